Context: an optimization exercise on an open-source flow, tuned for small area and a short achievable clock period. The choices shown serve that exercise and are no tape-out recipe. The RTL was checked by simulation tests, not by an equivalence proof against the original design. The runs stand in the order in which they began. Some may have run side by side, so a run need not build on the results above it, and the first need not be the original design. Not every run is shown, and edits may drop behaviour that the tests do not exercise. The clock port is modelled as an ideal driver; clocking choices that lean on that would not hold on a real chip. No activity file was given, so power comes from the tool's default toggle rates.

### design/flow/run.sh
#!/bin/bash
# synth_recipe.tcl (not shown) runs the flow's synth.tcl, then flattens the netlist and writes it again
# the make line also repeats each setting of config.mk as NAME=value (left out here)
make -C /OpenROAD-flow-scripts/flow DESIGN_CONFIG=/design/flow/config.mk WORK_HOME=/design/flow/orfs CLKGATE_MAP_FILE= SYNTH_SCRIPT=/design/flow/synth_recipe.tcl finish
### design/flow/config.mk
export PLATFORM = sky130hd
export DESIGN_NAME = frame_link_responder
export DESIGN_NICKNAME = frame_link_responder
export VERILOG_FILES = /design/flow/design.v
export SDC_FILE = /design/flow/constraint.sdc
export NUM_CORES = 4
export LEC_CHECK = 0
export CAP_MARGIN = 20
export CORE_MARGIN = 2
export CORE_UTILIZATION = 40
export SLEW_MARGIN = 20
### design/flow/constraint.sdc
create_clock -name core_clock -period 5.5 [get_ports {clk}]
set_input_delay 1.1000 -clock core_clock [delete_from_list [all_inputs] [get_ports {clk}]]
set_output_delay 1.1000 -clock core_clock [all_outputs]
set_load 0.01 [all_outputs]
### design/flow/design.v
module frame_link_responder (
    input  wire        clk,
    input  wire        rst,           
    input  wire        byte_valid,
    input  wire [7:0]  rx_byte,
    output wire [7:0]  tx_byte,
    output wire        s_sync,
    input  wire        tbl_we,
    input  wire [3:0]  tbl_idx,
    input  wire        tbl_en,
    input  wire [15:0] tbl_id,
    input  wire [31:0] tbl_val,
    output reg         pull_query,
    output reg  [3:0]  pull_idx,
    output reg         frame_valid,
    output reg         frame_pull,
    output reg  [15:0] frame_id,
    output reg  [31:0] frame_value,
    input  wire        wd_inc,
    input  wire        wd_expire,
    input  wire [15:0] wd_threshold,
    output reg         wd_safety,
    output reg         wd_tripped
);
    reg        tbl_en_r  [0:15];
    reg [15:0] tbl_id_r  [0:15];
    reg [31:0] tbl_val_r [0:15];
    integer i;
    always @(posedge clk) begin
        if (tbl_we) begin
            tbl_id_r[tbl_idx]  <= tbl_id;
            tbl_val_r[tbl_idx] <= tbl_val;
        end
    end
    always @(posedge clk) begin
        if (rst) begin
            for (i = 0; i < 16; i = i + 1)
                tbl_en_r[i] <= 1'b0;
        end else if (tbl_we) begin
            tbl_en_r[tbl_idx] <= tbl_en;
        end
    end
    reg        sync_r;
    reg [3:0]  sync_pos;
    reg [3:0]  frame_pos;
    reg [7:0]  id_bytes [0:1];
    reg [7:0]  value_bytes [0:3];
    reg        is_pull;
    reg [7:0]  tx_reg;
    assign tx_byte = tx_reg;
    assign s_sync  = sync_r;
    reg [7:0] seq_byte;
    always @(*) begin
        case (sync_pos)
            4'd0:    seq_byte = 8'h08;
            4'd1:    seq_byte = 8'h07;
            4'd2:    seq_byte = 8'h06;
            4'd3:    seq_byte = 8'h05;
            4'd4:    seq_byte = 8'h04;
            4'd5:    seq_byte = 8'h03;
            4'd6:    seq_byte = 8'h02;
            4'd7:    seq_byte = 8'h01;
            default: seq_byte = 8'hFF;
        endcase
    end
    wire [3:0] vpos = frame_pos - 4'd2;
    wire [15:0] slave_id = {id_bytes[1], id_bytes[0]};
    reg         hit;
    reg  [3:0]  hit_idx;
    reg  [31:0] hit_val;
    always @(*) begin
        hit     = 1'b0;
        hit_idx = 4'd0;
        hit_val = 32'd0;
        for (i = 15; i >= 0; i = i - 1) begin
            if (tbl_en_r[i] && tbl_id_r[i] == slave_id) begin
                hit     = 1'b1;
                hit_idx = i[3:0];
                hit_val = tbl_val_r[i];
            end
        end
    end
    always @(posedge clk) begin
        if (rst) begin
            sync_r         <= 1'b0;
            sync_pos       <= 4'd0;
            frame_pos      <= 4'd0;
            id_bytes[0]    <= 8'd0;
            id_bytes[1]    <= 8'd0;
            value_bytes[0] <= 8'd0;
            value_bytes[1] <= 8'd0;
            value_bytes[2] <= 8'd0;
            value_bytes[3] <= 8'd0;
            is_pull        <= 1'b0;
            tx_reg         <= 8'd0;
            pull_query     <= 1'b0;
            pull_idx       <= 4'd0;
            frame_valid    <= 1'b0;
            frame_pull     <= 1'b0;
            frame_id       <= 16'd0;
            frame_value    <= 32'd0;
        end else begin
            pull_query  <= 1'b0;
            frame_valid <= 1'b0;
            if (byte_valid) begin
                if (!sync_r) begin
                    if (rx_byte == seq_byte) begin
                        if (sync_pos == 4'd8) begin           
                            sync_r   <= 1'b1;
                            sync_pos <= 4'd0;
                            tx_reg   <= 8'h00;
                        end else begin                        
                            sync_pos <= sync_pos + 4'd1;
                            tx_reg   <= seq_byte;
                        end
                    end else begin                            
                        sync_pos <= 4'd0;
                        tx_reg   <= 8'h00;
                    end
                end else begin
                    case (frame_pos)
                        4'd0, 4'd1: begin                     
                            id_bytes[frame_pos[0]] <= rx_byte;
                            tx_reg    <= rx_byte;
                            frame_pos <= frame_pos + 4'd1;
                        end
                        4'd2: begin                           
                            if (hit) begin
                                is_pull        <= 1'b1;
                                value_bytes[0] <= hit_val[7:0];
                                value_bytes[1] <= hit_val[15:8];
                                value_bytes[2] <= hit_val[23:16];
                                value_bytes[3] <= hit_val[31:24];
                                tx_reg         <= hit_val[7:0];
                                pull_query     <= 1'b1;
                                pull_idx       <= hit_idx;
                            end else begin
                                is_pull        <= 1'b0;
                                value_bytes[0] <= rx_byte;
                                tx_reg         <= rx_byte;
                            end
                            frame_pos <= 4'd3;
                        end
                        4'd3, 4'd4, 4'd5: begin               
                            if (is_pull) begin
                                tx_reg <= value_bytes[vpos[1:0]];
                            end else begin
                                value_bytes[vpos[1:0]] <= rx_byte;
                                tx_reg <= rx_byte;
                            end
                            frame_pos <= frame_pos + 4'd1;
                        end
                        4'd6, 4'd7: begin
                            if (rx_byte == 8'hFF) begin       
                                tx_reg    <= id_bytes[frame_pos[0]];
                                frame_pos <= frame_pos + 4'd1;
                            end else begin                    
                                tx_reg    <= 8'h00;
                                frame_pos <= 4'd0;
                                sync_r    <= 1'b0;
                            end
                        end
                        default: begin                        
                            tx_reg      <= 8'h00;
                            frame_pos   <= 4'd0;
                            frame_valid <= 1'b1;
                            frame_pull  <= is_pull;
                            frame_id    <= {id_bytes[1], id_bytes[0]};
                            frame_value <= {value_bytes[3], value_bytes[2],
                                            value_bytes[1], value_bytes[0]};
                        end
                    endcase
                end
            end
        end
    end
    reg [15:0] wd_counter;
    always @(posedge clk) begin
        if (rst) begin
            wd_counter <= 16'd0;
            wd_safety  <= 1'b0;
            wd_tripped <= 1'b0;
        end else begin
            wd_safety <= 1'b0;
            if (wd_expire) begin                              
                if (wd_counter < wd_threshold) begin
                    wd_tripped <= 1'b1;
                    wd_safety  <= 1'b1;
                end else begin
                    wd_tripped <= 1'b0;
                end
                wd_counter <= wd_inc ? 16'd1 : 16'd0;
            end else if (wd_inc && wd_counter != 16'hFFFF) begin  
                wd_counter <= wd_counter + 16'd1;
            end
        end
    end
endmodule
==> metrics.md, run 1 <==
| Metric | Value |
|---|---|
| Maximum root-to-sink buffer count | 3 |
| Main synth FF type | edfxtp_1 |
| Synthesized area | 0.0398 mm² |
| Port bufs | 148 |
| Largest register FFs | 512 |
| Pre-antenna DRT Iters | 5 |
| Die area | 0.102 mm² |
| Max rail drop VDD | 214 µV |
| CORE AREA | 0.0984 mm² |
| Antenna violations before repair | 4 |
| Post-Route WL | 133,000 µm |
| Max_cap viols | 0 |
| CTS root buf | clkbuf_16 |
| CTS H-tree depth | 3 |
| #FFs+latches synth | 928 |
| Worst path slowest cell | edfxtp_1 |
| Clock slew at reported path FFs | 0.07 ns |
| RSZ-0062 raised after global routing | no |
| Critical Path AT | 5.29 ns |
| Post-synthesis sequential area ratio | 67.7% |
| DP HPWL | 88,900 µm |
| Biggest regs | tbl_val_r x512, tbl_id_r x256 |
| Vias | 27,100 |
| Min-delay worst type | reg -> reg |
| CTS Sinks | 928 |
| Final Max Slew Viols | 0 |
| Rel. slew slack | 21.9% |
| Row Count | 115 |
| Vias per cell | 6.10 |
| Share of cells above drive strength 1 | 11.0% |
| Worst Path Required | 5.79 ns |
| Wire per inst | 30.0 µm |
| PostCTS Resize Cnt | 0 |
| Leakage | 14.6 nW |
| Cells after synthesis | 2,882 |
| CP Capture Type | flip-flop |
| Layout Skew | 0.0225 ns |
| Crit-path max cell delay | 1.05 ns |
| Hold Buf Count CTS | 0 |
| Syn avg cell area | 13.8 µm² |
| Area growth syn-to-layout | 16.0% |
| PD cells | 324 mW/mm² |
| Pin count of the biggest net entering global routing | 72 |
| DIE HEIGHT | 319 µm |
| Initial core utilization | 40.4% |
| Fmax achieved | 200 MHz |
| CTS tree | done |
| Postcts setup bufs | 0 |
| CTS buffer count | 95 |
| Final Hold Viols | 0 |
| EDFF count, synth | 832 |
| First-pass GRT wire length | 190,000 µm |
| Critical path cell sequence | buf_4 > xor2_1 > nand4b_1 > nand4bb_1 > nor2_4 > nor4_1 > nand4_1 > a21oi_1 > nand2_1 |
| All-Layer GR Usage | 25.7% |
| Fin crit share | 90.8% |
| Synth warn | 1 |
| CP startpoint kind | flip-flop |
| GRT overflow | 0 |
| Top-Level Pins | 149 |
| Setup CP Type | reg -> reg |
| Hold depth | 2 |
| Setup TNS | 0 ns |
| Antenna violation net count after detailed routing | 0 |
| Reg2reg path depth | 9 |
| Gpl congestion | 0.929 |
| Setup-failing EPs final | 0 |
| Worst-path maximum fanout | 13 |
| Clk Latency, worst-skew pair | 0.67 ns |
| Syn_nets | 2,989 |
| Reg with most FFs | tbl_val_r |
| Worst Tran Pin Value | 1.16 ns |
| Die X-Extent | 319 µm |
| Post-synth ARST share | 0% |
| Total power | 0.0149 W |
| Drt initial violations | 3,617 |
| Fin nets | 3,177 |
| Status | finished clean |
| Distinct cells, synth | 93 |
| Final min period | 4.99 ns |
| DRC viols | 0 |
| Vias in the first global route | 26,400 |
[per-stage QoR]
step,utilization (%),cell area (µm²),setup WS (ns),cells,hold WS [ns]
final,46.8,46100,0.506,4437,0.454
after CTS,46.8,46100,0.726,4433,0.454
after detailed placement,43.7,43000,0.754,4258,0.446
after global routing,46.8,46100,0.380,4436,0.481
after floorplan,-,39800,1.26,2882,0.481
after global placement,43.7,43000,0.896,4257,0.438
[cells in the mapped netlist, types with 10 or more instances]
cell type | n | area (µm²)
a2111oi_0 | 45 | 394
ha_1 | 24 | 300
and3_1 | 16 | 100
a311oi_1 | 10 | 87.6
o221a_2 | 25 | 282
a211oi_1 | 31 | 233
inv_1 | 56 | 210
o31ai_1 | 15 | 113
edfxtp_1 | 832 | 25000
mux2i_1 | 19 | 190
nor2_1 | 141 | 529
clkbuf_1 | 102 | 383
or3_1 | 22 | 138
a311o_1 | 10 | 100
and4_1 | 10 | 87.6
a22oi_1 | 24 | 180
nand2_1 | 222 | 833
buf_6 | 12 | 135
a221oi_1 | 26 | 228
o211ai_1 | 21 | 158
a22o_1 | 26 | 228
nor4_1 | 48 | 300
buf_1 | 12 | 45.0
buf_4 | 23 | 173
xor2_1 | 110 | 963
a2111o_1 | 10 | 113
or4_1 | 13 | 97.6
and2_1 | 39 | 244
or2_2 | 17 | 106
a21o_1 | 10 | 75.1
nand4_1 | 62 | 388
o21ai_0 | 97 | 485
dfxtp_1 | 96 | 1920
nand2b_1 | 20 | 125
nor3_1 | 70 | 350
a221o_1 | 27 | 270
xnor2_1 | 160 | 1400
o221ai_1 | 34 | 298
a21oi_1 | 115 | 576
nand3_1 | 59 | 295
[cell families after synthesis]
group | share of synthesized area, %
buffers and inverters | 2.50
AOI/OAI and AO/OA | 11.2
xor gates and xnor gates | 6.14
and+or+nand+nor | 10.8
DFF | 67.7
muxes | 0.960
adders and majority gates | 0.755
[critical path, delay by kind of cell, from the launching register on]
family	cells	cell delay (ns)
and+or+nand+nor	6	2.14
DFF	1	1.05
AOI/OAI and AO/OA	1	0.87
buffers and inverters	1	0.35
xor gates and xnor gates	1	0.19
[area by class of cell]
| class | count | area, µm² |
|---|---|---|
| clock buffer | 116 | 2500 |
| antenna | 2 | 5.00 |
| fill | 8624 | 52300 |
| clock inverter | 59 | 554 |
| sequential | 928 | 26900 |
| tap | 1287 | 1610 |
| inverter | 56 | 210 |
| multi-input combinational | 1739 | 12000 |
| timing repair buffer | 250 | 2300 |
[layout by cell type (no fill, tap or decap), types with 16 or more instances in the layout]
cell,Yosys,final
and2_1,39,39
o21ai_0,97,97
clkbuf_1,102,18
o211ai_1,21,21
or2_2,17,17
a221o_1,27,27
or3_1,22,22
a22oi_1,24,24
a211oi_1,31,31
nand2_1,222,222
nor2_1,141,125
edfxtp_1,832,832
a2111oi_0,45,43
xnor2_1,160,160
a221oi_1,26,26
clkinv_1,0,24
o221a_2,25,25
a21oi_1,115,115
clkinv_2,0,17
and3_1,16,16
mux2i_1,19,19
inv_1,56,52
xor2_1,110,110
clkbuf_16,0,96
nor4_1,48,43
dfxtp_1,96,96
nand3_1,59,59
buf_4,23,94
a22o_1,26,26
o221ai_1,34,34
nand4_1,62,62
nand2b_1,20,19
ha_1,24,24
nor3_1,70,69
clkdlybuf4s50_1,0,141
[worst paths after layout]
check	from	endpoint	slack, ns
setup / recovery	id_bytes[0][7]$_SDFFCE_PN0P_	value_bytes[2][6]$_DFFE_PP_	0.51
hold / removal	frame_id[0]$_SDFFE_PP0P_	frame_id[0]$_SDFFE_PP0P_	0.45
setup reg to reg	id_bytes[0][7]$_SDFFCE_PN0P_	value_bytes[2][6]$_DFFE_PP_	0.51
hold reg to reg	frame_id[0]$_SDFFE_PP0P_	frame_id[0]$_SDFFE_PP0P_	0.45
[power by group]
group | total (W) | internal (W) | switching, W
registers | 0.00791 | 0.00783 | 0.0000869
clock network | 0.00640 | 0.00366 | 0.00275
logic | 0.000618 | 0.000183 | 0.000435
total | 0.0149 | 0.0117 | 0.00327
[routing by layer]
layer | vias to the layer above | track usage [%] | wire length (µm)
met5 | - | 0 | 0
met4 | 0 | 8.96 | 4610
met3 | 247 | 5.19 | 13400
met2 | 1507 | 40.4 | 61100
met1 | 13700 | 35.5 | 54100
li1 | 11600 | - | -
==> run 2: changes to the inputs <==
==> design/flow/design.v (replaced) <==
module frame_link_responder (
    input  wire        clk,
    input  wire        rst,           
    input  wire        byte_valid,
    input  wire [7:0]  rx_byte,
    output wire [7:0]  tx_byte,
    output wire        s_sync,
    input  wire        tbl_we,
    input  wire [3:0]  tbl_idx,
    input  wire        tbl_en,
    input  wire [15:0] tbl_id,
    input  wire [31:0] tbl_val,
    output reg         pull_query,
    output reg  [3:0]  pull_idx,
    output reg         frame_valid,
    output wire        frame_pull,
    output wire [15:0] frame_id,
    output wire [31:0] frame_value,
    input  wire        wd_inc,
    input  wire        wd_expire,
    input  wire [15:0] wd_threshold,
    output reg         wd_safety,
    output reg         wd_tripped
);
    reg        sync_r;
    reg [3:0]  pos;           
    reg [7:0]  id0, id1;
    reg [31:0] vb;            
    reg        is_pull;
    reg [7:0]  tx_reg;
    assign tx_byte     = tx_reg;
    assign s_sync      = sync_r;
    assign frame_pull  = is_pull;
    assign frame_id    = {id1, id0};
    assign frame_value = vb;
    wire [15:0] q = {id1, id0};
    wire [15:0] m;
    wire [31:0] val [0:15];
    genvar g;
    generate
        for (g = 0; g < 16; g = g + 1) begin : ent
            reg [15:0] t_id;
            reg [31:0] t_val;
            reg        t_en;
            wire we = tbl_we && (tbl_idx == g);
            always @(posedge clk)
                if (we) begin
                    t_id  <= tbl_id;
                    t_val <= tbl_val;
                end
            always @(posedge clk)
                if (rst)     t_en <= 1'b0;
                else if (we) t_en <= tbl_en;
            assign m[g]   = t_en && (t_id == q);
            assign val[g] = t_val;
        end
    endgenerate
    wire [15:0] sel;
    assign sel[0] = m[0];
    generate
        for (g = 1; g < 16; g = g + 1) begin : pri
            assign sel[g] = m[g] && !(|m[g-1:0]);
        end
    endgenerate
    wire hit = |m;
    reg [31:0] hv;
    reg [3:0]  hidx;
    integer i;
    always @(*) begin
        hv   = 32'd0;
        hidx = 4'd0;
        for (i = 0; i < 16; i = i + 1) begin
            hv   = hv | (val[i] & {32{sel[i]}});
            hidx = hidx | (i[3:0] & {4{sel[i]}});
        end
    end
    wire [7:0] seq_byte = pos[3] ? 8'hFF : (8'd8 - {4'd0, pos});
    wire [7:0] vtop = is_pull ? vb[7:0] : rx_byte;
    always @(posedge clk) begin
        if (rst) begin
            sync_r      <= 1'b0;
            pos         <= 4'd0;
            tx_reg      <= 8'd0;
            pull_query  <= 1'b0;
            frame_valid <= 1'b0;
        end else begin
            pull_query  <= 1'b0;
            frame_valid <= 1'b0;
            if (byte_valid) begin
                if (!sync_r) begin
                    if (rx_byte == seq_byte) begin
                        if (pos[3]) begin                    
                            sync_r <= 1'b1;
                            pos    <= 4'd0;
                            tx_reg <= 8'h00;
                        end else begin                       
                            pos    <= pos + 4'd1;
                            tx_reg <= seq_byte;
                        end
                    end else begin                           
                        pos    <= 4'd0;
                        tx_reg <= 8'h00;
                    end
                end else begin
                    case (pos)
                        4'd0: begin
                            id0    <= rx_byte;
                            tx_reg <= rx_byte;
                            pos    <= 4'd1;
                        end
                        4'd1: begin
                            id1    <= rx_byte;
                            tx_reg <= rx_byte;
                            pos    <= 4'd2;
                        end
                        4'd2: begin                           
                            is_pull <= hit;
                            if (hit) begin
                                vb         <= {hv[7:0], hv[31:8]};
                                tx_reg     <= hv[7:0];
                                pull_query <= 1'b1;
                                pull_idx   <= hidx;
                            end else begin
                                vb     <= {rx_byte, vb[31:8]};
                                tx_reg <= rx_byte;
                            end
                            pos <= 4'd3;
                        end
                        4'd3, 4'd4, 4'd5: begin               
                            vb     <= {vtop, vb[31:8]};
                            tx_reg <= vtop;
                            pos    <= pos + 4'd1;
                        end
                        4'd6, 4'd7: begin
                            if (rx_byte == 8'hFF) begin       
                                tx_reg <= pos[0] ? id1 : id0;
                                pos    <= pos + 4'd1;
                            end else begin                    
                                tx_reg <= 8'h00;
                                pos    <= 4'd0;
                                sync_r <= 1'b0;
                            end
                        end
                        default: begin                        
                            tx_reg      <= 8'h00;
                            pos         <= 4'd0;
                            frame_valid <= 1'b1;
                        end
                    endcase
                end
            end
        end
    end
    reg [15:0] wd_counter;
    always @(posedge clk) begin
        if (rst) begin
            wd_counter <= 16'd0;
            wd_safety  <= 1'b0;
            wd_tripped <= 1'b0;
        end else begin
            wd_safety <= 1'b0;
            if (wd_expire) begin                              
                if (wd_counter < wd_threshold) begin
                    wd_tripped <= 1'b1;
                    wd_safety  <= 1'b1;
                end else begin
                    wd_tripped <= 1'b0;
                end
                wd_counter <= {15'd0, wd_inc};
            end else if (wd_inc && wd_counter != 16'hFFFF) begin  
                wd_counter <= wd_counter + 16'd1;
            end
        end
    end
endmodule
==> run 2 against run 1 <==
Utilization is 0.29 points higher. Largest power group unchanged. Sequential power down 6.3%. Total power fell by 6.1%. Final cell count decreased by 9.4%. Via count decreased by 12%. Synthesized cell count shrank 12%. Critical endpoint is now pull_idx[2]$_DFFE_PP_. Combinational power down 36%. First-iteration DRC count fell by 33%.
==> metrics.md, run 2 <==
| Metric | Value |
|---|---|
| Status | finished clean |
| Setup CP Type | reg -> reg |
| Hold depth | 1 (-1) |
| Gr busiest metal | met2 |
| Commonest non-fill, non-tap cell in the layout | edfxtp_1 |
| PD cells | 325 mW/mm² (+0.47%) |
| Clock slew at reported path FFs | 0.06 ns (about the same) |
| R2R Path Start | id0[1]$_DFFE_PP_ |
| Hold Buf Count CTS | 0 (unchanged) |
| Min-delay worst type | reg -> reg |
| EDFF count, synth | 821 (-1.3%) |
| Fin crit share | 90.7% (-0.13 points) |
| Met2 Resource Use GR | 41.5% (+1.2 points) |
| Worst-path maximum fanout | 11 (-2) |
| Top-Level Pins | 149 (unchanged) |
| Row Count | 111 (-3.5%) |
| Rel. slew slack | 16.7% (-5.2 points) |
| Main synth FF type | edfxtp_1 |
| Vias per cell | 5.94 (-2.7%) |
| Area growth syn-to-layout | 17.1% |
| Post-synthesis sequential area ratio | 69.7% (+2.0 points) |
| Max rail drop VDD | 271 µV (+27%) |
| Initial core utilization | 40.2% (-0.16 points) |
| Leakage | 13.9 nW (-4.3%) |
| CTS H-tree depth | 3 (unchanged) |
| Wire per inst | 29.3 µm (-2.4%) |
| Total power | 0.0140 W (-6.1%) |
| First-pass GRT wire length | 168,000 µm (-12%) |
| Commonest cells after routing, fill and taps aside | edfxtp_1, xnor2_1, nor2_1 |
| Share of the synthesized area in the top cell type | 67.0% (+4.2 points) |
| DIE HEIGHT | 307 µm (-3.8%) |
| Antenna violation net count after detailed routing | 0 (unchanged) |
| Filler instances | 7,883 (-8.6%) |
| Multi-input logic area | 0.0104 mm² (-13%) |
| Top-count cell post-synth | edfxtp_1 |
| CP Capture Type | flip-flop |
| Fmax achieved | 201 MHz (+0.14%) |
| #FFs+latches synth | 870 (-6.3%) |
| DP HPWL | 76,700 µm (-14%) |
| Max_cap viols | 0 (unchanged) |
| End of the worst hold path | wd_tripped$_SDFFE_PP0P_ |
| Drt initial violations | 2,411 (-33%) |
| Pre-antenna DRT Iters | 5 (unchanged) |
| Hold slack final | 0.450 ns (-0.00370 ns) |
| Worst Path Required | 5.82 ns (+0.03 ns) |
| Synthesized area | 0.0368 mm² (-7.5%) |
| Setup-failing EPs final | 0 (unchanged) |
| Synth warn | 1 (unchanged) |
| PostCTS Resize Cnt | 0 (unchanged) |
| Pin count of the biggest net entering global routing | 50 (-31%) |
| Gpl congestion | 0.920 (-0.92%) |
| Register area | 0.0256 mm² (-4.7%) |
| DRC viols | 0 (unchanged) |
| Antenna violations before repair | 2 (-2) |
| CTS buffer count | 91 (-4.2%) |
| Worst Tran Pin Value | 1.25 ns (+0.0824 ns) |
| CTS root buf | clkbuf_16 |
| Grt met1 use | 32.5% (-3.0 points) |
| Postcts setup bufs | 0 (unchanged) |
| Util after Layout | 47.1% (+0.29 points) |
| Die area | 0.0944 mm² (-7.4%) |
| Layout Skew | 0.0333 ns (+0.0108 ns) |
| Fin nets | 2,863 (-9.9%) |
| Largest register FFs | 512 (unchanged) |
| Vias in the first global route | 23,800 (-9.9%) |
| Setup TNS | 0 ns (unchanged) |
| Post-synth ARST share | 0% (unchanged) |
| RSZ-0062 raised after global routing | no |
| Routing usage on met3 | 3.91% (-1.3 points) |
| Vias | 23,900 (-12%) |
| CTS tree | done |
| Port bufs | 148 (unchanged) |
| Clk Latency, worst-skew pair | 0.68 ns (about the same) |
| Critical Path AT | 5.31 ns (+0.02 ns) |
| Biggest regs | ent.t_val x512, ent.t_id x256, vb x32 |
| R2R Path End | pull_idx[2]$_DFFE_PP_ |
| Syn avg cell area | 14.6 µm² (+5.6%) |
| Cells after synthesis | 2,523 (-12%) |
| All-Layer GR Usage | 24.7% (-0.97 points) |
| Final min period | 4.99 ns (-0.00691 ns) |
| CP startpoint kind | flip-flop |
| Flop2flop setup slack | 0.51 ns (about the same) |
| Synth area leaders | edfxtp_1, xnor2_1, dfxtp_1 |
| GRT overflow | 0 (unchanged) |
| Reg2reg path depth | 9 (unchanged) |
| Distinct cells, synth | 87 (-6.5%) |
| Final Max Slew Viols | 0 (unchanged) |
| Worst hold path startpoint | wd_tripped$_SDFFE_PP0P_ |
| Maximum root-to-sink buffer count | 3 (unchanged) |
| Syn_nets | 2,627 (-12%) |
| CORE AREA | 0.0914 mm² (-7.1%) |
| Commonest cells in the netlist | edfxtp_1, nor2_1, xnor2_1, nand2_1, xor2_1 |
| Final Hold Viols | 0 (unchanged) |
| Synth area leader | edfxtp_1 |
| Post-Route WL | 118,000 µm (-12%) |
| Die X-Extent | 307 µm (-3.8%) |
| Share of cells above drive strength 1 | 11.5% (+0.47 points) |
| CTS Sinks | 870 (-6.3%) |
| Reg with most FFs | ent.t_val |
run 2: cell type report:
class | instances | share of cell area, %
clock inverters | 47 | 1.33
inverters | 70 | 0.610
repair buffers | 245 | 5.20
multi-input cells | 1481 | 24.3
clock buffers | 122 | 5.65
well taps | 1186 | 3.44
diodes | 1 | 0.00581
flip-flops and latches | 870 | 59.5
run 2: cell families (layout without fill, tap and decap cells):
kind of cell               after synthesis  after routing  share of synthesized area, %
DFF                                    870            870                          69.7
and+or+nand+nor                        728            728                          11.0
AOI/OAI and AO/OA                      439            439                          9.14
xor gates and xnor gates               272            272                          6.48
buffers and inverters                  172            484                          2.42
adders and majority gates               21             21                         0.715
muxes                                   21             21                         0.582
other                                    0              1                             0
run 2: critical path, cell delays in order (launching register included):
cell and delay [ns]:
edfxtp_1 0.86, xnor2_1 0.22, nand4_1 0.13, or4b_4 0.57, nor4_2 0.85, nor3_1 0.38
nand4_1 0.31, nor2b_1 0.17, a2111oi_0 0.84, o2111ai_1 0.31
run 2: worst max-delay path by stage:
stage | from | to | slack, ns | depth (start not counted)
6_report | id0[1]$_DFFE_PP_ | pull_idx[2]$_DFFE_PP_ | 0.51 | 9
5_1_grt | id0[1]$_DFFE_PP_ | tx_reg[6]$_SDFFE_PP0P_ | 0.26 | 11
4_1_cts | id0[1]$_DFFE_PP_ | pull_idx[2]$_DFFE_PP_ | 0.53 | 9
3_5_place_dp | id0[1]$_DFFE_PP_ | pull_idx[2]$_DFFE_PP_ | 0.63 | 9
3_3_place_gp | id0[0]$_DFFE_PP_ | pull_idx[2]$_DFFE_PP_ | 0.28 | 9
2_1_floorplan | tbl_idx[0] | ent[2].t_en$_SDFFE_PP0P_ | 0.19 | 4
run 2: routing by layer:
metal  share of wire (%)  vias up
met3                 7.2      204
li1                    -    10300
met1                  41    12300
met4                 3.6        2
met5               0.011        -
met2                  48     1083
run 2: report_power, final:
group	leakage [nW]	switching, W	internal [W]
Sequential	7.80	0.0000432	0.00737
Combinational	4.66	0.000275	0.000117
Clock	1.46	0.00265	0.00356
Total	13.9	0.00297	0.0110
run 2: per-stage QoR:
| step | std cells | instance area, µm² | worst slack, ns |
|---|---|---|---|
| floorplan | 2523 | 36800 | 0.191 |
| global placement | 3851 | 40100 | 0.279 |
| detailed placement | 3852 | 40100 | 0.627 |
| CTS | 4021 | 43100 | 0.528 |
| global route | 4021 | 43100 | 0.257 |
| finish | 4022 | 43100 | 0.513 |
==> run 3: changes to the inputs <==
--- a/design/flow/config.mk
+++ b/design/flow/config.mk
@@ -8,4 +8,5 @@
 export CAP_MARGIN = 20
 export CORE_MARGIN = 2
 export CORE_UTILIZATION = 40
+export SETUP_SLACK_MARGIN = 3.0
 export SLEW_MARGIN = 20
==> run 3 against run 2 <==
First-iteration DRC count up 39%. Critical endpoint is now vb[30]$_DFFE_PP_. Still clean. Clock-buffer cell count shrank 11. Maximum frequency grew 32%. Highest routed layer unchanged. Non-clock buffer count rose by 263. Critical path depth grew 2. Sequential power hardly changed. Synthesized cell count is the same.
==> metrics.md, run 3 <==
| Metric | Value |
|---|---|
| Met2 Resource Use GR | 43.5% (+1.9 points) |
| Post-Route WL | 130,000 µm (+10%) |
| Area growth syn-to-layout | 31.4% |
| Clock group share of total power | 43.2% (-1.1 points) |
| Cell with the most instances on the worst path | nor2_4 |
| CTS root buf | clkbuf_16 |
| Initial core utilization | 40.2% (unchanged) |
| Status | finished clean |
| Worst-path maximum fanout | 5 (-6) |
| Top-Level Pins | 149 (unchanged) |
| Min-delay worst type | reg -> reg |
| Crit-path max cell delay | 0.55 ns (-0.31 ns) |
| CP Capture Type | flip-flop |
| Maximum root-to-sink buffer count | 3 (unchanged) |
| Pin count of the biggest net entering global routing | 50 (unchanged) |
| Row Count | 111 (unchanged) |
| CTS tree | done |
| Vias per cell | 6.01 (+1.2%) |
| Bufs and invs on worst path | 1 (+1) |
| R2R Path End | vb[30]$_DFFE_PP_ |
| Cell Int Power | 0.0108 W (-2.6%) |
| Gr busiest metal | met2 |
| Distinct cells, synth | 87 (unchanged) |
| #FFs+latches synth | 870 (unchanged) |
| Reg2reg path depth | 11 (+2) |
| Largest register FFs | 512 (unchanged) |
| RSZ-0062 raised after global routing | yes |
| Worst Tran Pin Value | 1.20 ns (-0.0468 ns) |
| Hold slack final | 0.483 ns (+0.0326 ns) |
| Syn avg cell area | 14.6 µm² (unchanged) |
| Main synth FF type | edfxtp_1 |
| CTS H-tree depth | 3 (unchanged) |
| Syn_nets | 2,627 (unchanged) |
| Synth area leader | edfxtp_1 |
| Die area | 0.0944 mm² (unchanged) |
| Layout Skew | 0.0296 ns (-0.00371 ns) |
| Switching power | 0.00303 W (+2.0%) |
| PD cells | 285 mW/mm² (-12%) |
| Post-synth ARST share | 0% (unchanged) |
| Synthesized area | 0.0368 mm² (unchanged) |
| Reg with most FFs | ent.t_val |
| Synth area leaders | edfxtp_1, xnor2_1, dfxtp_1 |
| Top-count cell post-synth | edfxtp_1 |
| Clock slew at reported path FFs | 0.06 ns (about the same) |
| Critical Path AT | 4.18 ns (-1.13 ns) |
| Fin crit share | 68.5% (-22 points) |
| CTS Sinks | 870 (unchanged) |
| Share of cells above drive strength 1 | 29.1% (+18 points) |
| Sw Share | 22.0% (+0.79 points) |
| Crit path depth | 11 (+2) |
| Setup CP Type | reg -> reg |
| Gpl congestion | 0.981 (+6.6%) |
| Cells after synthesis | 2,523 (unchanged) |
| Commonest cells after routing, fill and taps aside | edfxtp_1, buf_4, nor2_1 |
| Flop2flop setup slack | 1.73 ns (+1.22 ns) |
| Pre-antenna DRT Iters | 6 (+1) |
| CP delay by family, top | simple AND/OR/NAND/NOR gates |
| Setup TNS | 0 ns (unchanged) |
| Leakage | 16.4 nW (+18%) |
| CP startpoint | id1[0]$_DFFE_PP_ |
| DP HPWL | 76,700 µm (about the same) |
| Clk Latency, worst-skew pair | 0.68 ns (about the same) |
| Total power | 0.0138 W (-1.6%) |
| DRC viols | 0 (unchanged) |
| Max rail drop VDD | 344 µV (+27%) |
| Final Hold Viols | 0 (unchanged) |
| Worst Path Required | 5.91 ns (+0.09 ns) |
| Comb power frac | 3.1% (+0.3 points) |
| Antenna violation net count after detailed routing | 0 (unchanged) |
| Fmax achieved | 265 MHz (+32%) |
| Rel. slew slack | 19.8% (+3.1 points) |
| Filler instances | 7,422 (-5.8%) |
| First-pass GRT wire length | 181,000 µm (+7.7%) |
| Critical path cell sequence | buf_6 > xor2_2 > nor4b_2 > or4bb_4 > nor2_4 > nor2_4 > nand4b_1 > o22ai_1 > or4_4 > or4b_1 > nor2b_4 |
| Worst path slowest cell | or4_4 |
| EDFF count, synth | 821 (unchanged) |
| CORE AREA | 0.0914 mm² (unchanged) |
| Wire per inst | 30.3 µm (+3.5%) |
| Final Max Slew Viols | 0 (unchanged) |
| Fin nets | 3,129 (+9.3%) |
| Post-synthesis sequential area ratio | 69.7% (unchanged) |
| Critical Path End | vb[30]$_DFFE_PP_ |
| Port bufs | 148 (unchanged) |
| Setup-failing EPs final | 0 (unchanged) |
| All-Layer GR Usage | 26.7% (+2.0 points) |
| Routing usage on met3 | 4.64% (+0.73 points) |
| Vias | 25,800 (+7.9%) |
| Synth warn | 1 (unchanged) |
| Sequential share of power | 53.8% (+0.9 points) |
| Biggest regs | ent.t_val x512, ent.t_id x256, vb x32 |
| Max_cap viols | 0 (unchanged) |
| CP startpoint kind | flip-flop |
| CTS buffer count | 91 (unchanged) |
| Drt initial violations | 3,344 (+39%) |
| Commonest cells in the netlist | edfxtp_1, nor2_1, xnor2_1, nand2_1, xor2_1 |
| Antenna violations before repair | 5 (+3) |
| Final min period | 3.77 ns (-1.22 ns) |
| Die X-Extent | 307 µm (unchanged) |
| Vias in the first global route | 25,200 (+5.9%) |
| R2R Path Start | id1[0]$_DFFE_PP_ |
| Share of the synthesized area in the top cell type | 67.0% (unchanged) |
| Commonest non-fill, non-tap cell in the layout | edfxtp_1 |
| Grt met1 use | 35.2% (+2.7 points) |
| DIE HEIGHT | 307 µm (unchanged) |
| GRT overflow | 0 (unchanged) |
-- run 3: logic make-up (layout without fill, tap and decap cells) --
kind of cell               count (synthesis)  after routing  share of synthesized area [%]
AOI/OAI and AO/OA                        439            439                           9.14
xor gates and xnor gates                 272            272                           6.48
adders and majority gates                 21             21                          0.715
buffers and inverters                    172            747                           2.42
DFF                                      870            870                           69.7
muxes                                     21             21                          0.582
other                                      0              1                              0
and+or+nand+nor                          728            731                           11.0
-- run 3: metrics by stage --
stage,instance area [µm²],setup WS (ns),instances,util (%)
floorplan,37100,2.15,2523,-
global placement,40100,0.366,3841,43.9
detailed placement,40100,0.496,3842,43.9
CTS,46800,1.84,4232,51.2
global route,48300,1.65,4287,52.9
finish,48300,1.73,4288,52.9
-- run 3: area by class of cell --
type,count,area (µm²),area share [%]
timing repair buffer,508,5420,11.2
antenna,1,2.50,0.00518
clock inverter,58,464,0.961
inverter,70,265,0.549
clock buffer,111,2380,4.93
multi-input combinational,1484,12600,26.2
tap,1186,1480,3.07
sequential,870,25600,53.1
-- run 3: worst min-delay path by stage --
stage,cells past startpoint,slack (ns),endpoint,from
after CTS,1,0.48,wd_tripped$_SDFFE_PP0P_,wd_tripped$_SDFFE_PP0P_
after global routing,1,0.51,wd_tripped$_SDFFE_PP0P_,wd_tripped$_SDFFE_PP0P_
after detailed placement,1,0.46,wd_tripped$_SDFFE_PP0P_,wd_tripped$_SDFFE_PP0P_
after global placement,1,0.44,wd_tripped$_SDFFE_PP0P_,wd_tripped$_SDFFE_PP0P_
after floorplan,2,0.46,ent[10].t_en$_SDFFE_PP0P_,ent[10].t_en$_SDFFE_PP0P_
final,1,0.48,wd_tripped$_SDFFE_PP0P_,wd_tripped$_SDFFE_PP0P_
-- run 3: power by group through the flow --
stage | clock network [W] | registers, W | logic (W)
6_report | 0.00595 | 0.00742 | 0.000422
5_1_grt | 0.00625 | 0.00742 | 0.000444
4_1_cts | 0.00600 | 0.00741 | 0.000410
3_5_place_dp | 0 | 0.00755 | 0.000391
3_3_place_gp | 0 | 0.00755 | 0.000385
2_1_floorplan | 0 | 0.00754 | 0.000137
-- run 3: metal layers --
layer  vias to the layer above  wire (µm)
met5                         -         31
met4                         4       6450
met3                       354      12800
met2                      1580      61400
met1                     13000      49200
li1                      10800          -
-- run 3: what timing repair did --
| item | CTS | global route |
|---|---|---|
| gates cloned | 15 | 6 |
| endpoints found under the setup margin | 923 | 284 |
| gates resized for setup | 592 | 194 |
| pin swaps | 137 | 86 |
| hold buffers | 0 | 0 |
| setup buffers | 206 | 49 |
-- run 3: worst register-to-register path, stage by stage (launching register included) --
cell      delay [ns]
edfxtp_1        0.54
buf_6           0.20
xor2_2          0.19
nor4b_2         0.29
or4bb_4         0.53
nor2_4          0.25
nor2_4          0.11
nand4b_1        0.13
o22ai_1         0.11
or4_4           0.55
or4b_1          0.48
nor2b_4         0.14
==> run 4: changes to the inputs <==
--- a/design/flow/design.v
+++ b/design/flow/design.v
@@ -33,7 +33,9 @@
     assign frame_pull  = is_pull;
     assign frame_id    = {id1, id0};
     assign frame_value = vb;
-    wire [15:0] q = {id1, id0};
+    wire [7:0]  qn_hi = (pos == 4'd1) ? rx_byte : id1;
+    wire [15:0] qn    = {qn_hi, id0};
+    wire        in_eq = (tbl_id == qn);
     wire [15:0] m;
     wire [31:0] val [0:15];
     genvar g;
@@ -42,6 +44,7 @@
             reg [15:0] t_id;
             reg [31:0] t_val;
             reg        t_en;
+            reg        t_m;
             wire we = tbl_we && (tbl_idx == g);
             always @(posedge clk)
                 if (we) begin
@@ -51,7 +54,9 @@
             always @(posedge clk)
                 if (rst)     t_en <= 1'b0;
                 else if (we) t_en <= tbl_en;
-            assign m[g]   = t_en && (t_id == q);
+            always @(posedge clk)
+                t_m <= we ? (tbl_en && in_eq) : (t_en && (t_id == qn));
+            assign m[g]   = t_m;
             assign val[g] = t_val;
         end
     endgenerate
==> run 4 against run 3 <==
Maximum frequency grew 39%. Sequential power rose by 1%. Design area shrank 7.1%. Non-clock buffer count down 92. Register-to-register slack improved by 1.1 ns. Via count is 9.6% lower. Clock-buffer cell count rose by 4. Synthesized cell count is 6.5% lower. Utilization fell by 2.1 points.
==> metrics.md, run 4 <==
| Metric | Value |
|---|---|
| Biggest regs | ent.t_val x512, ent.t_id x256, vb x32 |
| Critical Path AT | 3.28 ns (-0.90 ns) |
| Distinct cells, synth | 64 (-26%) |
| Final min period | 2.72 ns (-1.05 ns) |
| Crit path depth | 10 (-1) |
| CTS root buf | clkbuf_16 |
| Commonest non-fill, non-tap cell in the layout | edfxtp_1 |
| Top-Level Pins | 149 (unchanged) |
| Antenna violations before repair | 9 (+4) |
| Max_cap viols | 0 (unchanged) |
| Post-synthesis sequential area ratio | 72.8% (+3.1 points) |
| Placed cells | 3,616 (-5.9%) |
| Clock slew at reported path FFs | 0.06 ns (about the same) |
| DIE HEIGHT | 302 µm (-1.5%) |
| Vias in the first global route | 22,700 (-9.7%) |
| Critical path cell sequence | inv_4 > ha_4 > nor3b_4 > buf_6 > buf_6 > mux2i_4 > xor2_1 > nand4_1 > or4_4 > o22ai_2 |
| CTS tree | done |
| Post-Route WL | 114,000 µm (-12%) |
| Vias | 23,300 (-9.6%) |
| Bufs and invs on worst path | 3 (+2) |
| GRT overflow | 0 (unchanged) |
| Worst path slowest cell | or4_4 |
| Syn avg cell area | 15.1 µm² (+3.7%) |
| Synth area leader | edfxtp_1 |
| Vias per cell | 5.84 (-2.8%) |
| Drt initial violations | 2,779 (-17%) |
| Share of the synthesized area in the top cell type | 69.2% (+2.1 points) |
| Hold slack final | 0.457 ns (-0.0261 ns) |
| Port bufs | 148 (unchanged) |
| Fin nets | 2,851 (-8.9%) |
| Die X-Extent | 302 µm (-1.5%) |
| DP HPWL | 62,500 µm (-18%) |
| Worst Tran Pin Value | 0.879 ns (-0.320 ns) |
| Syn_nets | 2,462 (-6.3%) |
| Setup-failing EPs final | 0 (unchanged) |
| Clk Latency, worst-skew pair | 0.67 ns (about the same) |
| CP Capture Type | flip-flop |
| Hold Buf Count CTS | 0 (unchanged) |
| Final Max Slew Viols | 0 (unchanged) |
| RSZ-0062 raised after global routing | yes |
| Area growth syn-to-layout | 25.9% |
| Crit-path max cell delay | 0.65 ns (+0.10 ns) |
| DRC viols | 0 (unchanged) |
| Setup CP Type | reg -> reg |
| Fin crit share | 49.4% (-19 points) |
| First-pass GRT wire length | 159,000 µm (-12%) |
| Antenna violation net count after detailed routing | 0 (unchanged) |
| Die area | 0.0915 mm² (-3.1%) |
| Rel. slew slack | 40.9% (+21 points) |
| Fmax achieved | 368 MHz (+39%) |
| CTS buffer count | 92 (+1.1%) |
| R2R Path End | ent[1].t_m$_DFF_P_ |
| Gpl congestion | 0.872 (-11%) |
| CTS Sinks | 886 (+1.8%) |
| Final Hold Viols | 0 (unchanged) |
| CORE AREA | 0.0884 mm² (-3.3%) |
| Setup TNS | 0 ns (unchanged) |
| Main synth FF type | edfxtp_1 |
| Synth area leaders | edfxtp_1, dfxtp_1, xnor2_1 |
| CP delay by family, top | simple AND/OR/NAND/NOR gates |
| Worst-path maximum fanout | 8 (+3) |
| Pre-antenna DRT Iters | 6 (unchanged) |
| Status | finished clean |
| EDFF count, synth | 821 (unchanged) |
| Total power | 0.0142 W (+2.7%) |
| Maximum root-to-sink buffer count | 3 (unchanged) |
| R2R Path Start | pos[1]$_SDFFE_PP0P_ |
| Flop2flop setup slack | 2.78 ns (+1.05 ns) |
| Wire per inst | 28.6 µm (-5.8%) |
| Largest register FFs | 512 (unchanged) |
| Max rail drop VDD | 248 µV (-28%) |
| PD cells | 316 mW/mm² (+11%) |
| Reg2reg path depth | 10 (-1) |
| Post-synth ARST share | 0% (unchanged) |
| Cells after synthesis | 2,358 (-6.5%) |
| CP startpoint kind | flip-flop |
| Pin count of the biggest net entering global routing | 46 (-8.0%) |
| Leakage | 14.5 nW (-12%) |
| Commonest cells in the netlist | edfxtp_1, xnor2_1, xor2_1, nand2_1 |
| Commonest cells after routing, fill and taps aside | edfxtp_1, buf_4, xnor2_1 |
| Top-count cell post-synth | edfxtp_1 |
| Critical Path End | ent[1].t_m$_DFF_P_ |
| Synth warn | 1 (unchanged) |
| CP startpoint | pos[1]$_SDFFE_PP0P_ |
| Reg with most FFs | ent.t_val |
| Row Count | 109 (-1.8%) |
| #FFs+latches synth | 886 (+1.8%) |
| Min-delay worst type | reg -> reg |
| Share of cells above drive strength 1 | 22.1% (-7.0 points) |
| Cell with the most instances on the worst path | buf_6 |
| CTS H-tree depth | 3 (unchanged) |
| Synthesized area | 0.0356 mm² (-3.1%) |
| All-Layer GR Usage | 24.2% (-2.5 points) |
| Final Instance Count excl. Fillers | 3,986 (-7.0%) |
| Initial core utilization | 40.3% (+0.084 points) |
| Layout Skew | 0.0258 ns (-0.00378 ns) |
| Worst Path Required | 6.07 ns (+0.16 ns) |
| Util after Layout | 50.8% (-2.1 points) |
-- run 4: cell types whose count changed after synthesis, sizes merged, moves of 27 or more --
cell,previous run,this run
a22o,30,2
a22oi,61,101
and2,45,9
clkbuf,50,101
nand3,50,17
nor2,178,67
o21ai,42,99
xnor2,171,144
xor2,101,143
-- run 4: through the flow --
step | setup slack (ns) | instance area (µm²)
finish | 2.78 | 44900
global route | 2.73 | 44900
CTS | 2.80 | 44000
detailed placement | 1.62 | 38900
global placement | 1.66 | 38900
floorplan | 2.77 | 35900
-- run 4: layout make-up --
type / instances / area (µm²)
Antenna cell: 2 / 5.00
Clock buffer: 115 / 2460
Timing Repair Buffer: 416 / 4230
Timing Repair inverter: 14 / 105
Tap cell: 1165 / 1460
Sequential cell: 886 / 26000
Multi-Input combinational cell: 1278 / 9730
Fill cell: 7224 / 43500
Clock inverter: 51 / 589
Inverter: 59 / 284
-- run 4: repair_timing --
action | in CTS | in global routing
pin swaps | 24 | 36
hold endpoints to repair | 0 | 0
endpoints found under the setup margin | 910 | 541
gates cloned | 20 | 4
setup buffers | 129 | 49
gates resized for setup | 405 | 73
-- run 4: metal layers --
layer / share of wire [%] / vias to the layer above / track usage [%]
met1: 40 / 11800 / 32.3
met4: 4.8 / 6 / 11.4
met5: 0.033 / - / 0
met2: 46 / 1245 / 38.0
li1: - / 9947 / -
met3: 9.4 / 265 / 5.18
-- run 4: cells by family (layout without fill, tap and decap cells) --
group / after synthesis / in the layout / share of synthesized area (%)
adders and majority gates: 21 / 21 / 0.737
buffers and inverters: 198 / 655 / 2.27
and+or+nand+nor: 450 / 453 / 6.40
muxes: 18 / 18 / 0.664
xor gates and xnor gates: 287 / 287 / 7.05
DFF: 886 / 886 / 72.8
AOI/OAI and AO/OA: 498 / 499 / 10.0
other: 0 / 2 / 0
-- run 4: power breakdown --
group	switching, W	internal [W]
sequential	0.0000378	0.00747
clock	0.00261	0.00366
combinational	0.000251	0.000124
total	0.00290	0.0113
-- run 4: worst min path at each step --
stage	from	end	slack (ns)	cells after the start
2_1_floorplan	ent[13].t_en$_SDFFE_PP0P_	ent[13].t_en$_SDFFE_PP0P_	0.43	2
3_3_place_gp	ent[6].t_en$_SDFFE_PP0P_	ent[6].t_en$_SDFFE_PP0P_	0.44	2
3_5_place_dp	ent[9].t_en$_SDFFE_PP0P_	ent[9].t_en$_SDFFE_PP0P_	0.45	2
4_1_cts	ent[9].t_en$_SDFFE_PP0P_	ent[9].t_en$_SDFFE_PP0P_	0.46	2
5_1_grt	ent[9].t_en$_SDFFE_PP0P_	ent[9].t_en$_SDFFE_PP0P_	0.47	2
6_report	ent[12].t_en$_SDFFE_PP0P_	ent[12].t_en$_SDFFE_PP0P_	0.46	2
-- run 4: worst min-delay path, stage by stage, from the launching register on --
cell and delay, ns:
dfxtp_1 0.31, nand2_1 0.05, a21oi_1 0.05
==> run 5: changes to the inputs <==
==> design/flow/design.v (replaced) <==
module frame_link_responder (
    input  wire        clk,
    input  wire        rst,           
    input  wire        byte_valid,
    input  wire [7:0]  rx_byte,
    output wire [7:0]  tx_byte,
    output wire        s_sync,
    input  wire        tbl_we,
    input  wire [3:0]  tbl_idx,
    input  wire        tbl_en,
    input  wire [15:0] tbl_id,
    input  wire [31:0] tbl_val,
    output reg         pull_query,
    output reg  [3:0]  pull_idx,
    output reg         frame_valid,
    output wire        frame_pull,
    output wire [15:0] frame_id,
    output wire [31:0] frame_value,
    input  wire        wd_inc,
    input  wire        wd_expire,
    input  wire [15:0] wd_threshold,
    output reg         wd_safety,
    output reg         wd_tripped
);
    reg        sync_r;
    reg [8:0]  ph;            
    reg [7:0]  id0, id1;
    reg [31:0] vb;            
    reg        is_pull;
    reg [7:0]  tx_reg;
    assign tx_byte     = tx_reg;
    assign s_sync      = sync_r;
    assign frame_pull  = is_pull;
    assign frame_id    = {id1, id0};
    assign frame_value = vb;
    wire [7:0]  qn_hi = ph[1] ? rx_byte : id1;
    wire [15:0] qn    = {qn_hi, id0};
    wire        in_eq = (tbl_id == qn);
    wire [15:0] mn;               
    wire [31:0] val [0:15];
    wire [15:0] s;
    genvar g;
    generate
        for (g = 0; g < 16; g = g + 1) begin : ent
            reg [15:0] t_id;
            reg [31:0] t_val;
            reg        t_en;
            reg        t_s;
            wire we = tbl_we && (tbl_idx == g);
            always @(posedge clk)
                if (we) begin
                    t_id  <= tbl_id;
                    t_val <= tbl_val;
                end
            always @(posedge clk)
                if (rst)     t_en <= 1'b0;
                else if (we) t_en <= tbl_en;
            assign mn[g] = we ? (tbl_en && in_eq) : (t_en && (t_id == qn));
            if (g == 0) begin : p0
                always @(posedge clk) t_s <= mn[0];
            end else begin : pn
                always @(posedge clk) t_s <= mn[g] && !(|mn[g-1:0]);
            end
            assign s[g]   = t_s;
            assign val[g] = t_val;
        end
    endgenerate
    reg hit;
    always @(posedge clk) hit <= |mn;
    reg [31:0] hv;
    reg [3:0]  hidx;
    integer i;
    always @(*) begin
        hv   = 32'd0;
        hidx = 4'd0;
        for (i = 0; i < 16; i = i + 1) begin
            hv   = hv | (val[i] & {32{s[i]}});
            hidx = hidx | (i[3:0] & {4{s[i]}});
        end
    end
    wire [7:0] seq_byte = {{4{ph[8]}}, ph[8] | ph[0], ph[8] | ph[1] | ph[2] | ph[3] | ph[4],
                           ph[8] | ph[1] | ph[2] | ph[5] | ph[6],
                           ph[8] | ph[1] | ph[3] | ph[5] | ph[7]};
    wire [7:0] vtop = is_pull ? vb[7:0] : rx_byte;
    always @(posedge clk) begin
        if (rst) begin
            sync_r      <= 1'b0;
            ph          <= 9'd1;
            tx_reg      <= 8'd0;
            pull_query  <= 1'b0;
            frame_valid <= 1'b0;
        end else begin
            pull_query  <= 1'b0;
            frame_valid <= 1'b0;
            if (byte_valid) begin
                if (!sync_r) begin
                    if (rx_byte == seq_byte) begin
                        if (ph[8]) begin                     
                            sync_r <= 1'b1;
                            ph     <= 9'd1;
                            tx_reg <= 8'h00;
                        end else begin                       
                            ph     <= {ph[7:0], 1'b0};
                            tx_reg <= seq_byte;
                        end
                    end else begin                           
                        ph     <= 9'd1;
                        tx_reg <= 8'h00;
                    end
                end else begin
                    ph <= {ph[7:0], 1'b0};
                    if (ph[0]) begin
                        id0    <= rx_byte;
                        tx_reg <= rx_byte;
                    end
                    if (ph[1]) begin
                        id1    <= rx_byte;
                        tx_reg <= rx_byte;
                    end
                    if (ph[2]) begin                          
                        is_pull <= hit;
                        if (hit) begin
                            vb         <= {hv[7:0], hv[31:8]};
                            tx_reg     <= hv[7:0];
                            pull_query <= 1'b1;
                            pull_idx   <= hidx;
                        end else begin
                            vb     <= {rx_byte, vb[31:8]};
                            tx_reg <= rx_byte;
                        end
                    end
                    if (ph[3] | ph[4] | ph[5]) begin          
                        vb     <= {vtop, vb[31:8]};
                        tx_reg <= vtop;
                    end
                    if (ph[6] | ph[7]) begin
                        if (rx_byte == 8'hFF) begin           
                            tx_reg <= ph[7] ? id1 : id0;
                        end else begin                        
                            tx_reg <= 8'h00;
                            ph     <= 9'd1;
                            sync_r <= 1'b0;
                        end
                    end
                    if (ph[8]) begin                          
                        tx_reg      <= 8'h00;
                        ph          <= 9'd1;
                        frame_valid <= 1'b1;
                    end
                end
            end
        end
    end
    reg [15:0] wd_counter;
    always @(posedge clk) begin
        if (rst) begin
            wd_counter <= 16'd0;
            wd_safety  <= 1'b0;
            wd_tripped <= 1'b0;
        end else begin
            wd_safety <= 1'b0;
            if (wd_expire) begin                              
                if (wd_counter < wd_threshold) begin
                    wd_tripped <= 1'b1;
                    wd_safety  <= 1'b1;
                end else begin
                    wd_tripped <= 1'b0;
                end
                wd_counter <= {15'd0, wd_inc};
            end else if (wd_inc && wd_counter != 16'hFFFF) begin  
                wd_counter <= wd_counter + 16'd1;
            end
        end
    end
endmodule
==> run 5 against run 4 <==
Largest cell class unchanged. Flip-flop and latch count is 6 higher. Highest routed layer unchanged. Register-to-register slack got worse by 0.07 ns. Non-clock buffer count shrank 13.
==> metrics.md, run 5 <==
| Metric | Value |
|---|---|
| Status | finished clean |
| Synth warn | 1 (unchanged) |
| All-Layer GR Usage | 24.3% (+0.036 points) |
| Die X-Extent | 300 µm (-0.88%) |
| Top-Level Pins | 149 (unchanged) |
| CTS Sinks | 892 (+0.68%) |
| Cell with the most instances on the worst path | nor4_4 |
| Syn_nets | 2,313 (-6.1%) |
| Initial core utilization | 40.3% (about the same) |
| GRT overflow | 0 (unchanged) |
| CTS tree | done |
| Post-synth ARST share | 0% (unchanged) |
| Critical Path AT | 3.33 ns (+0.05 ns) |
| Top-count cell post-synth | edfxtp_1 |
| CP delay by family, top | simple AND/OR/NAND/NOR gates |
| Pin count of the biggest net entering global routing | 51 (+11%) |
| DP HPWL | 59,600 µm (-4.7%) |
| Final Max Slew Viols | 0 (unchanged) |
| Post-Route WL | 111,000 µm (-2.3%) |
| First-pass GRT wire length | 156,000 µm (-1.8%) |
| Gpl congestion | 0.884 (+1.4%) |
| Util after Layout | 50.4% (-0.35 points) |
| Leakage | 14.3 nW (-0.80%) |
| CP Capture Type | flip-flop |
| Vias per cell | 5.78 (-1.1%) |
| DIE HEIGHT | 300 µm (-0.88%) |
| Synth area leader | edfxtp_1 |
| Bufs and invs on worst path | 2 (-1) |
| Setup TNS | 0 ns (unchanged) |
| CORE AREA | 0.0868 mm² (-1.8%) |
| Fmax achieved | 356 MHz (-3.4%) |
| Commonest cells in the netlist | edfxtp_1, xnor2_1, a22oi_1, nor2_1, xor2_1 |
| Fin nets | 2,685 (-5.8%) |
| Share of the synthesized area in the top cell type | 70.4% (+1.3 points) |
| Synth area leaders | edfxtp_1, xnor2_1, dfxtp_1 |
| Distinct cells, synth | 63 (-1.6%) |
| Largest register FFs | 512 (unchanged) |
| Worst-path maximum fanout | 7 (-1) |
| #FFs+latches synth | 892 (+0.68%) |
| RSZ-0062 raised after global routing | yes |
| Biggest regs | ent.t_val x512, ent.t_id x256, vb x32 |
| Commonest non-fill, non-tap cell in the layout | edfxtp_1 |
| Syn avg cell area | 15.8 µm² (+4.6%) |
| Drt initial violations | 2,756 (-0.83%) |
| CTS H-tree depth | 3 (unchanged) |
| Share of cells above drive strength 1 | 22.7% (+0.54 points) |
| Maximum root-to-sink buffer count | 3 (unchanged) |
| Crit-path max cell delay | 0.40 ns (-0.25 ns) |
| Min-delay worst type | reg -> reg |
| Main synth FF type | edfxtp_1 |
| Cells after synthesis | 2,214 (-6.1%) |
| Setup CP Type | in -> reg |
| Hold Buf Count CTS | 0 (unchanged) |
| Clk Latency, worst-skew pair | 0.66 ns (about the same) |
| Die area | 0.0899 mm² (-1.8%) |
| EDFF count, synth | 821 (unchanged) |
| Max_cap viols | 0 (unchanged) |
| Worst Path Required | 6.02 ns (-0.05 ns) |
| Synthesized area | 0.0350 mm² (-1.8%) |
| CP startpoint kind | input pin |
| Antenna violations before repair | 10 (+1) |
| Rel. slew slack | 27.6% (-13 points) |
| Setup-failing EPs final | 0 (unchanged) |
| Final min period | 2.81 ns (+0.0966 ns) |
| Worst path slowest cell | or3b_1 |
| CTS root buf | clkbuf_16 |
| CTS buffer count | 87 (-5.4%) |
| Critical path cell sequence | dlygate4sd2_1 > buf_6 > nor3_4 > nand2b_4 > nor4_4 > a32o_2 > nor4_4 > nand4b_1 > or3b_1 |
| DRC viols | 0 (unchanged) |
| Pre-antenna DRT Iters | 6 (unchanged) |
| Clock slew at reported path FFs | 0.06 ns (about the same) |
| Commonest cells after routing, fill and taps aside | edfxtp_1, xnor2_1, a22oi_1 |
| Layout Skew | 0.0288 ns (+0.00298 ns) |
| Port bufs | 148 (unchanged) |
| Final Hold Viols | 0 (unchanged) |
| Worst Tran Pin Value | 1.08 ns (+0.206 ns) |
| Vias | 22,100 (-5.3%) |
| Area growth syn-to-layout | 25.0% |
| PD cells | 316 mW/mm² (about the same) |
| Reg with most FFs | ent.t_val |
| Wire per inst | 29.2 µm (+2.1%) |
| Fin crit share | 51.1% (+1.8 points) |
| Max rail drop VDD | 206 µV (-17%) |
| Row Count | 108 (-0.92%) |
| Post-synthesis sequential area ratio | 74.5% (+1.7 points) |
| Vias in the first global route | 21,700 (-4.5%) |
| Antenna violation net count after detailed routing | 0 (unchanged) |
[run 5: changes by cell type after synthesis, sizes merged, moves of 31 or more]
cell,previous run,this run
a22oi,101,166
clkbuf,101,62
nand2,138,62
xor2,143,80
nor2,67,114
nand3,17,57
a221o,31,0
xnor2,144,207
a22o,2,51
o21ai,99,25
[run 5: what timing repair did]
action | 4_1_cts | 5_1_grt
pin swaps | 38 | 31
resized for setup | 459 | 80
setup endpoints to repair | 783 | 99
cloned | 6 | 1
hold endpoints to repair | 0 | 0
setup buffers | 140 | 29
[run 5: report_power, final]
group          switching, W  internal (W)
combinational      0.000275      0.000142
sequential        0.0000370       0.00752
clock               0.00261       0.00322
[run 5: worst paths after layout]
kind | start | to | slack [ns] | cells after the start
worst max-delay path | tbl_idx[1] | hit$_DFF_P_ | 2.69 | 9
worst min-delay path | wd_tripped$_SDFFE_PP0P_ | wd_tripped$_SDFFE_PP0P_ | 0.45 | 1
worst max register to register | ph[1]$_SDFFE_PP0P_ | hit$_DFF_P_ | 2.71 | 10
worst min register to register | wd_tripped$_SDFFE_PP0P_ | wd_tripped$_SDFFE_PP0P_ | 0.45 | 1
[run 5: layer usage]
layer	share of wire (%)	up-vias	track usage, %
li1	-	9380	-
met1	40	11300	32.6
met2	47	1203	38.8
met3	9.7	218	5.01
met4	3.4	8	9.45
met5	0.049	-	0
[run 5: area by class of cell]
class,instances,area (µm²)
Fill cell,7070,43000
Clock buffer,106,2320
Sequential cell,892,26100
Timing Repair Buffer,403,4040
Multi-Input combinational cell,1169,9200
Clock inverter,52,485
Tap cell,1155,1450
Antenna cell,7,17.5
Timing Repair inverter,1,5.00
Inverter,32,124
[run 5: logic make-up (layout without fill, tap and decap cells)]
group	count (synthesis)	in the layout	synth area share, %
compound gates	410	410	8.72
xor+xnor	287	287	7.22
fa+ha+maj	16	16	0.572
buf+inv	154	594	1.92
flops	892	892	74.5
mux	17	17	0.665
other cells	0	7	0
simple gates	438	439	6.40
[run 5: per-stage QoR]
step	total power [W]	cell area (µm²)	cells	hold slack [ns]	worst slack [ns]
finish	0.0138	43700	3817	0.449	2.69
global route	0.0142	43700	3813	0.493	2.68
CTS	0.0139	43200	3780	0.458	2.78
detailed placement	0.00807	38300	3476	0.452	1.17
global placement	0.00805	38300	3476	0.442	1.22
floorplan	0.00782	35300	2214	0.437	1.40
[run 5: worst reg2reg max path, cell delays in order (launching register included)]
cell and delay (ns):
dfxtp_4 0.40, buf_8 0.15, mux2i_4 0.28, xnor2_2 0.16
nor4_4 0.06, buf_4 0.16, and3_4 0.20, a32o_2 0.27
nor4_4 0.36, nand4b_1 0.24, or3b_1 0.40
==> run 6: changes to the inputs <==
==> design/flow/flow/run.sh (new file) <==
#!/bin/bash
set -euo pipefail
bash standard.sh finish \
  BUFFER_PORTS_ARGS="-buffer_cell sky130_fd_sc_hd__buf_2" \
  > standard_flow.log 2>&1
==> design/flow/standard.sh (new file) <==
#!/bin/bash
# synth_recipe.tcl (not shown) runs the flow's synth.tcl, then flattens the netlist and writes it again
# the make line also repeats each setting of config.mk as NAME=value (left out here)
make -C /OpenROAD-flow-scripts/flow DESIGN_CONFIG=/design/flow/config.mk WORK_HOME=/design/flow/orfs CLKGATE_MAP_FILE= SYNTH_SCRIPT=/design/flow/synth_recipe.tcl "${@:-finish}"
removed: design/flow/run.sh
==> run 6 against run 5 <==
Flip-flop and latch count unchanged. Register-to-register slack better by 0.05 ns. Non-clock buffer count fell by 67. Utilization down 1.5 points. Design area decreased by 3.0%. Area after synthesis unchanged. Clock skew fell by 0.0077 ns. Hold slack worse by 0.0011 ns. Maximum frequency grew 2.6%. Via count down 1.1%. Critical path type is now reg -> reg. Critical endpoint is now ent[14].t_s$_DFF_P_. Largest cell class unchanged.
==> metrics.md, run 6 <==
| Metric | Value |
|---|---|
| Max rail drop VDD | 245 µV (+19%) |
| Main synth FF type | edfxtp_1 |
| DIE HEIGHT | 300 µm (unchanged) |
| Leakage | 13.8 nW (-3.7%) |
| CTS buffer count | 86 (-1.1%) |
| Pin count of the biggest net entering global routing | 51 (unchanged) |
| Hold Buf Count CTS | 0 (unchanged) |
| Final Hold Viols | 0 (unchanged) |
| Gpl congestion | 0.871 (-1.4%) |
| Area growth syn-to-layout | 21.2% |
| Worst-path maximum fanout | 5 (-2) |
| Vias | 21,800 (-1.1%) |
| Vias per cell | 5.82 (+0.75%) |
| Cell with the most instances on the worst path | buf_4 |
| CORE AREA | 0.0868 mm² (unchanged) |
| Synth warn | 1 (unchanged) |
| Vias in the first global route | 21,400 (-1.3%) |
| Share of cells above drive strength 1 | 23.6% (+0.93 points) |
| Post-synthesis sequential area ratio | 74.5% (unchanged) |
| Cells after synthesis | 2,214 (unchanged) |
| Setup TNS | 0 ns (unchanged) |
| Antenna violations before repair | 14 (+4) |
| Initial core utilization | 40.3% (unchanged) |
| Setup-failing EPs final | 0 (unchanged) |
| Largest register FFs | 512 (unchanged) |
| Layout Skew | 0.0211 ns (-0.00766 ns) |
| DP HPWL | 57,900 µm (-2.8%) |
| CTS tree | done |
| Worst path slowest cell | nor4_2 |
| Clock slew at reported path FFs | 0.06 ns (about the same) |
| Fin crit share | 49.8% (-1.3 points) |
| Rel. slew slack | 19.1% (-8.5 points) |
| Post-Route WL | 107,000 µm (-3.4%) |
| CP Capture Type | flip-flop |
| Worst Tran Pin Value | 1.21 ns (+0.128 ns) |
| EDFF count, synth | 821 (unchanged) |
| CTS Sinks | 892 (unchanged) |
| Die X-Extent | 300 µm (unchanged) |
| Reg with most FFs | ent.t_val |
| CP startpoint kind | flip-flop |
| Fmax achieved | 365 MHz (+2.6%) |
| PD cells | 322 mW/mm² (+2.0%) |
| Port bufs | 148 (unchanged) |
| Synth area leader | edfxtp_1 |
| Synth area leaders | edfxtp_1, xnor2_1, dfxtp_1 |
| Critical path cell sequence | buf_12 > buf_4 > xnor2_1 > nand4_1 > nor4_2 > nand3_1 > o311ai_4 > nor3_2 > nand4b_1 > buf_4 > nor2b_1 |
| All-Layer GR Usage | 23.4% (-0.83 points) |
| Worst Path Required | 6.05 ns (+0.03 ns) |
| Syn avg cell area | 15.8 µm² (unchanged) |
| Syn_nets | 2,313 (unchanged) |
| Antenna violation net count after detailed routing | 0 (unchanged) |
| RSZ-0062 raised after global routing | yes |
| Multi-input logic area | 0.00917 mm² (-0.42%) |
| Setup CP Type | reg -> reg |
| Util after Layout | 48.9% (-1.5 points) |
| DRC viols | 0 (unchanged) |
| Biggest regs | ent.t_val x512, ent.t_id x256, vb x32 |
| Critical Path AT | 3.29 ns (-0.04 ns) |
| Maximum root-to-sink buffer count | 3 (unchanged) |
| Top-count cell post-synth | edfxtp_1 |
| Commonest cells after routing, fill and taps aside | edfxtp_1, xnor2_1, a22oi_1 |
| Max_cap viols | 0 (unchanged) |
| Row Count | 108 (unchanged) |
| Filler instances | 7,254 (+2.6%) |
| Drt initial violations | 2,597 (-5.8%) |
| Bufs and invs on worst path | 3 (+1) |
| Crit-path max cell delay | 0.53 ns (+0.13 ns) |
| Post-synth ARST share | 0% (unchanged) |
| #FFs+latches synth | 892 (unchanged) |
| Distinct cells, synth | 63 (unchanged) |
| GRT overflow | 0 (unchanged) |
| CTS H-tree depth | 3 (unchanged) |
| Final Max Slew Viols | 0 (unchanged) |
| Top-Level Pins | 149 (unchanged) |
| Min-delay worst type | reg -> reg |
| CP delay by family, top | simple AND/OR/NAND/NOR gates |
| Synthesized area | 0.0350 mm² (unchanged) |
| Status | finished clean |
| Commonest cells in the netlist | edfxtp_1, xnor2_1, a22oi_1, nor2_1, xor2_1 |
| Final min period | 2.74 ns (-0.0725 ns) |
| Commonest non-fill, non-tap cell in the layout | edfxtp_1 |
| First-pass GRT wire length | 153,000 µm (-2.0%) |
| Wire per inst | 28.7 µm (-1.7%) |
| Pre-antenna DRT Iters | 7 (+1) |
| Fin nets | 2,620 (-2.4%) |
| Clk Latency, worst-skew pair | 0.67 ns (about the same) |
| CTS root buf | clkbuf_16 |
| Register area | 0.0261 mm² (about the same) |
| Share of the synthesized area in the top cell type | 70.4% (unchanged) |
| Die area | 0.0899 mm² (unchanged) |
run 6: cell types whose count changed in the layout (fill, tap and decap cells not counted), sizes merged, moves of 3 or more:
cell	previous run	this run
clkdlybuf4s50	51	0
buf	292	332
dlygate4sd2	27	0
clkdlybuf4s15	23	0
clkinvlp	13	5
clkbuf	114	119
clkinv	36	31
diode	7	4
nor2	115	118
run 6: final cells by class:
| class | count | area share, % |
|---|---|---|
| timing repair buffer | 336 | 6.68 |
| clock buffer | 115 | 5.38 |
| antenna | 4 | 0.0236 |
| inverter | 32 | 0.292 |
| multi-input combinational | 1172 | 21.6 |
| timing repair inverter | 1 | 0.0118 |
| clock inverter | 41 | 1.03 |
| sequential | 892 | 61.6 |
| tap | 1155 | 3.41 |
run 6: timing repair:
action | 4_1_cts | 5_1_grt
gates resized for setup | 164 | 75
setup endpoints to repair | 658 | 249
setup buffers | 100 | 34
gates cloned | 3 | 3
pin swaps | 33 | 37
run 6: worst reg2reg max path, delay by kind of cell (launching register included):
kind | cells | cell delay (ns)
buffers and inverters | 3 | 0.51
AOI/OAI and AO/OA | 1 | 0.16
xor gates and xnor gates | 1 | 0.20
and+or+nand+nor | 6 | 1.27
DFF | 1 | 0.51
run 6: logic make-up after synthesis:
kind of cell | Yosys count | share of synthesized area [%]
simple gates | 438 | 6.40
buf+inv | 154 | 1.92
xor+xnor | 287 | 7.22
compound gates | 410 | 8.72
mux | 17 | 0.665
fa+ha+maj | 16 | 0.572
flops | 892 | 74.5
run 6: worst paths after layout:
path / slack (ns) / end / cells past startpoint / start
worst max-delay path: 2.76 / ent[14].t_s$_DFF_P_ / 11 / id0[0]$_DFFE_PP_
worst max register to register: 2.76 / ent[14].t_s$_DFF_P_ / 11 / id0[0]$_DFFE_PP_
worst min-delay path: 0.45 / wd_tripped$_SDFFE_PP0P_ / 1 / wd_tripped$_SDFFE_PP0P_
worst min register to register: 0.45 / wd_tripped$_SDFFE_PP0P_ / 1 / wd_tripped$_SDFFE_PP0P_
run 6: where the power goes:
| part | internal (W) | leakage [nW] | switching [W] |
|---|---|---|---|
| sequential | 0.00752 | 7.97 | 0.0000368 |
| combinational | 0.0000957 | 4.53 | 0.000260 |
| clock | 0.00318 | 1.31 | 0.00257 |
run 6: routing by layer:
metal,GRT usage (%),part of all wire (%),routed length [µm],vias up
li1,-,-,-,9240
met1,32.4,41,44100,11400
met2,38.3,48,51400,1004
met3,3.92,8.4,9000,182
met4,6.52,2.7,2870,10
met5,0,0.054,58,-
run 6: stage by stage:
step | total power (W) | hold slack [ns] | setup slack, ns | instances | area (µm²)
3_5_place_dp | 0.00802 | 0.434 | 1.44 | 3448 | 37400
2_1_floorplan | 0.00782 | 0.437 | 1.40 | 2214 | 35300
6_report | 0.0137 | 0.448 | 2.76 | 3748 | 42400
3_3_place_gp | 0.00800 | 0.437 | 1.49 | 3448 | 37400
4_1_cts | 0.0137 | 0.449 | 2.78 | 3707 | 41700
5_1_grt | 0.0140 | 0.475 | 2.73 | 3748 | 42400
==> run 7: changes to the inputs <==
--- a/design/flow/config.mk
+++ b/design/flow/config.mk
@@ -10,3 +10,4 @@
 export CORE_UTILIZATION = 40
 export SETUP_SLACK_MARGIN = 3.0
 export SLEW_MARGIN = 20
+export TNS_END_PERCENT = 10
==> run 7 against run 6 <==
Maximum frequency is 0.81% lower. Via count shrank 1.9%. Register-to-register slack is essentially flat. Total power is 3.4% higher. Die area stayed put.
==> metrics.md, run 7 <==
| Metric | Value |
|---|---|
| Status | finished clean |
| Critical path cell sequence | buf_2 > mux2i_4 > buf_12 > buf_4 > xnor2_1 > nor4_4 > nand3_1 > o311ai_4 > nor3_1 > nand4b_1 > or3b_1 |
| Commonest non-fill, non-tap cell in the layout | edfxtp_1 |
| Commonest cells in the netlist | edfxtp_1, xnor2_1, a22oi_1, nor2_1, xor2_1 |
| CTS tree | done |
| Worst-path maximum fanout | 12 (+7) |
| Synthesized area | 0.0350 mm² (unchanged) |
| Max rail drop VDD | 223 µV (-9.1%) |
| Port bufs | 148 (unchanged) |
| Synth area leader | edfxtp_1 |
| Maximum root-to-sink buffer count | 3 (unchanged) |
| CORE AREA | 0.0868 mm² (unchanged) |
| First-pass GRT wire length | 151,000 µm (-1.6%) |
| Worst Tran Pin Value | 1.08 ns (-0.135 ns) |
| DRC viols | 0 (unchanged) |
| Syn_nets | 2,313 (unchanged) |
| Post-synth ARST share | 0% (unchanged) |
| PD cells | 337 mW/mm² (+4.6%) |
| Bufs and invs on worst path | 3 (unchanged) |
| Initial core utilization | 40.3% (unchanged) |
| Hold Buf Count CTS | 0 (unchanged) |
| Worst Path Required | 6.04 ns (about the same) |
| Post-synthesis sequential area ratio | 74.5% (unchanged) |
| GRT overflow | 0 (unchanged) |
| Setup-failing EPs final | 0 (unchanged) |
| Reg with most FFs | ent.t_val |
| Flop2flop setup slack | 2.77 ns (about the same) |
| CTS H-tree depth | 3 (unchanged) |
| Fmax achieved | 362 MHz (-0.81%) |
| CTS buffer count | 89 (+3.5%) |
| Syn avg cell area | 15.8 µm² (unchanged) |
| Filler instances | 7,332 (+1.1%) |
| Setup CP Type | in -> reg |
| Synth warn | 1 (unchanged) |
| Antenna violations before repair | 10 (-4) |
| Die X-Extent | 300 µm (unchanged) |
| Setup TNS | 0 ns (unchanged) |
| All-Layer GR Usage | 23.3% (-0.088 points) |
| Area growth syn-to-layout | 19.7% |
| Synth area leaders | edfxtp_1, xnor2_1, dfxtp_1 |
| Post-Route WL | 106,000 µm (-1.7%) |
| Pin count of the biggest net entering global routing | 51 (unchanged) |
| Setup Slack @ Placement | 1.53 ns (+0.0884 ns) |
| Commonest cells after routing, fill and taps aside | edfxtp_1, xnor2_1, a22oi_1 |
| Distinct cells, synth | 63 (unchanged) |
| CP startpoint kind | input pin |
| CTS root buf | clkbuf_16 |
| Min-delay worst type | reg -> reg |
| Fin nets | 2,579 (-1.6%) |
| Pre-antenna DRT Iters | 5 (-2) |
| Rel. slew slack | 28.2% (+9.1 points) |
| Crit-path max cell delay | 0.37 ns (-0.16 ns) |
| Share of cells above drive strength 1 | 21.8% (-1.8 points) |
| Share of the synthesized area in the top cell type | 70.4% (unchanged) |
| Vias per cell | 5.77 (-0.85%) |
| Gpl congestion | 0.853 (-2.0%) |
| CTS Sinks | 892 (unchanged) |
| #FFs+latches synth | 892 (unchanged) |
| Die area | 0.0899 mm² (unchanged) |
| Row Count | 108 (unchanged) |
| Layout Skew | 0.0262 ns (+0.00504 ns) |
| CP delay by family, top | simple AND/OR/NAND/NOR gates |
| Cells after synthesis | 2,214 (unchanged) |
| Drt initial violations | 2,592 (-0.19%) |
| Setup ws final | 2.74 ns (-0.0225 ns) |
| Clk Latency, worst-skew pair | 0.66 ns (about the same) |
| Critical Path AT | 3.30 ns (about the same) |
| Clock slew at reported path FFs | 0.06 ns (about the same) |
| Biggest regs | ent.t_val x512, ent.t_id x256, vb x32 |
| Top-count cell post-synth | edfxtp_1 |
| DIE HEIGHT | 300 µm (unchanged) |
| CP Capture Type | flip-flop |
| DP HPWL | 58,400 µm (+0.76%) |
| Wire per inst | 28.5 µm (-0.63%) |
| Antenna violation net count after detailed routing | 0 (unchanged) |
| Max_cap viols | 0 (unchanged) |
| Leakage | 13.6 nW (-1.5%) |
| Worst path slowest cell | or3b_1 |
| Main synth FF type | edfxtp_1 |
| EDFF count, synth | 821 (unchanged) |
| Final min period | 2.76 ns (+0.0225 ns) |
| Fin crit share | 50.2% (+0.41 points) |
| Final Hold Viols | 0 (unchanged) |
| Vias | 21,400 (-1.9%) |
| Vias in the first global route | 21,200 (-1.0%) |
| Final Max Slew Viols | 0 (unchanged) |
| Top-Level Pins | 149 (unchanged) |
| RSZ-0062 raised after global routing | yes |
| Largest register FFs | 512 (unchanged) |
-- run 7: repair_timing --
| action | CTS | global route |
|---|---|---|
| pin swaps | 30 | 10 |
| gates cloned | 1 | 0 |
| setup buffers | 91 | 2 |
| endpoints found under the setup margin | 593 | 165 |
| gates resized for setup | 122 | 53 |
| hold endpoints to repair | 0 | 0 |
-- run 7: final timing paths --
kind,start,end,depth (start not counted)
min,wd_tripped$_SDFFE_PP0P_,wd_tripped$_SDFFE_PP0P_,1
min reg2reg,wd_tripped$_SDFFE_PP0P_,wd_tripped$_SDFFE_PP0P_,1
max,rx_byte[4],hit$_DFF_P_,11
max reg2reg,ph[1]$_SDFFE_PP0P_,hit$_DFF_P_,12
-- run 7: cell families (layout without fill, tap and decap cells) --
family	Yosys count	after routing	share of synthesized area [%]
buf+inv	154	490	1.92
flops	892	892	74.5
xor+xnor	287	287	7.22
other cells	0	1	0
simple gates	438	439	6.40
mux	17	17	0.665
fa+ha+maj	16	16	0.572
compound gates	410	410	8.72
-- run 7: metrics by stage --
stage                     cell area [µm²]  instances  util (%)  total power [W]  hold WS (ns)
final                               41900       3707      48.3           0.0141         0.465
after global routing                41900       3707      48.3           0.0145         0.487
after CTS                           41600       3704      48.0           0.0142         0.470
after detailed placement            37300       3450      43.0          0.00801         0.458
after global placement              37300       3450      43.0          0.00800         0.432
after floorplan                     35100       2214         -          0.00781         0.437
-- run 7: final cells by class --
cell class                 instances  area [µm²]  area share (%)
sequential                       892       26100            62.3
multi-input combinational       1169        8930            21.3
clock buffer                     106        2340            5.59
timing repair buffer             296        2290            5.48
tap                             1155        1450            3.45
clock inverter                    56         652            1.56
inverter                          32         125           0.299
antenna                            1        2.50         0.00597
-- run 7: metal layers --
layer | up-vias | global-route usage (%) | wire length, µm
met5 | - | 0 | 91
met4 | 14 | 8.10 | 3270
met3 | 177 | 5.20 | 9540
met2 | 1018 | 36.6 | 49200
met1 | 11000 | 32.2 | 43500
li1 | 9164 | - | -
-- run 7: report_power, final --
part,switching (W),total [W],internal [W]
Clock,0.00257,0.00623,0.00366
Sequential,0.0000361,0.00756,0.00752
Combinational,0.000251,0.000336,0.0000843
Total,0.00286,0.0141,0.0113
==> run 8: changes to the inputs <==
--- a/design/flow/design.v
+++ b/design/flow/design.v
@@ -33,9 +33,10 @@
     assign frame_pull  = is_pull;
     assign frame_id    = {id1, id0};
     assign frame_value = vb;
+    wire [7:0]  qn_lo = ph[0] ? rx_byte : id0;
     wire [7:0]  qn_hi = ph[1] ? rx_byte : id1;
-    wire [15:0] qn    = {qn_hi, id0};
-    wire        in_eq = (tbl_id == qn);
+    wire        in_eq = (tbl_id == {qn_hi, id0});
+    wire        in_lo = (tbl_id[7:0] == qn_lo);
     wire [15:0] mn;               
     wire [31:0] val [0:15];
     wire [15:0] s;
@@ -45,6 +46,7 @@
             reg [15:0] t_id;
             reg [31:0] t_val;
             reg        t_en;
+            reg        t_lo;
             reg        t_s;
             wire we = tbl_we && (tbl_idx == g);
             always @(posedge clk)
@@ -55,7 +57,10 @@
             always @(posedge clk)
                 if (rst)     t_en <= 1'b0;
                 else if (we) t_en <= tbl_en;
-            assign mn[g] = we ? (tbl_en && in_eq) : (t_en && (t_id == qn));
+            always @(posedge clk)
+                t_lo <= we ? in_lo : (t_id[7:0] == qn_lo);
+            assign mn[g] = we ? (tbl_en && in_eq)
+                              : (t_en && t_lo && (t_id[15:8] == qn_hi));
             if (g == 0) begin : p0
                 always @(posedge clk) t_s <= mn[0];
             end else begin : pn
==> run 8 against run 7 <==
Design area up 1.1%. Non-clock buffer count decreased by 7. Clock power fell by 0.8%. Critical path type unchanged. Largest power group unchanged.
==> metrics.md, run 8 <==
| Metric | Value |
|---|---|
| Placed cells | 3,571 (+3.5%) |
| R2R Path Start | ph[1]$_SDFFE_PP0P_ |
| CTS root buf | clkbuf_16 |
| Antenna violations before repair | 17 (+7) |
| Main synth FF type | edfxtp_1 |
| Top-Level Pins | 149 (unchanged) |
| Top-count cell post-synth | edfxtp_1 |
| Clk Latency, worst-skew pair | 0.67 ns (about the same) |
| Syn_nets | 2,421 (+4.7%) |
| Worst Path Required | 5.57 ns (-0.47 ns) |
| Die area | 0.0920 mm² (+2.3%) |
| Min-delay worst type | reg -> reg |
| XOR/XNOR Fraction of Synth Area | 7.26% (+0.033 points) |
| Fin crit share | 49.3% (-0.94 points) |
| Share of the synthesized area in the top cell type | 68.8% (-1.6 points) |
| Setup TNS | 0 ns (unchanged) |
| Filler instances | 7,469 (+1.9%) |
| Synth area leader | edfxtp_1 |
| All-Layer GR Usage | 23.6% (+0.31 points) |
| Fin nets | 2,684 (+4.1%) |
| Hold Buf Count CTS | 0 (unchanged) |
| Drt initial violations | 2,815 (+8.6%) |
| Vias per cell | 5.88 (+1.8%) |
| CP Capture Type | flip-flop |
| Leakage | 14.0 nW (+2.7%) |
| GRT overflow | 0 (unchanged) |
| Critical Path AT | 2.78 ns (-0.52 ns) |
| Die X-Extent | 303 µm (+1.2%) |
| Final Instance Count excl. Fillers | 3,836 (+3.5%) |
| Commonest non-fill, non-tap cell in the layout | edfxtp_1 |
| Biggest regs | ent.t_val x512, ent.t_id x256, vb x32 |
| Cells after synthesis | 2,322 (+4.9%) |
| Antenna violation net count after detailed routing | 0 (unchanged) |
| Setup-failing EPs final | 0 (unchanged) |
| Syn avg cell area | 15.4 µm² (-2.4%) |
| Gpl congestion | 0.886 (+3.9%) |
| DP HPWL | 64,000 µm (+9.7%) |
| Compound-cell area share of the yosys netlist | 8.63% (-0.092 points) |
| Setup CP Type | in -> reg |
| Share of cells above drive strength 1 | 20.0% (-1.8 points) |
| Rel. slew slack | 24.1% (-4.2 points) |
| CP startpoint kind | input pin |
| Synthesized area | 0.0358 mm² (+2.4%) |
| EDFF count, synth | 821 (unchanged) |
| Layout Skew | 0.0229 ns (-0.00332 ns) |
| Final min period | 2.71 ns (-0.0518 ns) |
| Pre-antenna DRT Iters | 6 (+1) |
| Largest family of logic cells by synthesized area | compound AO/OA/AOI/OAI gates |
| First-pass GRT wire length | 156,000 µm (+3.3%) |
| Simple-gate area share of the yosys netlist | 6.80% (+0.40 points) |
| CTS H-tree depth | 3 (unchanged) |
| Mux cell area share after synthesis | 1.03% (+0.37 points) |
| Synth warn | 1 (unchanged) |
| R2R Path End | ent[14].t_s$_DFF_P_ |
| CTS tree | done |
| #FFs+latches synth | 908 (+1.8%) |
| CORE AREA | 0.0885 mm² (+2.0%) |
| PD cells | 338 mW/mm² (+0.19%) |
| Worst-path maximum fanout | 14 (+2) |
| Post-Route WL | 110,000 µm (+3.9%) |
| Clock slew at reported path FFs | 0.06 ns (about the same) |
| DIE HEIGHT | 303 µm (+1.2%) |
| Maximum root-to-sink buffer count | 3 (unchanged) |
| CTS buffer count | 91 (+2.2%) |
| CP startpoint | tbl_idx[2] |
| Commonest cells after routing, fill and taps aside | edfxtp_1, xnor2_1, a22oi_1 |
| Final Hold Viols | 0 (unchanged) |
| Commonest cells in the netlist | edfxtp_1, xnor2_1, a22oi_1, nor2_1, dfxtp_1 |
| Status | finished clean |
| Port bufs | 148 (unchanged) |
| Vias | 22,500 (+5.3%) |
| Row Count | 109 (+0.93%) |
| Fmax achieved | 369 MHz (+1.9%) |
| Adder and majority gate portion of the synthesized area | 0.559% (-0.013 points) |
| Worst Tran Pin Value | 1.14 ns (+0.0626 ns) |
| Critical Path End | ent[10].t_id[8]$_DFFE_PP_ |
| RSZ-0062 raised after global routing | yes |
| Flop2flop setup slack | 2.85 ns (+0.08 ns) |
| Vias in the first global route | 22,200 (+4.9%) |
| Max_cap viols | 0 (unchanged) |
| Largest register FFs | 512 (unchanged) |
| Distinct cells, synth | 65 (+3.2%) |
| Post-synth ARST share | 0% (unchanged) |
| CTS Sinks | 908 (+1.8%) |
| Final Max Slew Viols | 0 (unchanged) |
| Pin count of the biggest net entering global routing | 52 (+2.0%) |
| Reg2reg path depth | 9 (-3) |
| Reg with most FFs | ent.t_val |
| Post-synthesis sequential area ratio | 73.7% (-0.82 points) |
| Synth area leaders | edfxtp_1, xnor2_1, dfxtp_1 |
| Area growth syn-to-layout | 18.3% |
| Worst hold path startpoint | ent[6].t_en$_SDFFE_PP0P_ |
| DRC viols | 0 (unchanged) |
| Initial core utilization | 40.5% (+0.13 points) |
| Max rail drop VDD | 314 µV (+41%) |
| Wire per inst | 28.6 µm (+0.38%) |
[run 8: cell count changes after synthesis, moves of 12 or more]
cell,delta
inv_1,+25
nand3_1,+17
xnor2_1,+21
and3_1,+13
nor3_1,-13
buf_2,-16
dfxtp_1,+16
nor2_1,+12
nand2_1,+14
[run 8: worst min path at each step]
stage,cells after the start,slack (ns),endpoint
6_report,2,0.45,ent[6].t_en$_SDFFE_PP0P_
5_1_grt,2,0.48,ent[8].t_en$_SDFFE_PP0P_
4_1_cts,2,0.45,ent[6].t_en$_SDFFE_PP0P_
3_5_place_dp,2,0.45,ent[6].t_en$_SDFFE_PP0P_
3_3_place_gp,1,0.43,wd_tripped$_SDFFE_PP0P_
2_1_floorplan,0,0.41,is_pull$_DFFE_PP_
[run 8: power breakdown]
part	total, W	leakage [nW]	switching [W]	internal, W
clock	0.00618	1.44	0.00263	0.00356
sequential	0.00768	8.09	0.0000410	0.00763
combinational	0.000439	4.42	0.000307	0.000133
[run 8: what timing repair did]
item | 4_1_cts | 5_1_grt
resized for setup | 72 | 56
setup endpoints to repair | 462 | 349
setup buffers | 64 | 19
gates cloned | 3 | 0
pin swaps | 6 | 14
[run 8: logic make-up after synthesis]
kind of cell	count (synthesis)
buffers and inverters	180
XOR/XNOR	296
AO/OA/AOI/OAI	421
AND/OR/NAND/NOR	474
adder cells (fa/ha/maj)	16
multiplexers	27
flip-flops	908
[run 8: critical path, cell delays in order]
cell,delay (ns)
buf_2,0.14
and3b_1,0.26
nand2_1,0.31
clkinvlp_2,0.95
[run 8: cell type report]
cell class	instances	area (µm²)	share of cell area [%]
well taps	1165	1460	3.44
multi-input cells	1234	9080	21.4
clock inverters	41	457	1.08
clock buffers	131	2530	5.97
repair buffers	289	2120	5.00
flip-flops and latches	908	26400	62.4
repair inverters	3	15.0	0.0354
inverters	58	259	0.611
diodes	7	17.5	0.0413
[run 8: per-stage QoR]
stage / setup slack [ns] / area, µm² / total power (W) / utilization (%) / hold slack, ns
final: 2.79 / 42400 / 0.0143 / 47.9 / 0.452
after global routing: 2.79 / 42300 / 0.0147 / 47.8 / 0.477
after CTS: 2.69 / 42000 / 0.0144 / 47.4 / 0.454
after detailed placement: 1.55 / 38100 / 0.00824 / 43.1 / 0.446
after global placement: 1.59 / 38100 / 0.00822 / 43.1 / 0.433
after floorplan: 2.39 / 36000 / 0.00802 / - / 0.406
[run 8: per-layer routing]
layer | GRT usage, % | wire [µm] | vias up
met2 | 36.9 | 49700 | 1271
met3 | 5.43 | 11500 | 206
met4 | 6.91 | 3220 | 14
met5 | 0 | 95 | -
li1 | - | - | 9516
met1 | 33.1 | 45200 | 11500
==> run 9: changes to the inputs <==
--- a/design/flow/config.mk
+++ b/design/flow/config.mk
@@ -7,7 +7,7 @@
 export LEC_CHECK = 0
 export CAP_MARGIN = 20
 export CORE_MARGIN = 2
-export CORE_UTILIZATION = 40
+export CORE_UTILIZATION = 65
 export SETUP_SLACK_MARGIN = 3.0
 export SLEW_MARGIN = 20
 export TNS_END_PERCENT = 10
==> run 9 against run 8 <==
Still clean on timing, DRC and antenna. Critical path depth is 3 lower. Global-route usage is 13 points higher. Worst setup slack better by 0.0011 ns. Final cell count is 12% lower. Clock power is 4.4% lower. Total power is 1.8% lower. Hold slack better by 0.0023 ns. Maximum frequency hardly changed. Design area is 1.4% lower. Combinational power is 5.9% higher. Register-to-register slack worse by 0.05 ns. Clock skew is 0.0034 ns lower. Highest routed layer unchanged.
==> metrics.md, run 9 <==
| Metric | Value |
|---|---|
| Antenna violation net count after detailed routing | 0 (unchanged) |
| Worst hold path startpoint | ent[6].t_en$_SDFFE_PP0P_ |
| Gpl congestion | 0.923 (+4.1%) |
| Reg with most FFs | ent.t_val |
| Die X-Extent | 239 µm (-21%) |
| R2R Path Start | ent[12].t_s$_DFF_P_ |
| Post-synth ARST share | 0% (unchanged) |
| End of the worst hold path | ent[6].t_en$_SDFFE_PP0P_ |
| Top-count cell post-synth | edfxtp_1 |
| Setup TNS | 0 ns (unchanged) |
| DIE HEIGHT | 239 µm (-21%) |
| Flop2flop setup slack | 2.80 ns (-0.05 ns) |
| Setup-failing EPs final | 0 (unchanged) |
| CTS root buf | clkbuf_16 |
| Filler instances | 3,267 (-56%) |
| DP HPWL | 58,900 µm (-8.0%) |
| Synth area leaders | edfxtp_1, xnor2_1, dfxtp_1 |
| CP Capture Type | output port |
| Status | finished clean |
| Final Hold Viols | 0 (unchanged) |
| Worst Tran Pin Value | 1.23 ns (+0.0862 ns) |
| Worst Path Required | 4.40 ns (-1.17 ns) |
| Final Instance Count excl. Fillers | 3,360 (-12%) |
| Max rail drop VDD | 370 µV (+18%) |
| Fmax achieved | 369 MHz (about the same) |
| Fin nets | 2,682 (-0.075%) |
| Reg2reg path depth | 7 (-2) |
| CTS Sinks | 908 (unchanged) |
| EDFF count, synth | 821 (unchanged) |
| Placed cells | 3,102 (-13%) |
| Post-synthesis sequential area ratio | 73.7% (unchanged) |
| Port bufs | 148 (unchanged) |
| Layout Skew | 0.0194 ns (-0.00342 ns) |
| Syn avg cell area | 15.4 µm² (unchanged) |
| Syn_nets | 2,421 (unchanged) |
| Commonest cells in the netlist | edfxtp_1, xnor2_1, a22oi_1, nor2_1, dfxtp_1 |
| Commonest cells after routing, fill and taps aside | edfxtp_1, xnor2_1, a22oi_1 |
| Final min period | 2.71 ns (-0.00114 ns) |
| Max_cap viols | 0 (unchanged) |
| Fin crit share | 49.3% (about the same) |
| Clock slew at reported path FFs | 0.06 ns (about the same) |
| R2R Path End | tx_reg[7]$_SDFFE_PP0P_ |
| Setup CP Type | reg -> out |
| Wire per inst | 31.0 µm (+8.5%) |
| CTS H-tree depth | 3 (unchanged) |
| Die area | 0.0570 mm² (-38%) |
| PD cells | 336 mW/mm² (-0.36%) |
| DRC viols | 0 (unchanged) |
| RSZ-0062 raised after global routing | yes |
| Hold depth | 2 (unchanged) |
| Drt initial violations | 3,275 (+16%) |
| Post-Route WL | 104,000 µm (-4.9%) |
| Cells after synthesis | 2,322 (unchanged) |
| #FFs+latches synth | 908 (unchanged) |
| Synthesized area | 0.0358 mm² (unchanged) |
| CTS buffer count | 89 (-2.2%) |
| All-Layer GR Usage | 36.7% (+13 points) |
| Synth area leader | edfxtp_1 |
| Commonest non-fill, non-tap cell in the layout | edfxtp_1 |
| Clk Latency, worst-skew pair | 0.65 ns (-0.02 ns) |
| Share of the synthesized area in the top cell type | 68.8% (unchanged) |
| CORE AREA | 0.0548 mm² (-38%) |
| Worst-path maximum fanout | 4 (-10) |
| CTS tree | done |
| Share of cells above drive strength 1 | 20.4% (+0.41 points) |
| Antenna violations before repair | 9 (-8) |
| Synth warn | 1 (unchanged) |
| Critical path cell sequence | buf_2 |
| Top-Level Pins | 149 (unchanged) |
| Worst path slowest cell | edfxtp_1 |
| First-pass GRT wire length | 149,000 µm (-4.3%) |
| Leakage | 14.0 nW (about the same) |
| Main synth FF type | edfxtp_1 |
| Final Max Slew Viols | 0 (unchanged) |
| Min-delay worst type | reg -> reg |
| Vias | 22,800 (+1.3%) |
| Initial core utilization | 65.4% (+25 points) |
| CP delay by family, top | flip-flops |
| Bufs and invs on worst path | 1 (-1) |
| Vias in the first global route | 22,000 (-0.88%) |
| Crit-path max cell delay | 0.73 ns (-0.22 ns) |
| Largest register FFs | 512 (unchanged) |
| Vias per cell | 6.79 (+16%) |
| Pin count of the biggest net entering global routing | 52 (unchanged) |
| GRT overflow | 0 (unchanged) |
| Row Count | 86 (-21%) |
| Distinct cells, synth | 65 (unchanged) |
| Critical Path AT | 1.61 ns (-1.17 ns) |
| Maximum root-to-sink buffer count | 3 (unchanged) |
| Biggest regs | ent.t_val x512, ent.t_id x256, vb x32 |
| CP startpoint kind | flip-flop |
| Pre-antenna DRT Iters | 6 (unchanged) |
| Area growth syn-to-layout | 16.6% |
| Rel. slew slack | 18.3% (-5.7 points) |
==> run 9: cell counts after synthesis <==
No cell type changed its count.
==> run 9: repair_timing <==
action                                  4_1_cts  5_1_grt
endpoints found under the hold margin         0        0
setup buffers                                71       19
gates cloned                                  4        0
endpoints found under the setup margin      413      200
hold buffers                                  0        0
pin swaps                                    15       15
gates resized for setup                      95       35
==> run 9: cell type report <==
class | instances | area, µm² | area share, %
Timing Repair inverter | 3 | 15.0 | 0.0359
Multi-Input combinational cell | 1235 | 9240 | 22.1
Clock inverter | 46 | 408 | 0.976
Sequential cell | 908 | 26400 | 63.3
Inverter | 58 | 270 | 0.647
Timing Repair Buffer | 288 | 2120 | 5.07
Clock buffer | 112 | 2390 | 5.71
Antenna cell | 6 | 15.0 | 0.0359
Tap cell | 704 | 881 | 2.11
==> run 9: worst max-delay path by stage <==
stage / endpoint / start / slack (ns) / depth (start not counted)
after detailed placement: ent[15].t_s$_DFF_P_ / rx_byte[6] / 1.61 / 9
after CTS: tx_reg[0]$_SDFFE_PP0P_ / ent[4].t_s$_DFF_P_ / 2.79 / 7
final: frame_id[4] / id0[4]$_DFFE_PP_ / 2.79 / 1
after floorplan: ent[14].t_s$_DFF_P_ / tbl_idx[3] / 2.39 / 6
after global routing: ent[14].t_s$_DFF_P_ / ph[1]$_SDFFE_PP0P_ / 2.72 / 11
after global placement: ent[15].t_s$_DFF_P_ / rx_byte[6] / 1.64 / 9
==> run 9: where the power goes <==
group          leakage [nW]  total (W)  internal, W  switching, W
sequential             8.10    0.00767      0.00763     0.0000387
clock                  1.38    0.00591      0.00336       0.00255
combinational          4.49   0.000465     0.000148      0.000317
==> run 9: cells by family (layout without fill, tap and decap cells) <==
| kind of cell | Yosys count | count (layout) | synth area share (%) |
|---|---|---|---|
| flip-flops | 908 | 908 | 73.7 |
| buffers and inverters | 180 | 507 | 2.04 |
| multiplexers | 27 | 27 | 1.03 |
| adder cells (fa/ha/maj) | 16 | 16 | 0.559 |
| XOR/XNOR | 296 | 296 | 7.26 |
| other | 0 | 6 | 0 |
| AND/OR/NAND/NOR | 474 | 475 | 6.80 |
| AO/OA/AOI/OAI | 421 | 421 | 8.63 |
==> run 9: metrics by stage <==
step	power, W	hold WS (ns)	instance area [µm²]	worst slack (ns)	util (%)
floorplan	0.00802	0.406	36000	2.39	-
global placement	0.00822	0.427	37600	1.64	68.6
detailed placement	0.00824	0.445	37600	1.61	68.6
CTS	0.0141	0.454	41400	2.79	75.7
global route	0.0144	0.470	41800	2.72	76.3
finish	0.0140	0.455	41800	2.79	76.3
==> run 9: metal layers <==
metal,share of wire (%),vias up,global-route usage (%)
met5,0.012,-,0
met2,47,1603,56.7
met1,38,11500,53.2
li1,-,9516,-
met4,3.2,2,11.9
met3,12,229,7.49
==> run 10: changes to the inputs <==
==> design/flow/flow/run.sh (replaced) <==
#!/bin/bash
set -euo pipefail
bash standard.sh finish \
  BUFFER_PORTS_ARGS="-buffer_cell sky130_fd_sc_hd__buf_2" \
  PRE_RESIZE_TCL="$PWD/flow/pre_resize.tcl" \
  > standard_flow.log 2>&1
==> design/flow/flow/pre_resize.tcl (new file) <==
# Have repair_design build buffer trees for high-fanout nets (the table
# write enables and the shared lookup nets) before timing repair.
set_max_fanout 12 [current_design]
--- a/design/flow/config.mk
+++ b/design/flow/config.mk
@@ -7,7 +7,7 @@
 export LEC_CHECK = 0
 export CAP_MARGIN = 20
 export CORE_MARGIN = 2
-export CORE_UTILIZATION = 65
+export CORE_UTILIZATION = 40
 export SETUP_SLACK_MARGIN = 3.0
 export SLEW_MARGIN = 20
 export TNS_END_PERCENT = 10
==> run 10 against run 9 <==
Clock skew increased by 0.0057 ns. Critical endpoint is now ent[2].t_val[2]$_DFFE_PP_. Global-route usage is 10 points lower. Final cell count grew 20%. Largest power group unchanged. Maximum frequency increased by 0.19%. Flip-flop and latch count did not move.
==> metrics.md, run 10 <==
| Metric | Value |
|---|---|
| Status | finished clean |
| Row Count | 109 (+27%) |
| Top-count cell post-synth | edfxtp_1 |
| CP startpoint | tbl_idx[2] |
| Synth area leaders | edfxtp_1, xnor2_1, dfxtp_1 |
| RSZ-0062 raised after global routing | yes |
| DRC viols | 0 (unchanged) |
| Pre-antenna DRT Iters | 6 (unchanged) |
| Vias in the first global route | 23,100 (+4.6%) |
| GRT overflow | 0 (unchanged) |
| DIE HEIGHT | 303 µm (+27%) |
| PD cells | 319 mW/mm² (-5.3%) |
| CORE AREA | 0.0885 mm² (+62%) |
| Setup-failing EPs final | 0 (unchanged) |
| CTS Sinks | 908 (unchanged) |
| Post-synth ARST share | 0% (unchanged) |
| Commonest cells in the netlist | edfxtp_1, xnor2_1, a22oi_1, nor2_1, dfxtp_1 |
| Area growth syn-to-layout | 24.0% |
| Critical Path AT | 2.98 ns (+1.37 ns) |
| Hold Buf Count CTS | 0 (unchanged) |
| Vias | 24,000 (+5.2%) |
| Commonest non-fill, non-tap cell in the layout | edfxtp_1 |
| Vias per cell | 5.93 (-13%) |
| EDFF count, synth | 821 (unchanged) |
| Fin nets | 2,893 (+7.9%) |
| Post-Route WL | 124,000 µm (+19%) |
| Syn avg cell area | 15.4 µm² (unchanged) |
| Fin crit share | 49.2% (-0.092 points) |
| CTS root buf | clkbuf_16 |
| All-Layer GR Usage | 26.5% (-10 points) |
| Setup Slack @ Placement | -2.11 ns (-3.72 ns) |
| Worst path slowest cell | clkdlybuf4s15_1 |
| #FFs+latches synth | 908 (unchanged) |
| Biggest regs | ent.t_val x512, ent.t_id x256, vb x32 |
| Wire per inst | 30.6 µm (-1.4%) |
| Worst hold path startpoint | ent[6].t_en$_SDFFE_PP0P_ |
| CTS buffer count | 93 (+4.5%) |
| Share of cells above drive strength 1 | 24.3% (+3.9 points) |
| Port bufs | 148 (unchanged) |
| CP Capture Type | flip-flop |
| Initial core utilization | 40.5% (-25 points) |
| Critical path cell sequence | buf_4 > nor3b_4 > nand2_2 > inv_4 > buf_8 > clkdlybuf4s15_1 |
| Cells after synthesis | 2,322 (unchanged) |
| Syn_nets | 2,421 (unchanged) |
| CP delay by family, top | buffers and inverters |
| Leakage | 15.2 nW (+8.7%) |
| Crit-path max cell delay | 0.71 ns (-0.02 ns) |
| First-pass GRT wire length | 171,000 µm (+15%) |
| Antenna violation net count after detailed routing | 0 (unchanged) |
| Share of the synthesized area in the top cell type | 68.8% (unchanged) |
| Rel. slew slack | 39.5% (+21 points) |
| Antenna violations before repair | 15 (+6) |
| Gpl congestion | 0.886 (-3.9%) |
| Post-synthesis sequential area ratio | 73.7% (unchanged) |
| Main synth FF type | edfxtp_1 |
| Worst Path Required | 5.78 ns (+1.38 ns) |
| Setup ws final | 2.80 ns (+0.00506 ns) |
| Top-Level Pins | 149 (unchanged) |
| Worst Tran Pin Value | 0.905 ns (-0.320 ns) |
| Final min period | 2.70 ns (-0.00506 ns) |
| Largest register FFs | 512 (unchanged) |
| Distinct cells, synth | 65 (unchanged) |
| Min-delay worst type | reg -> reg |
| Bufs and invs on worst path | 4 (+3) |
| Setup CP Type | in -> reg |
| Die area | 0.0920 mm² (+61%) |
| Synth area leader | edfxtp_1 |
| Clock slew at reported path FFs | 0.06 ns (about the same) |
| Maximum root-to-sink buffer count | 3 (unchanged) |
| Max rail drop VDD | 245 µV (-34%) |
| Max_cap viols | 0 (unchanged) |
| R2R Path Start | id1[0]$_DFFE_PP_ |
| Synthesized area | 0.0358 mm² (unchanged) |
| Final Instance Count excl. Fillers | 4,047 (+20%) |
| Layout Skew | 0.0252 ns (+0.00574 ns) |
| Synth warn | 1 (unchanged) |
| Commonest cells after routing, fill and taps aside | edfxtp_1, xnor2_1, buf_2 |
| Final Hold Viols | 0 (unchanged) |
| Clk Latency, worst-skew pair | 0.66 ns (about the same) |
| CTS H-tree depth | 3 (unchanged) |
| Reg with most FFs | ent.t_val |
| Die X-Extent | 303 µm (+27%) |
| Placed cells | 3,795 (+22%) |
| Worst-path maximum fanout | 12 (+8) |
| CTS tree | done |
| CP startpoint kind | input pin |
| Fmax achieved | 370 MHz (+0.19%) |
| Final Max Slew Viols | 0 (unchanged) |
| Drt initial violations | 3,345 (+2.1%) |
| DP HPWL | 85,100 µm (+45%) |
| Pin count of the biggest net entering global routing | 15 (-71%) |
[run 10: cell families after synthesis]
| family | after synthesis | synth area share (%) |
|---|---|---|
| AOI/OAI and AO/OA | 421 | 8.63 |
| xor gates and xnor gates | 296 | 7.26 |
| adders and majority gates | 16 | 0.559 |
| buffers and inverters | 180 | 2.04 |
| DFF | 908 | 73.7 |
| muxes | 27 | 1.03 |
| and+or+nand+nor | 474 | 6.80 |
[run 10: path summary, 6_finish.rpt]
| kind | cells after the start | endpoint | slack (ns) |
|---|---|---|---|
| hold / removal | 2 | ent[6].t_en$_SDFFE_PP0P_ | 0.45 |
| hold reg to reg | 2 | ent[6].t_en$_SDFFE_PP0P_ | 0.45 |
| setup / recovery | 6 | ent[2].t_val[2]$_DFFE_PP_ | 2.80 |
| setup reg to reg | 10 | ent[14].t_s$_DFF_P_ | 2.84 |
[run 10: final cells by class]
cell class	count	area, µm²
fillers	7324	44100
flip-flops and latches	908	26400
multi-input cells	1234	9350
repair buffers	499	4090
clock buffers	115	2460
well taps	1165	1460
clock inverters	57	364
inverters	58	239
diodes	11	27.5
[run 10: timing repair]
action	CTS	global route
pin swaps	5	33
setup buffers	31	37
gates resized for setup	826	225
setup endpoints to repair	906	527
gates cloned	0	1
[run 10: where the power goes]
group | switching, W | internal (W) | leakage, nW
clock | 0.00262 | 0.00331 | 1.38
sequential | 0.0000424 | 0.00764 | 8.09
combinational | 0.000349 | 0.000190 | 5.71
total | 0.00301 | 0.0111 | 15.2
[run 10: metrics by stage]
step | utilization (%) | cell area (µm²) | power (W) | hold WS, ns | TNS, ns
floorplan | - | 36000 | 0.00802 | 0.406 | 0
global placement | 43.1 | 38100 | 0.00822 | 0.433 | 0
detailed placement | 45.6 | 40400 | 0.00834 | 0.445 | -115.79
CTS | 49.0 | 43400 | 0.0142 | 0.452 | 0
global route | 50.2 | 44400 | 0.0145 | 0.476 | 0
finish | 50.2 | 44400 | 0.0141 | 0.451 | 0
[run 10: tightest hold or removal path, stage by stage, from the launching register on]
cell and delay [ns]:
dfxtp_1 0.30, nand2_1 0.05, a21oi_1 0.05
[run 10: routing by layer]
layer / part of all wire [%] / global-route usage [%] / wire length (µm)
met1: 39 / 36.5 / 48700
met2: 45 / 40.7 / 55500
met3: 12 / 6.82 / 15000
met4: 3.8 / 9.28 / 4650
met5: 0.046 / 0 / 57
==> run 11: changes to the inputs <==
==> design/flow/flow/run.sh (replaced) <==
#!/bin/bash
set -euo pipefail
bash standard.sh finish \
  BUFFER_PORTS_ARGS="-buffer_cell sky130_fd_sc_hd__buf_2" \
  CTS_ARGS="-sink_clustering_enable -repair_clock_nets -dont_use_dummy_load" \
  > standard_flow.log 2>&1
removed: design/flow/flow/pre_resize.tcl
==> run 11 against run 10 <==
Maximum frequency increased by 0.60%. Total power shrank 5.7%. Sequential share of layout area rose by 3.9 points. Sequential power barely moved. Register-to-register slack better by 0.03 ns. Hold slack improved by 0.0019 ns. Non-clock buffer count is 209 lower. Via count down 7.2%. Largest cell class unchanged. Highest routed layer unchanged.
==> metrics.md, run 11 <==
| Metric | Value |
|---|---|
| Share of cells above drive strength 1 | 19.1% (-5.2 points) |
| Cells after synthesis | 2,322 (unchanged) |
| Multi-input logic area | 0.00906 mm² (-3.0%) |
| Worst path slowest cell | clkinv_2 |
| Setup-failing EPs final | 0 (unchanged) |
| Final min period | 2.69 ns (-0.0162 ns) |
| Maximum root-to-sink buffer count | 3 (unchanged) |
| Pre-antenna DRT Iters | 5 (-1) |
| GRT overflow | 0 (unchanged) |
| Worst-path maximum fanout | 20 (+8) |
| R2R Path Start | hit$_DFF_P_ |
| Worst hold path startpoint | ent[6].t_en$_SDFFE_PP0P_ |
| Commonest non-fill, non-tap cell in the layout | edfxtp_1 |
| Register area | 0.0264 mm² (about the same) |
| Syn_nets | 2,421 (unchanged) |
| Share of the synthesized area in the top cell type | 68.8% (unchanged) |
| Reg with most FFs | ent.t_val |
| Die area | 0.0920 mm² (unchanged) |
| Top-Level Pins | 149 (unchanged) |
| Leakage | 13.6 nW (-10%) |
| Top-count cell post-synth | edfxtp_1 |
| Setup TNS | 0 ns (unchanged) |
| Fin crit share | 48.9% (-0.29 points) |
| Util after Layout | 47.1% (-3.1 points) |
| Critical Path AT | 2.96 ns (-0.02 ns) |
| Final Hold Viols | 0 (unchanged) |
| Fin nets | 2,686 (-7.2%) |
| Setup Slack @ Placement | 1.55 ns (+3.66 ns) |
| EDFF count, synth | 821 (unchanged) |
| Hold Buf Count CTS | 0 (unchanged) |
| CORE AREA | 0.0885 mm² (unchanged) |
| Initial core utilization | 40.5% (unchanged) |
| DP HPWL | 64,000 µm (-25%) |
| Pin count of the biggest net entering global routing | 52 (+37) |
| Gpl congestion | 0.886 (unchanged) |
| Antenna violations before repair | 14 (-1) |
| CTS buffer count | 91 (-2.2%) |
| DIE HEIGHT | 303 µm (unchanged) |
| Status | finished clean |
| Area growth syn-to-layout | 16.4% |
| Vias per cell | 5.94 (about the same) |
| RSZ-0062 raised after global routing | yes |
| Commonest cells after routing, fill and taps aside | edfxtp_1, xnor2_1, a22oi_1 |
| Antenna violation net count after detailed routing | 0 (unchanged) |
| Post-Route WL | 109,000 µm (-12%) |
| Final Max Slew Viols | 0 (unchanged) |
| Vias | 22,300 (-7.2%) |
| CTS root buf | clkbuf_16 |
| Largest register FFs | 512 (unchanged) |
| Biggest regs | ent.t_val x512, ent.t_id x256, vb x32 |
| CP Capture Type | flip-flop |
| Main synth FF type | edfxtp_1 |
| CTS Sinks | 908 (unchanged) |
| Synth warn | 1 (unchanged) |
| Fmax achieved | 372 MHz (+0.60%) |
| Flop2flop setup slack | 2.87 ns (+0.03 ns) |
| Max rail drop VDD | 244 µV (-0.52%) |
| Synthesized area | 0.0358 mm² (unchanged) |
| Row Count | 109 (unchanged) |
| Rel. slew slack | 23.6% (-16 points) |
| Die X-Extent | 303 µm (unchanged) |
| CTS H-tree depth | 3 (unchanged) |
| Commonest cells in the netlist | edfxtp_1, xnor2_1, a22oi_1, nor2_1, dfxtp_1 |
| CP startpoint | tbl_idx[2] |
| Layout Skew | 0.0620 ns (+0.0368 ns) |
| Synth area leaders | edfxtp_1, xnor2_1, dfxtp_1 |
| #FFs+latches synth | 908 (unchanged) |
| Setup CP Type | in -> reg |
| Worst Tran Pin Value | 1.15 ns (+0.241 ns) |
| Critical path cell sequence | buf_8 > and3b_1 > nand3_1 > clkinv_2 > buf_4 |
| Vias in the first global route | 22,100 (-4.1%) |
| First-pass GRT wire length | 155,000 µm (-8.9%) |
| Crit-path max cell delay | 0.58 ns (-0.13 ns) |
| Max_cap viols | 0 (unchanged) |
| CP startpoint kind | input pin |
| Wire per inst | 29.0 µm (-5.1%) |
| Setup ws final | 2.81 ns (+0.0162 ns) |
| Worst Path Required | 5.77 ns (about the same) |
| Synth area leader | edfxtp_1 |
| All-Layer GR Usage | 23.6% (-2.8 points) |
| Clk Latency, worst-skew pair | 0.67 ns (about the same) |
| Post-synthesis sequential area ratio | 73.7% (unchanged) |
| Filler instances | 7,523 (+2.7%) |
| Min-delay worst type | reg -> reg |
| Post-synth ARST share | 0% (unchanged) |
| Distinct cells, synth | 65 (unchanged) |
| Clock slew at reported path FFs | 0.05 ns (about the same) |
| CTS tree | done |
| Port bufs | 148 (unchanged) |
| Drt initial violations | 2,811 (-16%) |
| PD cells | 320 mW/mm² (+0.46%) |
| DRC viols | 0 (unchanged) |
| Syn avg cell area | 15.4 µm² (unchanged) |
==> run 11: changes by cell type in the layout (fill, tap and decap cells not counted), moves of 18 or more <==
cell | before | now
buf_4 | 149 | 112
clkinv_1 | 28 | 0
buf_2 | 155 | 128
clkdlybuf4s15_2 | 18 | 0
clkdlybuf4s50_1 | 52 | 0
buf_6 | 54 | 33
clkbuf_1 | 19 | 0
==> run 11: final timing paths <==
check	to	cells after the start
setup / recovery	ent[11].t_val[16]$_DFFE_PP_	5
hold / removal	ent[6].t_en$_SDFFE_PP0P_	2
setup reg to reg	tx_reg[1]$_SDFFE_PP0P_	6
hold reg to reg	ent[6].t_en$_SDFFE_PP0P_	2
==> run 11: critical path, delay by kind of cell <==
| kind | cells | cell delay (ns) |
|---|---|---|
| buf+inv | 3 | 1.14 |
| simple gates | 2 | 0.69 |
==> run 11: kinds of logic (layout without fill, tap and decap cells) <==
kind of cell             after synthesis  after routing  synth area share, %
buffers and inverters                180            442                 2.04
AO/OA/AOI/OAI                        421            421                 8.63
flip-flops                           908            908                 73.7
other                                  0              3                    0
AND/OR/NAND/NOR                      474            475                 6.80
XOR/XNOR                             296            296                 7.26
adder cells (fa/ha/maj)               16             16                0.559
multiplexers                          27             27                 1.03
==> run 11: report_power, final <==
group	internal (W)	switching, W
Sequential	0.00764	0.0000407
Clock	0.00289	0.00233
Combinational	0.000136	0.000306
Total	0.0107	0.00268
==> run 11: per-layer routing <==
metal  GRT usage (%)  up-vias  wire length, µm
li1                -     9436                -
met1            33.2    11400            45000
met2            36.8     1240            49400
met3            5.38      182            11400
met4            6.96       14             3110
met5               0        -               85
==> run 11: area by class of cell <==
| class | count | area share, % |
|---|---|---|
| Sequential cell | 908 | 63.4 |
| Multi-Input combinational cell | 1235 | 21.7 |
| Clock buffer | 91 | 5.46 |
| Timing Repair Buffer | 290 | 5.22 |
| Tap cell | 1165 | 3.50 |
| Inverter | 58 | 0.618 |
| Timing Repair inverter | 3 | 0.0420 |
| Antenna cell | 3 | 0.0180 |
==> run 11: per-stage QoR <==
step / instances / hold WS (ns) / area [µm²] / total power (W)
floorplan: 2322 / 0.406 / 36000 / 0.00802
global placement: 3571 / 0.433 / 38100 / 0.00822
detailed placement: 3571 / 0.446 / 38100 / 0.00824
CTS: 3731 / 0.453 / 41400 / 0.0134
global route: 3751 / 0.477 / 41700 / 0.0137
finish: 3753 / 0.453 / 41700 / 0.0133
==> run 11: timing repair <==
item                                    4_1_cts  5_1_grt
setup buffers                                64       19
pin swaps                                    20        8
cloned                                        5        0
endpoints found under the setup margin      488      234
gates resized for setup                      99       39
==> run 12: changes to the inputs <==
--- a/design/flow/config.mk
+++ b/design/flow/config.mk
@@ -9,5 +9,5 @@
 export CORE_MARGIN = 2
 export CORE_UTILIZATION = 40
 export SETUP_SLACK_MARGIN = 3.0
-export SLEW_MARGIN = 20
+export SLEW_MARGIN = 75
 export TNS_END_PERCENT = 10
==> run 12 against run 11 <==
First-iteration DRC count down 3.1%. Area after synthesis unchanged. Combinational power grew 5.4%. Final cell count is 1.5% higher. Maximum frequency shrank 2.5%. Synthesized cell count did not move. Design area rose by 2.9%. Wire length shrank 0.50%. Critical path type unchanged.
==> metrics.md, run 12 <==
| Metric | Value |
|---|---|
| Reg with most FFs | ent.t_val |
| Final Hold Viols | 0 (unchanged) |
| RSZ-0062 raised after global routing | yes |
| Cell with the most instances on the worst path | buf_6 |
| Syn_nets | 2,421 (unchanged) |
| Initial core utilization | 40.5% (unchanged) |
| Adder and majority gate portion of the synthesized area | 0.559% (unchanged) |
| CORE AREA | 0.0885 mm² (unchanged) |
| EDFF count, synth | 821 (unchanged) |
| Top-Level Pins | 149 (unchanged) |
| Fmax achieved | 363 MHz (-2.5%) |
| Die area | 0.0920 mm² (unchanged) |
| Share of cells above drive strength 1 | 22.4% (+3.2 points) |
| Vias | 22,400 (+0.44%) |
| Crit-path max cell delay | 0.37 ns (-0.21 ns) |
| Synthesized area | 0.0358 mm² (unchanged) |
| DP HPWL | 69,000 µm (+7.7%) |
| CTS H-tree depth | 3 (unchanged) |
| Antenna violation net count after detailed routing | 0 (unchanged) |
| CP Capture Type | flip-flop |
| Commonest non-fill, non-tap cell in the layout | edfxtp_1 |
| Synth area leader | edfxtp_1 |
| Largest register FFs | 512 (unchanged) |
| Setup CP Type | in -> reg |
| Final min period | 2.76 ns (+0.0701 ns) |
| Port bufs | 148 (unchanged) |
| Distinct cells, synth | 65 (unchanged) |
| GRT overflow | 0 (unchanged) |
| Worst Path Required | 6.00 ns (+0.23 ns) |
| Critical path cell sequence | buf_4 > mux2i_4 > buf_6 > xnor2_2 > nor4_2 > nand4_1 > o311ai_4 > buf_6 > nor4_4 > nand4_4 > nor4bb_1 |
| Synth area leaders | edfxtp_1, xnor2_1, dfxtp_1 |
| Antenna violations before repair | 13 (-1) |
| Post-Route WL | 108,000 µm (-0.50%) |
| Wire per inst | 28.5 µm (-2.0%) |
| Cells after synthesis | 2,322 (unchanged) |
| DRC viols | 0 (unchanged) |
| Main synth FF type | edfxtp_1 |
| Setup TNS | 0 ns (unchanged) |
| Clock slew at reported path FFs | 0.05 ns (about the same) |
| PD cells | 315 mW/mm² (-1.6%) |
| Die X-Extent | 303 µm (unchanged) |
| Top-count cell post-synth | edfxtp_1 |
| Synth warn | 1 (unchanged) |
| Clk Latency, worst-skew pair | 0.66 ns (about the same) |
| CTS buffer count | 95 (+4.4%) |
| DP Area | 0.0394 mm² (+3.3%) |
| Gpl congestion | 0.886 (unchanged) |
| Row Count | 109 (unchanged) |
| Compound-cell area share of the yosys netlist | 8.63% (unchanged) |
| CP startpoint kind | input pin |
| Pre-antenna DRT Iters | 6 (+1) |
| Commonest cells after routing, fill and taps aside | edfxtp_1, xnor2_1, a22oi_1 |
| Layout Skew | 0.0732 ns (+0.0112 ns) |
| Min-delay worst type | reg -> reg |
| Setup-failing EPs final | 0 (unchanged) |
| Worst-path maximum fanout | 7 (-65%) |
| Largest family of logic cells by synthesized area | compound AO/OA/AOI/OAI gates |
| Drt initial violations | 2,723 (-3.1%) |
| Leakage | 14.1 nW (+3.6%) |
| All-Layer GR Usage | 23.4% (-0.20 points) |
| Status | finished clean |
| Critical Path AT | 3.25 ns (+0.29 ns) |
| Post-synth ARST share | 0% (unchanged) |
| Post-synthesis sequential area ratio | 73.7% (unchanged) |
| #FFs+latches synth | 908 (unchanged) |
| Setup Slack @ Placement | 1.72 ns (+0.169 ns) |
| Vias in the first global route | 22,400 (+1.2%) |
| First-pass GRT wire length | 155,000 µm (-0.39%) |
| Commonest cells in the netlist | edfxtp_1, xnor2_1, a22oi_1, nor2_1, dfxtp_1 |
| Share of the synthesized area in the top cell type | 68.8% (unchanged) |
| Max rail drop VDD | 234 µV (-4.1%) |
| Final Max Slew Viols | 0 (unchanged) |
| XOR/XNOR Fraction of Synth Area | 7.26% (unchanged) |
| Syn avg cell area | 15.4 µm² (unchanged) |
| Max_cap viols | 0 (unchanged) |
| Fin nets | 2,737 (+1.9%) |
| CTS Sinks | 908 (unchanged) |
| CTS root buf | clkbuf_16 |
| CTS tree | done |
| Worst path slowest cell | nor4_4 |
| Finished Cell Area | 0.0429 mm² (+2.9%) |
| Area growth syn-to-layout | 19.7% |
| Fin crit share | 50.2% (+1.3 points) |
| DIE HEIGHT | 303 µm (unchanged) |
| Worst Tran Pin Value | 0.406 ns (-0.740 ns) |
| Mux cell area share after synthesis | 1.03% (unchanged) |
| Rel. slew slack | 72.9% (+49 points) |
| Util after Layout | 48.5% (+1.4 points) |
| Vias per cell | 5.87 (-1.1%) |
| Simple-gate area share of the yosys netlist | 6.80% (unchanged) |
| Maximum root-to-sink buffer count | 3 (unchanged) |
| Pin count of the biggest net entering global routing | 49 (-5.8%) |
| Setup ws final | 2.74 ns (-0.0701 ns) |
| Biggest regs | ent.t_val x512, ent.t_id x256, vb x32 |
==> run 12: cell counts after synthesis <==
Identical to the previous run, type by type.
==> run 12: critical path, delay by kind of cell <==
family / cells / cell delay [ns]
compound gates: 1 / 0.14
xor+xnor: 1 / 0.11
buf+inv: 3 / 0.50
mux: 1 / 0.31
simple gates: 5 / 1.07
==> run 12: cell families after synthesis <==
group | Yosys count
multiplexers | 27
XOR/XNOR | 296
adder cells (fa/ha/maj) | 16
flip-flops | 908
AND/OR/NAND/NOR | 474
AO/OA/AOI/OAI | 421
buffers and inverters | 180
==> run 12: per-layer routing <==
| layer | vias to the layer above | track usage, % | wire [µm] |
|---|---|---|---|
| met3 | 193 | 4.69 | 10900 |
| met2 | 1193 | 36.6 | 49000 |
| met1 | 11500 | 33.1 | 45100 |
| met4 | 10 | 7.22 | 3430 |
| met5 | - | 0 | 57 |
| li1 | 9536 | - | - |
==> run 12: timing repair <==
item,CTS,global route
hold buffers,0,0
gates resized for setup,86,26
endpoints found under the setup margin,34,67
pin swaps,12,13
setup buffers,36,13
==> run 12: cell type report <==
type                       instances  area, µm²
tap                             1165       1460
sequential                       908      26500
multi-input combinational       1234       9390
fill                            7425      45600
antenna                            9       22.5
clock buffer                      95       2380
timing repair buffer             341       2910
inverter                          58        289
==> run 12: final timing paths <==
kind	cells after the start	slack [ns]	to	from
worst max-delay path	11	2.74	ent[14].t_s$_DFF_P_	rx_byte[6]
worst min-delay path	2	0.45	ent[6].t_en$_SDFFE_PP0P_	ent[6].t_en$_SDFFE_PP0P_
worst max register to register	12	2.76	ent[14].t_s$_DFF_P_	id1[7]$_DFFE_PP_
worst min register to register	2	0.45	ent[6].t_en$_SDFFE_PP0P_	ent[6].t_en$_SDFFE_PP0P_
==> run 12: stage by stage <==
step	total power, W	cells	hold slack [ns]
finish	0.0135	3810	0.451
global route	0.0138	3802	0.472
CTS	0.0136	3776	0.453
detailed placement	0.00826	3645	0.447
global placement	0.00822	3571	0.433
floorplan	0.00802	2322	0.406
==> run 12: power breakdown <==
part           switching, W  internal, W
Sequential        0.0000408      0.00764
Clock               0.00235      0.00301
Combinational      0.000317     0.000149
Total               0.00271       0.0108
==> run 13: changes to the inputs <==
==> design/flow/flow/run.sh (replaced) <==
#!/bin/bash
set -euo pipefail
bash standard.sh finish \
  BUFFER_PORTS_ARGS="-buffer_cell sky130_fd_sc_hd__buf_2" \
  CTS_ARGS="-sink_clustering_enable -repair_clock_nets -dont_use_dummy_load -buf_list sky130_fd_sc_hd__clkbuf_8" \
  > standard_flow.log 2>&1
--- a/design/flow/config.mk
+++ b/design/flow/config.mk
@@ -9,5 +9,5 @@
 export CORE_MARGIN = 2
 export CORE_UTILIZATION = 40
 export SETUP_SLACK_MARGIN = 3.0
-export SLEW_MARGIN = 75
+export SLEW_MARGIN = 20
 export TNS_END_PERCENT = 10
==> run 13 against run 12 <==
Combinational power down 7.9%. Still clean. Worst setup slack improved by 0.036 ns. Total power fell by 5.0%. Highest routed layer unchanged. Final cell count down 0.55%. Hold slack better by 0.0012 ns. Clock skew is 0.0042 ns lower. Utilization shrank 2.0 points. Register-to-register slack better by 0.07 ns. Sequential share of layout area increased by 2.7 points. Largest cell class unchanged. Non-clock buffer count is 77 lower.
==> metrics.md, run 13 <==
| Metric | Value |
|---|---|
| Filler instances | 7,636 (+2.8%) |
| Hold Buf Count CTS | 0 (unchanged) |
| Main synth FF type | edfxtp_1 |
| Status | finished clean |
| Share of the synthesized area in the top cell type | 68.8% (unchanged) |
| CP startpoint kind | flip-flop |
| Cell Int Power | 0.0101 W (-6.1%) |
| Syn avg cell area | 15.4 µm² (unchanged) |
| Top-count cell post-synth | edfxtp_1 |
| Top-Level Pins | 149 (unchanged) |
| Drt initial violations | 2,704 (-0.70%) |
| Synth area leaders | edfxtp_1, xnor2_1, dfxtp_1 |
| Final Hold Viols | 0 (unchanged) |
| Crit path depth | 1 (-10) |
| Reg2reg path depth | 11 (-1) |
| Sw Share | 21.1% (+0.98 points) |
| DRC viols | 0 (unchanged) |
| Max_cap viols | 0 (unchanged) |
| Worst path slowest cell | edfxtp_1 |
| Synth area leader | edfxtp_1 |
| Max rail drop VDD | 232 µV (-0.65%) |
| CTS root buf | clkbuf_8 |
| Biggest regs | ent.t_val x512, ent.t_id x256, vb x32 |
| Util after Layout | 46.4% (-2.0 points) |
| CP delay by family, top | flip-flops |
| Fin nets | 2,716 (-0.77%) |
| Cells after synthesis | 2,322 (unchanged) |
| PD cells | 312 mW/mm² (-0.80%) |
| Layout Skew | 0.0690 ns (-0.00419 ns) |
| DP HPWL | 64,000 µm (-7.2%) |
| Fin crit share | 49.5% (-0.65 points) |
| Final min period | 2.72 ns (-0.0357 ns) |
| Initial core utilization | 40.5% (unchanged) |
| Die X-Extent | 303 µm (unchanged) |
| Port bufs | 148 (unchanged) |
| RSZ-0062 raised after global routing | yes |
| Rel. slew slack | 22.5% (-50 points) |
| Antenna violation net count after detailed routing | 0 (unchanged) |
| Largest register FFs | 512 (unchanged) |
| Pre-antenna DRT Iters | 6 (unchanged) |
| Commonest cells in the netlist | edfxtp_1, xnor2_1, a22oi_1, nor2_1, dfxtp_1 |
| R2R Path End | ent[10].t_s$_DFF_P_ |
| Synthesized area | 0.0358 mm² (unchanged) |
| CORE AREA | 0.0885 mm² (unchanged) |
| Critical Path AT | 1.62 ns (-1.63 ns) |
| Sequential share of power | 59.9% (+3.1 points) |
| CTS tree | done |
| Die area | 0.0920 mm² (unchanged) |
| Vias per cell | 5.91 (+0.60%) |
| Setup CP Type | reg -> out |
| Crit-path max cell delay | 0.62 ns (+0.25 ns) |
| Leakage | 13.4 nW (-5.1%) |
| Gpl congestion | 0.886 (unchanged) |
| Wire per inst | 29.0 µm (+1.8%) |
| DP Area | 0.0381 mm² (-3.2%) |
| R2R Path Start | id1[6]$_DFFE_PP_ |
| Final Max Slew Viols | 0 (unchanged) |
| Fmax achieved | 367 MHz (+1.3%) |
| EDFF count, synth | 821 (unchanged) |
| CP Capture Type | output port |
| Bufs and invs on worst path | 1 (-2) |
| Critical Path End | frame_id[10] |
| Commonest non-fill, non-tap cell in the layout | edfxtp_1 |
| Reg with most FFs | ent.t_val |
| Share of cells above drive strength 1 | 20.2% (-2.2 points) |
| Distinct cells, synth | 65 (unchanged) |
| Critical path cell sequence | buf_2 |
| Vias | 22,400 (+0.045%) |
| Clk Latency, worst-skew pair | 0.84 ns (+0.18 ns) |
| Row Count | 109 (unchanged) |
| Min-delay worst type | reg -> reg |
| CTS buffer count | 148 (+56%) |
| CP startpoint | id1[2]$_DFFE_PP_ |
| Area growth syn-to-layout | 14.7% |
| Post-synth ARST share | 0% (unchanged) |
| Synth warn | 1 (unchanged) |
| Worst Path Required | 4.40 ns (-1.60 ns) |
| Vias in the first global route | 22,500 (+0.39%) |
| CTS Sinks | 908 (unchanged) |
| DIE HEIGHT | 303 µm (unchanged) |
| Hold slack final | 0.452 ns (+0.00123 ns) |
| Setup-failing EPs final | 0 (unchanged) |
| Clock group share of total power | 36.8% (-2.9 points) |
| Worst-path maximum fanout | 3 (-4) |
| First-pass GRT wire length | 156,000 µm (+0.76%) |
| Comb power frac | 3.3% (about the same) |
| #FFs+latches synth | 908 (unchanged) |
| Syn_nets | 2,421 (unchanged) |
| Post-synthesis sequential area ratio | 73.7% (unchanged) |
| Clock slew at reported path FFs | 0.06 ns (about the same) |
| Post-Route WL | 110,000 µm (+1.3%) |
| Flop2flop setup slack | 2.83 ns (+0.07 ns) |
| Maximum root-to-sink buffer count | 3 (unchanged) |
| Setup TNS | 0 ns (unchanged) |
| Finished Cell Area | 0.0411 mm² (-4.2%) |
| GRT overflow | 0 (unchanged) |
| CTS H-tree depth | 4 (+1) |
| Commonest cells after routing, fill and taps aside | edfxtp_1, xnor2_1, a22oi_1 |
| Worst Tran Pin Value | 1.16 ns (+0.750 ns) |
| Antenna violations before repair | 16 (+3) |
| Pin count of the biggest net entering global routing | 52 (+6.1%) |
| Switching power | 0.00270 W (-0.34%) |
| All-Layer GR Usage | 23.9% (+0.47 points) |
==> run 13: changes by cell type in the layout (fill, tap and decap cells not counted), sizes merged <==
cell / previous run / this run
buf: 333 / 264
clkbuf: 99 / 148
clkinvlp: 5 / 8
dlymetal6s2s: 1 / 0
clkdlybuf4s50: 2 / 0
clkdlybuf4s25: 1 / 0
==> run 13: kinds of logic (layout without fill, tap and decap cells) <==
kind of cell             after synthesis  in the layout  synth area share, %
buffers and inverters                180            473                 2.04
AO/OA/AOI/OAI                        421            421                 8.63
multiplexers                          27             27                 1.03
flip-flops                           908            908                 73.7
XOR/XNOR                             296            296                 7.26
AND/OR/NAND/NOR                      474            474                 6.80
other                                  0              9                    0
adder cells (fa/ha/maj)               16             16                0.559
==> run 13: repair_timing <==
action | 4_1_cts | 5_1_grt
pin swaps | 12 | 5
endpoints found under the setup margin | 367 | 331
gates resized for setup | 67 | 29
gates cloned | 3 | 0
setup buffers | 51 | 7
==> run 13: through the flow <==
stage               power, W  worst slack, ns  std cells
floorplan            0.00802             2.39       2322
global placement     0.00822             1.59       3571
detailed placement   0.00824             1.55       3571
CTS                   0.0129             2.75       3773
global route          0.0132             2.77       3783
finish                0.0128             2.78       3789
==> run 13: layer usage <==
layer	wire (µm)	part of all wire [%]	global-route usage [%]	vias up
met2	48800	44	36.5	1261
met5	102	0.093	0	-
met3	11500	11	5.91	252
met4	3730	3.4	8.86	16
met1	45600	42	33.2	11400
li1	-	-	-	9472
==> run 13: final cells by class <==
cell class	count	area (µm²)	share of cell area, %
Clock buffer	148	2040	4.96
Multi-Input combinational cell	1234	9050	22.0
Sequential cell	908	26400	64.3
Inverter	58	251	0.612
Timing Repair inverter	3	17.5	0.0426
Antenna cell	9	22.5	0.0548
Timing Repair Buffer	264	1810	4.41
Tap cell	1165	1460	3.55
==> run 13: worst min path at each step <==
stage / from / end / slack (ns) / cells after the start
final: ent[6].t_en$_SDFFE_PP0P_ / ent[6].t_en$_SDFFE_PP0P_ / 0.45 / 2
after floorplan: hit$_DFF_P_ / is_pull$_DFFE_PP_ / 0.41 / 0
after detailed placement: ent[6].t_en$_SDFFE_PP0P_ / ent[6].t_en$_SDFFE_PP0P_ / 0.45 / 2
after global routing: ent[8].t_en$_SDFFE_PP0P_ / ent[8].t_en$_SDFFE_PP0P_ / 0.48 / 2
after global placement: wd_tripped$_SDFFE_PP0P_ / wd_tripped$_SDFFE_PP0P_ / 0.43 / 1
after CTS: ent[6].t_en$_SDFFE_PP0P_ / ent[6].t_en$_SDFFE_PP0P_ / 0.45 / 2
==> run 13: power by group through the flow <==
stage,registers [W],clock network (W),logic (W)
global route,0.00769,0.00507,0.000461
global placement,0.00782,0,0.000402
floorplan,0.00782,0,0.000201
finish,0.00768,0.00472,0.000429
detailed placement,0.00783,0,0.000414
CTS,0.00768,0.00481,0.000427
==> run 14: changes to the inputs <==
==> design/flow/flow/run.sh (replaced) <==
#!/bin/bash
set -euo pipefail
bash standard.sh finish \
  BUFFER_PORTS_ARGS="-buffer_cell sky130_fd_sc_hd__buf_2" \
  CTS_ARGS="-sink_clustering_enable -repair_clock_nets -dont_use_dummy_load" \
  SKIP_CTS_REPAIR_TIMING=1 \
  POST_CTS_TCL="$PWD/flow/post_cts.tcl" \
  > standard_flow.log 2>&1
==> design/flow/flow/post_cts.tcl (new file) <==
# Timing repair after clock tree synthesis, in place of the standard one
# (SKIP_CTS_REPAIR_TIMING=1): rebuffer slow nets to a tighter slew target
# first, then repair setup and hold, then legalize.
estimate_parasitics -placement
repair_design -slew_margin 70 -cap_margin 20 -match_cell_footprint -verbose
repair_timing -setup_margin $::env(SETUP_SLACK_MARGIN) -hold_margin 0 \
  -repair_tns $::env(TNS_END_PERCENT) -match_cell_footprint -verbose
detailed_placement
check_placement -verbose
==> run 14 against run 13 <==
Total power up 3.9%. Utilization increased by 0.75 points. Global-route usage fell by 0.56 points. Clock power increased by 11%. Via count shrank 1.1%. Register-to-register slack better by 0.04 ns. Flip-flop and latch count unchanged. Clock-buffer cell count is 57 lower. Wire length shrank 1.9%. Maximum frequency rose by 1.5%. Sequential share of layout area is 0.98 points lower. Final cell count shrank 1.2%. Critical path type is now in -> reg.
==> metrics.md, run 14 <==
| Metric | Value |
|---|---|
| Distinct cells, synth | 65 (unchanged) |
| Synth warn | 1 (unchanged) |
| Max_cap viols | 0 (unchanged) |
| Simple-gate area share of the yosys netlist | 6.80% (unchanged) |
| Fin nets | 2,673 (-1.6%) |
| Reg with most FFs | ent.t_val |
| Worst Path Required | 6.03 ns (+1.63 ns) |
| Final min period | 2.68 ns (-0.0398 ns) |
| DRC viols | 0 (unchanged) |
| DP Area | 0.0381 mm² (unchanged) |
| Share of the synthesized area in the top cell type | 68.8% (unchanged) |
| RSZ-0062 raised after global routing | yes |
| Critical Path AT | 3.21 ns (+1.59 ns) |
| Syn_nets | 2,421 (unchanged) |
| DP HPWL | 64,000 µm (unchanged) |
| Max rail drop VDD | 238 µV (+2.5%) |
| Initial core utilization | 40.5% (unchanged) |
| Setup Slack @ Placement | 1.55 ns (unchanged) |
| Cells after synthesis | 2,322 (unchanged) |
| PD cells | 320 mW/mm² (+2.3%) |
| Gpl congestion | 0.886 (unchanged) |
| Largest register FFs | 512 (unchanged) |
| Final Hold Viols | 0 (unchanged) |
| Row Count | 109 (unchanged) |
| Filler instances | 7,538 (-1.3%) |
| Min-delay worst type | reg -> reg |
| Main synth FF type | edfxtp_1 |
| Syn avg cell area | 15.4 µm² (unchanged) |
| Finished Cell Area | 0.0417 mm² (+1.6%) |
| Top-count cell post-synth | edfxtp_1 |
| Antenna violations before repair | 13 (-3) |
| EDFF count, synth | 821 (unchanged) |
| Pre-antenna DRT Iters | 6 (unchanged) |
| First-pass GRT wire length | 154,000 µm (-1.3%) |
| Share of cells above drive strength 1 | 19.4% (-0.79 points) |
| Mux cell area share after synthesis | 1.03% (unchanged) |
| Die X-Extent | 303 µm (unchanged) |
| XOR/XNOR Fraction of Synth Area | 7.26% (unchanged) |
| #FFs+latches synth | 908 (unchanged) |
| Setup CP Type | in -> reg |
| Synth area leader | edfxtp_1 |
| Commonest non-fill, non-tap cell in the layout | edfxtp_1 |
| Worst Tran Pin Value | 0.502 ns (-0.654 ns) |
| DIE HEIGHT | 303 µm (unchanged) |
| Die area | 0.0920 mm² (unchanged) |
| GRT overflow | 0 (unchanged) |
| Biggest regs | ent.t_val x512, ent.t_id x256, vb x32 |
| Layout Skew | 0.0601 ns (-0.00886 ns) |
| Post-synthesis sequential area ratio | 73.7% (unchanged) |
| CTS Sinks | 908 (unchanged) |
| Hold slack final | 0.451 ns (-0.00149 ns) |
| Drt initial violations | 2,573 (-4.8%) |
| Fmax achieved | 373 MHz (+1.5%) |
| Worst-path maximum fanout | 10 (+7) |
| Setup TNS | 0 ns (unchanged) |
| Post-Route WL | 108,000 µm (-1.9%) |
| Vias per cell | 5.92 (+0.13%) |
| Synthesized area | 0.0358 mm² (unchanged) |
| Status | finished clean |
| Area growth syn-to-layout | 16.5% |
| Antenna violation net count after detailed routing | 0 (unchanged) |
| Wire per inst | 28.8 µm (-0.65%) |
| Commonest cells in the netlist | edfxtp_1, xnor2_1, a22oi_1, nor2_1, dfxtp_1 |
| Clock slew at reported path FFs | 0.06 ns (about the same) |
| All-Layer GR Usage | 23.3% (-0.56 points) |
| Setup-failing EPs final | 0 (unchanged) |
| Rel. slew slack | 66.5% (+44 points) |
| Largest family of logic cells by synthesized area | compound AO/OA/AOI/OAI gates |
| Top-Level Pins | 149 (unchanged) |
| Setup ws final | 2.82 ns (+0.0398 ns) |
| Clk Latency, worst-skew pair | 0.66 ns (-0.18 ns) |
| Compound-cell area share of the yosys netlist | 8.63% (unchanged) |
| Commonest cells after routing, fill and taps aside | edfxtp_1, xnor2_1, a22oi_1 |
| CP startpoint kind | input pin |
| CORE AREA | 0.0885 mm² (unchanged) |
| Pin count of the biggest net entering global routing | 49 (-5.8%) |
| Fin crit share | 48.8% (-0.72 points) |
| Post-synth ARST share | 0% (unchanged) |
| CP Capture Type | flip-flop |
| Leakage | 13.6 nW (+1.5%) |
| Total power | 0.0133 W (+3.9%) |
| Adder and majority gate portion of the synthesized area | 0.559% (unchanged) |
| CTS tree | done |
| Vias in the first global route | 22,200 (-1.4%) |
| Port bufs | 148 (unchanged) |
| Vias | 22,100 (-1.1%) |
| Synth area leaders | edfxtp_1, xnor2_1, dfxtp_1 |
| Final Max Slew Viols | 0 (unchanged) |
run 14: cell families after synthesis:
group | count (synthesis)
adder cells (fa/ha/maj) | 16
AND/OR/NAND/NOR | 474
AO/OA/AOI/OAI | 421
flip-flops | 908
XOR/XNOR | 296
multiplexers | 27
buffers and inverters | 180
run 14: final timing paths:
kind	start	endpoint	slack, ns	depth (start not counted)
max	rx_byte[6]	ent[14].t_s$_DFF_P_	2.82	8
max reg2reg	ph[1]$_SDFFE_PP0P_	ent[14].t_s$_DFF_P_	2.87	9
min reg2reg	ent[6].t_en$_SDFFE_PP0P_	ent[6].t_en$_SDFFE_PP0P_	0.45	2
min	ent[6].t_en$_SDFFE_PP0P_	ent[6].t_en$_SDFFE_PP0P_	0.45	2
run 14: area by class of cell:
type                       instances  area, µm²  area share [%]
multi-input combinational       1234       9160            21.9
timing repair buffer             281       2110            5.06
clock buffer                      91       2280            5.45
tap                             1165       1460            3.49
sequential                       908      26400            63.4
antenna                            5       12.5          0.0300
inverter                          58        279           0.668
run 14: per-layer routing:
metal  track usage (%)  vias up  routed length, µm
met5                 0        -                 86
met4              7.00       14               3180
met3              4.95      202              10500
met2              36.4     1164              48800
met1              32.9    11300              45200
li1                  -     9414                  -
run 14: per-stage QoR:
stage	instances	utilization [%]
finish	3742	47.2
global placement	3571	43.1
global route	3738	47.2
floorplan	2322	-
detailed placement	3571	43.1
run 14: power by group:
group	leakage (nW)	internal, W	total (W)	switching [W]
sequential	8.10	0.00764	0.00768	0.0000410
clock	1.12	0.00289	0.00522	0.00233
combinational	4.40	0.000137	0.000444	0.000307
run 14: critical path: stages:
cell and delay, ns:
buf_2 0.19, mux2i_4 0.22, buf_4 0.28, xor2_1 0.21, nand4_1 0.21, or4_1 0.56
o21ai_1 0.15, nor4bb_1 0.29
==> run 15: changes to the inputs <==
==> design/flow/flow/post_cts.tcl (replaced) <==
# Timing repair after clock tree synthesis, in place of the standard one
# (SKIP_CTS_REPAIR_TIMING=1): rebuffer slow nets to a tighter slew target
# first, then repair setup and hold, then legalize.
estimate_parasitics -placement
repair_design -slew_margin 60 -cap_margin 20 -match_cell_footprint -verbose
repair_timing -setup_margin $::env(SETUP_SLACK_MARGIN) -hold_margin 0 \
  -repair_tns $::env(TNS_END_PERCENT) -match_cell_footprint -verbose
detailed_placement
check_placement -verbose
--- a/design/flow/config.mk
+++ b/design/flow/config.mk
@@ -8,6 +8,6 @@
 export CAP_MARGIN = 20
 export CORE_MARGIN = 2
 export CORE_UTILIZATION = 40
-export SETUP_SLACK_MARGIN = 3.0
+export SETUP_SLACK_MARGIN = 3.3
 export SLEW_MARGIN = 20
 export TNS_END_PERCENT = 10
==> run 15 against run 14 <==
Area after synthesis is the same. Combinational power grew 7.2%. First-iteration DRC count is 5.4% higher. Clock-buffer cell count unchanged. Die area is the same. Critical endpoint unchanged. Largest cell class unchanged.
==> metrics.md, run 15 <==
| Metric | Value |
|---|---|
| Sequential share of power | 57.4% (about the same) |
| Commonest cells after routing, fill and taps aside | edfxtp_1, xnor2_1, a22oi_1 |
| Synthesized area | 0.0358 mm² (unchanged) |
| CP startpoint kind | input pin |
| Antenna violations before repair | 13 (unchanged) |
| Layout Skew | 0.0826 ns (+0.0225 ns) |
| Pin count of the biggest net entering global routing | 43 (-12%) |
| Port bufs | 148 (unchanged) |
| Setup-failing EPs final | 0 (unchanged) |
| RSZ-0062 raised after global routing | yes |
| Drt initial violations | 2,711 (+5.4%) |
| Post-synthesis sequential area ratio | 73.7% (unchanged) |
| Register area | 0.0264 mm² (about the same) |
| Share of the synthesized area in the top cell type | 68.8% (unchanged) |
| Rel. slew slack | 57.9% (-8.7 points) |
| DP HPWL | 63,800 µm (-0.36%) |
| Distinct cells, synth | 65 (unchanged) |
| Syn avg cell area | 15.4 µm² (unchanged) |
| Leakage | 14.1 nW (+3.3%) |
| Reg with most FFs | ent.t_val |
| Bufs and invs on worst path | 4 (+2) |
| Die X-Extent | 303 µm (unchanged) |
| Synth area leaders | edfxtp_1, xnor2_1, dfxtp_1 |
| Commonest cells in the netlist | edfxtp_1, xnor2_1, a22oi_1, nor2_1, dfxtp_1 |
| Biggest regs | ent.t_val x512, ent.t_id x256, vb x32 |
| Filler instances | 7,459 (-1.0%) |
| Largest register FFs | 512 (unchanged) |
| #FFs+latches synth | 908 (unchanged) |
| CP delay by family, top | simple AND/OR/NAND/NOR gates |
| CORE AREA | 0.0885 mm² (unchanged) |
| Cells after synthesis | 2,322 (unchanged) |
| Synth warn | 1 (unchanged) |
| Worst Tran Pin Value | 0.632 ns (+0.130 ns) |
| Syn_nets | 2,421 (unchanged) |
| Initial core utilization | 40.5% (unchanged) |
| Fin nets | 2,725 (+1.9%) |
| Gpl congestion | 0.899 (+1.4%) |
| Main synth FF type | edfxtp_1 |
| Die area | 0.0920 mm² (unchanged) |
| Clk Latency, worst-skew pair | 0.66 ns (about the same) |
| Setup TNS | 0 ns (unchanged) |
| Vias per cell | 5.92 (about the same) |
| DRC viols | 0 (unchanged) |
| Clock group share of total power | 39.1% (about the same) |
| Clock slew at reported path FFs | 0.06 ns (about the same) |
| Commonest non-fill, non-tap cell in the layout | edfxtp_1 |
| CTS tree | done |
| Flop2flop setup slack | 2.77 ns (-0.10 ns) |
| Area growth syn-to-layout | 19.2% |
| CP Capture Type | flip-flop |
| Setup CP Type | in -> reg |
| Setup Slack @ Placement | 1.53 ns (-0.0218 ns) |
| CTS Sinks | 908 (unchanged) |
| Crit-path max cell delay | 0.58 ns (+0.02 ns) |
| Vias | 22,500 (+1.4%) |
| Final Max Slew Viols | 0 (unchanged) |
| Status | finished clean |
| Max_cap viols | 0 (unchanged) |
| Sw Share | 20.2% (+0.087 points) |
| Fin crit share | 49.8% (+1.0 points) |
| Final min period | 2.74 ns (+0.0572 ns) |
| Share of cells above drive strength 1 | 22.4% (+3.0 points) |
| Setup ws final | 2.76 ns (-0.0572 ns) |
| All-Layer GR Usage | 23.2% (-0.12 points) |
| Worst Path Required | 6.02 ns (about the same) |
| Top-Level Pins | 149 (unchanged) |
| Critical Path AT | 3.26 ns (+0.05 ns) |
| Fmax achieved | 365 MHz (-2.1%) |
| Switching power | 0.00270 W (+0.75%) |
| Wire per inst | 28.6 µm (-0.71%) |
| First-pass GRT wire length | 153,000 µm (-0.43%) |
| Vias in the first global route | 22,000 (-0.57%) |
| Post-Route WL | 109,000 µm (+0.73%) |
| Min-delay worst type | reg -> reg |
| Pre-antenna DRT Iters | 6 (unchanged) |
| Synth area leader | edfxtp_1 |
| GRT overflow | 0 (unchanged) |
| PD cells | 313 mW/mm² (-1.9%) |
| Cell Int Power | 0.0107 W (+0.20%) |
| Multi-input logic area | 0.00945 mm² (+3.2%) |
| Comb power frac | 3.6% (+0.3 points) |
| Critical path cell sequence | clkbuf_4 > mux2i_4 > buf_12 > buf_4 > buf_12 > xor2_1 > nand4_1 > or4_1 > o21ai_2 > nor4bb_2 |
| Worst-path maximum fanout | 6 (-4) |
| Row Count | 109 (unchanged) |
| Final Hold Viols | 0 (unchanged) |
| Cell with the most instances on the worst path | buf_12 |
| Max rail drop VDD | 259 µV (+8.8%) |
| Total power | 0.0134 W (+0.31%) |
| Top-count cell post-synth | edfxtp_1 |
| EDFF count, synth | 821 (unchanged) |
| Worst path slowest cell | or4_1 |
| Post-synth ARST share | 0% (unchanged) |
| DIE HEIGHT | 303 µm (unchanged) |
| Antenna violation net count after detailed routing | 0 (unchanged) |
-- run 15: final cells by class --
type / instances / area share [%]
multi-input combinational: 1234 / 22.1
timing repair buffer: 333 / 6.40
sequential: 908 / 61.9
tap: 1165 / 3.41
clock buffer: 91 / 5.33
antenna: 7 / 0.0410
inverter: 58 / 0.733
-- run 15: worst paths after layout --
path,start,endpoint,cells past startpoint
worst min register to register,ent[11].t_en$_SDFFE_PP0P_,ent[11].t_en$_SDFFE_PP0P_,2
worst max register to register,ph[1]$_SDFFE_PP0P_,ent[14].t_s$_DFF_P_,10
worst max-delay path,rx_byte[3],ent[14].t_s$_DFF_P_,10
worst min-delay path,ent[11].t_en$_SDFFE_PP0P_,ent[11].t_en$_SDFFE_PP0P_,2
-- run 15: logic make-up (layout without fill, tap and decap cells) --
kind of cell	Yosys count	count (layout)	share of synthesized area (%)
multiplexers	27	27	1.03
adder cells (fa/ha/maj)	16	16	0.559
AND/OR/NAND/NOR	474	474	6.80
AO/OA/AOI/OAI	421	421	8.63
buffers and inverters	180	482	2.04
flip-flops	908	908	73.7
other	0	7	0
XOR/XNOR	296	296	7.26
-- run 15: power by group through the flow --
stage	combinational, W	sequential [W]	clock (W)
finish	0.000476	0.00768	0.00523
global route	0.000508	0.00768	0.00555
detailed placement	0.000416	0.00782	0
global placement	0.000405	0.00782	0
floorplan	0.000202	0.00782	0
-- run 15: routing by layer --
| metal | up-vias | GRT usage [%] | share of wire, % |
|---|---|---|---|
| li1 | 9514 | - | - |
| met1 | 11600 | 33.1 | 41 |
| met2 | 1192 | 36.5 | 46 |
| met3 | 176 | 4.97 | 10 |
| met4 | 8 | 5.50 | 2.4 |
| met5 | - | 0 | 0.056 |
-- run 15: worst register-to-register path, delay by kind of cell (launching register included) --
kind / cells / cell delay [ns]
and+or+nand+nor: 3 / 1.12
muxes: 1 / 0.33
DFF: 1 / 0.37
AOI/OAI and AO/OA: 1 / 0.11
xor gates and xnor gates: 1 / 0.15
buffers and inverters: 4 / 0.55
-- run 15: stage by stage --
stage / util, % / cell area [µm²] / std cells / hold WS (ns)
after floorplan: - / 36000 / 2322 / 0.406
after global placement: 43.1 / 38100 / 3569 / 0.433
after detailed placement: 43.1 / 38100 / 3570 / 0.445
after global routing: 48.2 / 42700 / 3790 / 0.476
final: 48.2 / 42700 / 3796 / 0.455
==> run 16: changes to the inputs <==
--- a/design/flow/design.v
+++ b/design/flow/design.v
@@ -47,6 +47,7 @@
             reg [31:0] t_val;
             reg        t_en;
             reg        t_lo;
+            reg        t_m;
             reg        t_s;
             wire we = tbl_we && (tbl_idx == g);
             always @(posedge clk)
@@ -59,8 +60,11 @@
                 else if (we) t_en <= tbl_en;
             always @(posedge clk)
                 t_lo <= we ? in_lo : (t_id[7:0] == qn_lo);
-            assign mn[g] = we ? (tbl_en && in_eq)
-                              : (t_en && t_lo && (t_id[15:8] == qn_hi));
+            assign mn[g] = we    ? (tbl_en && in_eq) :
+                           ph[1] ? (t_en && t_lo && (t_id[15:8] == rx_byte)) :
+                                   t_m;
+            always @(posedge clk)
+                t_m <= mn[g];
             if (g == 0) begin : p0
                 always @(posedge clk) t_s <= mn[0];
             end else begin : pn
==> design/flow/flow/run.sh (replaced) <==
#!/bin/bash
set -euo pipefail
bash standard.sh finish \
  BUFFER_PORTS_ARGS="-buffer_cell sky130_fd_sc_hd__buf_2" \
  CTS_ARGS="-sink_clustering_enable -repair_clock_nets -dont_use_dummy_load" \
  > standard_flow.log 2>&1
--- a/design/flow/config.mk
+++ b/design/flow/config.mk
@@ -8,6 +8,6 @@
 export CAP_MARGIN = 20
 export CORE_MARGIN = 2
 export CORE_UTILIZATION = 40
-export SETUP_SLACK_MARGIN = 3.3
+export SETUP_SLACK_MARGIN = 3.0
 export SLEW_MARGIN = 20
 export TNS_END_PERCENT = 10
removed: design/flow/flow/post_cts.tcl
==> run 16 against run 15 <==
Sequential power grew 1%. Design area fell by 2.8%. Clock skew fell by 0.035 ns. Critical path type unchanged.
==> metrics.md, run 16 <==
| Metric | Value |
|---|---|
| CORE AREA | 0.0899 mm² (+1.5%) |
| Clock group share of total power | 38.5% (-0.6 points) |
| RSZ-0062 raised after global routing | yes |
| CTS H-tree depth | 3 |
| Share of the synthesized area in the top cell type | 68.2% (-0.65 points) |
| Biggest regs | ent.t_val x512, ent.t_id x256, vb x32 |
| Status | finished clean |
| Main synth FF type | edfxtp_1 |
| Flop2flop setup slack | 2.77 ns (about the same) |
| Die area | 0.0928 mm² (+0.94%) |
| Sw Share | 20.1% (about the same) |
| Final Max Slew Viols | 0 (unchanged) |
| Drt initial violations | 2,539 (-6.3%) |
| Synthesized area | 0.0362 mm² (+0.95%) |
| PD cells | 327 mW/mm² (+4.2%) |
| Maximum root-to-sink buffer count | 3 |
| Worst Path Required | 6.01 ns (about the same) |
| Vias | 21,700 (-3.5%) |
| Post-Route WL | 106,000 µm (-2.1%) |
| All-Layer GR Usage | 22.6% (-0.63 points) |
| Synth area leader | edfxtp_1 |
| R2R Path End | ent[15].t_s$_DFF_P_ |
| Clk Latency, worst-skew pair | 0.64 ns (-0.02 ns) |
| Worst-path maximum fanout | 8 (+2) |
| CTS buffer count | 91 |
| Share of cells above drive strength 1 | 17.3% (-5.1 points) |
| Row Count | 110 (+0.92%) |
| Reg with most FFs | ent.t_val |
| R2R Path Start | ph[1]$_SDFFE_PP0P_ |
| Synth area leaders | edfxtp_1, xnor2_1, dfxtp_1 |
| Largest register FFs | 512 (unchanged) |
| Antenna violations before repair | 18 (+5) |
| Critical Path AT | 3.26 ns (about the same) |
| Rel. slew slack | 25.8% (-32 points) |
| CTS tree | done |
| Wire per inst | 28.7 µm (+0.38%) |
| Switching power | 0.00273 W (+1.3%) |
| First-pass GRT wire length | 153,000 µm (-0.24%) |
| DIE HEIGHT | 305 µm (+0.47%) |
| Leakage | 13.4 nW (-4.8%) |
| Vias in the first global route | 21,700 (-1.8%) |
| Layout Skew | 0.0471 ns (-0.0354 ns) |
| Fin nets | 2,622 (-3.8%) |
| CP startpoint kind | input pin |
| Pin count of the biggest net entering global routing | 51 (+19%) |
| End of the worst hold path | wd_tripped$_SDFFE_PP0P_ |
| Cell Int Power | 0.0108 W (+1.3%) |
| EDFF count, synth | 821 (unchanged) |
| Top-count cell post-synth | edfxtp_1 |
| Max rail drop VDD | 206 µV (-21%) |
| Antenna violation net count after detailed routing | 0 (unchanged) |
| Setup-failing EPs final | 0 (unchanged) |
| Post-synthesis sequential area ratio | 73.8% (+0.14 points) |
| Port bufs | 148 (unchanged) |
| Min-delay worst type | reg -> reg |
| Commonest cells in the netlist | edfxtp_1, xnor2_1, a22oi_1, nor2_1, dfxtp_1 |
| Fin crit share | 50.0% (+0.17 points) |
| Area growth syn-to-layout | 14.7% |
| Final Hold Viols | 0 (unchanged) |
| Placed cells | 3,576 (+0.17%) |
| Total power | 0.0136 W (+1.3%) |
| Syn avg cell area | 15.5 µm² (+0.73%) |
| Gpl congestion | 0.876 (-2.5%) |
| Reg2reg path depth | 11 (+1) |
| Pre-antenna DRT Iters | 6 (unchanged) |
| Commonest non-fill, non-tap cell in the layout | edfxtp_1 |
| Initial core utilization | 40.2% (-0.23 points) |
| DP HPWL | 60,500 µm (-5.2%) |
| DP Area | 0.0383 mm² (+0.42%) |
| Hold depth | 1 (-1) |
| Synth warn | 1 (unchanged) |
| Final min period | 2.75 ns (+0.00933 ns) |
| Setup CP Type | in -> reg |
| Max_cap viols | 0 (unchanged) |
| Final Instance Count excl. Fillers | 3,701 (-2.5%) |
| CTS root buf | clkbuf_16 |
| Syn_nets | 2,426 (+0.21%) |
| #FFs+latches synth | 923 (+1.7%) |
| Util after Layout | 46.2% (-2.1 points) |
| Top-Level Pins | 149 (unchanged) |
| Worst Tran Pin Value | 1.11 ns (+0.481 ns) |
| Worst hold path startpoint | wd_tripped$_SDFFE_PP0P_ |
| Post-synth ARST share | 0% (unchanged) |
| Finished Cell Area | 0.0415 mm² (-2.8%) |
| Sequential share of power | 57.4% (about the same) |
| Comb power frac | 4.0% (+0.4 points) |
| GRT overflow | 0 (unchanged) |
| Distinct cells, synth | 63 (-3.1%) |
| CTS Sinks | 923 (+1.7%) |
| Vias per cell | 5.85 (-1.1%) |
| Die X-Extent | 305 µm (+0.47%) |
| Commonest cells after routing, fill and taps aside | edfxtp_1, xnor2_1, a22oi_1 |
| CP Capture Type | flip-flop |
| DRC viols | 0 (unchanged) |
| Cells after synthesis | 2,327 (+0.22%) |
| Fmax achieved | 364 MHz (-0.34%) |
| Clock slew at reported path FFs | 0.06 ns (about the same) |
| Setup TNS | 0 ns (unchanged) |
[run 16: cell types whose count changed after synthesis, moves of 16 or more]
cell / previous run / this run
a22oi_1: 157 / 138
xor2_1: 69 / 23
nor2_1: 126 / 110
xnor2_1: 226 / 271
buf_2: 10 / 33
nand4_1: 39 / 56
[run 16: power by group through the flow]
stage / logic, W / clock network (W) / registers (W)
floorplan: 0.000296 / 0 / 0.00793
global placement: 0.000496 / 0 / 0.00793
detailed placement: 0.000507 / 0 / 0.00794
CTS: 0.000535 / 0.00531 / 0.00779
global route: 0.000583 / 0.00557 / 0.00780
finish: 0.000543 / 0.00523 / 0.00779
[run 16: cell families (layout without fill, tap and decap cells)]
kind of cell             Yosys count  after routing  synth area share (%)
AO/OA/AOI/OAI                    407            407                  8.29
XOR/XNOR                         295            295                  7.17
adder cells (fa/ha/maj)           16             16                 0.554
buffers and inverters            172            366                  2.04
flip-flops                       923            923                  73.8
multiplexers                      45             45                  1.35
other                              0              4                     0
AND/OR/NAND/NOR                  469            469                  6.78
[run 16: critical path, cell delays in order]
cell and delay, ns:
buf_2 0.17, nor3b_4 0.40, nand2_2 0.22, o21ai_1 0.25
o311ai_4 0.19, nor3_4 0.25, nand3b_1 0.15, or4b_1 0.54
[run 16: final cells by class]
class / count / area [µm²]
diodes: 4 / 10.0
clock buffers: 91 / 2280
fillers: 7704 / 48400
inverters: 46 / 211
multi-input cells: 1232 / 9050
flip-flops and latches: 923 / 26700
well taps: 1176 / 1470
repair buffers: 229 / 1750
[run 16: how the worst max path moves through the flow]
stage	startpoint	to	slack, ns	cells after the start
2_1_floorplan	tbl_idx[0]	hit$_DFF_P_	1.81	6
3_3_place_gp	rx_byte[3]	ent[12].t_s$_DFF_P_	1.57	9
3_5_place_dp	rx_byte[3]	ent[10].t_s$_DFF_P_	1.46	9
4_1_cts	tbl_idx[3]	ent[12].t_val[24]$_DFFE_PP_	2.75	5
5_1_grt	tbl_idx[3]	hit$_DFF_P_	2.68	8
6_report	tbl_idx[3]	hit$_DFF_P_	2.75	8
[run 16: through the flow]
step	setup slack, ns	hold WS [ns]
2_1_floorplan	1.81	0.437
3_3_place_gp	1.57	0.439
3_5_place_dp	1.46	0.442
4_1_cts	2.75	0.455
5_1_grt	2.68	0.482
6_report	2.75	0.452
[run 16: what timing repair did]
action                     4_1_cts  5_1_grt
setup endpoints to repair      573      523
pin swaps                        2        8
cloned                           5        0
hold buffers                     0        0
resized for setup               76       76
hold endpoints to repair         0        0
setup buffers                   20        5
[run 16: metal layers]
metal  up-vias  global-route usage, %  wire length (µm)
met3       195                   4.37              9550
met1     11100                   30.5             43300
li1       9300                      -                 -
met2      1088                   36.7             50300
met5         -                      0                95
met4        16                   7.67              3060
==> run 17: changes to the inputs <==
==> design/flow/flow/run.sh (replaced) <==
#!/bin/bash
set -euo pipefail
bash standard.sh finish \
  BUFFER_PORTS_ARGS="-buffer_cell sky130_fd_sc_hd__buf_2" \
  CTS_ARGS="-sink_clustering_enable -repair_clock_nets -dont_use_dummy_load" \
  SKIP_CTS_REPAIR_TIMING=1 \
  POST_CTS_TCL="$PWD/flow/post_cts.tcl" \
  > standard_flow.log 2>&1
==> design/flow/flow/post_cts.tcl (new file) <==
# Timing repair after clock tree synthesis, in place of the standard one
# (SKIP_CTS_REPAIR_TIMING=1): rebuffer slow nets to a tighter slew target
# first, then repair setup and hold, then legalize.
estimate_parasitics -placement
repair_design -slew_margin 70 -cap_margin 20 -match_cell_footprint -verbose
repair_timing -setup_margin $::env(SETUP_SLACK_MARGIN) -hold_margin 0 \
  -repair_tns $::env(TNS_END_PERCENT) -match_cell_footprint -verbose
detailed_placement
check_placement -verbose
==> run 17 against run 16 <==
Sequential share of layout area shrank 1.1 points. Sequential power about the same. Synthesized cell count did not move. Clock-buffer cell count is the same. Area after synthesis stayed put. Maximum frequency grew 1.1%. Clock skew down 0.0041 ns. Final cell count increased by 1.1%. Critical path type unchanged. Largest power group unchanged.
==> metrics.md, run 17 <==
| Metric | Value |
|---|---|
| Biggest regs | ent.t_val x512, ent.t_id x256, vb x32 |
| CP Capture Type | flip-flop |
| Leakage | 13.7 nW (+2.0%) |
| Rel. slew slack | 64.9% (+39 points) |
| Vias in the first global route | 21,600 (-0.055%) |
| Util after Layout | 47.0% (+0.82 points) |
| Share of cells above drive strength 1 | 19.3% (+2.1 points) |
| GRT overflow | 0 (unchanged) |
| Cell with the most instances on the worst path | buf_12 |
| Antenna violations before repair | 15 (-3) |
| Commonest cells in the netlist | edfxtp_1, xnor2_1, a22oi_1, nor2_1, dfxtp_1 |
| Layout Skew | 0.0431 ns (-0.00406 ns) |
| Fmax achieved | 368 MHz (+1.1%) |
| Vias per cell | 5.83 (-0.40%) |
| Finished Cell Area | 0.0422 mm² (+1.8%) |
| Post-Route WL | 107,000 µm (+0.40%) |
| DIE HEIGHT | 305 µm (unchanged) |
| Die X-Extent | 305 µm (unchanged) |
| CP delay by family, top | simple AND/OR/NAND/NOR gates |
| Clock slew at reported path FFs | 0.06 ns (about the same) |
| Commonest cells after routing, fill and taps aside | edfxtp_1, xnor2_1, a22oi_1 |
| Area growth syn-to-layout | 16.8% |
| Clk Latency, worst-skew pair | 0.64 ns (about the same) |
| Port bufs | 148 (unchanged) |
| Drt initial violations | 2,654 (+4.5%) |
| Worst Path Required | 6.01 ns (about the same) |
| RSZ-0062 raised after global routing | yes |
| Crit-path max cell delay | 0.52 ns (-0.02 ns) |
| Status | finished clean |
| Max_cap viols | 0 (unchanged) |
| EDFF count, synth | 821 (unchanged) |
| Syn avg cell area | 15.5 µm² (unchanged) |
| Commonest non-fill, non-tap cell in the layout | edfxtp_1 |
| Cells after synthesis | 2,327 (unchanged) |
| Final Hold Viols | 0 (unchanged) |
| PD cells | 322 mW/mm² (-1.5%) |
| Synth warn | 1 (unchanged) |
| Sequential share of power | 57.3% (about the same) |
| Worst-path maximum fanout | 23 (+15) |
| Largest register FFs | 512 (unchanged) |
| Pin count of the biggest net entering global routing | 36 (-29%) |
| CTS tree | done |
| Bufs and invs on worst path | 3 (+2) |
| Comb power frac | 4.2% (+0.2 points) |
| Cell Int Power | 0.0108 W (+0.14%) |
| Critical Path AT | 3.23 ns (-0.03 ns) |
| Synth area leaders | edfxtp_1, xnor2_1, dfxtp_1 |
| Switching power | 0.00275 W (+0.63%) |
| CTS Sinks | 923 (unchanged) |
| Worst path slowest cell | or4b_1 |
| Fin crit share | 49.4% (-0.54 points) |
| Worst Tran Pin Value | 0.527 ns (-0.586 ns) |
| Gpl congestion | 0.876 (unchanged) |
| Main synth FF type | edfxtp_1 |
| Min-delay worst type | reg -> reg |
| Row Count | 110 (unchanged) |
| All-Layer GR Usage | 22.5% (-0.11 points) |
| Initial core utilization | 40.2% (unchanged) |
| Setup CP Type | in -> reg |
| Final min period | 2.72 ns (-0.0299 ns) |
| Syn_nets | 2,426 (unchanged) |
| Die area | 0.0928 mm² (unchanged) |
| Final Max Slew Viols | 0 (unchanged) |
| #FFs+latches synth | 923 (unchanged) |
| Wire per inst | 28.5 µm (-0.68%) |
| DRC viols | 0 (unchanged) |
| Antenna violation net count after detailed routing | 0 (unchanged) |
| Top-count cell post-synth | edfxtp_1 |
| Top-Level Pins | 149 (unchanged) |
| Synthesized area | 0.0362 mm² (unchanged) |
| Vias | 21,800 (+0.68%) |
| Fin nets | 2,662 (+1.5%) |
| Share of the synthesized area in the top cell type | 68.2% (unchanged) |
| Critical path cell sequence | buf_12 > mux2_2 > xor2_1 > nor3_1 > nand4_4 > buf_12 > buf_4 > mux2i_4 > nor3_4 > nand3b_1 > or4b_1 |
| Pre-antenna DRT Iters | 6 (unchanged) |
| DP HPWL | 60,500 µm (unchanged) |
| Distinct cells, synth | 63 (unchanged) |
| Sw Share | 20.2% (+0.078 points) |
| Post-synth ARST share | 0% (unchanged) |
| Setup-failing EPs final | 0 (unchanged) |
| Synth area leader | edfxtp_1 |
| Reg with most FFs | ent.t_val |
| Post-synthesis sequential area ratio | 73.8% (unchanged) |
| Max rail drop VDD | 205 µV (-0.31%) |
| CORE AREA | 0.0899 mm² (unchanged) |
| CP startpoint kind | input pin |
| Clock group share of total power | 38.5% (about the same) |
| Setup TNS | 0 ns (unchanged) |
| First-pass GRT wire length | 152,000 µm (-0.43%) |
| DP Area | 0.0383 mm² (unchanged) |
run 17: final timing paths:
kind / from / end / slack [ns] / cells after the start
min: wd_tripped$_SDFFE_PP0P_ / wd_tripped$_SDFFE_PP0P_ / 0.45 / 1
max reg2reg: id0[7]$_DFFE_PP_ / ent[12].t_s$_DFF_P_ / 2.78 / 10
min reg2reg: wd_tripped$_SDFFE_PP0P_ / wd_tripped$_SDFFE_PP0P_ / 0.45 / 1
max: rx_byte[4] / hit$_DFF_P_ / 2.78 / 11
run 17: cells by family (layout without fill, tap and decap cells):
| kind of cell | after synthesis | count (layout) | synth area share, % |
|---|---|---|---|
| flops | 923 | 923 | 73.8 |
| simple gates | 469 | 469 | 6.78 |
| compound gates | 407 | 407 | 8.29 |
| xor+xnor | 295 | 295 | 7.17 |
| buf+inv | 172 | 406 | 2.04 |
| mux | 45 | 45 | 1.35 |
| fa+ha+maj | 16 | 16 | 0.554 |
| other cells | 0 | 4 | 0 |
run 17: power by group through the flow:
stage	clock network, W	logic, W	registers (W)
finish	0.00524	0.000565	0.00779
floorplan	0	0.000296	0.00793
detailed placement	0	0.000507	0.00794
global route	0.00557	0.000606	0.00779
global placement	0	0.000496	0.00793
run 17: cell type report:
class / count / area [µm²]
diodes: 4 / 10.0
clock buffers: 91 / 2280
fillers: 7600 / 47600
inverters: 46 / 226
multi-input cells: 1232 / 9190
flip-flops and latches: 923 / 26700
well taps: 1176 / 1470
repair buffers: 269 / 2330
run 17: layer usage:
| layer | vias to the layer above | GRT usage [%] | share of wire [%] |
|---|---|---|---|
| met4 | 12 | 8.15 | 3.1 |
| met5 | - | 0 | 0.065 |
| met2 | 1085 | 36.2 | 47 |
| li1 | 9372 | - | - |
| met3 | 181 | 4.44 | 9.1 |
| met1 | 11200 | 30.3 | 41 |
run 17: metrics by stage:
stage               hold slack (ns)  instances  setup slack, ns  power [W]
global placement              0.439       3576             1.57    0.00843
finish                        0.454       3741             2.78     0.0136
detailed placement            0.442       3576             1.46    0.00844
global route                  0.482       3741             2.68     0.0140
floorplan                     0.437       2327             1.81    0.00822
==> run 18: changes to the inputs <==
--- a/design/flow/design.v
+++ b/design/flow/design.v
@@ -47,7 +47,6 @@
             reg [31:0] t_val;
             reg        t_en;
             reg        t_lo;
-            reg        t_m;
             reg        t_s;
             wire we = tbl_we && (tbl_idx == g);
             always @(posedge clk)
@@ -60,11 +59,8 @@
                 else if (we) t_en <= tbl_en;
             always @(posedge clk)
                 t_lo <= we ? in_lo : (t_id[7:0] == qn_lo);
-            assign mn[g] = we    ? (tbl_en && in_eq) :
-                           ph[1] ? (t_en && t_lo && (t_id[15:8] == rx_byte)) :
-                                   t_m;
-            always @(posedge clk)
-                t_m <= mn[g];
+            assign mn[g] = we ? (tbl_en && in_eq)
+                              : (t_en && t_lo && (t_id[15:8] == qn_hi));
             if (g == 0) begin : p0
                 always @(posedge clk) t_s <= mn[0];
             end else begin : pn
==> design/flow/flow/run.sh (replaced) <==
#!/bin/bash
set -euo pipefail
bash standard.sh finish \
  BUFFER_PORTS_ARGS="-buffer_cell sky130_fd_sc_hd__buf_2" \
  CTS_ARGS="-sink_clustering_enable -repair_clock_nets -dont_use_dummy_load -sink_clustering_size 25 -sink_clustering_max_diameter 80" \
  > standard_flow.log 2>&1
removed: design/flow/flow/post_cts.tcl
==> run 18 against run 17 <==
Clock power fell by 34%. Sequential power down 2%. Hold slack better by 0.0039 ns. Still clean. Flip-flop and latch count decreased by 15. First-iteration DRC count rose by 6.3%. Sequential share of layout area increased by 2.0 points. Register-to-register slack hardly changed. Critical path type unchanged. Largest cell class unchanged. Die area down 0.93%. Critical endpoint is now ent[11].t_id[10]$_DFFE_PP_. Clock-buffer cell count shrank 47.
==> metrics.md, run 18 <==
| Metric | Value |
|---|---|
| Distinct cells, synth | 65 (+3.2%) |
| Leakage | 13.0 nW (-4.5%) |
| Critical Path AT | 2.96 ns (-0.27 ns) |
| Setup CP Type | in -> reg |
| Post-synthesis sequential area ratio | 73.7% (-0.14 points) |
| Synth warn | 1 (unchanged) |
| Min-delay worst type | reg -> reg |
| Worst-path maximum fanout | 20 (-13%) |
| Syn_nets | 2,421 (-0.21%) |
| CORE AREA | 0.0885 mm² (-1.5%) |
| Reg with most FFs | ent.t_val |
| Status | finished clean |
| Pin count of the biggest net entering global routing | 52 (+44%) |
| Post-synth ARST share | 0% (unchanged) |
| Initial core utilization | 40.5% (+0.23 points) |
| Util after Layout | 45.7% (-1.3 points) |
| Setup ws final | 2.78 ns (-0.00152 ns) |
| CTS tree | done |
| Clock slew at reported path FFs | 0.06 ns (about the same) |
| Post-Route WL | 108,000 µm (+1.2%) |
| Vias per cell | 5.93 (+1.8%) |
| Fmax achieved | 367 MHz (about the same) |
| #FFs+latches synth | 908 (-1.6%) |
| Rel. slew slack | 24.0% (-41 points) |
| Cells after synthesis | 2,322 (-0.21%) |
| Commonest non-fill, non-tap cell in the layout | edfxtp_1 |
| Die X-Extent | 303 µm (-0.47%) |
| Antenna violations before repair | 14 (-1) |
| RSZ-0062 raised after global routing | yes |
| CTS H-tree depth | 2 |
| Share of cells above drive strength 1 | 17.6% (-1.7 points) |
| Port bufs | 148 (unchanged) |
| Synth area leaders | edfxtp_1, xnor2_1, dfxtp_1 |
| Syn avg cell area | 15.4 µm² (-0.73%) |
| GRT overflow | 0 (unchanged) |
| First-pass GRT wire length | 154,000 µm (+1.0%) |
| CP Capture Type | flip-flop |
| All-Layer GR Usage | 23.3% (+0.82 points) |
| Synthesized area | 0.0358 mm² (-0.94%) |
| Gpl congestion | 0.886 (+1.2%) |
| Drt initial violations | 2,820 (+6.3%) |
| Setup Slack @ Placement | 1.55 ns (+0.0880 ns) |
| Max_cap viols | 0 (unchanged) |
| Commonest cells after routing, fill and taps aside | edfxtp_1, xnor2_1, a22oi_1 |
| Worst Tran Pin Value | 1.14 ns (+0.613 ns) |
| Fin crit share | 49.5% (about the same) |
| Final min period | 2.72 ns (+0.00152 ns) |
| Vias in the first global route | 21,800 (+0.63%) |
| Filler instances | 7,649 (+0.64%) |
| Die area | 0.0920 mm² (-0.93%) |
| Layout Skew | 0.0632 ns (+0.0201 ns) |
| Synth area leader | edfxtp_1 |
| CP startpoint kind | input pin |
| Setup TNS | 0 ns (unchanged) |
| Fin nets | 2,628 (-1.3%) |
| Wire per inst | 29.2 µm (+2.3%) |
| Largest register FFs | 512 (unchanged) |
| CTS buffer count | 44 |
| Top-count cell post-synth | edfxtp_1 |
| Antenna violation net count after detailed routing | 0 (unchanged) |
| CTS Sinks | 908 (-1.6%) |
| Worst Path Required | 5.74 ns (-0.27 ns) |
| PD cells | 286 mW/mm² (-11%) |
| CTS root buf | clkbuf_16 |
| Finished Cell Area | 0.0405 mm² (-4.2%) |
| Hold slack final | 0.458 ns (+0.00392 ns) |
| Maximum root-to-sink buffer count | 3 |
| Share of the synthesized area in the top cell type | 68.8% (+0.65 points) |
| Final Max Slew Viols | 0 (unchanged) |
| Pre-antenna DRT Iters | 6 (unchanged) |
| Commonest cells in the netlist | edfxtp_1, xnor2_1, a22oi_1, nor2_1, dfxtp_1 |
| Row Count | 109 (-0.91%) |
| DIE HEIGHT | 303 µm (-0.47%) |
| Final Hold Viols | 0 (unchanged) |
| Setup-failing EPs final | 0 (unchanged) |
| Max rail drop VDD | 280 µV (+37%) |
| DP HPWL | 64,000 µm (+5.8%) |
| Vias | 21,900 (+0.64%) |
| Main synth FF type | edfxtp_1 |
| Biggest regs | ent.t_val x512, ent.t_id x256, vb x32 |
| DP Area | 0.0381 mm² (-0.41%) |
| Area growth syn-to-layout | 13.0% |
| DRC viols | 0 (unchanged) |
| Clk Latency, worst-skew pair | 0.63 ns (about the same) |
| EDFF count, synth | 821 (unchanged) |
| Top-Level Pins | 149 (unchanged) |
-- run 18: cell families after synthesis --
family	synth area share, %
AO/OA/AOI/OAI	8.63
XOR/XNOR	7.26
adder cells (fa/ha/maj)	0.559
buffers and inverters	2.04
flip-flops	73.7
multiplexers	1.03
AND/OR/NAND/NOR	6.80
-- run 18: worst paths after layout --
| kind | endpoint | cells past startpoint | start | slack [ns] |
|---|---|---|---|---|
| hold reg to reg | wd_tripped$_SDFFE_PP0P_ | 1 | wd_tripped$_SDFFE_PP0P_ | 0.46 |
| hold / removal | wd_tripped$_SDFFE_PP0P_ | 1 | wd_tripped$_SDFFE_PP0P_ | 0.46 |
| setup reg to reg | ent[13].t_s$_DFF_P_ | 10 | id1[2]$_DFFE_PP_ | 2.79 |
| setup / recovery | ent[11].t_id[10]$_DFFE_PP_ | 5 | tbl_idx[2] | 2.78 |
-- run 18: area by class of cell --
| class | instances | area, µm² | area share [%] |
|---|---|---|---|
| Multi-Input combinational cell | 1234 | 9110 | 22.5 |
| Clock buffer | 44 | 1100 | 2.72 |
| Timing Repair Buffer | 280 | 2080 | 5.13 |
| Inverter | 58 | 260 | 0.643 |
| Antenna cell | 8 | 20.0 | 0.0495 |
| Timing Repair inverter | 3 | 17.5 | 0.0433 |
| Tap cell | 1165 | 1460 | 3.60 |
| Sequential cell | 908 | 26400 | 65.3 |
-- run 18: per-layer routing --
layer	up-vias	track usage, %	share of wire, %
li1	9306	-	-
met1	11300	33.6	42
met2	1181	36.5	45
met3	168	4.03	10
met4	12	6.39	2.7
met5	-	0	0.076
-- run 18: timing repair --
| action | 4_1_cts | 5_1_grt |
|---|---|---|
| hold buffers | 0 | 0 |
| endpoints found under the setup margin | 512 | 252 |
| pin swaps | 19 | 1 |
| resized for setup | 106 | 34 |
| gates cloned | 3 | 0 |
| setup buffers | 64 | 9 |
-- run 18: critical path, cell delays in order --
cell     delay, ns
buf_2         0.14
and3b_1       0.36
nand3_2       0.26
inv_2         0.63
buf_4         0.46
-- run 18: stage by stage --
step           cells  power (W)
5_1_grt         3693     0.0119
2_1_floorplan   2322    0.00802
6_report        3700     0.0116
3_3_place_gp    3571    0.00822
4_1_cts         3682     0.0116
3_5_place_dp    3571    0.00824
-- run 18: where the power goes --
part | internal, W | switching (W) | leakage (nW)
clock | 0.00143 | 0.00203 | 0.542
combinational | 0.000134 | 0.000306 | 4.41
sequential | 0.00762 | 0.0000408 | 8.09
total | 0.00919 | 0.00238 | 13.0
==> run 19: changes to the inputs <==
==> design/flow/flow/run.sh (replaced) <==
#!/bin/bash
set -euo pipefail
bash standard.sh finish \
  BUFFER_PORTS_ARGS="-buffer_cell sky130_fd_sc_hd__buf_2" \
  CTS_ARGS="-sink_clustering_enable -repair_clock_nets -dont_use_dummy_load -sink_clustering_size 22 -sink_clustering_max_diameter 70" \
  > standard_flow.log 2>&1
==> run 19 against run 18 <==
Combinational power about the same. Global-route usage about the same. Worst setup slack worse by 0.077 ns.
==> metrics.md, run 19 <==
| Metric | Value |
|---|---|
| Sequential share of power | 64.9% (-1.3 points) |
| Final Max Slew Viols | 0 (unchanged) |
| Commonest cells after routing, fill and taps aside | edfxtp_1, xnor2_1, a22oi_1 |
| Final min period | 2.80 ns (+0.0770 ns) |
| Row Count | 109 (unchanged) |
| Die area | 0.0920 mm² (unchanged) |
| Finished Cell Area | 0.0407 mm² (+0.60%) |
| Antenna violations before repair | 14 (unchanged) |
| Setup CP Type | in -> reg |
| CTS tree | done |
| Maximum root-to-sink buffer count | 3 (unchanged) |
| EDFF count, synth | 821 (unchanged) |
| Drt initial violations | 2,624 (-7.0%) |
| Share of the synthesized area in the top cell type | 68.8% (unchanged) |
| Critical Path AT | 3.11 ns (+0.15 ns) |
| Hold Buf Count CTS | 0 (unchanged) |
| Layout Skew | 0.0490 ns (-0.0142 ns) |
| Port bufs | 148 (unchanged) |
| Worst Tran Pin Value | 1.19 ns (+0.0480 ns) |
| Cell Int Power | 0.00940 W (+2.3%) |
| Reg2reg path depth | 11 (+1) |
| Switching power | 0.00240 W (+1.1%) |
| Synth area leaders | edfxtp_1, xnor2_1, dfxtp_1 |
| Top-Level Pins | 149 (unchanged) |
| CORE AREA | 0.0885 mm² (unchanged) |
| Worst Path Required | 5.81 ns (+0.07 ns) |
| Wire per inst | 29.0 µm (-0.65%) |
| Distinct cells, synth | 65 (unchanged) |
| CTS buffer count | 51 (+16%) |
| Comb power frac | 3.7% (about the same) |
| Share of cells above drive strength 1 | 18.1% (+0.48 points) |
| Biggest regs | ent.t_val x512, ent.t_id x256, vb x32 |
| Placed cells | 3,571 (unchanged) |
| DRC viols | 0 (unchanged) |
| Sw Share | 20.4% (-0.19 points) |
| R2R Path End | ent[10].t_s$_DFF_P_ |
| Syn_nets | 2,421 (unchanged) |
| Fmax achieved | 357 MHz (-2.8%) |
| Min-delay worst type | reg -> reg |
| Pre-antenna DRT Iters | 6 (unchanged) |
| Vias per cell | 5.93 (about the same) |
| DP Area | 0.0381 mm² (unchanged) |
| DP HPWL | 64,000 µm (unchanged) |
| Post-Route WL | 108,000 µm (-0.27%) |
| Reg with most FFs | ent.t_val |
| Final Instance Count excl. Fillers | 3,714 (+0.38%) |
| Synthesized area | 0.0358 mm² (unchanged) |
| Status | finished clean |
| CTS H-tree depth | 2 (unchanged) |
| Main synth FF type | edfxtp_1 |
| Antenna violation net count after detailed routing | 0 (unchanged) |
| Max rail drop VDD | 268 µV (-4.3%) |
| CP Capture Type | flip-flop |
| Setup-failing EPs final | 0 (unchanged) |
| CTS root buf | clkbuf_16 |
| GRT overflow | 0 (unchanged) |
| Pin count of the biggest net entering global routing | 52 (unchanged) |
| #FFs+latches synth | 908 (unchanged) |
| Synth warn | 1 (unchanged) |
| Post-synth ARST share | 0% (unchanged) |
| All-Layer GR Usage | 23.3% (-0.030 points) |
| Max_cap viols | 0 (unchanged) |
| Commonest non-fill, non-tap cell in the layout | edfxtp_1 |
| Largest register FFs | 512 (unchanged) |
| Final Hold Viols | 0 (unchanged) |
| Cells after synthesis | 2,322 (unchanged) |
| CP startpoint | tbl_idx[2] |
| Fin crit share | 50.9% (+1.4 points) |
| Flop2flop setup slack | 2.76 ns (-0.03 ns) |
| First-pass GRT wire length | 153,000 µm (-0.15%) |
| RSZ-0062 raised after global routing | yes |
| Fin nets | 2,644 (+0.61%) |
| Setup TNS | 0 ns (unchanged) |
| Vias | 22,000 (+0.30%) |
| Leakage | 13.2 nW (+0.95%) |
| Gpl congestion | 0.886 (unchanged) |
| Commonest cells in the netlist | edfxtp_1, xnor2_1, a22oi_1, nor2_1, dfxtp_1 |
| Vias in the first global route | 21,800 (-0.096%) |
| Area growth syn-to-layout | 13.7% |
| Clock group share of total power | 31.4% (+1.4 points) |
| PD cells | 290 mW/mm² (+1.4%) |
| Top-count cell post-synth | edfxtp_1 |
| Die X-Extent | 303 µm (unchanged) |
| DIE HEIGHT | 303 µm (unchanged) |
| Rel. slew slack | 20.8% (-3.2 points) |
| CP startpoint kind | input pin |
| Worst-path maximum fanout | 28 (+40%) |
| Critical Path End | ent[8].t_id[15]$_DFFE_PP_ |
| Synth area leader | edfxtp_1 |
| R2R Path Start | id1[0]$_DFFE_PP_ |
| CTS Sinks | 908 (unchanged) |
| Clock slew at reported path FFs | 0.09 ns (+0.03 ns) |
| Hold slack final | 0.455 ns (-0.00280 ns) |
| Post-synthesis sequential area ratio | 73.7% (unchanged) |
| Initial core utilization | 40.5% (unchanged) |
| Syn avg cell area | 15.4 µm² (unchanged) |
| Clk Latency, worst-skew pair | 0.64 ns (about the same) |
## run 19: worst max-delay path: stages
cell,delay [ns]
buf_2,0.14
and3b_1,0.34
nand2_1,0.23
inv_2,0.87
buf_4,0.42
## run 19: how the worst min path moves through the flow
stage                     cells after the start                      from                        to  slack (ns)
after floorplan                               0               hit$_DFF_P_         is_pull$_DFFE_PP_        0.41
after global placement                        1   wd_tripped$_SDFFE_PP0P_   wd_tripped$_SDFFE_PP0P_        0.43
after detailed placement                      2  ent[6].t_en$_SDFFE_PP0P_  ent[6].t_en$_SDFFE_PP0P_        0.45
after CTS                                     2  ent[6].t_en$_SDFFE_PP0P_  ent[6].t_en$_SDFFE_PP0P_        0.46
after global routing                          2  ent[8].t_en$_SDFFE_PP0P_  ent[8].t_en$_SDFFE_PP0P_        0.48
final                                         2  ent[6].t_en$_SDFFE_PP0P_  ent[6].t_en$_SDFFE_PP0P_        0.45
## run 19: cell families after synthesis
kind of cell / synth area share (%)
fa+ha+maj: 0.559
xor+xnor: 7.26
buf+inv: 2.04
simple gates: 6.80
flops: 73.7
mux: 1.03
compound gates: 8.63
## run 19: timing repair
item                                   4_1_cts  5_1_grt
cloned                                       4        0
setup buffers                               71       11
pin swaps                                   21        3
setup endpoints to repair                  508      284
gates resized for setup                    108       40
endpoints found under the hold margin        0        0
## run 19: power by group through the flow
stage / Sequential (W) / Combinational (W) / Clock [W]
after floorplan: 0.00782 / 0.000201 / 0
after global placement: 0.00782 / 0.000402 / 0
after detailed placement: 0.00783 / 0.000414 / 0
after CTS: 0.00767 / 0.000437 / 0.00377
after global routing: 0.00767 / 0.000473 / 0.00398
final: 0.00766 / 0.000440 / 0.00370
## run 19: per-layer routing
layer | vias to the layer above | global-route usage, % | wire length (µm)
met5 | - | 0 | 111
met4 | 16 | 6.05 | 2580
met3 | 170 | 4.42 | 10400
met2 | 1091 | 36.5 | 49400
met1 | 11400 | 33.3 | 45200
li1 | 9341 | - | -
## run 19: layout make-up
| cell class | count | area, µm² |
|---|---|---|
| antenna | 6 | 15.0 |
| clock buffer | 51 | 1280 |
| fill | 7614 | 47800 |
| inverter | 58 | 264 |
| multi-input combinational | 1234 | 9090 |
| sequential | 908 | 26400 |
| tap | 1165 | 1460 |
| timing repair buffer | 289 | 2160 |
| timing repair inverter | 3 | 17.5 |
## run 19: metrics by stage
| step | util (%) | setup WS (ns) | power, W |
|---|---|---|---|
| floorplan | - | 2.39 | 0.00802 |
| CTS | 45.7 | 2.59 | 0.0119 |
| detailed placement | 43.1 | 1.55 | 0.00824 |
| finish | 46.0 | 2.70 | 0.0118 |
| global route | 46.0 | 2.66 | 0.0121 |
| global placement | 43.1 | 1.59 | 0.00822 |
==> run 20: changes to the inputs <==
--- a/design/flow/design.v
+++ b/design/flow/design.v
@@ -34,8 +34,8 @@
     assign frame_id    = {id1, id0};
     assign frame_value = vb;
     wire [7:0]  qn_lo = ph[0] ? rx_byte : id0;
-    wire [7:0]  qn_hi = ph[1] ? rx_byte : id1;
-    wire        in_eq = (tbl_id == {qn_hi, id0});
+    wire        in_eq = (tbl_id[7:0] == id0) &&
+                        (ph[1] ? (tbl_id[15:8] == rx_byte) : (tbl_id[15:8] == id1));
     wire        in_lo = (tbl_id[7:0] == qn_lo);
     wire [15:0] mn;               
     wire [31:0] val [0:15];
@@ -47,6 +47,7 @@
             reg [31:0] t_val;
             reg        t_en;
             reg        t_lo;
+            reg        t_m;
             reg        t_s;
             wire we = tbl_we && (tbl_idx == g);
             always @(posedge clk)
@@ -59,8 +60,11 @@
                 else if (we) t_en <= tbl_en;
             always @(posedge clk)
                 t_lo <= we ? in_lo : (t_id[7:0] == qn_lo);
-            assign mn[g] = we ? (tbl_en && in_eq)
-                              : (t_en && t_lo && (t_id[15:8] == qn_hi));
+            assign mn[g] = we    ? (tbl_en && in_eq) :
+                           ph[1] ? (t_en && t_lo && (t_id[15:8] == rx_byte)) :
+                                   t_m;
+            always @(posedge clk)
+                t_m <= mn[g];
             if (g == 0) begin : p0
                 always @(posedge clk) t_s <= mn[0];
             end else begin : pn
==> design/flow/flow/run.sh (replaced) <==
#!/bin/bash
set -euo pipefail
bash standard.sh finish \
  BUFFER_PORTS_ARGS="-buffer_cell sky130_fd_sc_hd__buf_2" \
  CTS_ARGS="-sink_clustering_enable -repair_clock_nets -dont_use_dummy_load -sink_clustering_size 25 -sink_clustering_max_diameter 80" \
  > standard_flow.log 2>&1
==> run 20 against run 19 <==
Critical endpoint is now ent[2].t_val[22]$_DFFE_PP_. Clock-buffer cell count shrank 4. Still clean. Synthesized cell count grew 1.8%. Utilization shrank 0.50 points. Final cell count grew 0.83%. Sequential share of layout area grew 0.42 points. First-iteration DRC count grew 3.0%.
==> metrics.md, run 20 <==
| Metric | Value |
|---|---|
| Status | finished clean |
| Wire per inst | 29.0 µm (about the same) |
| Main synth FF type | edfxtp_1 |
| DIE HEIGHT | 305 µm (+0.49%) |
| PD cells | 302 mW/mm² (+4.2%) |
| Maximum root-to-sink buffer count | 3 (unchanged) |
| Met2 Resource Use GR | 36.9% (+0.36 points) |
| Share of the synthesized area in the top cell type | 68.1% (-0.68 points) |
| CTS H-tree depth | 2 (unchanged) |
| Post-Route WL | 109,000 µm (+0.93%) |
| Largest register FFs | 512 (unchanged) |
| Setup CP Type | in -> reg |
| First-pass GRT wire length | 154,000 µm (+0.31%) |
| Initial core utilization | 40.3% (-0.21 points) |
| Worst-path maximum fanout | 20 (-29%) |
| Vias per cell | 5.89 (-0.60%) |
| Die area | 0.0929 mm² (+0.99%) |
| Synth area leader | edfxtp_1 |
| Drt initial violations | 2,702 (+3.0%) |
| Final Max Slew Viols | 0 (unchanged) |
| Register area | 0.0267 mm² (+1.1%) |
| GRT overflow | 0 (unchanged) |
| Final Hold Viols | 0 (unchanged) |
| Worst path slowest cell | inv_2 |
| Clock slew at reported path FFs | 0.08 ns (about the same) |
| Pin count of the biggest net entering global routing | 51 (-1.9%) |
| Critical path cell sequence | buf_2 > nor2b_1 > nand2_1 > inv_2 > buf_4 |
| Gpl congestion | 0.853 (-3.7%) |
| All-Layer GR Usage | 22.9% (-0.34 points) |
| Commonest cells after routing, fill and taps aside | edfxtp_1, xnor2_1, a22oi_1 |
| Clk Latency, worst-skew pair | 0.66 ns (+0.02 ns) |
| EDFF count, synth | 821 (unchanged) |
| CTS tree | done |
| Biggest regs | ent.t_val x512, ent.t_id x256, vb x32 |
| Die X-Extent | 305 µm (+0.49%) |
| Antenna violations before repair | 13 (-1) |
| Cells after synthesis | 2,364 (+1.8%) |
| RSZ-0062 raised after global routing | yes |
| Commonest cells in the netlist | edfxtp_1, xnor2_1, a22oi_1, nor2_1, dfxtp_1 |
| Fmax achieved | 362 MHz (+1.2%) |
| Pre-antenna DRT Iters | 5 (-1) |
| CTS buffer count | 47 (-7.8%) |
| Max rail drop VDD | 263 µV (-2.1%) |
| Reg with most FFs | ent.t_val |
| CP startpoint kind | input pin |
| CTS root buf | clkbuf_16 |
| Area growth syn-to-layout | 13.0% |
| Layout Skew | 0.0962 ns (+0.0472 ns) |
| Filler instances | 7,793 (+2.4%) |
| Gr busiest metal | met2 |
| Worst Tran Pin Value | 1.12 ns (-0.0627 ns) |
| Synth area leaders | edfxtp_1, xnor2_1, dfxtp_1 |
| Port bufs | 148 (unchanged) |
| Syn_nets | 2,463 (+1.7%) |
| Leakage | 13.2 nW (+0.30%) |
| Max_cap viols | 0 (unchanged) |
| Crit-path max cell delay | 0.57 ns (-0.30 ns) |
| Setup TNS | 0 ns (unchanged) |
| Top-count cell post-synth | edfxtp_1 |
| #FFs+latches synth | 923 (+1.7%) |
| Syn avg cell area | 15.3 µm² (-0.79%) |
| Min-delay worst type | reg -> reg |
| Distinct cells, synth | 67 (+3.1%) |
| Post-synth ARST share | 0% (unchanged) |
| Synthesized area | 0.0362 mm² (+1.0%) |
| Multi-input logic area | 0.00923 mm² (+1.5%) |
| Vias in the first global route | 21,400 (-1.5%) |
| Commonest non-fill, non-tap cell in the layout | edfxtp_1 |
| Final min period | 2.76 ns (-0.0341 ns) |
| Worst Path Required | 5.75 ns (-0.06 ns) |
| Antenna violation net count after detailed routing | 0 (unchanged) |
| Setup-failing EPs final | 0 (unchanged) |
| DRC viols | 0 (unchanged) |
| Post-synthesis sequential area ratio | 73.8% (+0.099 points) |
| Fin crit share | 50.3% (-0.62 points) |
| Rel. slew slack | 24.4% (+3.6 points) |
| Synth warn | 1 (unchanged) |
| Grt met1 use | 31.3% (-2.1 points) |
| DP HPWL | 63,300 µm (-1.1%) |
| Fin nets | 2,669 (+0.95%) |
| Hold slack final | 0.461 ns (+0.00645 ns) |
| Vias | 22,100 (+0.23%) |
| CTS Sinks | 923 (+1.7%) |
| CORE AREA | 0.0899 mm² (+1.5%) |
| Share of cells above drive strength 1 | 17.6% (-0.57 points) |
| Row Count | 110 (+0.92%) |
| Top-Level Pins | 149 (unchanged) |
| Critical Path AT | 3.02 ns (-0.09 ns) |
| CP Capture Type | flip-flop |
| Routing usage on met3 | 5.47% (+1.1 points) |
run 20: cell count changes in the layout (fill, tap and decap cells not counted), sizes merged, moves of 8 or more:
| cell | delta |
|---|---|
| nand3 | +17 |
| and3 | -14 |
| nor2 | -19 |
| clkinvlp | -8 |
| a221oi | -9 |
| nand4 | +13 |
| a21oi | +23 |
| nor4 | -9 |
| dfxtp | +15 |
| nor2b | +10 |
| xor2 | -16 |
| nor3 | +8 |
| xnor2 | +15 |
run 20: cell type report:
class                      instances  share of cell area (%)
antenna                            1                 0.00612
clock buffer                      47                    2.88
inverter                          52                   0.514
multi-input combinational       1261                    22.6
sequential                       923                    65.3
tap                             1176                    3.60
timing repair buffer             285                    5.10
run 20: cells by family (layout without fill, tap and decap cells):
group / after synthesis / after routing / share of synthesized area [%]
other cells: 0 / 1 / 0
compound gates: 427 / 427 / 8.38
fa+ha+maj: 16 / 16 / 0.553
mux: 40 / 40 / 1.13
buf+inv: 182 / 384 / 2.18
flops: 923 / 923 / 73.8
simple gates: 481 / 483 / 6.84
xor+xnor: 295 / 295 / 7.14
run 20: timing repair:
action                     in CTS  in global routing
pin swaps                      20                 11
gates cloned                    3                  0
setup buffers                  42                 29
resized for setup             105                 37
hold buffers                    0                  0
setup endpoints to repair     458                441
run 20: metrics by stage:
stage | setup WS, ns | cells | area [µm²] | total power [W] | utilization, %
4_1_cts | 2.75 | 3715 | 40500 | 0.0124 | 45.1
2_1_floorplan | 2.04 | 2364 | 36400 | 0.00847 | -
3_5_place_dp | 1.38 | 3623 | 38500 | 0.00884 | 42.9
3_3_place_gp | 1.41 | 3623 | 38500 | 0.00881 | 42.9
6_report | 2.74 | 3745 | 40900 | 0.0124 | 45.5
5_1_grt | 2.68 | 3744 | 40900 | 0.0127 | 45.5
run 20: path summary, 6_finish.rpt:
kind                       startpoint                         end  slack, ns  depth (start not counted)
min reg2reg  ent[1].t_en$_SDFFE_PP0P_    ent[1].t_en$_SDFFE_PP0P_       0.46                          2
min          ent[1].t_en$_SDFFE_PP0P_    ent[1].t_en$_SDFFE_PP0P_       0.46                          2
max reg2reg          id0[6]$_DFFE_PP_          ent[5].t_s$_DFF_P_       2.78                          8
max                        tbl_idx[1]  ent[2].t_val[22]$_DFFE_PP_       2.74                          5
run 20: critical path: cells and delay by family:
kind	cells	cell delay, ns
AND/OR/NAND/NOR	2	0.49
buffers and inverters	3	1.40
run 20: metal layers:
metal	up-vias	wire length, µm	share of wire, %
met5	-	70	0.064
met4	12	3110	2.9
met3	184	10600	9.8
met2	1109	50100	46
met1	11300	44700	41
li1	9421	-	-
run 20: where the power goes:
group	switching [W]	internal, W
combinational	0.000608	0.000329
clock	0.00207	0.00152
sequential	0.0000568	0.00777
total	0.00273	0.00962
==> run 21: changes to the inputs <==
--- a/design/flow/design.v
+++ b/design/flow/design.v
@@ -34,8 +34,8 @@
     assign frame_id    = {id1, id0};
     assign frame_value = vb;
     wire [7:0]  qn_lo = ph[0] ? rx_byte : id0;
-    wire        in_eq = (tbl_id[7:0] == id0) &&
-                        (ph[1] ? (tbl_id[15:8] == rx_byte) : (tbl_id[15:8] == id1));
+    wire [7:0]  qn_hi = ph[1] ? rx_byte : id1;
+    wire        in_eq = (tbl_id == {qn_hi, id0});
     wire        in_lo = (tbl_id[7:0] == qn_lo);
     wire [15:0] mn;               
     wire [31:0] val [0:15];
==> run 21 against run 20 <==
Design area is 0.15% higher. Hold slack gained 0.00061 ns. First-iteration DRC count fell by 2.6%. Clock power is 3% lower. Highest routed layer unchanged. Total power shrank 4.1%. Global-route usage down 0.45 points. Largest power group unchanged.
==> metrics.md, run 21 <==
| Metric | Value |
|---|---|
| Rel. slew slack | 26.5% (+2.0 points) |
| DP Area | 0.0383 mm² (-0.62%) |
| Commonest cells in the netlist | edfxtp_1, xnor2_1, a22oi_1, nor2_1, dfxtp_1 |
| Biggest regs | ent.t_val x512, ent.t_id x256, vb x32 |
| Clock slew at reported path FFs | 0.09 ns (about the same) |
| Top-count cell post-synth | edfxtp_1 |
| Layout Skew | 0.101 ns (+0.00497 ns) |
| Commonest cells after routing, fill and taps aside | edfxtp_1, xnor2_1, a22oi_1 |
| Final Max Slew Viols | 0 (unchanged) |
| RSZ-0062 raised after global routing | yes |
| Worst Tran Pin Value | 1.10 ns (-0.0215 ns) |
| EDFF count, synth | 821 (unchanged) |
| Vias | 21,800 (-1.4%) |
| Syn avg cell area | 15.5 µm² (+1.5%) |
| #FFs+latches synth | 923 (unchanged) |
| CORE AREA | 0.0899 mm² (unchanged) |
| Setup CP Type | in -> reg |
| CTS Sinks | 923 (unchanged) |
| Pin count of the biggest net entering global routing | 51 (unchanged) |
| Hold depth | 2 (unchanged) |
| Reg with most FFs | ent.t_val |
| Synth warn | 1 (unchanged) |
| Synth area leader | edfxtp_1 |
| Min-delay worst type | reg -> reg |
| Finished Cell Area | 0.0410 mm² (+0.15%) |
| Syn_nets | 2,426 (-1.5%) |
| DIE HEIGHT | 305 µm (about the same) |
| Final min period | 2.71 ns (-0.0566 ns) |
| Fin crit share | 49.2% (-1.0 points) |
| Antenna violations before repair | 15 (+2) |
| Status | finished clean |
| Top-Level Pins | 149 (unchanged) |
| Main synth FF type | edfxtp_1 |
| CTS H-tree depth | 2 (unchanged) |
| Post-synth ARST share | 0% (unchanged) |
| Flop2flop setup slack | 2.81 ns (+0.03 ns) |
| Critical Path AT | 2.99 ns (-0.03 ns) |
| Reg2reg path depth | 9 (+1) |
| CTS tree | done |
| Antenna violation net count after detailed routing | 0 (unchanged) |
| Post-synthesis sequential area ratio | 73.8% (about the same) |
| Cells after synthesis | 2,327 (-1.6%) |
| Share of cells above drive strength 1 | 17.7% (+0.10 points) |
| Gpl congestion | 0.876 (+2.7%) |
| DRC viols | 0 (unchanged) |
| Leakage | 13.1 nW (-0.93%) |
| Post-Route WL | 107,000 µm (-1.6%) |
| Largest register FFs | 512 (unchanged) |
| CTS root buf | clkbuf_16 |
| Final Hold Viols | 0 (unchanged) |
| Max rail drop VDD | 276 µV (+5.2%) |
| First-pass GRT wire length | 153,000 µm (-0.92%) |
| GRT overflow | 0 (unchanged) |
| Synthesized area | 0.0362 mm² (about the same) |
| Wire per inst | 29.0 µm (about the same) |
| End of the worst hold path | ent[4].t_en$_SDFFE_PP0P_ |
| Maximum root-to-sink buffer count | 3 (unchanged) |
| Drt initial violations | 2,631 (-2.6%) |
| All-Layer GR Usage | 22.5% (-0.45 points) |
| Hold Buf Count CTS | 0 (unchanged) |
| Fmax achieved | 369 MHz (+2.1%) |
| Max_cap viols | 0 (unchanged) |
| Commonest non-fill, non-tap cell in the layout | edfxtp_1 |
| Die area | 0.0928 mm² (about the same) |
| Row Count | 110 (unchanged) |
| CTS buffer count | 44 (-6.4%) |
| Crit-path max cell delay | 0.48 ns (-0.09 ns) |
| Die X-Extent | 305 µm (about the same) |
| Clk Latency, worst-skew pair | 0.65 ns (about the same) |
| Worst hold path startpoint | ent[4].t_en$_SDFFE_PP0P_ |
| DP HPWL | 60,500 µm (-4.5%) |
| Vias in the first global route | 21,300 (-0.57%) |
| CP startpoint kind | input pin |
| Worst-path maximum fanout | 19 (-5.0%) |
| R2R Path End | ent[15].t_s$_DFF_P_ |
| PD cells | 289 mW/mm² (-4.3%) |
| Synth area leaders | edfxtp_1, xnor2_1, dfxtp_1 |
| Setup TNS | 0 ns (unchanged) |
| Worst path slowest cell | inv_4 |
| Vias per cell | 5.90 (+0.15%) |
| Port bufs | 148 (unchanged) |
| Initial core utilization | 40.2% (about the same) |
| R2R Path Start | id0[7]$_DFFE_PP_ |
| Filler instances | 7,708 (-1.1%) |
| CP Capture Type | flip-flop |
| Util after Layout | 45.6% (+0.070 points) |
| Worst Path Required | 5.78 ns (+0.03 ns) |
| Distinct cells, synth | 63 (-6.0%) |
| Fin nets | 2,609 (-2.2%) |
| Share of the synthesized area in the top cell type | 68.2% (about the same) |
| Area growth syn-to-layout | 13.3% |
| Pre-antenna DRT Iters | 6 (+1) |
| Critical path cell sequence | buf_2 > nor2_1 > nand2_1 > inv_4 > buf_4 |
| Setup-failing EPs final | 0 (unchanged) |
## run 21: metrics by stage
stage          cells  hold WS (ns)  power (W)  setup slack, ns
5_1_grt         3686         0.489     0.0122             2.74
3_3_place_gp    3576         0.439    0.00843             1.57
4_1_cts         3650         0.461     0.0119             2.84
3_5_place_dp    3576         0.442    0.00844             1.46
6_report        3687         0.462     0.0118             2.79
2_1_floorplan   2327         0.437    0.00822             1.81
## run 21: worst max-delay path by stage
stage	start	end	slack [ns]
finish	tbl_idx[1]	ent[8].t_val[30]$_DFFE_PP_	2.79
global route	tbl_id[9]	hit$_DFF_P_	2.74
CTS	is_pull$_DFFE_PP_	frame_pull	2.84
detailed placement	rx_byte[3]	ent[10].t_s$_DFF_P_	1.46
global placement	rx_byte[3]	ent[12].t_s$_DFF_P_	1.57
floorplan	tbl_idx[0]	hit$_DFF_P_	1.81
## run 21: area by class of cell
cell class	count	area, µm²	share of cell area [%]
tap	1176	1470	3.59
inverter	46	231	0.565
antenna	3	7.51	0.0183
sequential	923	26700	65.2
timing repair buffer	262	2160	5.27
multi-input combinational	1233	9270	22.6
clock buffer	44	1100	2.69
## run 21: worst max-delay path, delay by kind of cell
| family | cells | cell delay [ns] |
|---|---|---|
| buffers and inverters | 3 | 1.11 |
| AND/OR/NAND/NOR | 2 | 0.75 |
## run 21: routing by layer
layer  vias to the layer above  GRT usage (%)  part of all wire [%]
met4                        12           6.87                   3.1
met2                      1053           36.9                    48
met1                     11200           30.6                    41
met5                         -              0                 0.066
li1                       9276              -                     -
met3                       186           3.87                   8.2
## run 21: timing repair
action                     CTS  global route
setup endpoints to repair  572           409
resized for setup          117           101
setup buffers               24            32
pin swaps                    8            18
cloned                       6             2
## run 21: logic make-up (layout without fill, tap and decap cells)
group / after synthesis / count (layout) / share of synthesized area [%]
compound gates: 407 / 407 / 8.29
xor+xnor: 295 / 295 / 7.17
fa+ha+maj: 16 / 16 / 0.554
buf+inv: 172 / 352 / 2.04
flops: 923 / 923 / 73.8
mux: 45 / 45 / 1.35
other cells: 0 / 3 / 0
simple gates: 469 / 470 / 6.78
## run 21: power breakdown
group,internal [W],switching [W],leakage (nW)
Combinational,0.000214,0.000365,4.31
Clock,0.00143,0.00206,0.542
Sequential,0.00773,0.0000410,8.24
==> run 22: changes to the inputs <==
--- a/design/flow/design.v
+++ b/design/flow/design.v
@@ -47,7 +47,6 @@
             reg [31:0] t_val;
             reg        t_en;
             reg        t_lo;
-            reg        t_m;
             reg        t_s;
             wire we = tbl_we && (tbl_idx == g);
             always @(posedge clk)
@@ -60,11 +59,8 @@
                 else if (we) t_en <= tbl_en;
             always @(posedge clk)
                 t_lo <= we ? in_lo : (t_id[7:0] == qn_lo);
-            assign mn[g] = we    ? (tbl_en && in_eq) :
-                           ph[1] ? (t_en && t_lo && (t_id[15:8] == rx_byte)) :
-                                   t_m;
-            always @(posedge clk)
-                t_m <= mn[g];
+            assign mn[g] = we ? (tbl_en && in_eq)
+                              : (t_en && t_lo && (t_id[15:8] == qn_hi));
             if (g == 0) begin : p0
                 always @(posedge clk) t_s <= mn[0];
             end else begin : pn
--- a/design/flow/config.mk
+++ b/design/flow/config.mk
@@ -8,6 +8,7 @@
 export CAP_MARGIN = 20
 export CORE_MARGIN = 2
 export CORE_UTILIZATION = 40
+export PLACE_DENSITY = 0.7
 export SETUP_SLACK_MARGIN = 3.0
 export SLEW_MARGIN = 20
 export TNS_END_PERCENT = 10
==> run 22 against run 21 <==
Still clean. Clock skew down 0.047 ns. Clock power down 2%. Register-to-register slack better by 0.02 ns. Die area down 0.93%. Via count up 2.3%. Utilization up 0.28 points. Maximum frequency down 2.1%. Non-clock buffer count up 29. Synthesized cell count down 0.21%. Worst setup slack worse by 0.057 ns. Critical endpoint is now ent[11].t_val[3]$_DFFE_PP_. Largest cell class unchanged. Highest routed layer unchanged.
==> metrics.md, run 22 <==
| Metric | Value |
|---|---|
| Synthesized area | 0.0358 mm² (-0.94%) |
| Max rail drop VDD | 375 µV (+36%) |
| Filler instances | 7,552 (-2.0%) |
| Synth area leaders | edfxtp_1, xnor2_1, dfxtp_1 |
| Min-delay worst type | reg -> reg |
| Port bufs | 148 (unchanged) |
| Drt initial violations | 2,925 (+11%) |
| Fin crit share | 50.3% (+1.0 points) |
| Wire per inst | 28.5 µm (-1.9%) |
| Setup TNS | 0 ns (unchanged) |
| First-pass GRT wire length | 150,000 µm (-1.6%) |
| Critical Path AT | 3.03 ns (+0.04 ns) |
| CTS buffer count | 43 (-2.3%) |
| Cells after synthesis | 2,322 (-0.21%) |
| Fmax achieved | 362 MHz (-2.1%) |
| Layout Skew | 0.0543 ns (-0.0468 ns) |
| Setup-failing EPs final | 0 (unchanged) |
| Vias per cell | 6.00 (+1.7%) |
| Final Max Slew Viols | 0 (unchanged) |
| Commonest cells after routing, fill and taps aside | edfxtp_1, xnor2_1, a22oi_1 |
| CTS root buf | clkbuf_16 |
| PD cells | 284 mW/mm² (-1.7%) |
| Commonest non-fill, non-tap cell in the layout | edfxtp_1 |
| #FFs+latches synth | 908 (-1.6%) |
| Status | finished clean |
| Sequential share of power | 66.4% (+0.8 points) |
| Post-synthesis sequential area ratio | 73.7% (-0.14 points) |
| Antenna violation net count after detailed routing | 0 (unchanged) |
| Clock slew at reported path FFs | 0.10 ns (about the same) |
| Share of cells above drive strength 1 | 17.9% (+0.26 points) |
| Register area | 0.0264 mm² (-1.1%) |
| Finished Cell Area | 0.0406 mm² (-0.91%) |
| Top-count cell post-synth | edfxtp_1 |
| Reg with most FFs | ent.t_val |
| CTS tree | done |
| Final Hold Viols | 0 (unchanged) |
| Pre-antenna DRT Iters | 5 (-1) |
| Initial core utilization | 40.5% (+0.23 points) |
| Row Count | 109 (-0.91%) |
| Gpl congestion | 0.930 (+6.1%) |
| Fin nets | 2,639 (+1.1%) |
| Leakage | 13.1 nW (about the same) |
| Distinct cells, synth | 65 (+3.2%) |
| Biggest regs | ent.t_val x512, ent.t_id x256, vb x32 |
| Worst-path maximum fanout | 18 (-1) |
| Sw Share | 20.6% (-0.25 points) |
| Clk Latency, worst-skew pair | 0.61 ns (-0.04 ns) |
| Die area | 0.0920 mm² (-0.93%) |
| Antenna violations before repair | 12 (-3) |
| DP Area | 0.0381 mm² (-0.47%) |
| Clock group share of total power | 29.7% (+0.2 points) |
| Post-Route WL | 106,000 µm (-1.3%) |
| Vias in the first global route | 21,500 (+0.95%) |
| RSZ-0062 raised after global routing | yes |
| Switching power | 0.00237 W (-3.8%) |
| CP startpoint kind | input pin |
| Syn avg cell area | 15.4 µm² (-0.73%) |
| DIE HEIGHT | 303 µm (-0.47%) |
| Area growth syn-to-layout | 13.3% (about the same) |
| DRC viols | 0 (unchanged) |
| Multi-input logic area | 0.00912 mm² (-1.6%) |
| Largest register FFs | 512 (unchanged) |
| Maximum root-to-sink buffer count | 3 (unchanged) |
| Post-synth ARST share | 0% (unchanged) |
| Synth warn | 1 (unchanged) |
| CTS H-tree depth | 2 (unchanged) |
| CORE AREA | 0.0885 mm² (-1.5%) |
| CTS Sinks | 908 (-1.6%) |
| Die X-Extent | 303 µm (-0.47%) |
| Commonest cells in the netlist | edfxtp_1, xnor2_1, a22oi_1, nor2_1, dfxtp_1 |
| Syn_nets | 2,421 (-0.21%) |
| Hold Buf Count CTS | 0 (unchanged) |
| All-Layer GR Usage | 22.5% (+0.063 points) |
| Cell Int Power | 0.00916 W (-2.3%) |
| Setup CP Type | in -> reg |
| Pin count of the biggest net entering global routing | 52 (+2.0%) |
| Share of the synthesized area in the top cell type | 68.8% (+0.65 points) |
| Worst Path Required | 5.76 ns (-0.02 ns) |
| EDFF count, synth | 821 (unchanged) |
| Worst Tran Pin Value | 0.929 ns (-0.174 ns) |
| Rel. slew slack | 37.7% (+11 points) |
| CP Capture Type | flip-flop |
| DP HPWL | 61,700 µm (+1.9%) |
| Hold slack final | 0.459 ns (-0.00255 ns) |
| Top-Level Pins | 149 (unchanged) |
| Synth area leader | edfxtp_1 |
| Vias | 22,300 (+2.3%) |
| Final min period | 2.76 ns (+0.0569 ns) |
| Comb power frac | 3.9% (-1.0 points) |
| Max_cap viols | 0 (unchanged) |
| Main synth FF type | edfxtp_1 |
| GRT overflow | 0 (unchanged) |
[run 22: power groups by stage]
stage / combinational [W] / clock (W) / sequential [W]
finish: 0.000446 / 0.00343 / 0.00766
global route: 0.000475 / 0.00368 / 0.00767
CTS: 0.000441 / 0.00345 / 0.00766
detailed placement: 0.000411 / 0 / 0.00782
global placement: 0.000399 / 0 / 0.00782
floorplan: 0.000201 / 0 / 0.00782
[run 22: area by class of cell]
| class | instances | share of cell area (%) |
|---|---|---|
| flip-flops and latches | 908 | 65.1 |
| inverters | 58 | 0.613 |
| repair buffers | 291 | 5.46 |
| diodes | 6 | 0.0370 |
| repair inverters | 4 | 0.0678 |
| well taps | 1165 | 3.59 |
| multi-input cells | 1234 | 22.5 |
| clock buffers | 43 | 2.65 |
[run 22: final timing paths]
kind	depth (start not counted)	slack, ns	from	to
min reg2reg	2	0.46	ent[8].t_en$_SDFFE_PP0P_	ent[8].t_en$_SDFFE_PP0P_
min	2	0.46	ent[8].t_en$_SDFFE_PP0P_	ent[8].t_en$_SDFFE_PP0P_
max	5	2.74	tbl_idx[2]	ent[11].t_val[3]$_DFFE_PP_
max reg2reg	11	2.83	id1[4]$_DFFE_PP_	ent[12].t_s$_DFF_P_
[run 22: cell families after synthesis]
| family | after synthesis | share of synthesized area (%) |
|---|---|---|
| AND/OR/NAND/NOR | 474 | 6.80 |
| flip-flops | 908 | 73.7 |
| multiplexers | 27 | 1.03 |
| adder cells (fa/ha/maj) | 16 | 0.559 |
| AO/OA/AOI/OAI | 421 | 8.63 |
| XOR/XNOR | 296 | 7.26 |
| buffers and inverters | 180 | 2.04 |
[run 22: metal layers]
metal  part of all wire [%]  track usage [%]  vias to the layer above
met5                  0.061                0                        -
met4                    2.4             5.76                       10
met3                     13             5.35                      186
met2                     45             34.8                     1427
met1                     40             32.1                    11300
li1                       -                -                     9321
[run 22: what timing repair did]
item | in CTS | in global routing
setup buffers | 83 | 3
cloned | 4 | 0
gates resized for setup | 125 | 24
pin swaps | 15 | 0
endpoints found under the setup margin | 452 | 316
[run 22: critical path: stages]
cell	delay [ns]
buf_4	0.14
and3b_2	0.31
nand3_1	0.35
inv_2	0.61
buf_4	0.48
[run 22: per-stage QoR]
| stage | total power, W | cells | utilization [%] | setup slack (ns) |
|---|---|---|---|---|
| after floorplan | 0.00802 | 2322 | - | 2.39 |
| after global placement | 0.00822 | 3570 | 43.0 | 1.64 |
| after detailed placement | 0.00824 | 3570 | 43.1 | 1.50 |
| after CTS | 0.0115 | 3700 | 45.7 | 2.72 |
| after global routing | 0.0118 | 3704 | 45.8 | 2.69 |
| final | 0.0115 | 3709 | 45.9 | 2.74 |
==> run 23: changes to the inputs <==
--- a/design/flow/config.mk
+++ b/design/flow/config.mk
@@ -8,7 +8,6 @@
 export CAP_MARGIN = 20
 export CORE_MARGIN = 2
 export CORE_UTILIZATION = 40
-export PLACE_DENSITY = 0.7
-export SETUP_SLACK_MARGIN = 3.0
+export SETUP_SLACK_MARGIN = 3.2
 export SLEW_MARGIN = 20
 export TNS_END_PERCENT = 10
==> run 23 against run 22 <==
Wire length grew 2.1%. Sequential power is essentially flat. First-iteration DRC count shrank 7.0%. Highest routed layer unchanged.
==> metrics.md, run 23 <==
| Metric | Value |
|---|---|
| Fin nets | 2,626 (-0.49%) |
| Reg with most FFs | ent.t_val |
| Leakage | 13.1 nW (-0.17%) |
| Top-Level Pins | 149 (unchanged) |
| Setup-failing EPs final | 0 (unchanged) |
| Fin crit share | 51.4% (+1.1 points) |
| Share of the synthesized area in the top cell type | 68.8% (unchanged) |
| Max rail drop VDD | 241 µV (-36%) |
| Synth area leaders | edfxtp_1, xnor2_1, dfxtp_1 |
| Crit-path max cell delay | 0.42 ns (-0.19 ns) |
| Gpl congestion | 0.899 (-3.3%) |
| Biggest regs | ent.t_val x512, ent.t_id x256, vb x32 |
| Max_cap viols | 0 (unchanged) |
| Die X-Extent | 303 µm (unchanged) |
| CTS H-tree depth | 2 (unchanged) |
| Antenna violation net count after detailed routing | 0 (unchanged) |
| Initial core utilization | 40.5% (unchanged) |
| Final Hold Viols | 0 (unchanged) |
| CP Capture Type | flip-flop |
| Filler instances | 7,669 (+1.5%) |
| CP startpoint | rx_byte[5] |
| Cells after synthesis | 2,322 (unchanged) |
| Reg2reg path depth | 12 (+1) |
| Post-synthesis sequential area ratio | 73.7% (unchanged) |
| CTS root buf | clkbuf_16 |
| CP startpoint kind | input pin |
| Finished Cell Area | 0.0406 mm² (about the same) |
| Clk Latency, worst-skew pair | 0.61 ns (about the same) |
| End of the worst hold path | ent[8].t_en$_SDFFE_PP0P_ |
| Commonest cells after routing, fill and taps aside | edfxtp_1, xnor2_1, a22oi_1 |
| Status | finished clean |
| Worst Path Required | 5.98 ns (+0.22 ns) |
| Main synth FF type | edfxtp_1 |
| DRC viols | 0 (unchanged) |
| Flop2flop setup slack | 2.67 ns (-0.16 ns) |
| Fmax achieved | 354 MHz (-2.2%) |
| Largest register FFs | 512 (unchanged) |
| Pre-antenna DRT Iters | 6 (+1) |
| Share of cells above drive strength 1 | 18.1% (+0.17 points) |
| Top-count cell post-synth | edfxtp_1 |
| Synthesized area | 0.0358 mm² (unchanged) |
| All-Layer GR Usage | 23.1% (+0.60 points) |
| DP HPWL | 63,800 µm (+3.5%) |
| Rel. slew slack | 37.1% (-0.68 points) |
| Synth warn | 1 (unchanged) |
| CTS buffer count | 44 (+2.3%) |
| Syn avg cell area | 15.4 µm² (unchanged) |
| Maximum root-to-sink buffer count | 3 (unchanged) |
| CORE AREA | 0.0885 mm² (unchanged) |
| Setup TNS | 0 ns (unchanged) |
| Final Max Slew Viols | 0 (unchanged) |
| GRT overflow | 0 (unchanged) |
| Worst hold path startpoint | ent[8].t_en$_SDFFE_PP0P_ |
| Pin count of the biggest net entering global routing | 51 (-1.9%) |
| Distinct cells, synth | 65 (unchanged) |
| Layout Skew | 0.0471 ns (-0.00715 ns) |
| R2R Path Start | ph[1]$_SDFFE_PP0P_ |
| RSZ-0062 raised after global routing | yes |
| Vias per cell | 5.90 (-1.7%) |
| CTS tree | done |
| Critical Path AT | 3.31 ns (+0.28 ns) |
| Vias in the first global route | 21,500 (-0.098%) |
| Worst Tran Pin Value | 0.939 ns (+0.0101 ns) |
| Worst-path maximum fanout | 7 (-11) |
| Post-synth ARST share | 0% (unchanged) |
| Die area | 0.0920 mm² (unchanged) |
| DP Area | 0.0381 mm² (about the same) |
| First-pass GRT wire length | 152,000 µm (+1.2%) |
| Clock slew at reported path FFs | 0.10 ns (about the same) |
| Row Count | 109 (unchanged) |
| Hold depth | 2 (unchanged) |
| Final min period | 2.83 ns (+0.0613 ns) |
| Drt initial violations | 2,720 (-7.0%) |
| Syn_nets | 2,421 (unchanged) |
| Setup CP Type | in -> reg |
| Commonest cells in the netlist | edfxtp_1, xnor2_1, a22oi_1, nor2_1, dfxtp_1 |
| Post-Route WL | 108,000 µm (+2.1%) |
| R2R Path End | ent[13].t_s$_DFF_P_ |
| DIE HEIGHT | 303 µm (unchanged) |
| Commonest non-fill, non-tap cell in the layout | edfxtp_1 |
| Total power | 0.0116 W (+0.22%) |
| Wire per inst | 29.2 µm (+2.5%) |
| Vias | 21,800 (-2.0%) |
| #FFs+latches synth | 908 (unchanged) |
| Worst path slowest cell | nor4_4 |
| Min-delay worst type | reg -> reg |
| Antenna violations before repair | 15 (+3) |
| Critical path cell sequence | buf_4 > mux2i_4 > buf_12 > buf_4 > xnor2_2 > nor4_4 > nand3_4 > buf_6 > o311ai_4 > nor4_4 > nand4_4 > nor4b_2 |
| EDFF count, synth | 821 (unchanged) |
| PD cells | 285 mW/mm² (+0.31%) |
| Area growth syn-to-layout | 13.2% (about the same) |
| Port bufs | 148 (unchanged) |
| CTS Sinks | 908 (unchanged) |
| Synth area leader | edfxtp_1 |
[run 23: cell types whose count changed in the layout (fill, tap and decap cells not counted), sizes merged]
cell	before	now
diode	6	5
bufinv	0	2
buf	291	276
inv	53	52
clkbuf	43	44
[run 23: cells by family after synthesis]
kind of cell | synth area share (%)
flops | 73.7
fa+ha+maj | 0.559
mux | 1.03
simple gates | 6.80
xor+xnor | 7.26
buf+inv | 2.04
compound gates | 8.63
[run 23: where the power goes]
part	switching, W	internal (W)
clock network	0.00202	0.00143
logic	0.000311	0.000137
registers	0.0000397	0.00762
total	0.00237	0.00919
[run 23: through the flow]
| stage | worst slack [ns] | util (%) | hold WS (ns) | std cells |
|---|---|---|---|---|
| after global routing | 2.60 | 45.8 | 0.479 | 3691 |
| after global placement | 1.62 | 43.1 | 0.433 | 3569 |
| after floorplan | 2.39 | - | 0.406 | 2322 |
| after CTS | 2.78 | 45.5 | 0.461 | 3677 |
| final | 2.67 | 45.8 | 0.460 | 3695 |
| after detailed placement | 1.53 | 43.1 | 0.445 | 3570 |
[run 23: worst max-delay path by stage]
stage | slack (ns) | end
6_report | 2.67 | ent[13].t_s$_DFF_P_
5_1_grt | 2.60 | ent[14].t_s$_DFF_P_
4_1_cts | 2.78 | ent[11].t_val[26]$_DFFE_PP_
3_5_place_dp | 1.53 | ent[14].t_s$_DFF_P_
3_3_place_gp | 1.62 | ent[15].t_s$_DFF_P_
2_1_floorplan | 2.39 | ent[14].t_s$_DFF_P_
[run 23: cell type report]
| type | instances | area (µm²) | area share [%] |
|---|---|---|---|
| inverters | 58 | 307 | 0.756 |
| well taps | 1165 | 1460 | 3.59 |
| multi-input cells | 1234 | 9190 | 22.7 |
| clock buffers | 44 | 1100 | 2.71 |
| repair inverters | 5 | 31.3 | 0.0771 |
| flip-flops and latches | 908 | 26400 | 65.2 |
| diodes | 5 | 12.5 | 0.0308 |
| repair buffers | 276 | 2020 | 4.99 |
[run 23: what timing repair did]
action | in CTS | in global routing
pin swaps | 19 | 9
hold buffers | 0 | 0
hold endpoints to repair | 0 | 0
setup endpoints to repair | 802 | 522
setup buffers | 59 | 12
cloned | 4 | 1
gates resized for setup | 132 | 28
[run 23: metal layers]
metal	vias to the layer above	track usage [%]	part of all wire [%]
li1	9297	-	-
met1	11200	32.7	41
met2	1145	35.9	45
met3	168	5.43	11
met4	14	6.23	2.8
met5	-	0	0.083
[run 23: worst max-delay path, delay by kind of cell]
kind	cells	cell delay, ns
buffers and inverters	4	0.60
AOI/OAI and AO/OA	1	0.12
and+or+nand+nor	5	1.14
xor gates and xnor gates	1	0.23
muxes	1	0.11
==> run 24: changes to the inputs <==
--- a/design/flow/config.mk
+++ b/design/flow/config.mk
@@ -8,6 +8,6 @@
 export CAP_MARGIN = 20
 export CORE_MARGIN = 2
 export CORE_UTILIZATION = 40
-export SETUP_SLACK_MARGIN = 3.2
+export SETUP_SLACK_MARGIN = 2.8
 export SLEW_MARGIN = 20
 export TNS_END_PERCENT = 10
==> run 24 against run 23 <==
Critical path type is now reg -> reg. Global-route usage is essentially flat. Design area shrank 0.38%. Largest cell class unchanged. Final cell count is essentially flat. Maximum frequency grew 1.7%. Critical endpoint is now ent[15].t_lo$_DFF_P_. Worst setup slack gained 0.047 ns. Still clean.
==> metrics.md, run 24 <==
| Metric | Value |
|---|---|
| Status | finished clean |
| All-Layer GR Usage | 23.1% (about the same) |
| R2R Path Start | ph[0]$_SDFFE_PP1P_ |
| Sequential share of power | 65.9% (-0.4 points) |
| Synth warn | 1 (unchanged) |
| Die area | 0.0920 mm² (unchanged) |
| Die X-Extent | 303 µm (unchanged) |
| Fmax achieved | 360 MHz (+1.7%) |
| Gpl congestion | 0.880 (-2.0%) |
| Vias in the first global route | 21,300 (-0.78%) |
| Cell with the most instances on the worst path | buf_4 |
| Antenna violations before repair | 8 (-7) |
| Main synth FF type | edfxtp_1 |
| Share of the synthesized area in the top cell type | 68.8% (unchanged) |
| Post-Route WL | 108,000 µm (-0.26%) |
| Synth area leader | edfxtp_1 |
| CTS tree | done |
| Antenna violation net count after detailed routing | 0 (unchanged) |
| Fin nets | 2,627 (+0.038%) |
| Comb power frac | 3.8% (about the same) |
| Clock group share of total power | 30.3% (+0.4 points) |
| Synth area leaders | edfxtp_1, xnor2_1, dfxtp_1 |
| Max rail drop VDD | 326 µV (+35%) |
| Worst path slowest cell | nor4_1 |
| Post-synthesis sequential area ratio | 73.7% (unchanged) |
| PD cells | 288 mW/mm² (+0.92%) |
| CTS buffer count | 45 (+2.3%) |
| EDFF count, synth | 821 (unchanged) |
| First-pass GRT wire length | 152,000 µm (+0.18%) |
| #FFs+latches synth | 908 (unchanged) |
| Setup ws final | 2.72 ns (+0.0466 ns) |
| Setup CP Type | reg -> reg |
| Worst hold path startpoint | ent[11].t_en$_SDFFE_PP0P_ |
| Cells after synthesis | 2,322 (unchanged) |
| DIE HEIGHT | 303 µm (unchanged) |
| Critical path cell sequence | buf_4 > mux2i_4 > buf_4 > xnor2_1 > nor4_1 > nand3_1 > o21ai_0 |
| Fin crit share | 50.5% (-0.85 points) |
| CTS H-tree depth | 2 (unchanged) |
| Critical Path AT | 3.29 ns (-0.02 ns) |
| Layout Skew | 0.0875 ns (+0.0404 ns) |
| Leakage | 13.0 nW (-0.31%) |
| Drt initial violations | 2,692 (-1.0%) |
| CP startpoint kind | flip-flop |
| Largest register FFs | 512 (unchanged) |
| RSZ-0062 raised after global routing | yes |
| Setup TNS | 0 ns (unchanged) |
| Hold Buf Count CTS | 0 (unchanged) |
| Sw Share | 20.7% (+0.20 points) |
| Crit-path max cell delay | 0.66 ns (+0.24 ns) |
| Rel. slew slack | 32.9% (-4.2 points) |
| Switching power | 0.00240 W (+1.5%) |
| CP startpoint | ph[0]$_SDFFE_PP1P_ |
| Cell Int Power | 0.00922 W (+0.28%) |
| Max_cap viols | 0 (unchanged) |
| Final Hold Viols | 0 (unchanged) |
| Top-count cell post-synth | edfxtp_1 |
| Row Count | 109 (unchanged) |
| Post-synth ARST share | 0% (unchanged) |
| GRT overflow | 0 (unchanged) |
| Vias | 21,800 (+0.028%) |
| Area growth syn-to-layout | 12.8% |
| Commonest non-fill, non-tap cell in the layout | edfxtp_1 |
| DP HPWL | 64,400 µm (+0.86%) |
| Clock slew at reported path FFs | 0.10 ns (about the same) |
| Syn avg cell area | 15.4 µm² (unchanged) |
| Pin count of the biggest net entering global routing | 52 (+2.0%) |
| DRC viols | 0 (unchanged) |
| Initial core utilization | 40.5% (unchanged) |
| Worst Tran Pin Value | 1.00 ns (+0.0626 ns) |
| Maximum root-to-sink buffer count | 3 (unchanged) |
| Wire per inst | 29.1 µm (-0.34%) |
| Worst-path maximum fanout | 13 (+6) |
| Synthesized area | 0.0358 mm² (unchanged) |
| Min-delay worst type | reg -> reg |
| Final Max Slew Viols | 0 (unchanged) |
| Vias per cell | 5.90 (about the same) |
| Worst Path Required | 6.01 ns (+0.03 ns) |
| Commonest cells after routing, fill and taps aside | edfxtp_1, xnor2_1, a22oi_1 |
| Syn_nets | 2,421 (unchanged) |
| Port bufs | 148 (unchanged) |
| Reg with most FFs | ent.t_val |
| CP Capture Type | flip-flop |
| CTS root buf | clkbuf_16 |
| Share of cells above drive strength 1 | 17.3% (-0.84 points) |
| Top-Level Pins | 149 (unchanged) |
| Biggest regs | ent.t_val x512, ent.t_id x256, vb x32 |
| Commonest cells in the netlist | edfxtp_1, xnor2_1, a22oi_1, nor2_1, dfxtp_1 |
| CTS Sinks | 908 (unchanged) |
| Clk Latency, worst-skew pair | 0.63 ns (+0.02 ns) |
| Final min period | 2.78 ns (-0.0466 ns) |
| Setup-failing EPs final | 0 (unchanged) |
| Setup Slack @ Placement | 1.74 ns (+0.216 ns) |
| CORE AREA | 0.0885 mm² (unchanged) |
| Distinct cells, synth | 65 (unchanged) |
| Pre-antenna DRT Iters | 6 (unchanged) |
| Hold slack final | 0.457 ns (-0.00305 ns) |
-- run 24: final timing paths --
kind | endpoint | slack, ns | cells past startpoint
max reg2reg | ent[15].t_lo$_DFF_P_ | 2.72 | 7
min reg2reg | ent[11].t_en$_SDFFE_PP0P_ | 0.46 | 2
max | ent[15].t_lo$_DFF_P_ | 2.72 | 7
min | ent[11].t_en$_SDFFE_PP0P_ | 0.46 | 2
-- run 24: cells by family (layout without fill, tap and decap cells) --
| logic type | count (synthesis) | after routing | share of synthesized area, % |
|---|---|---|---|
| muxes | 27 | 27 | 1.03 |
| and+or+nand+nor | 474 | 475 | 6.80 |
| adders and majority gates | 16 | 16 | 0.559 |
| xor gates and xnor gates | 296 | 296 | 7.26 |
| DFF | 908 | 908 | 73.7 |
| AOI/OAI and AO/OA | 421 | 421 | 8.63 |
| buffers and inverters | 180 | 383 | 2.04 |
| other | 0 | 7 | 0 |
-- run 24: power groups by stage --
stage | combinational, W | clock, W | sequential [W]
final | 0.000438 | 0.00352 | 0.00766
after global routing | 0.000470 | 0.00378 | 0.00768
after CTS | 0.000427 | 0.00357 | 0.00767
after detailed placement | 0.000419 | 0 | 0.00782
after global placement | 0.000407 | 0 | 0.00782
after floorplan | 0.000199 | 0 | 0.00782
-- run 24: layer usage --
| metal | share of wire (%) | vias to the layer above | GRT usage (%) |
|---|---|---|---|
| li1 | - | 9314 | - |
| met1 | 43 | 11300 | 33.6 |
| met2 | 46 | 1068 | 36.9 |
| met3 | 9.2 | 126 | 3.68 |
| met4 | 1.9 | 6 | 4.86 |
| met5 | 0.036 | - | 0 |
-- run 24: area by class of cell --
cell class              count  area [µm²]
inverters                  58         250
multi-input cells        1235        9110
well taps                1165        1460
fillers                  7709       48100
flip-flops and latches    908       26400
diodes                      7        17.5
repair inverters            3        15.0
repair buffers            277        2000
clock buffers              45        1130
-- run 24: critical path, delay by kind of cell, from the launching register on --
kind	cells	cell delay [ns]
flops	1	0.31
compound gates	1	0.10
buf+inv	2	0.70
simple gates	2	0.83
xor+xnor	1	0.11
mux	1	0.63
-- run 24: metrics by stage --
step	utilization, %	total power (W)	cells	area, µm²
final	45.6	0.0116	3698	40400
after global routing	45.6	0.0119	3691	40400
after CTS	44.9	0.0117	3653	39800
after detailed placement	43.1	0.00824	3574	38200
after global placement	43.1	0.00823	3574	38200
after floorplan	-	0.00802	2322	36000
-- run 24: timing repair --
action,in CTS,in global routing
cloned,3,1
setup buffers,31,36
endpoints found under the setup margin,233,243
resized for setup,44,63
pin swaps,6,7
==> run 25: changes to the inputs <==
--- a/design/flow/design.v
+++ b/design/flow/design.v
@@ -47,6 +47,7 @@
             reg [31:0] t_val;
             reg        t_en;
             reg        t_lo;
+            reg        t_m;
             reg        t_s;
             wire we = tbl_we && (tbl_idx == g);
             always @(posedge clk)
@@ -59,8 +60,11 @@
                 else if (we) t_en <= tbl_en;
             always @(posedge clk)
                 t_lo <= we ? in_lo : (t_id[7:0] == qn_lo);
-            assign mn[g] = we ? (tbl_en && in_eq)
-                              : (t_en && t_lo && (t_id[15:8] == qn_hi));
+            assign mn[g] = we    ? (tbl_en && in_eq) :
+                           ph[1] ? (t_en && t_lo && (t_id[15:8] == rx_byte)) :
+                                   t_m;
+            always @(posedge clk)
+                t_m <= mn[g];
             if (g == 0) begin : p0
                 always @(posedge clk) t_s <= mn[0];
             end else begin : pn
==> run 25 against run 24 <==
Combinational power rose by 22%. Critical path depth fell by 2. Flip-flop and latch count rose by 15. Hold slack improved by 0.0058 ns. Die area rose by 0.94%. Worst setup slack got worse by 0.032 ns. Sequential power rose by 1%. Clock-buffer cell count fell by 1. Critical path type is now in -> reg.
==> metrics.md, run 25 <==
| Metric | Value |
|---|---|
| Status | finished clean |
| CORE AREA | 0.0899 mm² (+1.5%) |
| Worst Path Required | 5.75 ns (-0.26 ns) |
| Antenna violation net count after detailed routing | 0 (unchanged) |
| Area growth syn-to-layout | 10.1% |
| RSZ-0062 raised after global routing | yes |
| Vias in the first global route | 21,200 (-0.43%) |
| Hold Buf Count CTS | 0 (unchanged) |
| Final Max Slew Viols | 0 (unchanged) |
| Wire per inst | 29.0 µm (-0.28%) |
| CP delay by family, top | buffers and inverters |
| Clk Latency, worst-skew pair | 0.63 ns (about the same) |
| Main synth FF type | edfxtp_1 |
| Hold slack final | 0.463 ns (+0.00576 ns) |
| Final Hold Viols | 0 (unchanged) |
| DIE HEIGHT | 305 µm (+0.47%) |
| Commonest cells after routing, fill and taps aside | edfxtp_1, xnor2_1, a22oi_1 |
| Filler instances | 7,843 (+1.7%) |
| Largest register FFs | 512 (unchanged) |
| XOR/XNOR Fraction of Synth Area | 7.17% (-0.093 points) |
| Layout Skew | 0.0865 ns (-0.000971 ns) |
| Die area | 0.0928 mm² (+0.94%) |
| Bufs and invs on worst path | 3 (+1) |
| CTS tree | done |
| Commonest cells in the netlist | edfxtp_1, xnor2_1, a22oi_1, nor2_1, dfxtp_1 |
| Rel. slew slack | 25.7% (-7.1 points) |
| Worst hold path startpoint | ent[8].t_en$_SDFFE_PP0P_ |
| CP Capture Type | flip-flop |
| Share of cells above drive strength 1 | 14.5% (-2.8 points) |
| Fin crit share | 51.1% (+0.58 points) |
| DRC viols | 0 (unchanged) |
| Worst Tran Pin Value | 1.11 ns (+0.112 ns) |
| CTS buffer count | 44 (-2.2%) |
| #FFs+latches synth | 923 (+1.7%) |
| Pin count of the biggest net entering global routing | 51 (-1.9%) |
| Mux cell area share after synthesis | 1.35% (+0.32 points) |
| GRT overflow | 0 (unchanged) |
| CTS H-tree depth | 2 (unchanged) |
| CTS root buf | clkbuf_16 |
| Setup TNS | 0 ns (unchanged) |
| DP HPWL | 61,400 µm (-4.6%) |
| Maximum root-to-sink buffer count | 3 (unchanged) |
| Die X-Extent | 305 µm (+0.47%) |
| R2R Path Start | ph[1]$_SDFFE_PP0P_ |
| Compound-cell area share of the yosys netlist | 8.29% (-0.34 points) |
| CP startpoint | tbl_idx[1] |
| Max rail drop VDD | 220 µV (-32%) |
| Register area | 0.0267 mm² (+1.1%) |
| Worst-path maximum fanout | 19 (+6) |
| Reg with most FFs | ent.t_val |
| Fin nets | 2,558 (-2.6%) |
| CTS Sinks | 923 (+1.7%) |
| Critical path cell sequence | buf_2 > nor2_1 > nand2_1 > inv_2 > buf_4 |
| Biggest regs | ent.t_val x512, ent.t_id x256, vb x32 |
| Drt initial violations | 2,638 (-2.0%) |
| CP startpoint kind | input pin |
| Worst path slowest cell | inv_2 |
| Critical Path AT | 3.07 ns (-0.22 ns) |
| Largest family of logic cells by synthesized area | compound AO/OA/AOI/OAI gates |
| Leakage | 12.6 nW (-3.2%) |
| EDFF count, synth | 821 (unchanged) |
| Commonest non-fill, non-tap cell in the layout | edfxtp_1 |
| Vias | 21,500 (-1.4%) |
| All-Layer GR Usage | 22.4% (-0.76 points) |
| Crit-path max cell delay | 0.71 ns (+0.05 ns) |
| Vias per cell | 5.92 (+0.32%) |
| Top-count cell post-synth | edfxtp_1 |
| Setup CP Type | in -> reg |
| Initial core utilization | 40.2% (-0.23 points) |
| Synthesized area | 0.0362 mm² (+0.95%) |
| Adder and majority gate portion of the synthesized area | 0.554% (-0.0053 points) |
| First-pass GRT wire length | 152,000 µm (about the same) |
| Synth area leaders | edfxtp_1, xnor2_1, dfxtp_1 |
| Share of the synthesized area in the top cell type | 68.2% (-0.65 points) |
| Row Count | 110 (+0.92%) |
| Pre-antenna DRT Iters | 6 (unchanged) |
| Syn_nets | 2,426 (+0.21%) |
| Cells after synthesis | 2,327 (+0.22%) |
| Post-Route WL | 105,000 µm (-2.0%) |
| Final min period | 2.81 ns (+0.0318 ns) |
| Syn avg cell area | 15.5 µm² (+0.73%) |
| Multi-input logic area | 0.00903 mm² (-0.95%) |
| Top-Level Pins | 149 (unchanged) |
| Port bufs | 148 (unchanged) |
| Simple-gate area share of the yosys netlist | 6.78% (-0.023 points) |
| Fmax achieved | 356 MHz (-1.1%) |
| Setup-failing EPs final | 0 (unchanged) |
| Clock slew at reported path FFs | 0.10 ns (about the same) |
| PD cells | 296 mW/mm² (+3.0%) |
| Synth area leader | edfxtp_1 |
| Gpl congestion | 0.882 (+0.14%) |
| Post-synth ARST share | 0% (unchanged) |
| Distinct cells, synth | 63 (-3.1%) |
| Post-synthesis sequential area ratio | 73.8% (+0.14 points) |
| Synth warn | 1 (unchanged) |
| Max_cap viols | 0 (unchanged) |
| Min-delay worst type | reg -> reg |
| Antenna violations before repair | 12 (+4) |
-- run 25: changes by cell type after synthesis, moves of 12 or more --
cell     change
a22oi_1     -19
and3_1      -15
buf_1       -12
buf_2       +23
dfxtp_1     +15
nand2_1     -12
nand4_1     +17
nor2_1      -16
nor2b_1     +13
nor4_1      -13
xnor2_1     +45
xor2_1      -46
-- run 25: cells by family after synthesis --
logic type,count (synthesis)
flip-flops,923
AND/OR/NAND/NOR,469
AO/OA/AOI/OAI,407
XOR/XNOR,295
buffers and inverters,172
multiplexers,45
adder cells (fa/ha/maj),16
-- run 25: per-stage QoR --
stage	power (W)	cell area (µm²)	util (%)	instances	worst slack [ns]
global route	0.0121	39800	44.3	3633	2.60
CTS	0.0118	39600	44.1	3627	2.60
finish	0.0118	39800	44.3	3634	2.69
floorplan	0.00822	36300	-	2327	1.81
global placement	0.00843	38300	42.6	3578	1.55
detailed placement	0.00845	38300	42.6	3578	1.55
-- run 25: what timing repair did --
item                                    in CTS  in global routing
pin swaps                                    4                  5
gates cloned                                 2                  1
resized for setup                           43                 38
endpoints found under the setup margin     307                448
setup buffers                                3                  5
-- run 25: metal layers --
metal | share of wire, % | track usage (%) | up-vias
met4 | 2.7 | 5.84 | 12
met3 | 8.2 | 3.46 | 147
met1 | 42 | 31.4 | 11200
met5 | 0.074 | 0 | -
met2 | 47 | 36.4 | 1037
li1 | - | - | 9147
-- run 25: final timing paths --
kind	depth (start not counted)	slack, ns	to
max	5	2.69	ent[8].t_id[15]$_DFFE_PP_
min	2	0.46	ent[8].t_en$_SDFFE_PP0P_
max reg2reg	9	2.77	hit$_DFF_P_
min reg2reg	2	0.46	ent[8].t_en$_SDFFE_PP0P_
-- run 25: cell type report --
type,count,area share (%)
Inverter,46,0.468
Multi-Input combinational cell,1235,22.7
Antenna cell,1,0.00628
Sequential cell,923,67.1
Timing Repair Buffer,209,3.28
Clock buffer,44,2.76
Tap cell,1176,3.69
-- run 25: tightest hold or removal path: stages, from the launching register on --
cell	delay, ns
dfxtp_1	0.32
nand2_1	0.05
a21oi_1	0.05
-- run 25: report_power, final --
group	leakage, nW	internal (W)	switching, W
sequential	8.24	0.00773	0.0000404
combinational	3.83	0.000177	0.000356
clock	0.542	0.00143	0.00206
total	12.6	0.00935	0.00246
==> run 26: changes to the inputs <==
==> design/flow/flow/run.sh (replaced) <==
#!/bin/bash
set -euo pipefail
bash standard.sh finish \
  BUFFER_PORTS_ARGS="-buffer_cell sky130_fd_sc_hd__buf_2" \
  CTS_ARGS="-sink_clustering_enable -repair_clock_nets -dont_use_dummy_load -sink_clustering_size 25 -sink_clustering_max_diameter 100" \
  > standard_flow.log 2>&1
--- a/design/flow/config.mk
+++ b/design/flow/config.mk
@@ -8,6 +8,6 @@
 export CAP_MARGIN = 20
 export CORE_MARGIN = 2
 export CORE_UTILIZATION = 40
-export SETUP_SLACK_MARGIN = 2.8
+export SETUP_SLACK_MARGIN = 3.0
 export SLEW_MARGIN = 20
 export TNS_END_PERCENT = 10
==> run 26 against run 25 <==
Critical path depth up 6. Flip-flop and latch count unchanged. Final cell count up 1.1%. Sequential share of layout area down 1.4 points. Non-clock buffer count up 40. Hold slack about the same. Wire length up 0.68%. First-iteration DRC count up 0.45%. Largest cell class unchanged.
==> metrics.md, run 26 <==
| Metric | Value |
|---|---|
| Status | finished clean |
| Worst Tran Pin Value | 1.10 ns (-0.0113 ns) |
| Setup TNS | 0 ns (unchanged) |
| Top-count cell post-synth | edfxtp_1 |
| GRT overflow | 0 (unchanged) |
| Cells after synthesis | 2,327 (unchanged) |
| Post-Route WL | 106,000 µm (+0.68%) |
| Pre-antenna DRT Iters | 6 (unchanged) |
| Vias | 21,600 (+0.43%) |
| Final Hold Viols | 0 (unchanged) |
| Pin count of the biggest net entering global routing | 51 (unchanged) |
| Worst Path Required | 5.99 ns (+0.24 ns) |
| Filler instances | 7,745 (-1.2%) |
| Row Count | 110 (unchanged) |
| Final Max Slew Viols | 0 (unchanged) |
| Final min period | 2.70 ns (-0.108 ns) |
| Worst-path maximum fanout | 7 (-12) |
| DIE HEIGHT | 305 µm (unchanged) |
| Drt initial violations | 2,650 (+0.45%) |
| Wire per inst | 28.9 µm (-0.45%) |
| Flop2flop setup slack | 2.84 ns (+0.07 ns) |
| Leakage | 13.0 nW (+2.7%) |
| Finished Cell Area | 0.0407 mm² (+2.1%) |
| Multi-input logic area | 0.00919 mm² (+1.7%) |
| First-pass GRT wire length | 152,000 µm (-0.50%) |
| Syn avg cell area | 15.5 µm² (unchanged) |
| Layout Skew | 0.0495 ns (-0.0371 ns) |
| Setup-failing EPs final | 0 (unchanged) |
| Commonest non-fill, non-tap cell in the layout | edfxtp_1 |
| Top-Level Pins | 149 (unchanged) |
| Fin nets | 2,595 (+1.4%) |
| CP startpoint kind | input pin |
| Synth area leaders | edfxtp_1, xnor2_1, dfxtp_1 |
| Gpl congestion | 0.876 (-0.60%) |
| Die X-Extent | 305 µm (unchanged) |
| DRC viols | 0 (unchanged) |
| CTS tree | done |
| Share of the synthesized area in the top cell type | 68.2% (unchanged) |
| RSZ-0062 raised after global routing | yes |
| All-Layer GR Usage | 22.3% (-0.029 points) |
| Maximum root-to-sink buffer count | 3 (unchanged) |
| Critical Path End | hit$_DFF_P_ |
| Port bufs | 148 (unchanged) |
| CTS H-tree depth | 2 (unchanged) |
| Synth area leader | edfxtp_1 |
| Vias per cell | 5.88 (-0.69%) |
| Clk Latency, worst-skew pair | 0.62 ns (about the same) |
| Distinct cells, synth | 63 (unchanged) |
| Initial core utilization | 40.2% (unchanged) |
| Die area | 0.0928 mm² (unchanged) |
| Antenna violation net count after detailed routing | 0 (unchanged) |
| Critical Path AT | 3.19 ns (+0.12 ns) |
| Antenna violations before repair | 12 (unchanged) |
| Commonest cells in the netlist | edfxtp_1, xnor2_1, a22oi_1, nor2_1, dfxtp_1 |
| CTS Sinks | 923 (unchanged) |
| CTS buffer count | 42 (-4.5%) |
| Vias in the first global route | 21,100 (-0.88%) |
| Post-synth ARST share | 0% (unchanged) |
| Share of cells above drive strength 1 | 17.2% (+2.7 points) |
| EDFF count, synth | 821 (unchanged) |
| Synth warn | 1 (unchanged) |
| Hold Buf Count CTS | 0 (unchanged) |
| Reg2reg path depth | 11 (+2) |
| CORE AREA | 0.0899 mm² (unchanged) |
| Setup CP Type | in -> reg |
| Synthesized area | 0.0362 mm² (unchanged) |
| CP startpoint | rx_byte[1] |
| Commonest cells after routing, fill and taps aside | edfxtp_1, xnor2_1, a22oi_1 |
| Fin crit share | 49.1% (-2.0 points) |
| R2R Path End | hit$_DFF_P_ |
| #FFs+latches synth | 923 (unchanged) |
| Fmax achieved | 370 MHz (+4.0%) |
| DP HPWL | 60,500 µm (-1.4%) |
| Min-delay worst type | reg -> reg |
| CTS root buf | clkbuf_16 |
| Largest register FFs | 512 (unchanged) |
| Reg with most FFs | ent.t_val |
| PD cells | 289 mW/mm² (-2.5%) |
| R2R Path Start | ph[1]$_SDFFE_PP0P_ |
| Syn_nets | 2,426 (unchanged) |
| Post-synthesis sequential area ratio | 73.8% (unchanged) |
| Clock slew at reported path FFs | 0.10 ns (about the same) |
| Register area | 0.0267 mm² (about the same) |
| CP Capture Type | flip-flop |
| Main synth FF type | edfxtp_1 |
| Max rail drop VDD | 217 µV (-1.4%) |
| Rel. slew slack | 26.5% (+0.75 points) |
| Area growth syn-to-layout | 12.4% |
| Biggest regs | ent.t_val x512, ent.t_id x256, vb x32 |
| DP Area | 0.0383 mm² (about the same) |
| Max_cap viols | 0 (unchanged) |
run 26: cell count changes in the layout (fill, tap and decap cells not counted), moves of 5 or more:
| cell | delta |
|---|---|
| nand2_2 | +6 |
| buf_4 | +20 |
| buf_6 | +11 |
| nand2_1 | -6 |
| buf_16 | +5 |
| buf_2 | -7 |
| buf_12 | +5 |
| xor2_2 | +7 |
| bufbuf_16 | +5 |
| xor2_1 | -6 |
run 26: final cells by class:
class | count | area share, %
Multi-Input combinational cell | 1234 | 22.6
Clock buffer | 42 | 2.58
Timing Repair Buffer | 249 | 4.86
Sequential cell | 923 | 65.7
Inverter | 46 | 0.582
Tap cell | 1176 | 3.62
Antenna cell | 5 | 0.0308
run 26: report_power, final:
part           switching [W]  leakage [nW]  internal (W)
Sequential         0.0000406          8.24       0.00773
Clock                0.00204         0.518       0.00137
Combinational       0.000362          4.20      0.000206
run 26: cell families (layout without fill, tap and decap cells):
family                   Yosys count  in the layout  synth area share, %
AND/OR/NAND/NOR                  469            471                 6.78
flip-flops                       923            923                 73.8
multiplexers                      45             45                 1.35
AO/OA/AOI/OAI                    407            407                 8.29
other                              0              5                    0
adder cells (fa/ha/maj)           16             16                0.554
buffers and inverters            172            337                 2.04
XOR/XNOR                         295            295                 7.17
run 26: worst min-delay path by stage:
stage | startpoint | endpoint | depth (start not counted)
2_1_floorplan | ent[0].t_en$_SDFFE_PP0P_ | ent[0].t_en$_SDFFE_PP0P_ | 2
5_1_grt | ent[9].t_en$_SDFFE_PP0P_ | ent[9].t_en$_SDFFE_PP0P_ | 2
4_1_cts | ent[10].t_en$_SDFFE_PP0P_ | ent[10].t_en$_SDFFE_PP0P_ | 2
3_3_place_gp | wd_tripped$_SDFFE_PP0P_ | wd_tripped$_SDFFE_PP0P_ | 1
3_5_place_dp | wd_tripped$_SDFFE_PP0P_ | wd_tripped$_SDFFE_PP0P_ | 1
6_report | wd_tripped$_SDFFE_PP0P_ | wd_tripped$_SDFFE_PP0P_ | 1
run 26: through the flow:
step                      total power (W)  std cells  worst slack [ns]  hold slack, ns  util [%]
after floorplan                   0.00822       2327              1.81           0.437         -
after global placement            0.00843       3576              1.57           0.439      42.6
after detailed placement          0.00844       3576              1.46           0.442      42.6
after CTS                          0.0118       3644              2.82           0.462      44.7
after global routing               0.0121       3671              2.76           0.490      45.2
final                              0.0118       3675              2.80           0.463      45.2
run 26: critical path, cell delays in order:
cell and delay (ns):
buf_16 0.12, mux2_4 0.28, xor2_2 0.17, nor4_4 0.06, buf_4 0.16, nand4_4 0.16
buf_6 0.13, o21ai_4 0.07, nor3_4 0.29, nand3b_1 0.14, or4b_1 0.51
run 26: timing repair:
action	in CTS	in global routing
gates resized for setup	112	83
pin swaps	11	14
setup endpoints to repair	571	412
gates cloned	6	2
setup buffers	20	24
hold endpoints to repair	0	0
run 26: per-layer routing:
metal  wire (µm)  vias to the layer above  global-route usage (%)
li1            -                     9242                       -
met1       43600                    11100                    30.8
met2       49900                     1051                    36.6
met3        9080                      182                    3.75
met4        3530                       10                    6.22
met5          61                        -                       0
==> run 27: changes to the inputs <==
--- a/design/flow/design.v
+++ b/design/flow/design.v
@@ -47,7 +47,6 @@
             reg [31:0] t_val;
             reg        t_en;
             reg        t_lo;
-            reg        t_m;
             reg        t_s;
             wire we = tbl_we && (tbl_idx == g);
             always @(posedge clk)
@@ -60,11 +59,8 @@
                 else if (we) t_en <= tbl_en;
             always @(posedge clk)
                 t_lo <= we ? in_lo : (t_id[7:0] == qn_lo);
-            assign mn[g] = we    ? (tbl_en && in_eq) :
-                           ph[1] ? (t_en && t_lo && (t_id[15:8] == rx_byte)) :
-                                   t_m;
-            always @(posedge clk)
-                t_m <= mn[g];
+            assign mn[g] = we ? (tbl_en && in_eq)
+                              : (t_en && t_lo && (t_id[15:8] == qn_hi));
             if (g == 0) begin : p0
                 always @(posedge clk) t_s <= mn[0];
             end else begin : pn
==> design/flow/flow/run.sh (replaced) <==
#!/bin/bash
set -euo pipefail
bash standard.sh finish \
  BUFFER_PORTS_ARGS="-buffer_cell sky130_fd_sc_hd__buf_2" \
  CTS_ARGS="-sink_clustering_enable -repair_clock_nets -dont_use_dummy_load -sink_clustering_size 25 -sink_clustering_max_diameter 80" \
  > standard_flow.log 2>&1
--- a/design/flow/config.mk
+++ b/design/flow/config.mk
@@ -10,4 +10,4 @@
 export CORE_UTILIZATION = 40
 export SETUP_SLACK_MARGIN = 3.0
 export SLEW_MARGIN = 20
-export TNS_END_PERCENT = 10
+export TNS_END_PERCENT = 30
==> run 27 against run 26 <==
Global-route usage rose by 0.69 points. Critical path depth fell by 1. Area after synthesis fell by 0.94%. Flip-flop and latch count fell by 15. Utilization rose by 0.51 points. Critical path type unchanged. Combinational power fell by 22%. Clock skew rose by 0.039 ns. Still clean.
==> metrics.md, run 27 <==
| Metric | Value |
|---|---|
| Status | finished clean |
| Rel. slew slack | 39.4% (+13 points) |
| Commonest cells after routing, fill and taps aside | edfxtp_1, xnor2_1, a22oi_1 |
| Initial core utilization | 40.5% (+0.23 points) |
| Worst Tran Pin Value | 0.904 ns (-0.199 ns) |
| Vias | 21,600 (-0.12%) |
| CP delay by family, top | simple AND/OR/NAND/NOR gates |
| Top-Level Pins | 149 (unchanged) |
| Row Count | 109 (-0.91%) |
| Commonest cells in the netlist | edfxtp_1, xnor2_1, a22oi_1, nor2_1, dfxtp_1 |
| CTS tree | done |
| CTS Sinks | 908 (-1.6%) |
| Setup ws final | 2.80 ns (+0.00468 ns) |
| Synth area leaders | edfxtp_1, xnor2_1, dfxtp_1 |
| Wire per inst | 29.0 µm (+0.40%) |
| Clk Latency, worst-skew pair | 0.64 ns (+0.02 ns) |
| Bufs and invs on worst path | 2 (-1) |
| Antenna violations before repair | 12 (unchanged) |
| Fin crit share | 49.1% (-0.085 points) |
| Post-synthesis sequential area ratio | 73.7% (-0.14 points) |
| Gpl congestion | 0.896 (+2.3%) |
| CORE AREA | 0.0885 mm² (-1.5%) |
| Share of the synthesized area in the top cell type | 68.8% (+0.65 points) |
| Max rail drop VDD | 232 µV (+6.9%) |
| Total power | 0.0116 W (-1.2%) |
| Vias in the first global route | 21,600 (+2.4%) |
| #FFs+latches synth | 908 (-1.6%) |
| Cells after synthesis | 2,322 (-0.21%) |
| Final min period | 2.70 ns (-0.00468 ns) |
| Hold Buf Count CTS | 0 (unchanged) |
| CTS H-tree depth | 2 (unchanged) |
| PD cells | 287 mW/mm² (-0.78%) |
| Maximum root-to-sink buffer count | 3 (unchanged) |
| Fin nets | 2,615 (+0.77%) |
| Post-Route WL | 107,000 µm (+0.70%) |
| Largest register FFs | 512 (unchanged) |
| Final Hold Viols | 0 (unchanged) |
| Drt initial violations | 2,499 (-5.7%) |
| Crit-path max cell delay | 0.43 ns (-0.08 ns) |
| XOR/XNOR Fraction of Synth Area | 7.26% (+0.093 points) |
| GRT overflow | 0 (unchanged) |
| CTS buffer count | 45 (+7.1%) |
| First-pass GRT wire length | 152,000 µm (+0.26%) |
| RSZ-0062 raised after global routing | yes |
| Vias per cell | 5.85 (-0.42%) |
| Setup TNS | 0 ns (unchanged) |
| Critical Path AT | 3.19 ns (about the same) |
| Area growth syn-to-layout | 13.0% |
| Simple-gate area share of the yosys netlist | 6.80% (+0.023 points) |
| Pre-antenna DRT Iters | 5 (-1) |
| Worst Path Required | 5.99 ns (about the same) |
| Clock slew at reported path FFs | 0.10 ns (about the same) |
| Syn avg cell area | 15.4 µm² (-0.73%) |
| Distinct cells, synth | 65 (+3.2%) |
| Top-count cell post-synth | edfxtp_1 |
| Die area | 0.0920 mm² (-0.93%) |
| Post-synth ARST share | 0% (unchanged) |
| Final Max Slew Viols | 0 (unchanged) |
| Main synth FF type | edfxtp_1 |
| Layout Skew | 0.0886 ns (+0.0391 ns) |
| Compound-cell area share of the yosys netlist | 8.63% (+0.34 points) |
| DIE HEIGHT | 303 µm (-0.47%) |
| Antenna violation net count after detailed routing | 0 (unchanged) |
| Filler instances | 7,659 (-1.1%) |
| Critical path cell sequence | buf_4 > mux2i_4 > buf_4 > xnor2_1 > nor3_2 > nand3_4 > o21ai_4 > nor4_4 > nand4_4 > nor4bb_2 |
| Syn_nets | 2,421 (-0.21%) |
| Share of cells above drive strength 1 | 17.7% (+0.46 points) |
| Synth area leader | edfxtp_1 |
| All-Layer GR Usage | 23.0% (+0.69 points) |
| Synthesized area | 0.0358 mm² (-0.94%) |
| CTS root buf | clkbuf_16 |
| Die X-Extent | 303 µm (-0.47%) |
| Cell with the most instances on the worst path | buf_4 |
| Fmax achieved | 371 MHz (+0.17%) |
| Pin count of the biggest net entering global routing | 52 (+2.0%) |
| Leakage | 13.0 nW (+0.58%) |
| CP Capture Type | flip-flop |
| Setup-failing EPs final | 0 (unchanged) |
| Setup Slack @ Placement | 1.56 ns (+0.0982 ns) |
| Max_cap viols | 0 (unchanged) |
| DRC viols | 0 (unchanged) |
| Worst-path maximum fanout | 7 (unchanged) |
| Synth warn | 1 (unchanged) |
| Port bufs | 148 (unchanged) |
| Mux cell area share after synthesis | 1.03% (-0.32 points) |
| EDFF count, synth | 821 (unchanged) |
| Largest family of logic cells by synthesized area | compound AO/OA/AOI/OAI gates |
| Reg with most FFs | ent.t_val |
| Worst path slowest cell | nor4_4 |
| Commonest non-fill, non-tap cell in the layout | edfxtp_1 |
| Setup CP Type | in -> reg |
| Biggest regs | ent.t_val x512, ent.t_id x256, vb x32 |
| CP startpoint kind | input pin |
| Min-delay worst type | reg -> reg |
| DP HPWL | 63,600 µm (+5.0%) |
| Adder and majority gate portion of the synthesized area | 0.559% (+0.0053 points) |
run 27: cell count changes in the layout (fill, tap and decap cells not counted), moves of 12 or more:
cell	previous run	this run
a22oi_1	138	156
and3_1	4	19
dfxtp_1	82	67
inv_1	30	42
nand2_1	54	69
nand4_1	56	39
nor2_1	105	118
nor2b_1	21	7
xnor2_1	271	222
xor2_1	13	68
run 27: worst paths after layout:
| kind | cells past startpoint | end | slack (ns) | from |
|---|---|---|---|---|
| setup reg to reg | 9 | ent[14].t_s$_DFF_P_ | 2.85 | id1[4]$_DFFE_PP_ |
| setup / recovery | 10 | ent[14].t_s$_DFF_P_ | 2.80 | rx_byte[4] |
| hold / removal | 1 | wd_tripped$_SDFFE_PP0P_ | 0.46 | wd_tripped$_SDFFE_PP0P_ |
| hold reg to reg | 1 | wd_tripped$_SDFFE_PP0P_ | 0.46 | wd_tripped$_SDFFE_PP0P_ |
run 27: cells by family (layout without fill, tap and decap cells):
| group | after synthesis | in the layout |
|---|---|---|
| adders and majority gates | 16 | 16 |
| DFF | 908 | 908 |
| xor gates and xnor gates | 296 | 296 |
| AOI/OAI and AO/OA | 421 | 421 |
| and+or+nand+nor | 474 | 474 |
| buffers and inverters | 180 | 372 |
| muxes | 27 | 27 |
| other | 0 | 7 |
run 27: per-layer routing:
metal | up-vias | routed length, µm | track usage, %
met5 | - | 71 | 0
met4 | 12 | 2530 | 5.57
met3 | 153 | 10600 | 4.80
met2 | 1077 | 49300 | 36.7
met1 | 11100 | 44400 | 32.4
li1 | 9280 | - | -
run 27: worst register-to-register path: cells and delay by family, from the launching register on:
kind	cells	cell delay [ns]
compound gates	1	0.09
xor+xnor	1	0.16
buf+inv	1	0.19
flops	1	0.60
mux	1	0.31
simple gates	5	1.22
run 27: report_power, final:
part	switching (W)	internal, W	total, W
Clock	0.00205	0.00146	0.00351
Sequential	0.0000396	0.00762	0.00766
Combinational	0.000306	0.000134	0.000441
Total	0.00239	0.00922	0.0116
run 27: layout make-up:
| class | count | area, µm² | share of cell area (%) |
|---|---|---|---|
| multi-input cells | 1234 | 9190 | 22.7 |
| diodes | 7 | 17.5 | 0.0433 |
| flip-flops and latches | 908 | 26400 | 65.3 |
| clock buffers | 45 | 1130 | 2.78 |
| repair inverters | 2 | 10.0 | 0.0247 |
| repair buffers | 267 | 1990 | 4.92 |
| inverters | 58 | 269 | 0.664 |
| well taps | 1165 | 1460 | 3.60 |
run 27: metrics by stage:
stage | util (%) | area, µm² | instances | hold slack [ns]
after global routing | 45.7 | 40500 | 3680 | 0.477
after detailed placement | 43.1 | 38200 | 3573 | 0.442
final | 45.8 | 40500 | 3686 | 0.456
after CTS | 45.6 | 40400 | 3676 | 0.455
after floorplan | - | 36000 | 2322 | 0.406
after global placement | 43.1 | 38200 | 3573 | 0.433
run 27: timing repair:
action	in CTS	in global routing
gates resized for setup	125	24
cloned	2	0
setup buffers	56	3
pin swaps	13	5
endpoints found under the setup margin	445	177
==> run 28: changes to the inputs <==
--- a/design/flow/config.mk
+++ b/design/flow/config.mk
@@ -10,4 +10,4 @@
 export CORE_UTILIZATION = 40
 export SETUP_SLACK_MARGIN = 3.0
 export SLEW_MARGIN = 20
-export TNS_END_PERCENT = 30
+export TNS_END_PERCENT = 50
==> run 28 against run 27 <==
First-iteration DRC count is 8.4% higher. Non-clock buffer count rose by 64. Synthesized cell count is the same. Sequential power is essentially flat. Clock power about the same. Clock-buffer cell count did not move. Sequential share of layout area shrank 1.2 points. Flip-flop and latch count unchanged. Worst setup slack worse by 0.15 ns. Maximum frequency fell by 5.3%. Critical path type unchanged. Critical endpoint is now ent[12].t_s$_DFF_P_. Highest routed layer unchanged.
==> metrics.md, run 28 <==
| Metric | Value |
|---|---|
| Clock group share of total power | 30.3% (about the same) |
| Port bufs | 148 (unchanged) |
| Commonest non-fill, non-tap cell in the layout | edfxtp_1 |
| Rel. slew slack | 27.0% (-12 points) |
| Syn avg cell area | 15.4 µm² (unchanged) |
| Synth warn | 1 (unchanged) |
| GRT overflow | 0 (unchanged) |
| Cell with the most instances on the worst path | buf_6 |
| Top-count cell post-synth | edfxtp_1 |
| Vias | 22,300 (+3.5%) |
| Switching power | 0.00241 W (+0.93%) |
| Max_cap viols | 0 (unchanged) |
| CTS tree | done |
| Sequential share of power | 65.8% (-0.2 points) |
| Fin nets | 2,682 (+2.6%) |
| Top-Level Pins | 149 (unchanged) |
| DRC viols | 0 (unchanged) |
| Syn_nets | 2,421 (unchanged) |
| Vias per cell | 5.95 (+1.7%) |
| Cell Int Power | 0.00923 W (about the same) |
| CTS Sinks | 908 (unchanged) |
| Setup-failing EPs final | 0 (unchanged) |
| First-pass GRT wire length | 155,000 µm (+1.9%) |
| Main synth FF type | edfxtp_1 |
| Area growth syn-to-layout | 15.2% |
| DIE HEIGHT | 303 µm (unchanged) |
| Worst Tran Pin Value | 1.10 ns (+0.191 ns) |
| CTS buffer count | 45 (unchanged) |
| Util after Layout | 46.6% (+0.86 points) |
| Commonest cells after routing, fill and taps aside | edfxtp_1, xnor2_1, a22oi_1 |
| Share of the synthesized area in the top cell type | 68.8% (unchanged) |
| RSZ-0062 raised after global routing | yes |
| Register area | 0.0264 mm² (about the same) |
| Pin count of the biggest net entering global routing | 52 (unchanged) |
| Worst Path Required | 6.00 ns (about the same) |
| Worst path slowest cell | a22oi_2 |
| Clk Latency, worst-skew pair | 0.65 ns (about the same) |
| Multi-input logic area | 0.00933 mm² (+1.5%) |
| Antenna violations before repair | 12 (unchanged) |
| Final min period | 2.85 ns (+0.150 ns) |
| Leakage | 13.4 nW (+3.0%) |
| Drt initial violations | 2,710 (+8.4%) |
| Setup ws final | 2.65 ns (-0.150 ns) |
| Synthesized area | 0.0358 mm² (unchanged) |
| CP delay by family, top | buffers and inverters |
| CP startpoint kind | input pin |
| EDFF count, synth | 821 (unchanged) |
| Synth area leaders | edfxtp_1, xnor2_1, dfxtp_1 |
| Min-delay worst type | reg -> reg |
| Sw Share | 20.7% (+0.15 points) |
| Die area | 0.0920 mm² (unchanged) |
| Fin crit share | 51.8% (+2.7 points) |
| Final Max Slew Viols | 0 (unchanged) |
| Hold Buf Count CTS | 0 (unchanged) |
| Post-synth ARST share | 0% (unchanged) |
| Post-synthesis sequential area ratio | 73.7% (unchanged) |
| CP Capture Type | flip-flop |
| Commonest cells in the netlist | edfxtp_1, xnor2_1, a22oi_1, nor2_1, dfxtp_1 |
| Vias in the first global route | 21,700 (+0.71%) |
| Row Count | 109 (unchanged) |
| Setup Slack @ Placement | 1.55 ns (-0.0115 ns) |
| Antenna violation net count after detailed routing | 0 (unchanged) |
| DP HPWL | 64,400 µm (+1.4%) |
| Final Hold Viols | 0 (unchanged) |
| CORE AREA | 0.0885 mm² (unchanged) |
| PD cells | 282 mW/mm² (-1.6%) |
| Distinct cells, synth | 65 (unchanged) |
| Cells after synthesis | 2,322 (unchanged) |
| Synth area leader | edfxtp_1 |
| Reg with most FFs | ent.t_val |
| Post-Route WL | 110,000 µm (+3.0%) |
| Clock slew at reported path FFs | 0.10 ns (about the same) |
| All-Layer GR Usage | 23.5% (+0.45 points) |
| Biggest regs | ent.t_val x512, ent.t_id x256, vb x32 |
| Maximum root-to-sink buffer count | 3 (unchanged) |
| Layout Skew | 0.102 ns (+0.0133 ns) |
| Max rail drop VDD | 222 µV (-4.3%) |
| Worst-path maximum fanout | 7 (unchanged) |
| Status | finished clean |
| Filler instances | 7,598 (-0.80%) |
| Crit-path max cell delay | 0.37 ns (-0.06 ns) |
| Wire per inst | 29.3 µm (+1.2%) |
| CTS H-tree depth | 2 (unchanged) |
| Gpl congestion | 0.911 (+1.7%) |
| Bufs and invs on worst path | 6 (+4) |
| Share of cells above drive strength 1 | 20.3% (+2.6 points) |
| Fmax achieved | 351 MHz (-5.3%) |
| Comb power frac | 3.9% (about the same) |
| Setup CP Type | in -> reg |
| Largest register FFs | 512 (unchanged) |
| CTS root buf | clkbuf_16 |
| Critical path cell sequence | buf_4 > mux2i_4 > buf_6 > xnor2_4 > nor4_4 > buf_4 > nand3_4 > buf_6 > inv_2 > a22oi_2 > nand4_4 > buf_6 > nor3b_2 |
| #FFs+latches synth | 908 (unchanged) |
| Initial core utilization | 40.5% (unchanged) |
| Die X-Extent | 303 µm (unchanged) |
| Setup TNS | 0 ns (unchanged) |
| Pre-antenna DRT Iters | 6 (+1) |
| Critical Path AT | 3.35 ns (+0.16 ns) |
-- run 28: cell count changes in the layout (fill, tap and decap cells not counted), sizes merged --
cell	before	now
buf	267	330
clkbuf	45	46
clkinvlp	8	14
diode	7	4
inv	51	47
nand3	75	76
-- run 28: logic make-up after synthesis --
group / after synthesis / share of synthesized area, %
multiplexers: 27 / 1.03
buffers and inverters: 180 / 2.04
AND/OR/NAND/NOR: 474 / 6.80
XOR/XNOR: 296 / 7.26
adder cells (fa/ha/maj): 16 / 0.559
flip-flops: 908 / 73.7
AO/OA/AOI/OAI: 421 / 8.63
-- run 28: power by group through the flow --
stage / sequential [W] / combinational, W / clock, W
floorplan: 0.00782 / 0.000203 / 0
global placement: 0.00782 / 0.000406 / 0
detailed placement: 0.00782 / 0.000418 / 0
CTS: 0.00766 / 0.000442 / 0.00356
global route: 0.00767 / 0.000485 / 0.00379
finish: 0.00766 / 0.000454 / 0.00353
-- run 28: per-stage QoR --
stage               total power [W]  cells  hold WS [ns]  area, µm²
CTS                          0.0117   3707         0.458      40600
floorplan                   0.00802   2322         0.406      36000
finish                       0.0116   3750         0.458      41300
global route                 0.0119   3747         0.478      41300
detailed placement          0.00824   3578         0.444      38200
global placement            0.00823   3577         0.434      38200
-- run 28: worst reg2reg max path: stages (launching register included) --
cell      delay [ns]
edfxtp_1        0.57
mux2i_4         0.33
buf_6           0.17
xnor2_4         0.14
nor4_4          0.07
buf_4           0.16
nand3_4         0.15
buf_6           0.15
inv_2           0.06
a22oi_2         0.37
nand4_4         0.21
buf_6           0.17
nor3b_2         0.17
-- run 28: worst paths after layout --
path,slack (ns),depth (start not counted),startpoint,endpoint
min reg2reg,0.46,2,ent[8].t_en$_SDFFE_PP0P_,ent[8].t_en$_SDFFE_PP0P_
max,2.65,13,rx_byte[5],ent[12].t_s$_DFF_P_
min,0.46,2,ent[8].t_en$_SDFFE_PP0P_,ent[8].t_en$_SDFFE_PP0P_
max reg2reg,2.69,12,id1[5]$_DFFE_PP_,ent[12].t_s$_DFF_P_
-- run 28: layout make-up --
type,count,area share (%)
sequential,908,64.1
multi-input combinational,1235,22.6
timing repair buffer,331,6.25
tap,1165,3.53
clock buffer,45,2.73
inverter,58,0.676
timing repair inverter,4,0.0607
antenna,4,0.0243
-- run 28: metal layers --
layer	vias up	global-route usage (%)	routed length, µm
li1	9420	-	-
met1	11600	33.4	45500
met2	1153	36.8	50300
met3	172	5.13	11400
met4	14	5.83	2750
met5	-	0	87
-- run 28: timing repair --
item                                    4_1_cts  5_1_grt
setup buffers                                80       38
pin swaps                                     9       23
resized for setup                           127       59
endpoints found under the setup margin      556      222
cloned                                        4        1
==> run 29: changes to the inputs <==
--- a/design/flow/design.v
+++ b/design/flow/design.v
@@ -47,6 +47,7 @@
             reg [31:0] t_val;
             reg        t_en;
             reg        t_lo;
+            reg        t_m;
             reg        t_s;
             wire we = tbl_we && (tbl_idx == g);
             always @(posedge clk)
@@ -59,8 +60,11 @@
                 else if (we) t_en <= tbl_en;
             always @(posedge clk)
                 t_lo <= we ? in_lo : (t_id[7:0] == qn_lo);
-            assign mn[g] = we ? (tbl_en && in_eq)
-                              : (t_en && t_lo && (t_id[15:8] == qn_hi));
+            assign mn[g] = we    ? (tbl_en && in_eq) :
+                           ph[1] ? (t_en && t_lo && (t_id[15:8] == rx_byte)) :
+                                   t_m;
+            always @(posedge clk)
+                t_m <= mn[g];
             if (g == 0) begin : p0
                 always @(posedge clk) t_s <= mn[0];
             end else begin : pn
==> design/flow/flow/run.sh (replaced) <==
#!/bin/bash
set -euo pipefail
bash standard.sh finish \
  BUFFER_PORTS_ARGS="-buffer_cell sky130_fd_sc_hd__buf_2" \
  CTS_ARGS="-sink_clustering_enable -repair_clock_nets -dont_use_dummy_load -sink_clustering_size 25 -sink_clustering_max_diameter 100" \
  > standard_flow.log 2>&1
--- a/design/flow/config.mk
+++ b/design/flow/config.mk
@@ -10,4 +10,4 @@
 export CORE_UTILIZATION = 40
 export SETUP_SLACK_MARGIN = 3.0
 export SLEW_MARGIN = 20
-export TNS_END_PERCENT = 50
+export TNS_END_PERCENT = 30
==> run 29 against run 28 <==
First-iteration DRC count decreased by 0.96%. Register-to-register slack improved by 0.08 ns. Die area increased by 0.94%. Sequential power increased by 1%. Worst setup slack improved by 0.096 ns. Maximum frequency increased by 3.5%. Critical path type unchanged. Largest cell class unchanged.
==> metrics.md, run 29 <==
| Metric | Value |
|---|---|
| RSZ-0062 raised after global routing | yes |
| PD cells | 290 mW/mm² (+3.0%) |
| All-Layer GR Usage | 22.9% (-0.59 points) |
| Main synth FF type | edfxtp_1 |
| Post-synth ARST share | 0% (unchanged) |
| Vias | 21,700 (-2.6%) |
| Rel. slew slack | 28.6% (+1.6 points) |
| Clk Latency, worst-skew pair | 0.64 ns (about the same) |
| Finished Cell Area | 0.0407 mm² (-1.4%) |
| CP startpoint kind | input pin |
| CORE AREA | 0.0899 mm² (+1.5%) |
| Filler instances | 7,763 (+2.2%) |
| #FFs+latches synth | 923 (+1.7%) |
| Final Max Slew Viols | 0 (unchanged) |
| Critical Path AT | 3.22 ns (-0.13 ns) |
| Synth warn | 1 (unchanged) |
| Total power | 0.0118 W (+1.5%) |
| CTS buffer count | 43 (-4.4%) |
| CTS H-tree depth | 2 (unchanged) |
| Leakage | 13.0 nW (-3.5%) |
| EDFF count, synth | 821 (unchanged) |
| Flop2flop setup slack | 2.77 ns (+0.08 ns) |
| CTS tree | done |
| CP Capture Type | flip-flop |
| First-pass GRT wire length | 153,000 µm (-0.92%) |
| GRT overflow | 0 (unchanged) |
| Sw Share | 21.0% (+0.22 points) |
| CTS Sinks | 923 (+1.7%) |
| Setup ws final | 2.75 ns (+0.0962 ns) |
| Met2 Resource Use GR | 37.3% (+0.54 points) |
| DIE HEIGHT | 305 µm (+0.47%) |
| Syn avg cell area | 15.5 µm² (+0.73%) |
| Largest register FFs | 512 (unchanged) |
| Fin nets | 2,596 (-3.2%) |
| Cells after synthesis | 2,327 (+0.22%) |
| Setup-failing EPs final | 0 (unchanged) |
| Max_cap viols | 0 (unchanged) |
| Clock slew at reported path FFs | 0.10 ns (about the same) |
| Syn_nets | 2,426 (+0.21%) |
| Die X-Extent | 305 µm (+0.47%) |
| Setup CP Type | in -> reg |
| Synth area leaders | edfxtp_1, xnor2_1, dfxtp_1 |
| Status | finished clean |
| DP HPWL | 61,700 µm (-4.2%) |
| Vias per cell | 5.92 (-0.59%) |
| Layout Skew | 0.0710 ns (-0.0309 ns) |
| Commonest non-fill, non-tap cell in the layout | edfxtp_1 |
| Post-synthesis sequential area ratio | 73.8% (+0.14 points) |
| Worst-path maximum fanout | 23 (+16) |
| Comb power frac | 4.8% (+0.9 points) |
| Sequential share of power | 65.8% (about the same) |
| Synthesized area | 0.0362 mm² (+0.95%) |
| Row Count | 110 (+0.92%) |
| Switching power | 0.00248 W (+2.6%) |
| Post-Route WL | 109,000 µm (-1.0%) |
| Gr busiest metal | met2 |
| Cell Int Power | 0.00934 W (+1.2%) |
| Final min period | 2.75 ns (-0.0962 ns) |
| Worst Path Required | 5.97 ns (-0.03 ns) |
| Grt met1 use | 31.6% (-1.7 points) |
| Antenna violations before repair | 12 (unchanged) |
| Vias in the first global route | 21,100 (-2.9%) |
| Port bufs | 148 (unchanged) |
| Antenna violation net count after detailed routing | 0 (unchanged) |
| Drt initial violations | 2,684 (-0.96%) |
| Area growth syn-to-layout | 12.5% |
| Reg with most FFs | ent.t_val |
| Pin count of the biggest net entering global routing | 51 (-1.9%) |
| Die area | 0.0928 mm² (+0.94%) |
| Share of cells above drive strength 1 | 16.9% (-3.4 points) |
| Initial core utilization | 40.2% (-0.23 points) |
| DP Area | 0.0384 mm² (+0.41%) |
| Share of the synthesized area in the top cell type | 68.2% (-0.65 points) |
| CTS root buf | clkbuf_16 |
| Min-delay worst type | reg -> reg |
| Commonest cells in the netlist | edfxtp_1, xnor2_1, a22oi_1, nor2_1, dfxtp_1 |
| Max rail drop VDD | 203 µV (-8.4%) |
| Commonest cells after routing, fill and taps aside | edfxtp_1, xnor2_1, a22oi_1 |
| Top-count cell post-synth | edfxtp_1 |
| Wire per inst | 29.6 µm (+1.0%) |
| Top-Level Pins | 149 (unchanged) |
| Fmax achieved | 363 MHz (+3.5%) |
| Biggest regs | ent.t_val x512, ent.t_id x256, vb x32 |
| Synth area leader | edfxtp_1 |
| Gpl congestion | 0.854 (-6.2%) |
| Worst Tran Pin Value | 1.07 ns (-0.0293 ns) |
| DRC viols | 0 (unchanged) |
| Setup TNS | 0 ns (unchanged) |
| Setup Slack @ Placement | 1.61 ns (+0.0610 ns) |
| Pre-antenna DRT Iters | 5 (-1) |
| Hold Buf Count CTS | 0 (unchanged) |
| Clock group share of total power | 29.4% (-0.9 points) |
| Distinct cells, synth | 63 (-3.1%) |
| Final Hold Viols | 0 (unchanged) |
| Maximum root-to-sink buffer count | 3 (unchanged) |
| Hold slack final | 0.462 ns (+0.00368 ns) |
| Routing usage on met3 | 3.84% (-1.3 points) |
| Fin crit share | 50.0% (-1.7 points) |
## run 29: changes by cell type after synthesis, moves of 13 or more
| cell | before | now |
|---|---|---|
| xnor2_1 | 226 | 271 |
| buf_2 | 10 | 33 |
| and3_1 | 20 | 5 |
| nor2_1 | 126 | 110 |
| xor2_1 | 69 | 23 |
| nor4_1 | 54 | 41 |
| nor2b_1 | 9 | 22 |
| dfxtp_1 | 87 | 102 |
| nand4_1 | 39 | 56 |
| a22oi_1 | 157 | 138 |
## run 29: cell type report
type / count / area (µm²) / area share, %
repair inverters: 2 / 12.5 / 0.0308
diodes: 3 / 7.51 / 0.0185
inverters: 46 / 204 / 0.501
repair buffers: 245 / 1860 / 4.58
flip-flops and latches: 923 / 26700 / 65.7
clock buffers: 43 / 1080 / 2.65
multi-input cells: 1236 / 9310 / 22.9
well taps: 1176 / 1470 / 3.62
## run 29: final timing paths
kind,cells after the start,to,startpoint
worst min register to register,2,ent[4].t_en$_SDFFE_PP0P_,ent[4].t_en$_SDFFE_PP0P_
worst max-delay path,10,hit$_DFF_P_,rx_byte[6]
worst min-delay path,2,ent[4].t_en$_SDFFE_PP0P_,ent[4].t_en$_SDFFE_PP0P_
worst max register to register,7,tx_reg[6]$_SDFFE_PP0P_,ph[3]$_SDFFE_PP0P_
## run 29: power groups by stage
stage	Combinational [W]	Clock [W]	Sequential [W]
after floorplan	0.000299	0	0.00793
after global placement	0.000506	0	0.00793
after detailed placement	0.000519	0	0.00794
after CTS	0.000544	0.00352	0.00778
after global routing	0.000609	0.00374	0.00778
final	0.000569	0.00347	0.00777
## run 29: layer usage
| metal | part of all wire (%) | up-vias |
|---|---|---|
| met4 | 2.9 | 12 |
| met3 | 8.7 | 161 |
| met1 | 41 | 11200 |
| li1 | - | 9242 |
| met2 | 47 | 1097 |
| met5 | 0.069 | - |
## run 29: repair_timing
action                     4_1_cts  5_1_grt
cloned                           8        2
setup buffers                    6       30
pin swaps                        5       23
setup endpoints to repair      435      397
resized for setup               67      105
## run 29: cell families after synthesis
group	after synthesis	share of synthesized area, %
AOI/OAI and AO/OA	407	8.29
DFF	923	73.8
buffers and inverters	172	2.04
adders and majority gates	16	0.554
xor gates and xnor gates	295	7.17
muxes	45	1.35
and+or+nand+nor	469	6.78
## run 29: per-stage QoR
stage | std cells | util (%)
floorplan | 2327 | -
global placement | 3581 | 42.7
detailed placement | 3582 | 42.7
CTS | 3639 | 44.4
global route | 3672 | 45.2
finish | 3674 | 45.3
## run 29: worst max-delay path, cell delays in order
cell      delay [ns]
buf_8           0.17
mux2_4          0.30
xor2_2          0.17
nor4_4          0.04
buf_4           0.16
nand4_4         0.16
mux2i_2         0.18
nor4_4          0.28
nand2b_1        0.14
or4b_1          0.48

[re-timing with driven ports]
No port has a modelled driver above. Below, the same layouts with a new extraction and two added sets of constraints.
Step 1 sets driving cells, clkbuf_16 on the clock port and buf_2 on the other inputs (assumed; they add their load-dependent delay and slew).
Step 2 adds t to the input delays and takes it off the output delays; t is the mean of the earliest and latest rising clock arrival at the registers after step 1. Input paths then give back, and output paths get back, about the clock's delay inside the block.
Three values: ideal, step 1, step 2; two values: the first two.
run | t (ns) | setup slack, ns | slew at the worst register clock pin (ns)
run 1 | 0.726 | 0.506 / 0.506 / 0.506 | 0.07 / 0.07
run 2 | 0.723 | 0.513 / 0.513 / 0.513 | 0.06 / 0.06
run 3 | 0.734 | 1.731 / 1.731 / 1.731 | 0.07 / 0.07
run 4 | 0.722 | 2.784 / 2.784 / 2.119 | 0.06 / 0.06
run 5 | 0.714 | 2.687 / 2.712 / 2.020 | 0.07 / 0.07
run 6 | 0.718 | 2.760 / 2.760 / 2.080 | 0.07 / 0.07
run 7 | 0.714 | 2.737 / 2.696 / 1.982 | 0.07 / 0.07
run 8 | 0.721 | 2.789 / 2.807 / 2.096 | 0.07 / 0.07
run 9 | 0.700 | 2.790 / 2.729 / 2.128 | 0.06 / 0.06
run 10 | 0.715 | 2.795 / 2.729 / 2.014 | 0.07 / 0.07
run 11 | 0.699 | 2.812 / 2.806 / 2.107 | 0.06 / 0.06
run 12 | 0.688 | 2.742 / 2.718 / 2.030 | 0.06 / 0.06
run 13 | 0.862 | 2.777 / 2.716 / 1.983 | 0.07 / 0.07
run 14 | 0.696 | 2.817 / 2.798 / 2.102 | 0.06 / 0.06
run 15 | 0.684 | 2.760 / 2.712 / 2.028 | 0.06 / 0.06
run 16 | 0.684 | 2.750 / 2.725 / 2.041 | 0.06 / 0.06
run 17 | 0.685 | 2.780 / 2.706 / 2.020 | 0.06 / 0.06
run 18 | 0.663 | 2.779 / 2.749 / 2.085 | 0.10 / 0.10
run 19 | 0.679 | 2.702 / 2.715 / 2.035 | 0.09 / 0.09
run 20 | 0.690 | 2.736 / 2.733 / 2.090 | 0.10 / 0.10
run 21 | 0.661 | 2.792 / 2.769 / 2.107 | 0.10 / 0.10
run 22 | 0.656 | 2.736 / 2.764 / 2.108 | 0.11 / 0.11
run 23 | 0.658 | 2.674 / 2.636 / 1.977 | 0.10 / 0.10
run 24 | 0.651 | 2.721 / 2.721 / 2.099 | 0.10 / 0.10
run 25 | 0.647 | 2.689 / 2.685 / 2.037 | 0.10 / 0.10
run 26 | 0.655 | 2.797 / 2.741 / 2.086 | 0.11 / 0.11
run 27 | 0.651 | 2.802 / 2.767 / 2.115 | 0.10 / 0.10
run 28 | 0.673 | 2.652 / 2.646 / 1.973 | 0.10 / 0.10
run 29 | 0.676 | 2.749 / 2.737 / 2.061 | 0.10 / 0.10
After both steps setup and hold are still met in every run listed. For run 13, which loses most, drivers alone change the setup slack by -0.061 ns; drivers and shift together by -0.794 ns.
